What follows belongs to an exercise in optimizing a design on an open flow for small area, a short achievable clock period and few clock cycles per item; a production flow would make more cautious choices.
At most, simulation tests tie the RTL to the original design; equivalence was not proved.
The runs stand in the order in which they began. Some may have run side by side, so a run need not build on the results above it, and the first need not be the original design.
The series may have gaps, and a smaller design here may also do less where the tests do not look.
No functional check of the RTL was part of runs 2 to 5, 13 and 15.

File: run.sh
#!/bin/bash
# synth_recipe.tcl (not shown) runs the flow's synth.tcl, then flattens the netlist and writes it again
# the make line also repeats each setting of config.mk as NAME=value (left out here)
make -C /OpenROAD-flow-scripts/flow DESIGN_CONFIG=/design/flow/config.mk WORK_HOME=/design/flow/orfs CLKGATE_MAP_FILE= SYNTH_SCRIPT=/design/flow/synth_recipe.tcl finish
File: config.mk
export PLATFORM = sky130hd
export DESIGN_NAME = gf251_interp
export DESIGN_NICKNAME = gf251_interp
export VERILOG_FILES = /design/flow/design.v
export SDC_FILE = /design/flow/constraint.sdc
export NUM_CORES = 4
export LEC_CHECK = 0
export CAP_MARGIN = 20
export CORE_MARGIN = 2
export CORE_UTILIZATION = 40
export PLACE_DENSITY = 0.6
export SLEW_MARGIN = 20
File: constraint.sdc
create_clock -name core_clock -period 24.0 [get_ports {clk}]
set_input_delay 4.8000 -clock core_clock [delete_from_list [all_inputs] [get_ports {clk}]]
set_output_delay 4.8000 -clock core_clock [all_outputs]
set_load 0.01 [all_outputs]
File: design.v
module gf251_inv (
    input  wire [7:0] a,
    output reg  [7:0] inv
);
    always @(*) begin
        case (a)
            8'd0: inv = 8'd0;
            8'd1: inv = 8'd1;
            8'd2: inv = 8'd126;
            8'd3: inv = 8'd84;
            8'd4: inv = 8'd63;
            8'd5: inv = 8'd201;
            8'd6: inv = 8'd42;
            8'd7: inv = 8'd36;
            8'd8: inv = 8'd157;
            8'd9: inv = 8'd28;
            8'd10: inv = 8'd226;
            8'd11: inv = 8'd137;
            8'd12: inv = 8'd21;
            8'd13: inv = 8'd58;
            8'd14: inv = 8'd18;
            8'd15: inv = 8'd67;
            8'd16: inv = 8'd204;
            8'd17: inv = 8'd192;
            8'd18: inv = 8'd14;
            8'd19: inv = 8'd185;
            8'd20: inv = 8'd113;
            8'd21: inv = 8'd12;
            8'd22: inv = 8'd194;
            8'd23: inv = 8'd131;
            8'd24: inv = 8'd136;
            8'd25: inv = 8'd241;
            8'd26: inv = 8'd29;
            8'd27: inv = 8'd93;
            8'd28: inv = 8'd9;
            8'd29: inv = 8'd26;
            8'd30: inv = 8'd159;
            8'd31: inv = 8'd81;
            8'd32: inv = 8'd102;
            8'd33: inv = 8'd213;
            8'd34: inv = 8'd96;
            8'd35: inv = 8'd208;
            8'd36: inv = 8'd7;
            8'd37: inv = 8'd95;
            8'd38: inv = 8'd218;
            8'd39: inv = 8'd103;
            8'd40: inv = 8'd182;
            8'd41: inv = 8'd49;
            8'd42: inv = 8'd6;
            8'd43: inv = 8'd216;
            8'd44: inv = 8'd97;
            8'd45: inv = 8'd106;
            8'd46: inv = 8'd191;
            8'd47: inv = 8'd235;
            8'd48: inv = 8'd68;
            8'd49: inv = 8'd41;
            8'd50: inv = 8'd246;
            8'd51: inv = 8'd64;
            8'd52: inv = 8'd140;
            8'd53: inv = 8'd90;
            8'd54: inv = 8'd172;
            8'd55: inv = 8'd178;
            8'd56: inv = 8'd130;
            8'd57: inv = 8'd229;
            8'd58: inv = 8'd13;
            8'd59: inv = 8'd234;
            8'd60: inv = 8'd205;
            8'd61: inv = 8'd107;
            8'd62: inv = 8'd166;
            8'd63: inv = 8'd4;
            8'd64: inv = 8'd51;
            8'd65: inv = 8'd112;
            8'd66: inv = 8'd232;
            8'd67: inv = 8'd15;
            8'd68: inv = 8'd48;
            8'd69: inv = 8'd211;
            8'd70: inv = 8'd104;
            8'd71: inv = 8'd99;
            8'd72: inv = 8'd129;
            8'd73: inv = 8'd196;
            8'd74: inv = 8'd173;
            8'd75: inv = 8'd164;
            8'd76: inv = 8'd109;
            8'd77: inv = 8'd163;
            8'd78: inv = 8'd177;
            8'd79: inv = 8'd197;
            8'd80: inv = 8'd91;
            8'd81: inv = 8'd31;
            8'd82: inv = 8'd150;
            8'd83: inv = 8'd124;
            8'd84: inv = 8'd3;
            8'd85: inv = 8'd189;
            8'd86: inv = 8'd108;
            8'd87: inv = 8'd176;
            8'd88: inv = 8'd174;
            8'd89: inv = 8'd110;
            8'd90: inv = 8'd53;
            8'd91: inv = 8'd80;
            8'd92: inv = 8'd221;
            8'd93: inv = 8'd27;
            8'd94: inv = 8'd243;
            8'd95: inv = 8'd37;
            8'd96: inv = 8'd34;
            8'd97: inv = 8'd44;
            8'd98: inv = 8'd146;
            8'd99: inv = 8'd71;
            8'd100: inv = 8'd123;
            8'd101: inv = 8'd169;
            8'd102: inv = 8'd32;
            8'd103: inv = 8'd39;
            8'd104: inv = 8'd70;
            8'd105: inv = 8'd153;
            8'd106: inv = 8'd45;
            8'd107: inv = 8'd61;
            8'd108: inv = 8'd86;
            8'd109: inv = 8'd76;
            8'd110: inv = 8'd89;
            8'd111: inv = 8'd199;
            8'd112: inv = 8'd65;
            8'd113: inv = 8'd20;
            8'd114: inv = 8'd240;
            8'd115: inv = 8'd227;
            8'd116: inv = 8'd132;
            8'd117: inv = 8'd118;
            8'd118: inv = 8'd117;
            8'd119: inv = 8'd135;
            8'd120: inv = 8'd228;
            8'd121: inv = 8'd195;
            8'd122: inv = 8'd179;
            8'd123: inv = 8'd100;
            8'd124: inv = 8'd83;
            8'd125: inv = 8'd249;
            8'd126: inv = 8'd2;
            8'd127: inv = 8'd168;
            8'd128: inv = 8'd151;
            8'd129: inv = 8'd72;
            8'd130: inv = 8'd56;
            8'd131: inv = 8'd23;
            8'd132: inv = 8'd116;
            8'd133: inv = 8'd134;
            8'd134: inv = 8'd133;
            8'd135: inv = 8'd119;
            8'd136: inv = 8'd24;
            8'd137: inv = 8'd11;
            8'd138: inv = 8'd231;
            8'd139: inv = 8'd186;
            8'd140: inv = 8'd52;
            8'd141: inv = 8'd162;
            8'd142: inv = 8'd175;
            8'd143: inv = 8'd165;
            8'd144: inv = 8'd190;
            8'd145: inv = 8'd206;
            8'd146: inv = 8'd98;
            8'd147: inv = 8'd181;
            8'd148: inv = 8'd212;
            8'd149: inv = 8'd219;
            8'd150: inv = 8'd82;
            8'd151: inv = 8'd128;
            8'd152: inv = 8'd180;
            8'd153: inv = 8'd105;
            8'd154: inv = 8'd207;
            8'd155: inv = 8'd217;
            8'd156: inv = 8'd214;
            8'd157: inv = 8'd8;
            8'd158: inv = 8'd224;
            8'd159: inv = 8'd30;
            8'd160: inv = 8'd171;
            8'd161: inv = 8'd198;
            8'd162: inv = 8'd141;
            8'd163: inv = 8'd77;
            8'd164: inv = 8'd75;
            8'd165: inv = 8'd143;
            8'd166: inv = 8'd62;
            8'd167: inv = 8'd248;
            8'd168: inv = 8'd127;
            8'd169: inv = 8'd101;
            8'd170: inv = 8'd220;
            8'd171: inv = 8'd160;
            8'd172: inv = 8'd54;
            8'd173: inv = 8'd74;
            8'd174: inv = 8'd88;
            8'd175: inv = 8'd142;
            8'd176: inv = 8'd87;
            8'd177: inv = 8'd78;
            8'd178: inv = 8'd55;
            8'd179: inv = 8'd122;
            8'd180: inv = 8'd152;
            8'd181: inv = 8'd147;
            8'd182: inv = 8'd40;
            8'd183: inv = 8'd203;
            8'd184: inv = 8'd236;
            8'd185: inv = 8'd19;
            8'd186: inv = 8'd139;
            8'd187: inv = 8'd200;
            8'd188: inv = 8'd247;
            8'd189: inv = 8'd85;
            8'd190: inv = 8'd144;
            8'd191: inv = 8'd46;
            8'd192: inv = 8'd17;
            8'd193: inv = 8'd238;
            8'd194: inv = 8'd22;
            8'd195: inv = 8'd121;
            8'd196: inv = 8'd73;
            8'd197: inv = 8'd79;
            8'd198: inv = 8'd161;
            8'd199: inv = 8'd111;
            8'd200: inv = 8'd187;
            8'd201: inv = 8'd5;
            8'd202: inv = 8'd210;
            8'd203: inv = 8'd183;
            8'd204: inv = 8'd16;
            8'd205: inv = 8'd60;
            8'd206: inv = 8'd145;
            8'd207: inv = 8'd154;
            8'd208: inv = 8'd35;
            8'd209: inv = 8'd245;
            8'd210: inv = 8'd202;
            8'd211: inv = 8'd69;
            8'd212: inv = 8'd148;
            8'd213: inv = 8'd33;
            8'd214: inv = 8'd156;
            8'd215: inv = 8'd244;
            8'd216: inv = 8'd43;
            8'd217: inv = 8'd155;
            8'd218: inv = 8'd38;
            8'd219: inv = 8'd149;
            8'd220: inv = 8'd170;
            8'd221: inv = 8'd92;
            8'd222: inv = 8'd225;
            8'd223: inv = 8'd242;
            8'd224: inv = 8'd158;
            8'd225: inv = 8'd222;
            8'd226: inv = 8'd10;
            8'd227: inv = 8'd115;
            8'd228: inv = 8'd120;
            8'd229: inv = 8'd57;
            8'd230: inv = 8'd239;
            8'd231: inv = 8'd138;
            8'd232: inv = 8'd66;
            8'd233: inv = 8'd237;
            8'd234: inv = 8'd59;
            8'd235: inv = 8'd47;
            8'd236: inv = 8'd184;
            8'd237: inv = 8'd233;
            8'd238: inv = 8'd193;
            8'd239: inv = 8'd230;
            8'd240: inv = 8'd114;
            8'd241: inv = 8'd25;
            8'd242: inv = 8'd223;
            8'd243: inv = 8'd94;
            8'd244: inv = 8'd215;
            8'd245: inv = 8'd209;
            8'd246: inv = 8'd50;
            8'd247: inv = 8'd188;
            8'd248: inv = 8'd167;
            8'd249: inv = 8'd125;
            8'd250: inv = 8'd250;
            8'd251: inv = 8'd0;
            8'd252: inv = 8'd0;
            8'd253: inv = 8'd0;
            8'd254: inv = 8'd0;
            8'd255: inv = 8'd0;
            default: inv = 8'd0;
        endcase
    end
endmodule
module gf251_mul (
    input  wire [7:0] a,
    input  wire [7:0] b,
    output wire [7:0] p
);
    wire [15:0] prod = a * b;
    wire [15:0] rem  = prod % 16'd251;
    assign p = rem[7:0];
endmodule
module gf251_interp (
    input  wire        clk,
    input  wire        rst,
    input  wire        start,
    input  wire [3:0]  k,
    input  wire [63:0] xs,      
    input  wire [63:0] ys,      
    output wire        ready,
    output wire        done,
    output wire [1:0]  err,     
    output wire [63:0] coef     
);
    localparam S_IDLE  = 3'd0;
    localparam S_PASS  = 3'd1;
    localparam S_DEFL  = 3'd2;
    localparam S_LINIT = 3'd3;
    localparam S_LDIV  = 3'd4;
    localparam S_LMUL  = 3'd5;
    localparam S_ACC   = 3'd6;
    localparam S_DONE  = 3'd7;
    reg [2:0] state;
    reg [3:0] kk;
    reg [3:0] p;
    reg [2:0] i;
    reg [2:0] j;
    reg [7:0] x [0:7];
    reg [7:0] w [0:7];
    reg [7:0] c [0:7];
    reg [7:0] lag;
    reg [7:0] t;
    reg [7:0] acc;
    reg [1:0] err_r;
    wire [3:0] top  = kk - p;
    wire       last_i = ({1'b0, i} == top - 4'd1);
    wire       last_j = ({1'b0, j} == top - 4'd1);
    function [7:0] fadd(input [7:0] a, input [7:0] b);
        reg [8:0] s;
        begin
            s = a + b;
            fadd = (s >= 9'd251) ? s - 9'd251 : s[7:0];
        end
    endfunction
    function [7:0] fsub(input [7:0] a, input [7:0] b);
        begin
            fsub = (a >= b) ? a - b : a + 8'd251 - b;
        end
    endfunction
    reg  [7:0] inv_a;
    wire [7:0] inv_q;
    reg  [7:0] mul_a;
    reg  [7:0] mul_b;
    wire [7:0] mul_p;
    gf251_inv u_inv (.a(inv_a), .inv(inv_q));
    gf251_mul u_mul (.a(mul_a), .b(mul_b), .p(mul_p));
    always @(*) begin
        inv_a = fsub(x[i], x[j]);
        mul_a = lag;
        mul_b = t;
        case (state)
            S_DEFL: begin
                inv_a = x[i];
                mul_a = fsub(w[i], c[p[2:0] - 3'd1]);
                mul_b = inv_q;
            end
            S_LDIV: begin
                mul_a = fsub(8'd0, x[j]);
                mul_b = inv_q;
            end
            S_ACC: begin
                mul_a = w[i];
                mul_b = lag;
            end
            default: ;
        endcase
    end
    wire [7:0] acc_next = fadd(acc, mul_p);
    integer n;
    always @(posedge clk) begin
        if (rst) begin
            state <= S_IDLE;
            err_r <= 2'd0;
        end else begin
            case (state)
                S_IDLE: if (start) begin
                    kk <= k;
                    for (n = 0; n < 8; n = n + 1) begin
                        x[n] <= xs[8*n +: 8];
                        w[n] <= ys[8*n +: 8];
                        c[n] <= 8'd0;
                    end
                    p <= 4'd0;
                    if (k == 4'd0 || k > 4'd8) begin
                        err_r <= 2'd1;
                        state <= S_DONE;
                    end else begin
                        err_r <= 2'd0;
                        state <= S_PASS;
                    end
                end
                S_PASS: begin
                    i <= 3'd0;
                    acc <= 8'd0;
                    state <= (p == 4'd0) ? S_LINIT : S_DEFL;
                end
                S_DEFL: begin
                    if (x[i] == 8'd0) begin
                        err_r <= 2'd2;
                        state <= S_DONE;
                    end else begin
                        w[i] <= mul_p;
                        if (last_i) begin
                            i <= 3'd0;
                            state <= S_LINIT;
                        end else begin
                            i <= i + 3'd1;
                        end
                    end
                end
                S_LINIT: begin
                    lag <= 8'd1;
                    j <= 3'd0;
                    state <= S_LDIV;
                end
                S_LDIV: begin
                    if (j == i) begin
                        if (last_j) state <= S_ACC;
                        else j <= j + 3'd1;
                    end else if (x[i] == x[j]) begin
                        err_r <= 2'd2;
                        state <= S_DONE;
                    end else begin
                        t <= mul_p;
                        state <= S_LMUL;
                    end
                end
                S_LMUL: begin
                    lag <= mul_p;
                    if (last_j) begin
                        state <= S_ACC;
                    end else begin
                        j <= j + 3'd1;
                        state <= S_LDIV;
                    end
                end
                S_ACC: begin
                    if (last_i) begin
                        c[p[2:0]] <= acc_next;
                        if (p == kk - 4'd1) begin
                            state <= S_DONE;
                        end else begin
                            p <= p + 4'd1;
                            state <= S_PASS;
                        end
                    end else begin
                        acc <= acc_next;
                        i <= i + 3'd1;
                        state <= S_LINIT;
                    end
                end
                S_DONE: state <= S_IDLE;
                default: state <= S_IDLE;
            endcase
        end
    end
    assign ready = (state == S_IDLE);
    assign done  = (state == S_DONE);
    assign err   = err_r;
    assign coef  = {c[7], c[6], c[5], c[4], c[3], c[2], c[1], c[0]};
endmodule
==> load_flow_metrics.sql, run 1 <==
INSERT INTO impl_metrics (metric_group, metric, value, unit) VALUES
('finish', 'multi_input_comb_area', '0.0144', 'sq mm'),
('placed_design', 'dp_worst_setup_slack', '0.213', 'ns'),
('placed_design', 'hpwl_after_detailed_placement', '61.7', 'mm'),
('cts', 'cts_buffer_count', '22', ''),
('finish', 'register_area', '0.00707', 'sq mm'),
('cts', 'clock-sinks', '238', ''),
('worst_setup_path', 'highest_net_fanout_along_the_worst_path', '55', ''),
('status', 'outcome', 'timing/DRC/antenna clean', ''),
('worst_setup_path', 'critical_path.top_delay_family', 'compound AO/OA/AOI/OAI gates', ''),
('global_route', 'maximum_number_of_pins_on_one_net_before_global_route_repair', '69', ''),
('worst_setup_path', 'timing.critical_path.from_type', 'register', ''),
('floorplan', 'core_area', '0.0551', 'sq mm'),
('yosys', 'post_synth.cell_area_avg', '8.76', 'sq um'),
('cts', 'tritoncts', 'built', ''),
('global_route', 'vias_in_the_first_global_route', '20900', ''),
('routing', 'routed_wire_length_per_instance', '23.5', 'um'),
('routing', 'routed_via_density', '6.29', ''),
('placed_design', 'gpl.final_weighted_congestion', '1.04', ''),
('routing', 'drtPass1Iterations', '10', ''),
('worst_setup_path', 'most_numerous_cell_on_the_critical_path', 'sky130_fd_sc_hd__ha_1', ''),
('floorplan', 'core.rowCount', '86', ''),
('cts', 'clockRootBuffer', 'sky130_fd_sc_hd__clkbuf_16', ''),
('yosys', 'seq_area_frac_synth', '31.7', '%'),
('worst_setup_path', 'crit_start', 'i[1]$_DFFE_PP_', ''),
('yosys', 'ys_seq_elements', '238', ''),
('min_path', 'min_from', 'err_r[1]$_SDFFE_PP0P_', ''),
('timing', 'relSlewSlack', '22.4', '%'),
('routing', 'num_vias', '21800', ''),
('timing', 'post-route-period-util', '95.1', '%'),
('finish', 'final_layout_size_suffix_gt1_share', '11.1', '%'),
('worst_setup_path', 'critical_path.reg2reg.startpoint', 'i[1]$_DFFE_PP_', ''),
('yosys', 'synthDistinctLibCells', '124', ''),
('finish', 'final_net_count', '2999', ''),
('worst_setup_path', 'critical_path_sink_type', 'register', ''),
('yosys', 'postSynth.topFlopCell', 'sky130_fd_sc_hd__edfxtp_1', ''),
('global_route', 'globalRouteTotalUtil', '27.3', '%'),
('worst_setup_path', 'cp_num_buf_inv', '9', ''),
('floorplan', 'die_width', '240', 'um'),
('yosys', 'synthArstFlopShare', '0', '%'),
('routing', 'drc', '0', ''),
('yosys', 'synth_edf_count', '230', ''),
('timing', 'fmaxAchievable', '43.8', 'MHz'),
('worst_setup_path', 'crit_required', '24.26', 'ns'),
('cts', 'ctsHtreeMaxLevel', '1', ''),
('yosys', 'postSynthCellCount', '2547', ''),
('yosys', 'synth.net_count', '2847', ''),
('timing', 'slew_violations', '0', ''),
('placed_design', 'count_of_buffers_inserted_at_the_top_level_ports', '202', ''),
('worst_setup_path', 'cpPeakStageDelay', '0.70', 'ns'),
('timing', 'setup_ws_final', '1.19', 'ns'),
('finish', 'area_growth_syn_to_layout', '17.6', '%'),
('timing', 'timing.final.hold_violations', '0', ''),
('routing', 'drt_wl_total', '81.5', 'mm'),
('global_route', 'number_of_antenna_violations_at_the_first_check_in_global_routing', '1', ''),
('cts', 'maximum_count_of_clock_buffers_along_a_single_path', '3', ''),
('timing', 'finalWorstPathRequiredPeriod', '22.82', 'ns'),
('floorplan', 'floorplan.initialDensity', '40.5', '%'),
('floorplan', 'floorplan.io_pins', '203', ''),
('finish', 'utilization', '47.6', '%'),
('global_route', 'congestion_overflow_gr', '0', ''),
('floorplan', 'die_area', '0.0577', 'sq mm'),
('routing', 'antenna_left', '0', ''),
('cts', 'clock_latency', '0.53', 'ns'),
('timing', 'slew_worst_pin', '1.16', 'ns'),
('finish', 'nFillCells', '5341', ''),
('cts', 'clk_pin_slew_worst_paths', '0.08', 'ns'),
('timing', 'fin_worst_skew', '0.0191', 'ns'),
('yosys', 'synth.yosys.warnings', '3', ''),
('run', 'max-cap-violations', '0', ''),
('routing', 'drt_first_iter_violations', '2473', ''),
('timing', 'tns', '0', 'ns'),
('global_route', 'grt_first_pass_wirelength', '123', 'mm'),
('finish', 'diodes', '0', ''),
('worst_setup_path', 'cp_arrival', '23.07', 'ns'),
('timing', 'timing.final.setup_violations', '0', ''),
('worst_setup_path', 'critical_path_class', 'register to register', ''),
('worst_setup_path', 'slowest_stage', 'sky130_fd_sc_hd__or4_1', ''),
('yosys', 'synthesis.area', '0.0223', 'sq mm'),
('floorplan', 'dieHeight', '240', 'um'),
('worst_setup_path', 'r2r_slack', '1.19', 'ns'),
('min_path', 'holdCritPathClass', 'register to register', '');
-- state kept, by name (all words and copies together), names as in the netlist, named ones only --
| register | flops |
|---|---|
| i | 3 |
| w | 64 |
| lag | 8 |
| p | 4 |
| c | 64 |
| state | 3 |
| j | 3 |
| kk | 4 |
| acc | 8 |
| t | 8 |
| err_r | 2 |
| x | 64 |
-- cell type report --
class                      count  area share [%]
multi-input combinational   2020            54.8
sequential                   238            26.9
timing repair buffer         270            9.70
tap                          748            3.57
clock buffer                  25            2.22
inverter                     147            2.13
clock inverter                14           0.677
-- cell usage in the layout (no fill, tap or decap), types with 48 or more instances in the layout --
master | synthesis | routed
sky130_fd_sc_hd__nand2_1 | 245 | 245
sky130_fd_sc_hd__a31oi_1 | 58 | 57
sky130_fd_sc_hd__buf_4 | 11 | 67
sky130_fd_sc_hd__nor2_1 | 334 | 331
sky130_fd_sc_hd__xnor2_1 | 52 | 48
sky130_fd_sc_hd__ha_1 | 122 | 118
sky130_fd_sc_hd__edfxtp_1 | 230 | 230
sky130_fd_sc_hd__a21oi_1 | 143 | 140
sky130_fd_sc_hd__clkdlybuf4s50_1 | 0 | 202
sky130_fd_sc_hd__nand3_1 | 54 | 54
sky130_fd_sc_hd__nor3_1 | 77 | 73
sky130_fd_sc_hd__o21ai_0 | 134 | 133
sky130_fd_sc_hd__inv_1 | 142 | 139
-- final timing paths --
kind | cells past startpoint | endpoint
setup reg to reg | 81 | c[5][7]$_SDFFCE_PN0P_
hold reg to reg | 2 | err_r[1]$_SDFFE_PP0P_
hold / removal | 2 | err_r[1]$_SDFFE_PP0P_
setup / recovery | 81 | c[5][7]$_SDFFCE_PN0P_
-- worst register-to-register path, delay by kind of cell, from the launching register on --
kind / cells / cell delay, ns
compound gates: 32 / 7.32
xor+xnor: 3 / 1.07
fa+ha+maj: 13 / 5.03
buf+inv: 9 / 1.52
flops: 1 / 0.58
mux: 3 / 0.76
simple gates: 21 / 6.28
-- what timing repair did --
| item | in CTS | in global routing |
|---|---|---|
| endpoints found under the setup margin | 0 | 72 |
| hold buffers | 0 | 0 |
| setup buffers | 0 | 4 |
| resized for setup | 0 | 46 |
-- kinds of logic after synthesis --
kind of cell / share of synthesized area [%]
mux: 5.82
simple gates: 18.5
compound gates: 24.8
flops: 31.7
xor+xnor: 3.21
buf+inv: 5.25
fa+ha+maj: 10.8
-- cells in the mapped netlist, types with 15 or more instances --
cell | instances | area [sq um]
sky130_fd_sc_hd__a221oi_1 | 27 | 236
sky130_fd_sc_hd__o21ai_1 | 36 | 180
sky130_fd_sc_hd__nand4_1 | 15 | 93.8
sky130_fd_sc_hd__mux2_2 | 31 | 349
sky130_fd_sc_hd__o22ai_1 | 19 | 119
sky130_fd_sc_hd__nand2b_1 | 20 | 125
sky130_fd_sc_hd__and3_1 | 17 | 106
sky130_fd_sc_hd__a211oi_1 | 25 | 188
sky130_fd_sc_hd__o31ai_1 | 19 | 143
sky130_fd_sc_hd__ha_1 | 122 | 1530
sky130_fd_sc_hd__or2_2 | 22 | 138
sky130_fd_sc_hd__xnor2_1 | 52 | 455
sky130_fd_sc_hd__xor2_1 | 26 | 228
sky130_fd_sc_hd__a21oi_1 | 143 | 716
sky130_fd_sc_hd__mux2i_1 | 23 | 230
sky130_fd_sc_hd__nand3_1 | 54 | 270
sky130_fd_sc_hd__o21a_1 | 23 | 173
sky130_fd_sc_hd__or3_1 | 17 | 106
sky130_fd_sc_hd__nor4_1 | 17 | 106
sky130_fd_sc_hd__buf_1 | 16 | 60.1
sky130_fd_sc_hd__edfxtp_1 | 230 | 6910
sky130_fd_sc_hd__and2_1 | 16 | 100
sky130_fd_sc_hd__a21o_1 | 23 | 173
sky130_fd_sc_hd__nand2_1 | 245 | 920
sky130_fd_sc_hd__o311ai_0 | 22 | 193
sky130_fd_sc_hd__a311oi_1 | 18 | 158
sky130_fd_sc_hd__mux4_2 | 32 | 721
sky130_fd_sc_hd__nor3_1 | 77 | 385
sky130_fd_sc_hd__a22oi_1 | 26 | 195
sky130_fd_sc_hd__fa_1 | 43 | 861
sky130_fd_sc_hd__o21ai_0 | 134 | 671
sky130_fd_sc_hd__nor2_1 | 334 | 1250
sky130_fd_sc_hd__buf_2 | 16 | 80.1
sky130_fd_sc_hd__clkbuf_1 | 96 | 360
sky130_fd_sc_hd__inv_1 | 142 | 533
sky130_fd_sc_hd__o211ai_1 | 42 | 315
sky130_fd_sc_hd__a31oi_1 | 58 | 363
-- metrics by stage --
stage / hold slack, ns / cells / area, sq um
2_1_floorplan: 0.491 / 2547 / 22300
6_report: 0.529 / 3462 / 26200
3_5_place_dp: 0.519 / 3418 / 25200
5_1_grt: 0.544 / 3462 / 26200
4_1_cts: 0.534 / 3457 / 26000
3_3_place_gp: 0.520 / 3418 / 25200
-- per-layer routing --
metal	GRT usage [%]	part of all wire [%]	vias up
li1	-	-	9892
met5	0	0.023	-
met3	4.04	8.4	191
met4	10.1	4.0	2
met1	37.1	42	10600
met2	43.9	46	1103
Testbench counts, summed over its fixed seeds: cycles 86,080, items 384.
Power of run 1 is not shown: default switching activity piles up to over one toggle a cycle in this logic, so the estimate is an artifact.
==> inputs of run 2 (changes only) <==
--- a/design.v
+++ b/design.v
@@ -265,13 +265,27 @@
     end
 endmodule
 module gf251_mul (
-    input  wire [7:0] a,
-    input  wire [7:0] b,
-    output wire [7:0] p
+    input  wire [8:0]  u,
+    input  wire [7:0]  c,
+    output wire [13:0] s
 );
-    wire [15:0] prod = a * b;
-    wire [15:0] rem  = prod % 16'd251;
-    assign p = rem[7:0];
+    function [7:0] wt(input integer w);
+        integer n, v;
+        begin
+            v = 1;
+            for (n = 0; n < w; n = n + 1) v = (2 * v) % 251;
+            wt = v[7:0];
+        end
+    endfunction
+    reg [13:0] acc;
+    integer i, j;
+    always @(*) begin
+        acc = 14'd0;
+        for (i = 0; i < 9; i = i + 1)
+            for (j = 0; j < 8; j = j + 1)
+                acc = acc + ((u[i] & c[j]) ? {6'd0, wt(i + j)} : 14'd0);
+    end
+    assign s = acc;
 endmodule
 module gf251_interp (
     input  wire        clk,
@@ -285,160 +299,122 @@
     output wire [1:0]  err,     
     output wire [63:0] coef     
 );
-    localparam S_IDLE  = 3'd0;
-    localparam S_PASS  = 3'd1;
-    localparam S_DEFL  = 3'd2;
-    localparam S_LINIT = 3'd3;
-    localparam S_LDIV  = 3'd4;
-    localparam S_LMUL  = 3'd5;
-    localparam S_ACC   = 3'd6;
-    localparam S_DONE  = 3'd7;
-    reg [2:0] state;
-    reg [3:0] kk;
-    reg [3:0] p;
-    reg [2:0] i;
-    reg [2:0] j;
+    localparam ST_IDLE = 2'd0;
+    localparam ST_RUN  = 2'd1;
+    localparam ST_DONE = 2'd2;
+    reg [1:0] st;
     reg [7:0] x [0:7];
-    reg [7:0] w [0:7];
-    reg [7:0] c [0:7];
-    reg [7:0] lag;
-    reg [7:0] t;
-    reg [7:0] acc;
+    reg [7:0] a [0:7];
     reg [1:0] err_r;
-    wire [3:0] top  = kk - p;
-    wire       last_i = ({1'b0, i} == top - 4'd1);
-    wire       last_j = ({1'b0, j} == top - 4'd1);
-    function [7:0] fadd(input [7:0] a, input [7:0] b);
-        reg [8:0] s;
-        begin
-            s = a + b;
-            fadd = (s >= 9'd251) ? s - 9'd251 : s[7:0];
-        end
-    endfunction
-    function [7:0] fsub(input [7:0] a, input [7:0] b);
-        begin
-            fsub = (a >= b) ? a - b : a + 8'd251 - b;
-        end
-    endfunction
-    reg  [7:0] inv_a;
-    wire [7:0] inv_q;
-    reg  [7:0] mul_a;
-    reg  [7:0] mul_b;
-    wire [7:0] mul_p;
-    gf251_inv u_inv (.a(inv_a), .inv(inv_q));
-    gf251_mul u_mul (.a(mul_a), .b(mul_b), .p(mul_p));
-    always @(*) begin
-        inv_a = fsub(x[i], x[j]);
-        mul_a = lag;
-        mul_b = t;
-        case (state)
-            S_DEFL: begin
-                inv_a = x[i];
-                mul_a = fsub(w[i], c[p[2:0] - 3'd1]);
-                mul_b = inv_q;
-            end
-            S_LDIV: begin
-                mul_a = fsub(8'd0, x[j]);
-                mul_b = inv_q;
-            end
-            S_ACC: begin
-                mul_a = w[i];
-                mul_b = lag;
-            end
-            default: ;
-        endcase
-    end
-    wire [7:0] acc_next = fadd(acc, mul_p);
+    reg [2:0] km1;           
+    reg       rv;            
+    reg       ph;            
+    reg [2:0] p;             
+    reg [2:0] xb;            
+    reg [2:0] kl;            
+    reg       s1v;
+    reg       s1ph;
+    reg [2:0] s1p;
+    reg [7:0] s1c;
+    reg        s2v;
+    reg [2:0]  s2d;
+    reg [11:0] s2s;
+    reg [7:0]  s2a;
+    wire start_ok = start && (st != ST_RUN);
+    wire [7:0] xh = x[p + 3'd1];
+    wire [7:0] xl = x[xb];
+    wire [8:0] xdf = {1'b0, xh} - {1'b0, xl};
+    wire [7:0] xd = xdf[8] ? xdf[7:0] + 8'd251 : xdf[7:0];
+    wire [7:0] xinv;
+    gf251_inv u_inv (.a(xd), .inv(xinv));
+    wire [7:0] xneg = (xl == 8'd0) ? 8'd0 : 8'd251 - xl;
+    wire [7:0] c_next = ph ? xneg : xinv;
+    wire       dz = ph ? (xl == 8'd0) : (xh == xl);
+    wire [2:0] s1d = s1ph ? s1p : s1p + 3'd1;
+    wire       hazard = s1v && (s1d == p || s1d == p + 3'd1);
+    wire       adv = rv && !hazard;
+    wire [7:0] a_lo = a[s1p];
+    wire [7:0] a_hi = a[s1p + 3'd1];
+    wire [8:0] u = s1ph ? {1'b0, a_hi} : {1'b0, a_hi} + 9'd251 - {1'b0, a_lo};
+    wire [13:0] ps;
+    gf251_mul u_mul (.u(u), .c(s1c), .s(ps));
+    wire [11:0] t  = s2s + {4'd0, s2a};
+    wire [8:0]  r1 = {1'b0, t[7:0]} + {3'd0, t[11:8], 2'd0} + {5'd0, t[11:8]};
+    wire [8:0]  r2 = r1 - 9'd251;
+    wire [7:0]  res = r1 >= 9'd251 ? r2[7:0] : r1[7:0];
     integer n;
     always @(posedge clk) begin
         if (rst) begin
-            state <= S_IDLE;
-            err_r <= 2'd0;
+            st  <= ST_IDLE;
+            rv  <= 1'b0;
+            s1v <= 1'b0;
+            s2v <= 1'b0;
         end else begin
-            case (state)
-                S_IDLE: if (start) begin
-                    kk <= k;
-                    for (n = 0; n < 8; n = n + 1) begin
-                        x[n] <= xs[8*n +: 8];
-                        w[n] <= ys[8*n +: 8];
-                        c[n] <= 8'd0;
-                    end
-                    p <= 4'd0;
-                    if (k == 4'd0 || k > 4'd8) begin
-                        err_r <= 2'd1;
-                        state <= S_DONE;
+            s2v <= s1v;
+            s2d <= s1d;
+            s2s <= ps[11:0];
+            s2a <= s1ph ? a_lo : 8'd0;
+            s1v <= adv;
+            if (adv) begin
+                s1ph <= ph;
+                s1p  <= p;
+                s1c  <= c_next;
+                if (dz) err_r <= 2'd2;
+                if (!ph) begin
+                    if (xb != 3'd0) begin
+                        p  <= p - 3'd1;
+                        xb <= xb - 3'd1;
+                    end else if (kl != 3'd0) begin
+                        kl <= kl - 3'd1;
+                        p  <= km1 - 3'd1;
+                        xb <= kl - 3'd1;
                     end else begin
-                        err_r <= 2'd0;
-                        state <= S_PASS;
-                    end
-                end
-                S_PASS: begin
-                    i <= 3'd0;
-                    acc <= 8'd0;
-                    state <= (p == 4'd0) ? S_LINIT : S_DEFL;
-                end
-                S_DEFL: begin
-                    if (x[i] == 8'd0) begin
-                        err_r <= 2'd2;
-                        state <= S_DONE;
+                        ph <= 1'b1;
+                        p  <= km1 - 3'd1;
+                        xb <= km1 - 3'd1;
+                    end
+                end else begin
+                    if (p != km1 - 3'd1) begin
+                        p <= p + 3'd1;
+                    end else if (xb != 3'd0) begin
+                        xb <= xb - 3'd1;
+                        p  <= xb - 3'd1;
                     end else begin
-                        w[i] <= mul_p;
-                        if (last_i) begin
-                            i <= 3'd0;
-                            state <= S_LINIT;
-                        end else begin
-                            i <= i + 3'd1;
-                        end
+                        rv <= 1'b0;
                     end
                 end
-                S_LINIT: begin
-                    lag <= 8'd1;
-                    j <= 3'd0;
-                    state <= S_LDIV;
-                end
-                S_LDIV: begin
-                    if (j == i) begin
-                        if (last_j) state <= S_ACC;
-                        else j <= j + 3'd1;
-                    end else if (x[i] == x[j]) begin
-                        err_r <= 2'd2;
-                        state <= S_DONE;
-                    end else begin
-                        t <= mul_p;
-                        state <= S_LMUL;
-                    end
-                end
-                S_LMUL: begin
-                    lag <= mul_p;
-                    if (last_j) begin
-                        state <= S_ACC;
-                    end else begin
-                        j <= j + 3'd1;
-                        state <= S_LDIV;
-                    end
-                end
-                S_ACC: begin
-                    if (last_i) begin
-                        c[p[2:0]] <= acc_next;
-                        if (p == kk - 4'd1) begin
-                            state <= S_DONE;
-                        end else begin
-                            p <= p + 4'd1;
-                            state <= S_PASS;
-                        end
-                    end else begin
-                        acc <= acc_next;
-                        i <= i + 3'd1;
-                        state <= S_LINIT;
-                    end
-                end
-                S_DONE: state <= S_IDLE;
-                default: state <= S_IDLE;
+            end
+            if (s2v) begin
+                for (n = 0; n < 8; n = n + 1)
+                    if (s2d == n[2:0]) a[n] <= res;
+            end
+            case (st)
+                ST_RUN: if (!rv && !s1v) st <= ST_DONE;
+                default: st <= ST_IDLE;
             endcase
+            if (start_ok) begin
+                for (n = 0; n < 8; n = n + 1) begin
+                    x[n] <= xs[8*n +: 8];
+                    a[n] <= (n < k) ? ys[8*n +: 8] : 8'd0;
+                end
+                km1 <= k[2:0] - 3'd1;
+                ph  <= 1'b0;
+                p   <= k[2:0] - 3'd2;
+                xb  <= k[2:0] - 3'd2;
+                kl  <= k[2:0] - 3'd2;
+                if (k == 4'd0 || k > 4'd8) begin
+                    err_r <= 2'd1;
+                    st    <= ST_DONE;
+                end else begin
+                    err_r <= 2'd0;
+                    rv    <= (k != 4'd1);
+                    st    <= ST_RUN;
+                end
+            end
         end
     end
-    assign ready = (state == S_IDLE);
-    assign done  = (state == S_DONE);
+    assign ready = (st != ST_RUN);
+    assign done  = (st == ST_DONE);
     assign err   = err_r;
-    assign coef  = {c[7], c[6], c[5], c[4], c[3], c[2], c[1], c[0]};
+    assign coef  = {a[7], a[6], a[5], a[4], a[3], a[2], a[1], a[0]};
 endmodule
==> run 2 against run 1 <==
  * Non-clock buffer count down 42
  * Core utilization is 0.23 points higher
  * Final area shrank 21%
  * Cell count decreased by 24%
  * Highest routed layer is now met4
==> load_flow_metrics.sql, run 2 <==
INSERT INTO impl_metrics (metric_group, metric, value, unit) VALUES
('run', 'max-cap-violations', '0', ''),
('timing', 'slew_violations', '0', ''),
('worst_setup_path', 'cp_arrival', '10.41', 'ns'),
('yosys', 'yosys.area.top_type', 'sky130_fd_sc_hd__edfxtp_1', ''),
('routing', 'drtPass1Iterations', '6', ''),
('global_route', 'grt_first_pass_wirelength', '92.8', 'mm'),
('routing', 'routed_wire_length_per_instance', '23.0', 'um'),
('worst_setup_path', 'critical_path_sink_type', 'register', ''),
('worst_setup_path', 'highest_net_fanout_along_the_worst_path', '19', ''),
('global_route', 'vias_in_the_first_global_route', '15900', ''),
('routing', 'drt_wl_total', '60.2', 'mm'),
('yosys', 'synth.area.top_cells', 'sky130_fd_sc_hd__edfxtp_1 30%, sky130_fd_sc_hd__fa_1 11%, sky130_fd_sc_hd__ha_1 8.0%', ''),
('timing', 'timing.final.hold_violations', '0', ''),
('cts', 'cts-resized-gates', '0', ''),
('yosys', 'synth.yosys.warnings', '5', ''),
('finish', 'nFillCells', '4084', ''),
('yosys', 'postSynth.topFlopCell', 'sky130_fd_sc_hd__edfxtp_1', ''),
('cts', 'clock-sinks', '183', ''),
('yosys', 'synth_largest_type_area_fraction', '30.3', '%'),
('cts', 'tritoncts', 'built', ''),
('worst_setup_path', 'slowest_stage', 'sky130_fd_sc_hd__a2111oi_0', ''),
('finish', 'area_growth_syn_to_layout', '17.4', '%'),
('floorplan', 'core.rowCount', '76', ''),
('yosys', 'synth.net_count', '2252', ''),
('placed_design', 'gpl.final_weighted_congestion', '0.968', ''),
('timing', 'fmaxAchievable', '98.0', 'MHz'),
('placed_design', 'count_of_buffers_inserted_at_the_top_level_ports', '202', ''),
('timing', 'finalWorstPathRequiredPeriod', '10.20', 'ns'),
('timing', 'relSlewSlack', '26.6', '%'),
('finish', 'mostFrequentLayoutCells', '202 x sky130_fd_sc_hd__clkdlybuf4s50_1, 192 x sky130_fd_sc_hd__inv_1, 178 x sky130_fd_sc_hd__edfxtp_1', ''),
('global_route', 'globalRouteTotalUtil', '25.8', '%'),
('routing', 'num_vias', '16100', ''),
('yosys', 'post_synth.cell_area_avg', '9.27', 'sq um'),
('yosys', 'synthTopCellsByCount', '192 x sky130_fd_sc_hd__inv_1, 178 x sky130_fd_sc_hd__edfxtp_1, 174 x sky130_fd_sc_hd__nand2_1, 150 x sky130_fd_sc_hd__a21oi_1, 115 x sky130_fd_sc_hd__nor2_1', ''),
('routing', 'met2WireLength', '28.3', 'mm'),
('yosys', 'synthDistinctLibCells', '83', ''),
('timing', 'post-route-period-util', '42.5', '%'),
('worst_setup_path', 'timing.critical_path.from_type', 'register', ''),
('routing', 'drt_first_iter_violations', '1907', ''),
('routing', 'antenna_left', '0', ''),
('cts', 'maximum_count_of_clock_buffers_along_a_single_path', '2', ''),
('cts', 'cts_buffer_count', '17', ''),
('placed_design', 'hpwl_after_detailed_placement', '44.5', 'mm'),
('worst_setup_path', 'critical_path.top_delay_family', 'adder cells', ''),
('yosys', 'postSynthCellCount', '1903', ''),
('yosys', 'seq_area_frac_synth', '30.9', '%'),
('timing', 'slew_worst_pin', '1.10', 'ns'),
('min_path', 'min_from', 's1v$_SDFF_PP0_', ''),
('routing', 'routed_via_density', '6.13', ''),
('yosys', 'synthesis.area', '0.0176', 'sq mm'),
('worst_setup_path', 'critical_path.reg2reg.startpoint', 's1p[2]$_DFFE_PP_', ''),
('worst_setup_path', 'crit_start', 's1p[2]$_DFFE_PP_', ''),
('cts', 'clockRootBuffer', 'sky130_fd_sc_hd__clkbuf_16', ''),
('global_route', 'number_of_antenna_violations_at_the_first_check_in_global_routing', '0', ''),
('status', 'outcome', 'timing/DRC/antenna clean', ''),
('floorplan', 'floorplan.io_pins', '203', ''),
('global_route', 'maximum_number_of_pins_on_one_net_before_global_route_repair', '75', ''),
('cts', 'post_cts.repair.setup_buffers', '0', ''),
('global_route', 'congestion_overflow_gr', '0', ''),
('worst_setup_path', 'crit_required', '24.21', 'ns'),
('floorplan', 'floorplan.initialDensity', '40.8', '%'),
('timing', 'rsz0062_at_grt', 'no', ''),
('cts', 'clock_latency', '0.46', 'ns'),
('routing', 'drc', '0', ''),
('yosys', 'synth_edf_count', '178', ''),
('floorplan', 'core_area', '0.0433', 'sq mm'),
('finish', 'final_net_count', '2373', ''),
('floorplan', 'dieHeight', '214', 'um'),
('min_path', 'holdCritPathClass', 'register to register', ''),
('finish', 'mostFrequentLayoutCell', 'sky130_fd_sc_hd__clkdlybuf4s50_1', ''),
('worst_setup_path', 'critical_path_class', 'register to register', ''),
('routing', 'met1_length', '25.0', 'mm'),
('routing', 'top_layer_used', 'met4', ''),
('finish', 'diodes', '0', ''),
('yosys', 'ys_seq_elements', '183', ''),
('worst_setup_path', 'cp_num_buf_inv', '5', ''),
('finish', 'final_layout_size_suffix_gt1_share', '5.40', '%'),
('timing', 'fin_worst_skew', '0.0138', 'ns'),
('routing', 'wl_met3', '5.09', 'mm'),
('worst_setup_path', 'cpPeakStageDelay', '0.83', 'ns'),
('cts', 'clk_pin_slew_worst_paths', '0.07', 'ns'),
('yosys', 'synthArstFlopShare', '0', '%'),
('floorplan', 'die_area', '0.0458', 'sq mm'),
('timing', 'timing.final.setup_violations', '0', ''),
('timing', 'tns', '0', 'ns'),
('cts', 'ctsHoldBuffers', '0', ''),
('floorplan', 'die_width', '214', 'um'),
('cts', 'ctsHtreeMaxLevel', '4', ''),
('yosys', 'post-synth-top-count-cell', 'sky130_fd_sc_hd__inv_1', ''),
('finish', 'reg_top3', 'a x64, x x64, s2s x12', '');
run 2: cell count changes after synthesis, moves of 19 or more:
| cell | before | now |
|---|---|---|
| sky130_fd_sc_hd__o21ai_0 | 134 | 73 |
| sky130_fd_sc_hd__or2_2 | 22 | 2 |
| sky130_fd_sc_hd__fa_1 | 43 | 101 |
| sky130_fd_sc_hd__nor2_1 | 334 | 115 |
| sky130_fd_sc_hd__a21o_1 | 23 | 61 |
| sky130_fd_sc_hd__o21ai_1 | 36 | 5 |
| sky130_fd_sc_hd__nand2_1 | 245 | 174 |
| sky130_fd_sc_hd__a31oi_1 | 58 | 21 |
| sky130_fd_sc_hd__nor3_1 | 77 | 42 |
| sky130_fd_sc_hd__mux4_2 | 32 | 0 |
| sky130_fd_sc_hd__edfxtp_1 | 230 | 178 |
| sky130_fd_sc_hd__and2_1 | 16 | 35 |
| sky130_fd_sc_hd__o211ai_1 | 42 | 20 |
| sky130_fd_sc_hd__inv_1 | 142 | 192 |
run 2: layout make-up:
cell class	count	area, sq um	area share, %
multi-input combinational	1401	11000	53.2
timing repair buffer	228	2220	10.7
sequential	183	5450	26.3
clock buffer	22	444	2.14
clock inverter	10	120	0.580
tap	585	732	3.53
inverter	193	724	3.50
run 2: path summary, 6_finish.rpt:
path	slack, ns	depth (start not counted)	endpoint
max	13.80	37	s2s[11]$_DFFE_PN_
min	0.50	1	s2v$_SDFF_PP0_
max reg2reg	13.80	37	s2s[11]$_DFFE_PN_
min reg2reg	0.50	1	s2v$_SDFF_PP0_
run 2: cell families (layout without fill, tap and decap cells):
family	after synthesis	after routing	synth area share, %
AO/OA/AOI/OAI	589	589	23.5
flip-flops	183	183	30.9
buffers and inverters	319	453	6.94
adder cells (fa/ha/maj)	214	214	19.5
XOR/XNOR	62	62	3.31
multiplexers	51	51	3.11
AND/OR/NAND/NOR	485	485	12.8
run 2: per-stage QoR:
stage / cell area (sq um) / instances / hold WS (ns) / utilization [%] / worst slack [ns]
5_1_grt: 20700 / 2622 / 0.526 / 47.9 / 13.15
2_1_floorplan: 17600 / 1903 / 0.424 / - / 14.70
3_5_place_dp: 20100 / 2589 / 0.498 / 46.5 / 13.91
3_3_place_gp: 20100 / 2589 / 0.494 / 46.5 / 14.07
6_report: 20700 / 2622 / 0.504 / 47.9 / 13.80
4_1_cts: 20700 / 2621 / 0.506 / 47.8 / 13.88
run 2: per-layer routing:
layer | up-vias | track usage (%)
met5 | - | 0
met3 | 156 | 4.71
li1 | 7207 | -
met2 | 860 | 41.9
met1 | 7859 | 34.8
met4 | 0 | 8.69
Power of run 2 is left out for the same reason.
==> inputs of run 3 (changes only) <==
==> design.v (replaced) <==
module gf251_inv (
    input  wire [6:0] a,
    output wire [7:0] inv
);
    localparam [1023:0] TABLE = {
        64'h0000f95364b3c3e4,
        64'h87757684e3f01441,
        64'hc7594c563d2d9946,
        64'h2720a97b47922c22,
        64'h25f31bdd50356eae,
        64'hb06cbd037c961f5b,
        64'hc5b1a36da4adc481,
        64'h6368d3300fe87033,
        64'h04a66bcdea0de582,
        64'hb2ac5a8c40f62944,
        64'hebbf6a61d80631b6,
        64'h67da5f07d060d566,
        64'h519f1a095d1df188,
        64'h83c20c71b90ec0cc,
        64'h43123a1589e21c9d,
        64'h242ac93f547e0100
    };
    assign inv = TABLE[{a, 3'd0} +: 8];
endmodule
module gf251_mul (
    input  wire [8:0]  u,       
    input  wire [7:0]  c,
    input  wire [7:0]  v,
    output wire [11:0] s        
);
    function integer wt(input integer w);
        integer n, t;
        begin
            t = 1;
            for (n = 0; n < w; n = n + 1) t = (2 * t) % 251;
            wt = t;
        end
    endfunction
    function integer kconst(input integer dummy);
        integer j, t;
        begin
            t = 0;
            for (j = 0; j < 8; j = j + 1) t = t + wt(8 + j);
            kconst = (251 - (t % 251)) % 251;
        end
    endfunction
    reg [11:0] acc;
    integer i, j;
    always @(*) begin
        acc = {4'd0, v} + kconst(0);
        for (i = 0; i < 8; i = i + 1)
            for (j = 0; j < 8; j = j + 1)
                acc = acc + ((u[i] & c[j]) ? wt(i + j) : 0);
        for (j = 0; j < 8; j = j + 1)
            acc = acc + ((u[8] & c[j]) ? 0 : wt(8 + j));
    end
    assign s = acc;
endmodule
module gf251_interp (
    input  wire        clk,
    input  wire        rst,
    input  wire        start,
    input  wire [3:0]  k,
    input  wire [63:0] xs,      
    input  wire [63:0] ys,      
    output wire        ready,
    output wire        done,
    output wire [1:0]  err,     
    output wire [63:0] coef     
);
    localparam ST_IDLE = 2'd0;
    localparam ST_RUN  = 2'd1;
    localparam ST_DONE = 2'd2;
    reg [1:0] st;
    reg [7:0] x [0:7];
    reg [7:0] a [0:7];
    reg [1:0] err_r;
    reg [2:0] km1;           
    reg       r0v;
    reg       ph;            
    reg [2:0] p;             
    reg [2:0] xb;            
    reg [2:0] kl;            
    reg       r1v;
    reg       r1ph;
    reg [2:0] r1p;
    reg       r1neg;         
    reg [7:0] r1x;           
    reg       s1v;
    reg [2:0] s1d;
    reg [8:0] s1u;
    reg [7:0] s1c;
    reg [7:0] s1w;
    reg        s2v;
    reg [2:0]  s2d;
    reg [11:0] s2s;
    wire start_ok = start && (st != ST_RUN);
    wire [4:0] sh  = {1'b0, s2s[11:8]};
    wire [9:0] q0  = {2'd0, s2s[7:0]} + {3'd0, sh, 2'd0} + {5'd0, sh};
    wire [9:0] q1  = q0 - 10'd251;
    wire [7:0] res = q1[9] ? q0[7:0] : q1[7:0];
    wire [2:0] p1  = p + 3'd1;
    wire [7:0] xh  = x[p1];
    wire [7:0] xl  = x[xb];
    wire [8:0] d1  = {1'b0, xh} - {1'b0, xl};           
    wire [8:0] d2  = {1'b0, xl} - {1'b0, xh};           
    wire [8:0] e1  = 9'd251 - d1;                       
    wire [8:0] e2  = 9'd251 - d2;
    wire       sgn = d1[8];                             
    wire [7:0] ab  = sgn ? d2[7:0] : d1[7:0];           
    wire       big = ab > 8'd125;
    wire [6:0] fold = !big ? ab[6:0] : (sgn ? e2[6:0] : e1[6:0]);
    wire       dz  = ph ? (xl == 8'd0) : (xh == xl);
    wire [7:0] rinv;
    gf251_inv u_inv (.a(r1x[6:0]), .inv(rinv));
    wire [7:0] c_next = r1ph ? r1x : rinv;
    wire [2:0] r1p1 = r1p + 3'd1;
    wire [7:0] alo = (s2v && s2d == r1p)  ? res : a[r1p];
    wire [7:0] ahi = (s2v && s2d == r1p1) ? res : a[r1p1];
    wire [7:0] opa = r1ph ? 8'd0 : (r1neg ? alo : ahi);
    wire [7:0] opb = r1ph ? ahi  : (r1neg ? ahi : alo);
    wire [8:0] u_next = {1'b0, opa} - {1'b0, opb};
    wire [7:0] w_next = r1ph ? alo : 8'd0;
    wire [2:0] d_next = r1ph ? r1p : r1p1;
    wire hazard = s1v && (s1d == r1p || s1d == r1p1);
    wire adv1   = r1v && !hazard;             
    wire adv0   = r0v && (!r1v || adv1);      
    wire [11:0] ps;
    gf251_mul u_mul (.u(s1u), .c(s1c), .v(s1w), .s(ps));
    always @(posedge clk) begin
        if (rst) begin
            st  <= ST_IDLE;
            r0v <= 1'b0;
            r1v <= 1'b0;
            s1v <= 1'b0;
            s2v <= 1'b0;
        end else begin
            s2v <= s1v;
            s1v <= adv1;
            if (adv0) r1v <= 1'b1;
            else if (adv1) r1v <= 1'b0;
            if (adv0) begin
                if (!ph) begin
                    if (xb != 3'd0) begin
                        p  <= p - 3'd1;
                        xb <= xb - 3'd1;
                    end else if (kl != 3'd0) begin
                        kl <= kl - 3'd1;
                        p  <= km1 - 3'd1;
                        xb <= kl - 3'd1;
                    end else begin
                        ph <= 1'b1;
                        p  <= km1 - 3'd1;
                        xb <= km1 - 3'd1;
                    end
                end else begin
                    if (p != km1 - 3'd1) begin
                        p <= p + 3'd1;
                    end else if (xb != 3'd0) begin
                        xb <= xb - 3'd1;
                        p  <= xb - 3'd1;
                    end else begin
                        r0v <= 1'b0;
                    end
                end
            end
            case (st)
                ST_RUN: if (!r0v && !r1v && !s1v) st <= ST_DONE;
                default: st <= ST_IDLE;
            endcase
            if (start_ok) begin
                km1 <= k[2:0] - 3'd1;
                ph  <= 1'b0;
                p   <= k[2:0] - 3'd2;
                xb  <= k[2:0] - 3'd2;
                kl  <= k[2:0] - 3'd2;
                if (k == 4'd0 || k > 4'd8) begin
                    st <= ST_DONE;
                end else begin
                    r0v <= (k != 4'd1);
                    st  <= ST_RUN;
                end
            end
        end
    end
    integer n;
    always @(posedge clk) begin
        s2d <= s1d;
        s2s <= ps;
        if (adv0) begin
            r1ph  <= ph;
            r1p   <= p;
            r1neg <= sgn ^ big;
            r1x   <= ph ? xl : {1'b0, fold};
        end
        if (adv1) begin
            s1d <= d_next;
            s1u <= u_next;
            s1c <= c_next;
            s1w <= w_next;
        end
        if (adv0 && dz) err_r <= 2'd2;
        for (n = 0; n < 8; n = n + 1)
            if (s2v && s2d == n[2:0]) a[n] <= res;
        if (start_ok) begin
            for (n = 0; n < 8; n = n + 1) begin
                x[n] <= xs[8*n +: 8];
                a[n] <= (n < k) ? ys[8*n +: 8] : 8'd0;
            end
            err_r <= (k == 4'd0 || k > 4'd8) ? 2'd1 : 2'd0;
        end
    end
    assign ready = (st != ST_RUN);
    assign done  = (st == ST_DONE);
    assign err   = err_r;
    assign coef  = {a[7], a[6], a[5], a[4], a[3], a[2], a[1], a[0]};
endmodule
==> run 3 against run 2 <==
  * Sequential cell count grew 22
  * Critical path depth fell by 29
  * Register-to-register slack better by 4.2 ns
  * Area after synthesis up 0.26%
  * Cell count fell by 1.8%
  * Non-clock buffer count decreased by 9
  * Critical endpoint is now a[2][0]$_DFFE_PP_
  * Clock skew is 0.00054 ns higher
==> load_flow_metrics.sql, run 3 <==
INSERT INTO impl_metrics (metric_group, metric, value, unit) VALUES
('status', 'outcome', 'timing/DRC/antenna clean', ''),
('yosys', 'synthDistinctLibCells', '91', ''),
('routing', 'drtPass1Iterations', '7', ''),
('global_route', 'grt_util_met1', '28.7', '%'),
('placed_design', 'hpwl_after_detailed_placement', '41.6', 'mm'),
('cts', 'post_cts.repair.setup_buffers', '0', ''),
('timing', 'fin_worst_skew', '0.0144', 'ns'),
('routing', 'num_vias', '14900', ''),
('global_route', 'congestion_overflow_gr', '0', ''),
('yosys', 'synth.net_count', '2177', ''),
('global_route', 'grt_util_met3', '3.18', '%'),
('floorplan', 'floorplan.io_pins', '203', ''),
('yosys', 'synthArstFlopShare', '0', '%'),
('run', 'max-cap-violations', '0', ''),
('global_route', 'grt_first_pass_wirelength', '83.4', 'mm'),
('routing', 'drt_wl_total', '53.4', 'mm'),
('yosys', 'synthTopCellsByCount', '199 x sky130_fd_sc_hd__inv_1, 184 x sky130_fd_sc_hd__edfxtp_1, 178 x sky130_fd_sc_hd__nand2_1, 111 x sky130_fd_sc_hd__a21oi_1, 111 x sky130_fd_sc_hd__fa_1', ''),
('placed_design', 'place.detailed.instances', '2533', ''),
('yosys', 'post-synth-top-count-cell', 'sky130_fd_sc_hd__inv_1', ''),
('worst_setup_path', 'crit_required', '24.25', 'ns'),
('yosys', 'postSynth.topFlopCell', 'sky130_fd_sc_hd__edfxtp_1', ''),
('global_route', 'top_usage_layer', 'met2', ''),
('global_route', 'globalRouteTotalUtil', '22.7', '%'),
('floorplan', 'core_area', '0.0439', 'sq mm'),
('worst_setup_path', 'timing.critical_path.from_type', 'primary input', ''),
('yosys', 'synth_largest_type_area_fraction', '31.2', '%'),
('timing', 'slew_worst_pin', '1.10', 'ns'),
('floorplan', 'dieHeight', '214', 'um'),
('yosys', 'ys_seq_elements', '205', ''),
('yosys', 'seq_area_frac_synth', '33.6', '%'),
('timing', 'tns', '0', 'ns'),
('cts', 'ctsHoldBuffers', '0', ''),
('floorplan', 'die_width', '214', 'um'),
('finish', 'mostFrequentLayoutCells', '202 x sky130_fd_sc_hd__clkdlybuf4s50_1, 198 x sky130_fd_sc_hd__inv_1, 184 x sky130_fd_sc_hd__edfxtp_1', ''),
('global_route', 'number_of_antenna_violations_at_the_first_check_in_global_routing', '0', ''),
('timing', 'relSlewSlack', '26.2', '%'),
('finish', 'reg_top3', 'a x64, x x64, s2s x12', ''),
('worst_setup_path', 'cp_arrival', '7.22', 'ns'),
('yosys', 'postSynthCellCount', '1834', ''),
('yosys', 'synthesis.area', '0.0177', 'sq mm'),
('routing', 'antenna_left', '0', ''),
('timing', 'post-route-period-util', '29.1', '%'),
('finish', 'diodes', '0', ''),
('finish', 'final_layout_size_suffix_gt1_share', '5.80', '%'),
('yosys', 'synth.yosys.warnings', '4', ''),
('cts', 'clockRootBuffer', 'sky130_fd_sc_hd__clkbuf_16', ''),
('worst_setup_path', 'critical_path_class', 'primary input to register', ''),
('placed_design', 'count_of_buffers_inserted_at_the_top_level_ports', '202', ''),
('floorplan', 'core.rowCount', '77', ''),
('cts', 'clock-sinks', '205', ''),
('yosys', 'post_synth.cell_area_avg', '9.64', 'sq um'),
('yosys', 'synth.area.top_cells', 'sky130_fd_sc_hd__edfxtp_1 31%, sky130_fd_sc_hd__fa_1 13%, sky130_fd_sc_hd__ha_1 6.9%', ''),
('timing', 'slew_violations', '0', ''),
('finish', 'final-instance-count-excl-fill', '2574', ''),
('finish', 'area_growth_syn_to_layout', '18.2', '%'),
('cts', 'cts_buffer_count', '24', ''),
('finish', 'final_net_count', '2310', ''),
('cts', 'clock_latency', '0.54', 'ns'),
('global_route', 'gr-usage-met2', '40.1', '%'),
('cts', 'maximum_count_of_clock_buffers_along_a_single_path', '3', ''),
('global_route', 'vias_in_the_first_global_route', '14900', ''),
('worst_setup_path', 'critical_path_sink_type', 'register', ''),
('floorplan', 'die_area', '0.0459', 'sq mm'),
('timing', 'timing.final.hold_violations', '0', ''),
('timing', 'timing.final.setup_violations', '0', ''),
('routing', 'routed_wire_length_per_instance', '20.8', 'um'),
('timing', 'fmaxAchievable', '143', 'MHz'),
('cts', 'clk_pin_slew_worst_paths', '0.06', 'ns'),
('floorplan', 'floorplan.initialDensity', '40.3', '%'),
('cts', 'ctsHtreeMaxLevel', '1', ''),
('cts', 'tritoncts', 'built', ''),
('timing', 'finalWorstPathRequiredPeriod', '6.97', 'ns'),
('min_path', 'holdCritPathClass', 'register to register', ''),
('yosys', 'synth_edf_count', '184', ''),
('routing', 'routed_via_density', '5.80', ''),
('routing', 'drc', '0', ''),
('routing', 'drt_first_iter_violations', '1479', ''),
('cts', 'cts-resized-gates', '0', ''),
('yosys', 'yosys.area.top_type', 'sky130_fd_sc_hd__edfxtp_1', ''),
('worst_setup_path', 'highest_net_fanout_along_the_worst_path', '78', ''),
('placed_design', 'gpl.final_weighted_congestion', '0.910', ''),
('timing', 'rsz0062_at_grt', 'no', ''),
('finish', 'mostFrequentLayoutCell', 'sky130_fd_sc_hd__clkdlybuf4s50_1', ''),
('global_route', 'maximum_number_of_pins_on_one_net_before_global_route_repair', '81', '');
==> run 3: cell families (layout without fill, tap and decap cells) <==
group | count (synthesis) | count (layout) | share of synthesized area (%)
compound gates | 538 | 538 | 21.4
xor+xnor | 55 | 55 | 2.83
fa+ha+maj | 208 | 208 | 19.4
buf+inv | 315 | 463 | 6.92
flops | 205 | 205 | 33.6
mux | 50 | 50 | 3.34
simple gates | 463 | 463 | 12.5
==> run 3: final timing paths <==
path	startpoint	endpoint	cells after the start	slack, ns
max	start	a[2][0]$_DFFE_PP_	8	17.03
min	s1d[0]$_DFFE_PP_	s2d[0]$_DFF_P_	0	0.39
max reg2reg	s1w[0]$_SDFFCE_PN0P_	s2s[11]$_DFF_P_	20	17.96
min reg2reg	s1d[0]$_DFFE_PP_	s2d[0]$_DFF_P_	0	0.39
==> run 3: area by class of cell <==
type                    instances  area [sq um]
repair buffers                219          2150
clock buffers                  29           619
clock inverters                12           153
inverters                     203           762
fillers                      4142         23000
well taps                     592           741
flip-flops and latches        205          5950
multi-input cells            1314         10500
==> run 3: critical path: stages <==
cell                              delay [ns]
sky130_fd_sc_hd__clkdlybuf4s50_1        0.45
sky130_fd_sc_hd__nand2_1                0.05
sky130_fd_sc_hd__buf_4                  0.26
sky130_fd_sc_hd__inv_2                  0.08
sky130_fd_sc_hd__buf_4                  0.69
sky130_fd_sc_hd__nor2_1                 0.08
sky130_fd_sc_hd__a21oi_1                0.68
sky130_fd_sc_hd__nand2_1                0.11
==> run 3: per-stage QoR <==
step / hold slack [ns] / utilization [%] / area (sq um) / setup WS [ns]
after detailed placement: 0.381 / 45.8 / 20100 / 16.44
after global routing: 0.422 / 47.6 / 20900 / 16.79
after CTS: 0.396 / 47.6 / 20900 / 16.99
after floorplan: 0.367 / - / 17700 / 15.93
final: 0.393 / 47.6 / 20900 / 17.03
after global placement: 0.377 / 45.8 / 20100 / 16.47
==> run 3: routing by layer <==
| layer | wire (um) | up-vias |
|---|---|---|
| li1 | - | 6858 |
| met1 | 21500 | 7319 |
| met2 | 27100 | 638 |
| met3 | 3310 | 114 |
| met4 | 1600 | 0 |
| met5 | 0 | - |
Power of run 3 is not shown: the default activity estimate is doubtful for this run.
==> inputs of run 4 (changes only) <==
==> flow/run.sh (new file) <==
#!/bin/bash
# Standard layout, with the port buffers made of buf_4 cells
# instead of the delay buffers the resizer picks by default.
cp standard.sh standard_copy.sh.txt 2>/dev/null
export BUFFER_PORTS_ARGS="-buffer_cell sky130_fd_sc_hd__buf_4"
bash standard.sh > standard.log 2>&1
==> standard.sh (new file) <==
#!/bin/bash
# synth_recipe.tcl (not shown) runs the flow's synth.tcl, then flattens the netlist and writes it again
# the make line also repeats each setting of config.mk as NAME=value (left out here)
make -C /OpenROAD-flow-scripts/flow DESIGN_CONFIG=/design/flow/config.mk WORK_HOME=/design/flow/orfs CLKGATE_MAP_FILE= SYNTH_SCRIPT=/design/flow/synth_recipe.tcl "${@:-finish}"
removed: run.sh
==> run 4 against run 3 <==
  * Still clean
  * Synthesized cell count did not move
  * Non-clock buffer count fell by 2
  * Worst setup slack improved by 0.86 ns
  * Sequential share of layout area rose by 0.59 points
  * Sequential cell count did not move
  * Clock skew rose by 0.0047 ns
  * Critical path type unchanged
  * Largest cell class unchanged
  * Highest routed layer unchanged
==> load_flow_metrics.sql, run 4 <==
INSERT INTO impl_metrics (metric_group, metric, value, unit) VALUES
('status', 'outcome', 'timing/DRC/antenna clean', ''),
('timing', 'rsz0062_at_grt', 'no', ''),
('finish', 'mostFrequentLayoutCell', 'sky130_fd_sc_hd__buf_4', ''),
('worst_setup_path', 'most_numerous_cell_on_the_critical_path', 'sky130_fd_sc_hd__buf_4', ''),
('timing', 'relSlewSlack', '29.5', '%'),
('worst_setup_path', 'timing.critical_path.from_type', 'primary input', ''),
('timing', 'fin_worst_skew', '0.0191', 'ns'),
('worst_setup_path', 'crit_path_cell_trace', 'buf_4 -> nand2_1 -> buf_4 -> inv_2 -> buf_4 -> a211oi_1 -> a21oi_1', ''),
('global_route', 'congestion_overflow_gr', '0', ''),
('yosys', 'synth.area.top_cells', 'sky130_fd_sc_hd__edfxtp_1 31%, sky130_fd_sc_hd__fa_1 13%, sky130_fd_sc_hd__ha_1 6.9%', ''),
('global_route', 'number_of_antenna_violations_at_the_first_check_in_global_routing', '0', ''),
('cts', 'clock-sinks', '205', ''),
('routing', 'antenna_left', '0', ''),
('timing', 'finalWorstPathRequiredPeriod', '6.11', 'ns'),
('floorplan', 'floorplan.initialDensity', '40.3', '%'),
('yosys', 'seq_area_frac_synth', '33.6', '%'),
('worst_setup_path', 'crit_required', '24.26', 'ns'),
('global_route', 'vias_in_the_first_global_route', '14800', ''),
('cts', 'clockRootBuffer', 'sky130_fd_sc_hd__clkbuf_16', ''),
('routing', 'drtPass1Iterations', '6', ''),
('floorplan', 'core.rowCount', '77', ''),
('placed_design', 'hpwl_after_detailed_placement', '40.9', 'mm'),
('yosys', 'postSynthCellCount', '1834', ''),
('floorplan', 'die_area', '0.0459', 'sq mm'),
('routing', 'drt_first_iter_violations', '1511', ''),
('yosys', 'synth.net_count', '2177', ''),
('timing', 'fmaxAchievable', '164', 'MHz'),
('yosys', 'post-synth-top-count-cell', 'sky130_fd_sc_hd__inv_1', ''),
('finish', 'diodes', '0', ''),
('cts', 'clock_latency', '0.55', 'ns'),
('placed_design', 'count_of_buffers_inserted_at_the_top_level_ports', '202', ''),
('floorplan', 'die_width', '214', 'um'),
('cts', 'cts_buffer_count', '24', ''),
('cts', 'tritoncts', 'built', ''),
('yosys', 'yosys.area.top_type', 'sky130_fd_sc_hd__edfxtp_1', ''),
('yosys', 'post_synth.cell_area_avg', '9.64', 'sq um'),
('run', 'max-cap-violations', '0', ''),
('cts', 'cts-resized-gates', '0', ''),
('routing', 'drc', '0', ''),
('worst_setup_path', 'critical_path_class', 'primary input to register', ''),
('worst_setup_path', 'critical_path_sink_type', 'register', ''),
('finish', 'final_net_count', '2308', ''),
('floorplan', 'dieHeight', '214', 'um'),
('worst_setup_path', 'highest_net_fanout_along_the_worst_path', '71', ''),
('timing', 'tns', '0', 'ns'),
('yosys', 'synthDistinctLibCells', '91', ''),
('routing', 'num_vias', '14900', ''),
('yosys', 'synth_largest_type_area_fraction', '31.2', '%'),
('finish', 'reg_top3', 'a x64, x x64, s2s x12', ''),
('global_route', 'globalRouteTotalUtil', '22.3', '%'),
('routing', 'drt_wl_total', '52.6', 'mm'),
('timing', 'slew_worst_pin', '1.05', 'ns'),
('worst_setup_path', 'cpPeakStageDelay', '0.41', 'ns'),
('timing', 'post-route-period-util', '25.5', '%'),
('finish', 'nFillCells', '4226', ''),
('placed_design', 'gpl.final_weighted_congestion', '0.929', ''),
('timing', 'slew_violations', '0', ''),
('finish', 'area_growth_syn_to_layout', '15.8', '%'),
('global_route', 'grt_first_pass_wirelength', '82.6', 'mm'),
('min_path', 'holdCritPathClass', 'register to register', ''),
('yosys', 'synth_edf_count', '184', ''),
('global_route', 'maximum_number_of_pins_on_one_net_before_global_route_repair', '81', ''),
('routing', 'routed_via_density', '5.78', ''),
('finish', 'final_layout_size_suffix_gt1_share', '16.1', '%'),
('cts', 'maximum_count_of_clock_buffers_along_a_single_path', '3', ''),
('finish', 'mostFrequentLayoutCells', '217 x sky130_fd_sc_hd__buf_4, 198 x sky130_fd_sc_hd__inv_1, 184 x sky130_fd_sc_hd__edfxtp_1', ''),
('worst_setup_path', 'slowest_stage', 'sky130_fd_sc_hd__buf_4', ''),
('floorplan', 'core_area', '0.0439', 'sq mm'),
('yosys', 'synthArstFlopShare', '0', '%'),
('floorplan', 'floorplan.io_pins', '203', ''),
('timing', 'timing.final.hold_violations', '0', ''),
('worst_setup_path', 'cp_arrival', '6.37', 'ns'),
('cts', 'post_cts.repair.setup_buffers', '0', ''),
('yosys', 'ys_seq_elements', '205', ''),
('cts', 'ctsHtreeMaxLevel', '1', ''),
('yosys', 'synth.yosys.warnings', '4', ''),
('routing', 'routed_wire_length_per_instance', '20.4', 'um'),
('yosys', 'postSynth.topFlopCell', 'sky130_fd_sc_hd__edfxtp_1', ''),
('cts', 'clk_pin_slew_worst_paths', '0.07', 'ns'),
('yosys', 'synthTopCellsByCount', '199 x sky130_fd_sc_hd__inv_1, 184 x sky130_fd_sc_hd__edfxtp_1, 178 x sky130_fd_sc_hd__nand2_1, 111 x sky130_fd_sc_hd__a21oi_1, 111 x sky130_fd_sc_hd__fa_1', ''),
('yosys', 'synthesis.area', '0.0177', 'sq mm'),
('cts', 'ctsHoldBuffers', '0', ''),
('timing', 'timing.final.setup_violations', '0', '');
[run 4: cells by family (layout without fill, tap and decap cells)]
| kind of cell | count (synthesis) | count (layout) | share of synthesized area [%] |
|---|---|---|---|
| flops | 205 | 205 | 33.6 |
| fa+ha+maj | 208 | 208 | 19.4 |
| simple gates | 463 | 463 | 12.5 |
| compound gates | 538 | 538 | 21.4 |
| mux | 50 | 50 | 3.34 |
| xor+xnor | 55 | 55 | 2.83 |
| buf+inv | 315 | 464 | 6.92 |
[run 4: final timing paths]
kind | depth (start not counted) | end | slack [ns] | start
min reg2reg | 0 | s2d[0]$_DFF_P_ | 0.39 | s1d[0]$_DFFE_PP_
max reg2reg | 20 | s2s[11]$_DFF_P_ | 18.10 | s1w[0]$_SDFFCE_PN0P_
max | 7 | p[2]$_DFFE_PP_ | 17.89 | start
min | 0 | s2d[0]$_DFF_P_ | 0.39 | s1d[0]$_DFFE_PP_
[run 4: layout make-up]
class,instances,area [sq um],share of cell area [%]
Sequential cell,205,5950,29.0
Clock inverter,17,248,1.21
Tap cell,592,741,3.62
Multi-Input combinational cell,1314,10500,51.5
Clock buffer,27,612,2.99
Inverter,203,762,3.72
Timing Repair Buffer,217,1630,7.95
[run 4: worst max-delay path, delay by kind of cell]
| family | cells | cell delay [ns] |
|---|---|---|
| AOI/OAI and AO/OA | 2 | 0.41 |
| buffers and inverters | 4 | 1.09 |
| and+or+nand+nor | 1 | 0.05 |
[run 4: metrics by stage]
step / hold slack (ns) / util (%) / area [sq um] / worst slack (ns) / cells
6_report: 0.392 / 46.6 / 20500 / 17.89 / 2575
4_1_cts: 0.395 / 46.6 / 20500 / 17.88 / 2575
3_5_place_dp: 0.379 / 44.6 / 19600 / 17.36 / 2531
5_1_grt: 0.408 / 46.6 / 20500 / 17.73 / 2575
2_1_floorplan: 0.367 / - / 17700 / 15.93 / 1834
3_3_place_gp: 0.378 / 44.6 / 19600 / 17.40 / 2531
[run 4: layer usage]
| layer | vias to the layer above | global-route usage [%] | share of wire [%] |
|---|---|---|---|
| met4 | 0 | 6.27 | 3.0 |
| met5 | - | 0 | 0 |
| li1 | 6851 | - | - |
| met3 | 104 | 2.64 | 6.0 |
| met1 | 7298 | 29.0 | 40 |
| met2 | 625 | 39.3 | 51 |
Power of run 4 is not shown: the default activity estimate is doubtful for this run.
==> inputs of run 5 (changes only) <==
--- a/design.v
+++ b/design.v
@@ -23,38 +23,466 @@
     assign inv = TABLE[{a, 3'd0} +: 8];
 endmodule
 module gf251_mul (
-    input  wire [8:0]  u,       
+    input  wire [8:0]  u,
     input  wire [7:0]  c,
     input  wire [7:0]  v,
-    output wire [11:0] s        
+    output wire [11:0] sa,
+    output wire [11:0] sb
 );
-    function integer wt(input integer w);
-        integer n, t;
-        begin
-            t = 1;
-            for (n = 0; n < w; n = n + 1) t = (2 * t) % 251;
-            wt = t;
-        end
-    endfunction
-    function integer kconst(input integer dummy);
-        integer j, t;
-        begin
-            t = 0;
-            for (j = 0; j < 8; j = j + 1) t = t + wt(8 + j);
-            kconst = (251 - (t % 251)) % 251;
-        end
-    endfunction
-    reg [11:0] acc;
-    integer i, j;
-    always @(*) begin
-        acc = {4'd0, v} + kconst(0);
-        for (i = 0; i < 8; i = i + 1)
-            for (j = 0; j < 8; j = j + 1)
-                acc = acc + ((u[i] & c[j]) ? wt(i + j) : 0);
-        for (j = 0; j < 8; j = j + 1)
-            acc = acc + ((u[8] & c[j]) ? 0 : wt(8 + j));
-    end
-    assign s = acc;
+    wire t1;
+    wire t2;
+    wire t3;
+    wire t4;
+    wire t5;
+    wire t6;
+    wire t7;
+    wire t8;
+    wire t9;
+    wire t10;
+    wire t11;
+    wire t12;
+    wire t13;
+    wire t14;
+    wire t15;
+    wire t16;
+    wire t17;
+    wire t18;
+    wire t19;
+    wire t20;
+    wire t21;
+    wire t22;
+    wire t23;
+    wire t24;
+    wire t25;
+    wire t26;
+    wire t27;
+    wire t28;
+    wire t29;
+    wire t30;
+    wire t31;
+    wire t32;
+    wire t33;
+    wire t34;
+    wire t35;
+    wire t36;
+    wire t37;
+    wire t38;
+    wire t39;
+    wire t40;
+    wire t41;
+    wire t42;
+    wire t43;
+    wire t44;
+    wire t45;
+    wire t46;
+    wire t47;
+    wire t48;
+    wire t49;
+    wire t50;
+    wire t51;
+    wire t52;
+    wire t53;
+    wire t54;
+    wire t55;
+    wire t56;
+    wire t57;
+    wire t58;
+    wire t59;
+    wire t60;
+    wire t61;
+    wire t62;
+    wire t63;
+    wire t64;
+    wire t65;
+    wire t66;
+    wire t67;
+    wire t68;
+    wire t69;
+    wire t70;
+    wire t71;
+    wire t72;
+    wire t73;
+    wire t74;
+    wire t75;
+    wire t76;
+    wire t77;
+    wire t78;
+    wire t79;
+    wire t80;
+    wire t81;
+    wire t82;
+    wire t83;
+    wire t84;
+    wire t85;
+    wire t86;
+    wire t87;
+    wire t88;
+    wire t89;
+    wire t90;
+    wire t91;
+    wire t92;
+    wire t93;
+    wire t94;
+    wire t95;
+    wire t96;
+    wire t97;
+    wire t98;
+    wire t99;
+    wire t100;
+    wire t101;
+    wire t102;
+    wire t103;
+    wire t104;
+    wire t105;
+    wire t106;
+    wire t107;
+    wire t108;
+    wire t109;
+    wire t110;
+    wire t111;
+    wire t112;
+    wire t113;
+    wire t114;
+    wire t115;
+    wire t116;
+    wire t117;
+    wire t118;
+    wire t119;
+    wire t120;
+    wire t121;
+    wire t122;
+    wire t123;
+    wire t124;
+    wire t125;
+    wire t126;
+    wire t127;
+    wire t128;
+    wire t129;
+    wire t130;
+    wire t131;
+    wire t132;
+    wire t133;
+    wire t134;
+    wire t135;
+    wire t136;
+    wire t137;
+    wire t138;
+    wire t139;
+    wire t140;
+    wire t141;
+    wire t142;
+    wire t143;
+    wire t144;
+    wire t145;
+    wire t146;
+    wire t147;
+    wire t148;
+    wire t149;
+    wire t150;
+    wire t151;
+    wire t152;
+    wire t153;
+    wire t154;
+    wire t155;
+    wire t156;
+    wire t157;
+    wire t158;
+    wire t159;
+    wire t160;
+    wire t161;
+    wire t162;
+    wire t163;
+    wire t164;
+    wire t165;
+    wire t166;
+    wire t167;
+    wire t168;
+    wire t169;
+    wire t170;
+    wire t171;
+    wire t172;
+    wire t173;
+    wire t174;
+    wire t175;
+    wire t176;
+    wire t177;
+    wire t178;
+    wire t179;
+    wire t180;
+    wire t181;
+    wire t182;
+    wire t183;
+    wire t184;
+    wire t185;
+    wire t186;
+    wire t187;
+    wire t188;
+    wire t189;
+    wire t190;
+    wire t191;
+    wire t192;
+    wire t193;
+    wire t194;
+    wire t195;
+    wire t196;
+    wire t197;
+    wire t198;
+    wire t199;
+    wire t200;
+    wire t201;
+    wire t202;
+    wire t203;
+    wire t204;
+    wire t205;
+    wire t206;
+    wire t207;
+    wire t208;
+    wire t209;
+    wire t210;
+    wire t211;
+    wire t212;
+    wire t213;
+    wire t214;
+    wire t215;
+    wire t216;
+    wire t217;
+    wire t218;
+    wire t219;
+    wire t220;
+    wire t221;
+    wire t222;
+    wire t223;
+    wire t224;
+    wire t225;
+    wire t226;
+    assign t1 = (u[0] & c[2]) ^ (u[1] & c[1]) ^ (u[1] & c[7]);
+    assign t2 = ((u[0] & c[2]) & (u[1] & c[1])) | ((u[0] & c[2]) & (u[1] & c[7])) | ((u[1] & c[1]) & (u[1] & c[7]));
+    assign t3 = t1 ^ (u[2] & c[0]) ^ (u[2] & c[6]);
+    assign t4 = (t1 & (u[2] & c[0])) | (t1 & (u[2] & c[6])) | ((u[2] & c[0]) & (u[2] & c[6]));
+    assign t5 = (u[3] & c[5]) ^ (u[3] & c[7]) ^ (u[4] & c[4]);
+    assign t6 = ((u[3] & c[5]) & (u[3] & c[7])) | ((u[3] & c[5]) & (u[4] & c[4])) | ((u[3] & c[7]) & (u[4] & c[4]));
+    assign t7 = (u[4] & c[6]) ^ (u[5] & c[3]) ^ (u[5] & c[5]);
+    assign t8 = ((u[4] & c[6]) & (u[5] & c[3])) | ((u[4] & c[6]) & (u[5] & c[5])) | ((u[5] & c[3]) & (u[5] & c[5]));
+    assign t9 = t2 ^ (u[0] & c[3]) ^ (u[1] & c[2]);
+    assign t10 = (t2 & (u[0] & c[3])) | (t2 & (u[1] & c[2])) | ((u[0] & c[3]) & (u[1] & c[2]));
+    assign t11 = (u[2] & c[1]) ^ (u[2] & c[7]) ^ (u[3] & c[0]);
+    assign t12 = ((u[2] & c[1]) & (u[2] & c[7])) | ((u[2] & c[1]) & (u[3] & c[0])) | ((u[2] & c[7]) & (u[3] & c[0]));
+    assign t13 = (u[3] & c[6]) ^ (u[4] & c[5]) ^ (u[4] & c[7]);
+    assign t14 = ((u[3] & c[6]) & (u[4] & c[5])) | ((u[3] & c[6]) & (u[4] & c[7])) | ((u[4] & c[5]) & (u[4] & c[7]));
+    assign t15 = (u[5] & c[4]) ^ (u[5] & c[6]) ^ (u[6] & c[3]);
+    assign t16 = ((u[5] & c[4]) & (u[5] & c[6])) | ((u[5] & c[4]) & (u[6] & c[3])) | ((u[5] & c[6]) & (u[6] & c[3]));
+    assign t17 = (u[6] & c[5]) ^ (u[7] & c[2]);
+    assign t18 = (u[6] & c[5]) & (u[7] & c[2]);
+    assign t19 = (u[0] & c[4]) ^ (u[1] & c[3]) ^ (u[2] & c[2]);
+    assign t20 = ((u[0] & c[4]) & (u[1] & c[3])) | ((u[0] & c[4]) & (u[2] & c[2])) | ((u[1] & c[3]) & (u[2] & c[2]));
+    assign t21 = (u[3] & c[1]) ^ (u[3] & c[7]) ^ (u[4] & c[0]);
+    assign t22 = ((u[3] & c[1]) & (u[3] & c[7])) | ((u[3] & c[1]) & (u[4] & c[0])) | ((u[3] & c[7]) & (u[4] & c[0]));
+    assign t23 = (u[4] & c[6]) ^ (u[5] & c[5]) ^ (u[5] & c[7]);
+    assign t24 = ((u[4] & c[6]) & (u[5] & c[5])) | ((u[4] & c[6]) & (u[5] & c[7])) | ((u[5] & c[5]) & (u[5] & c[7]));
+    assign t25 = (u[6] & c[4]) ^ (u[6] & c[6]) ^ (u[7] & c[3]);
+    assign t26 = ((u[6] & c[4]) & (u[6] & c[6])) | ((u[6] & c[4]) & (u[7] & c[3])) | ((u[6] & c[6]) & (u[7] & c[3]));
+    assign t27 = (u[0] & c[5]) ^ (u[1] & c[4]) ^ (u[2] & c[3]);
+    assign t28 = ((u[0] & c[5]) & (u[1] & c[4])) | ((u[0] & c[5]) & (u[2] & c[3])) | ((u[1] & c[4]) & (u[2] & c[3]));
+    assign t29 = (u[3] & c[2]) ^ (u[4] & c[1]) ^ (u[4] & c[7]);
+    assign t30 = ((u[3] & c[2]) & (u[4] & c[1])) | ((u[3] & c[2]) & (u[4] & c[7])) | ((u[4] & c[1]) & (u[4] & c[7]));
+    assign t31 = (u[5] & c[0]) ^ (u[5] & c[6]) ^ (u[6] & c[5]);
+    assign t32 = ((u[5] & c[0]) & (u[5] & c[6])) | ((u[5] & c[0]) & (u[6] & c[5])) | ((u[5] & c[6]) & (u[6] & c[5]));
+    assign t33 = (u[6] & c[7]) ^ (u[7] & c[4]);
+    assign t34 = (u[6] & c[7]) & (u[7] & c[4]);
+    assign t35 = (u[0] & c[6]) ^ (u[1] & c[5]) ^ (u[2] & c[4]);
+    assign t36 = ((u[0] & c[6]) & (u[1] & c[5])) | ((u[0] & c[6]) & (u[2] & c[4])) | ((u[1] & c[5]) & (u[2] & c[4]));
+    assign t37 = (u[3] & c[3]) ^ (u[4] & c[2]) ^ (u[5] & c[1]);
+    assign t38 = ((u[3] & c[3]) & (u[4] & c[2])) | ((u[3] & c[3]) & (u[5] & c[1])) | ((u[4] & c[2]) & (u[5] & c[1]));
+    assign t39 = (u[5] & c[7]) ^ (u[6] & c[0]) ^ (u[6] & c[6]);
+    assign t40 = ((u[5] & c[7]) & (u[6] & c[0])) | ((u[5] & c[7]) & (u[6] & c[6])) | ((u[6] & c[0]) & (u[6] & c[6]));
+    assign t41 = (u[0] & c[7]) ^ (u[1] & c[6]) ^ (u[2] & c[5]);
+    assign t42 = ((u[0] & c[7]) & (u[1] & c[6])) | ((u[0] & c[7]) & (u[2] & c[5])) | ((u[1] & c[6]) & (u[2] & c[5]));
+    assign t43 = (u[3] & c[4]) ^ (u[4] & c[3]) ^ (u[5] & c[2]);
+    assign t44 = ((u[3] & c[4]) & (u[4] & c[3])) | ((u[3] & c[4]) & (u[5] & c[2])) | ((u[4] & c[3]) & (u[5] & c[2]));
+    assign t45 = (u[0] & c[0]) ^ (u[1] & c[7]) ^ (u[2] & c[6]);
+    assign t46 = ((u[0] & c[0]) & (u[1] & c[7])) | ((u[0] & c[0]) & (u[2] & c[6])) | ((u[1] & c[7]) & (u[2] & c[6]));
+    assign t47 = (u[3] & c[5]) ^ (u[4] & c[4]) ^ (u[5] & c[3]);
+    assign t48 = ((u[3] & c[5]) & (u[4] & c[4])) | ((u[3] & c[5]) & (u[5] & c[3])) | ((u[4] & c[4]) & (u[5] & c[3]));
+    assign t49 = (u[0] & c[1]) ^ (u[1] & c[0]) ^ (u[2] & c[7]);
+    assign t50 = ((u[0] & c[1]) & (u[1] & c[0])) | ((u[0] & c[1]) & (u[2] & c[7])) | ((u[1] & c[0]) & (u[2] & c[7]));
+    assign t51 = (u[3] & c[6]) ^ (u[4] & c[5]) ^ (u[5] & c[4]);
+    assign t52 = ((u[3] & c[6]) & (u[4] & c[5])) | ((u[3] & c[6]) & (u[5] & c[4])) | ((u[4] & c[5]) & (u[5] & c[4]));
+    assign t53 = (u[6] & c[3]) ^ (u[7] & c[2]);
+    assign t54 = (u[6] & c[3]) & (u[7] & c[2]);
+    assign t55 = t3 ^ t5 ^ t7;
+    assign t56 = (t3 & t5) | (t3 & t7) | (t5 & t7);
+    assign t57 = (u[6] & c[2]) ^ (u[6] & c[4]) ^ (u[7] & c[1]);
+    assign t58 = ((u[6] & c[2]) & (u[6] & c[4])) | ((u[6] & c[2]) & (u[7] & c[1])) | ((u[6] & c[4]) & (u[7] & c[1]));
+    assign t59 = (u[7] & c[3]) ^ (u[7] & c[7]) ^ ~(u[8] & c[0]);
+    assign t60 = ((u[7] & c[3]) & (u[7] & c[7])) | ((u[7] & c[3]) & ~(u[8] & c[0])) | ((u[7] & c[7]) & ~(u[8] & c[0]));
+    assign t61 = ~(u[8] & c[2]) ^ ~(u[8] & c[6]);
+    assign t62 = ~(u[8] & c[2]) & ~(u[8] & c[6]);
+    assign t63 = t4 ^ t6 ^ t8;
+    assign t64 = (t4 & t6) | (t4 & t8) | (t6 & t8);
+    assign t65 = t9 ^ t11 ^ t13;
+    assign t66 = (t9 & t11) | (t9 & t13) | (t11 & t13);
+    assign t67 = t15 ^ t17 ^ (u[7] & c[4]);
+    assign t68 = (t15 & t17) | (t15 & (u[7] & c[4])) | (t17 & (u[7] & c[4]));
+    assign t69 = ~(u[8] & c[1]) ^ ~(u[8] & c[3]) ^ ~(u[8] & c[7]);
+    assign t70 = (~(u[8] & c[1]) & ~(u[8] & c[3])) | (~(u[8] & c[1]) & ~(u[8] & c[7])) | (~(u[8] & c[3]) & ~(u[8] & c[7]));
+    assign t71 = t10 ^ t12 ^ t14;
+    assign t72 = (t10 & t12) | (t10 & t14) | (t12 & t14);
+    assign t73 = t16 ^ t18 ^ t19;
+    assign t74 = (t16 & t18) | (t16 & t19) | (t18 & t19);
+    assign t75 = t21 ^ t23 ^ t25;
+    assign t76 = (t21 & t23) | (t21 & t25) | (t23 & t25);
+    assign t77 = (u[7] & c[5]) ^ ~(u[8] & c[2]) ^ ~(u[8] & c[4]);
+    assign t78 = ((u[7] & c[5]) & ~(u[8] & c[2])) | ((u[7] & c[5]) & ~(u[8] & c[4])) | (~(u[8] & c[2]) & ~(u[8] & c[4]));
+    assign t79 = t20 ^ t22 ^ t24;
+    assign t80 = (t20 & t22) | (t20 & t24) | (t22 & t24);
+    assign t81 = t26 ^ t27 ^ t29;
+    assign t82 = (t26 & t27) | (t26 & t29) | (t27 & t29);
+    assign t83 = t31 ^ t33 ^ (u[7] & c[6]);
+    assign t84 = (t31 & t33) | (t31 & (u[7] & c[6])) | (t33 & (u[7] & c[6]));
+    assign t85 = ~(u[8] & c[3]) ^ ~(u[8] & c[5]) ^ v[5];
+    assign t86 = (~(u[8] & c[3]) & ~(u[8] & c[5])) | (~(u[8] & c[3]) & v[5]) | (~(u[8] & c[5]) & v[5]);
+    assign t87 = t28 ^ t30 ^ t32;
+    assign t88 = (t28 & t30) | (t28 & t32) | (t30 & t32);
+    assign t89 = t34 ^ t35 ^ t37;
+    assign t90 = (t34 & t35) | (t34 & t37) | (t35 & t37);
+    assign t91 = t39 ^ (u[7] & c[5]) ^ (u[7] & c[7]);
+    assign t92 = (t39 & (u[7] & c[5])) | (t39 & (u[7] & c[7])) | ((u[7] & c[5]) & (u[7] & c[7]));
+    assign t93 = ~(u[8] & c[4]) ^ ~(u[8] & c[6]) ^ v[6];
+    assign t94 = (~(u[8] & c[4]) & ~(u[8] & c[6])) | (~(u[8] & c[4]) & v[6]) | (~(u[8] & c[6]) & v[6]);
+    assign t95 = t36 ^ t38 ^ t40;
+    assign t96 = (t36 & t38) | (t36 & t40) | (t38 & t40);
+    assign t97 = t41 ^ t43 ^ (u[6] & c[1]);
+    assign t98 = (t41 & t43) | (t41 & (u[6] & c[1])) | (t43 & (u[6] & c[1]));
+    assign t99 = (u[6] & c[7]) ^ (u[7] & c[0]) ^ (u[7] & c[6]);
+    assign t100 = ((u[6] & c[7]) & (u[7] & c[0])) | ((u[6] & c[7]) & (u[7] & c[6])) | ((u[7] & c[0]) & (u[7] & c[6]));
+    assign t101 = ~(u[8] & c[5]) ^ ~(u[8] & c[7]) ^ v[7];
+    assign t102 = (~(u[8] & c[5]) & ~(u[8] & c[7])) | (~(u[8] & c[5]) & v[7]) | (~(u[8] & c[7]) & v[7]);
+    assign t103 = t45 ^ t47 ^ (u[6] & c[2]);
+    assign t104 = (t45 & t47) | (t45 & (u[6] & c[2])) | (t47 & (u[6] & c[2]));
+    assign t105 = (u[7] & c[1]) ^ (u[7] & c[7]);
+    assign t106 = (u[7] & c[1]) & (u[7] & c[7]);
+    assign t107 = t46 ^ t48 ^ t49;
+    assign t108 = (t46 & t48) | (t46 & t49) | (t48 & t49);
+    assign t109 = t51 ^ t53 ^ ~(u[8] & c[1]);
+    assign t110 = (t51 & t53) | (t51 & ~(u[8] & c[1])) | (t53 & ~(u[8] & c[1]));
+    assign t111 = ~(u[8] & c[7]) ^ v[1];
+    assign t112 = ~(u[8] & c[7]) & v[1];
+    assign t113 = t50 ^ t52 ^ t54;
+    assign t114 = (t50 & t52) | (t50 & t54) | (t52 & t54);
+    assign t115 = t55 ^ t57 ^ t59;
+    assign t116 = (t55 & t57) | (t55 & t59) | (t57 & t59);
+    assign t117 = t61 ^ v[2] ^ 1'b1;
+    assign t118 = (t61 & v[2]) | (t61 & 1'b1) | (v[2] & 1'b1);
+    assign t119 = t56 ^ t58 ^ t60;
+    assign t120 = (t56 & t58) | (t56 & t60) | (t58 & t60);
+    assign t121 = t62 ^ t63 ^ t65;
+    assign t122 = (t62 & t63) | (t62 & t65) | (t63 & t65);
+    assign t123 = t67 ^ t69 ^ v[3];
+    assign t124 = (t67 & t69) | (t67 & v[3]) | (t69 & v[3]);
+    assign t125 = t64 ^ t66 ^ t68;
+    assign t126 = (t64 & t66) | (t64 & t68) | (t66 & t68);
+    assign t127 = t70 ^ t71 ^ t73;
+    assign t128 = (t70 & t71) | (t70 & t73) | (t71 & t73);
+    assign t129 = t75 ^ t77 ^ v[4];
+    assign t130 = (t75 & t77) | (t75 & v[4]) | (t77 & v[4]);
+    assign t131 = t72 ^ t74 ^ t76;
+    assign t132 = (t72 & t74) | (t72 & t76) | (t74 & t76);
+    assign t133 = t78 ^ t79 ^ t81;
+    assign t134 = (t78 & t79) | (t78 & t81) | (t79 & t81);
+    assign t135 = t83 ^ t85 ^ 1'b1;
+    assign t136 = (t83 & t85) | (t83 & 1'b1) | (t85 & 1'b1);
+    assign t137 = t80 ^ t82 ^ t84;
+    assign t138 = (t80 & t82) | (t80 & t84) | (t82 & t84);
+    assign t139 = t86 ^ t87 ^ t89;
+    assign t140 = (t86 & t87) | (t86 & t89) | (t87 & t89);
+    assign t141 = t91 ^ t93 ^ 1'b1;
+    assign t142 = (t91 & t93) | (t91 & 1'b1) | (t93 & 1'b1);
+    assign t143 = t88 ^ t90 ^ t92;
+    assign t144 = (t88 & t90) | (t88 & t92) | (t90 & t92);
+    assign t145 = t94 ^ t95 ^ t97;
+    assign t146 = (t94 & t95) | (t94 & t97) | (t95 & t97);
+    assign t147 = t99 ^ t101 ^ 1'b1;
+    assign t148 = (t99 & t101) | (t99 & 1'b1) | (t101 & 1'b1);
+    assign t149 = t96 ^ t98 ^ t100;
+    assign t150 = (t96 & t98) | (t96 & t100) | (t98 & t100);
+    assign t151 = t102 ^ t42;
+    assign t152 = t102 & t42;
+    assign t153 = t103 ^ t105 ^ ~(u[8] & c[0]);
+    assign t154 = (t103 & t105) | (t103 & ~(u[8] & c[0])) | (t105 & ~(u[8] & c[0]));
+    assign t155 = t104 ^ t106 ^ t107;
+    assign t156 = (t104 & t106) | (t104 & t107) | (t106 & t107);
+    assign t157 = t109 ^ t111;
+    assign t158 = t109 & t111;
+    assign t159 = t108 ^ t110 ^ t112;
+    assign t160 = (t108 & t110) | (t108 & t112) | (t110 & t112);
+    assign t161 = t113 ^ t115 ^ t117;
+    assign t162 = (t113 & t115) | (t113 & t117) | (t115 & t117);
+    assign t163 = t114 ^ t116 ^ t118;
+    assign t164 = (t114 & t116) | (t114 & t118) | (t116 & t118);
+    assign t165 = t119 ^ t121 ^ t123;
+    assign t166 = (t119 & t121) | (t119 & t123) | (t121 & t123);
+    assign t167 = t120 ^ t122 ^ t124;
+    assign t168 = (t120 & t122) | (t120 & t124) | (t122 & t124);
+    assign t169 = t125 ^ t127 ^ t129;
+    assign t170 = (t125 & t127) | (t125 & t129) | (t127 & t129);
+    assign t171 = t126 ^ t128 ^ t130;
+    assign t172 = (t126 & t128) | (t126 & t130) | (t128 & t130);
+    assign t173 = t131 ^ t133 ^ t135;
+    assign t174 = (t131 & t133) | (t131 & t135) | (t133 & t135);
+    assign t175 = t132 ^ t134 ^ t136;
+    assign t176 = (t132 & t134) | (t132 & t136) | (t134 & t136);
+    assign t177 = t137 ^ t139 ^ t141;
+    assign t178 = (t137 & t139) | (t137 & t141) | (t139 & t141);
+    assign t179 = t138 ^ t140 ^ t142;
+    assign t180 = (t138 & t140) | (t138 & t142) | (t140 & t142);
+    assign t181 = t143 ^ t145 ^ t147;
+    assign t182 = (t143 & t145) | (t143 & t147) | (t145 & t147);
+    assign t183 = t144 ^ t146 ^ t148;
+    assign t184 = (t144 & t146) | (t144 & t148) | (t146 & t148);
+    assign t185 = t149 ^ t151 ^ t44;
+    assign t186 = (t149 & t151) | (t149 & t44) | (t151 & t44);
+    assign t187 = t153 ^ ~(u[8] & c[6]);
+    assign t188 = t153 & ~(u[8] & c[6]);
+    assign t189 = t154 ^ t155 ^ t157;
+    assign t190 = (t154 & t155) | (t154 & t157) | (t155 & t157);
+    assign t191 = t156 ^ t158 ^ t159;
+    assign t192 = (t156 & t158) | (t156 & t159) | (t158 & t159);
+    assign t193 = t160 ^ t162 ^ t163;
+    assign t194 = (t160 & t162) | (t160 & t163) | (t162 & t163);
+    assign t195 = t164 ^ t166 ^ t167;
+    assign t196 = (t164 & t166) | (t164 & t167) | (t166 & t167);
+    assign t197 = t168 ^ t170 ^ t171;
+    assign t198 = (t168 & t170) | (t168 & t171) | (t170 & t171);
+    assign t199 = t172 ^ t174 ^ t175;
+    assign t200 = (t172 & t174) | (t172 & t175) | (t174 & t175);
+    assign t201 = t176 ^ t178 ^ t179;
+    assign t202 = (t176 & t178) | (t176 & t179) | (t178 & t179);
+    assign t203 = t180 ^ t182 ^ t183;
+    assign t204 = (t180 & t182) | (t180 & t183) | (t182 & t183);
+    assign t205 = t184 ^ t186 ^ t150;
+    assign t206 = (t184 & t186) | (t184 & t150) | (t186 & t150);
+    assign t207 = t187 ^ v[0];
+    assign t208 = t187 & v[0];
+    assign t209 = t188 ^ t189 ^ 1'b1;
+    assign t210 = (t188 & t189) | (t188 & 1'b1) | (t189 & 1'b1);
+    assign t211 = t190 ^ t191 ^ t161;
+    assign t212 = (t190 & t191) | (t190 & t161) | (t191 & t161);
+    assign t213 = t192 ^ t193 ^ t165;
+    assign t214 = (t192 & t193) | (t192 & t165) | (t193 & t165);
+    assign t215 = t194 ^ t195 ^ t169;
+    assign t216 = (t194 & t195) | (t194 & t169) | (t195 & t169);
+    assign t217 = t196 ^ t197 ^ t173;
+    assign t218 = (t196 & t197) | (t196 & t173) | (t197 & t173);
+    assign t219 = t198 ^ t199 ^ t177;
+    assign t220 = (t198 & t199) | (t198 & t177) | (t199 & t177);
+    assign t221 = t200 ^ t201 ^ t181;
+    assign t222 = (t200 & t201) | (t200 & t181) | (t201 & t181);
+    assign t223 = t202 ^ t203 ^ t185;
+    assign t224 = (t202 & t203) | (t202 & t185) | (t203 & t185);
+    assign t225 = t204 ^ t205 ^ t152;
+    assign t226 = (t204 & t205) | (t204 & t152) | (t205 & t152);
+    assign sa = {1'b0, t226, t224, t222, t220, t218, t216, t214, t212, t210, t208, t207};
+    assign sb = {1'b0, t206, t225, t223, t221, t219, t217, t215, t213, t211, t209, 1'b1};
 endmodule
 module gf251_interp (
     input  wire        clk,
@@ -72,6 +500,8 @@
     localparam ST_RUN  = 2'd1;
     localparam ST_DONE = 2'd2;
     reg [1:0] st;
+    reg       rdy_r;
+    reg       done_r;
     reg [7:0] x [0:7];
     reg [7:0] a [0:7];
     reg [1:0] err_r;
@@ -93,8 +523,11 @@
     reg [7:0] s1w;
     reg        s2v;
     reg [2:0]  s2d;
-    reg [11:0] s2s;
-    wire start_ok = start && (st != ST_RUN);
+    reg [11:0] s2a;
+    reg [11:0] s2b;
+    wire start_ok = start && rdy_r;
+    wire k_bad    = (k == 4'd0 || k > 4'd8);
+    wire [11:0] s2s = s2a + s2b;
     wire [4:0] sh  = {1'b0, s2s[11:8]};
     wire [9:0] q0  = {2'd0, s2s[7:0]} + {3'd0, sh, 2'd0} + {5'd0, sh};
     wire [9:0] q1  = q0 - 10'd251;
@@ -125,8 +558,8 @@
     wire hazard = s1v && (s1d == r1p || s1d == r1p1);
     wire adv1   = r1v && !hazard;             
     wire adv0   = r0v && (!r1v || adv1);      
-    wire [11:0] ps;
-    gf251_mul u_mul (.u(s1u), .c(s1c), .v(s1w), .s(ps));
+    wire [11:0] psa, psb;
+    gf251_mul u_mul (.u(s1u), .c(s1c), .v(s1w), .sa(psa), .sb(psb));
     always @(posedge clk) begin
         if (rst) begin
             st  <= ST_IDLE;
@@ -139,7 +572,13 @@
             s1v <= adv1;
             if (adv0) r1v <= 1'b1;
             else if (adv1) r1v <= 1'b0;
-            if (adv0) begin
+            if (rdy_r) begin
+                km1 <= k[2:0] - 3'd1;
+                ph  <= 1'b0;
+                p   <= k[2:0] - 3'd2;
+                xb  <= k[2:0] - 3'd2;
+                kl  <= k[2:0] - 3'd2;
+            end else if (adv0) begin
                 if (!ph) begin
                     if (xb != 3'd0) begin
                         p  <= p - 3'd1;
@@ -169,12 +608,7 @@
                 default: st <= ST_IDLE;
             endcase
             if (start_ok) begin
-                km1 <= k[2:0] - 3'd1;
-                ph  <= 1'b0;
-                p   <= k[2:0] - 3'd2;
-                xb  <= k[2:0] - 3'd2;
-                kl  <= k[2:0] - 3'd2;
-                if (k == 4'd0 || k > 4'd8) begin
+                if (k_bad) begin
                     st <= ST_DONE;
                 end else begin
                     r0v <= (k != 4'd1);
@@ -183,10 +617,20 @@
             end
         end
     end
+    always @(posedge clk) begin
+        if (rst) begin
+            rdy_r  <= 1'b1;
+            done_r <= 1'b0;
+        end else begin
+            rdy_r  <= start_ok ? k_bad : (st == ST_RUN ? (!r0v && !r1v && !s1v) : 1'b1);
+            done_r <= start_ok ? k_bad : (st == ST_RUN && !r0v && !r1v && !s1v);
+        end
+    end
     integer n;
     always @(posedge clk) begin
         s2d <= s1d;
-        s2s <= ps;
+        s2a <= psa;
+        s2b <= psb;
         if (adv0) begin
             r1ph  <= ph;
             r1p   <= p;
@@ -202,16 +646,16 @@
         if (adv0 && dz) err_r <= 2'd2;
         for (n = 0; n < 8; n = n + 1)
             if (s2v && s2d == n[2:0]) a[n] <= res;
-        if (start_ok) begin
+        if (rdy_r) begin
             for (n = 0; n < 8; n = n + 1) begin
                 x[n] <= xs[8*n +: 8];
                 a[n] <= (n < k) ? ys[8*n +: 8] : 8'd0;
             end
-            err_r <= (k == 4'd0 || k > 4'd8) ? 2'd1 : 2'd0;
+            err_r <= k_bad ? 2'd1 : 2'd0;
         end
     end
-    assign ready = (st != ST_RUN);
-    assign done  = (st == ST_DONE);
+    assign ready = rdy_r;
+    assign done  = done_r;
     assign err   = err_r;
     assign coef  = {a[7], a[6], a[5], a[4], a[3], a[2], a[1], a[0]};
 endmodule
==> flow/run.sh (replaced) <==
#!/bin/bash
# The standard layout (standard.sh, unchanged), with one difference:
# the port buffers that global placement inserts are buf_4 cells instead of
# the delay buffers (clkdlybuf4s50_1) the resizer picks by default.
set -euo pipefail
export BUFFER_PORTS_ARGS="-buffer_cell sky130_fd_sc_hd__buf_4"
bash standard.sh > standard.log 2>&1
==> run 5 against run 4 <==
  * Global-route usage decreased by 0.14 points
  * Core utilization increased by 0.18 points
  * Synthesized cell count decreased by 2.9%
  * Largest cell class unchanged
  * Critical endpoint is now s1u[7]$_DFFE_PP_
  * Critical path type is now register to register
  * Highest routed layer unchanged
  * Still clean on timing, DRC and antenna
==> load_flow_metrics.sql, run 5 <==
INSERT INTO impl_metrics (metric_group, metric, value, unit) VALUES
('global_route', 'gr-usage-met2', '35.7', '%'),
('placed_design', 'gpl.final_weighted_congestion', '0.916', ''),
('timing', 'slew_violations', '0', ''),
('finish', 'final_net_count', '2262', ''),
('timing', 'tns', '0', 'ns'),
('global_route', 'globalRouteTotalUtil', '22.2', '%'),
('routing', 'routed_via_density', '5.72', ''),
('floorplan', 'die_area', '0.0448', 'sq mm'),
('global_route', 'grt_util_met3', '3.59', '%'),
('timing', 'finalWorstPathRequiredPeriod', '7.10', 'ns'),
('worst_setup_path', 'most_numerous_cell_on_the_critical_path', 'sky130_fd_sc_hd__a21o_1', ''),
('finish', 'diodes', '0', ''),
('worst_setup_path', 'cp_arrival', '7.37', 'ns'),
('routing', 'drt_first_iter_violations', '1249', ''),
('finish', 'register_area', '0.00617', 'sq mm'),
('min_path', 'holdCritPathClass', 'register to register', ''),
('finish', 'mostFrequentLayoutCell', 'sky130_fd_sc_hd__buf_4', ''),
('floorplan', 'dieHeight', '212', 'um'),
('cts', 'cts-resized-gates', '0', ''),
('finish', 'mostFrequentLayoutCells', '215 x sky130_fd_sc_hd__buf_4, 203 x sky130_fd_sc_hd__inv_1, 184 x sky130_fd_sc_hd__edfxtp_1', ''),
('yosys', 'synthesis.area', '0.0173', 'sq mm'),
('yosys', 'yosys.area.top_type', 'sky130_fd_sc_hd__edfxtp_1', ''),
('yosys', 'synth_largest_type_area_fraction', '32.0', '%'),
('routing', 'antenna_left', '0', ''),
('yosys', 'post_synth.cell_area_avg', '9.69', 'sq um'),
('worst_setup_path', 'cpPeakStageDelay', '0.60', 'ns'),
('routing', 'drtPass1Iterations', '9', ''),
('yosys', 'post-synth-top-count-cell', 'sky130_fd_sc_hd__inv_1', ''),
('finish', 'multi_input_comb_area', '0.00994', 'sq mm'),
('yosys', 'synth.yosys.warnings', '3', ''),
('routing', 'num_vias', '14200', ''),
('cts', 'clockRootBuffer', 'sky130_fd_sc_hd__clkbuf_16', ''),
('yosys', 'seq_area_frac_synth', '35.7', '%'),
('placed_design', 'count_of_buffers_inserted_at_the_top_level_ports', '202', ''),
('floorplan', 'die_width', '212', 'um'),
('finish', 'final_layout_size_suffix_gt1_share', '15.2', '%'),
('cts', 'cts_buffer_count', '24', ''),
('timing', 'timing.final.hold_violations', '0', ''),
('cts', 'tritoncts', 'built', ''),
('floorplan', 'core_area', '0.0428', 'sq mm'),
('worst_setup_path', 'slowest_stage', 'sky130_fd_sc_hd__fa_1', ''),
('worst_setup_path', 'critical_path_sink_type', 'register', ''),
('yosys', 'postSynth.topFlopCell', 'sky130_fd_sc_hd__edfxtp_1', ''),
('global_route', 'maximum_number_of_pins_on_one_net_before_global_route_repair', '111', ''),
('routing', 'drt_wl_total', '49.7', 'mm'),
('yosys', 'synthDistinctLibCells', '80', ''),
('routing', 'drc', '0', ''),
('timing', 'slew_worst_pin', '0.979', 'ns'),
('global_route', 'congestion_overflow_gr', '0', ''),
('yosys', 'synthTopCellsByCount', '203 x sky130_fd_sc_hd__inv_1, 184 x sky130_fd_sc_hd__edfxtp_1, 175 x sky130_fd_sc_hd__nand2_1, 107 x sky130_fd_sc_hd__a21oi_1, 105 x sky130_fd_sc_hd__fa_1', ''),
('worst_setup_path', 'critical_path_class', 'register to register', ''),
('floorplan', 'floorplan.io_pins', '203', ''),
('global_route', 'grt_first_pass_wirelength', '78.8', 'mm'),
('timing', 'post-route-period-util', '29.6', '%'),
('global_route', 'grt_util_met1', '30.7', '%'),
('timing', 'relSlewSlack', '34.3', '%'),
('finish', 'area_growth_syn_to_layout', '16.0', '%'),
('cts', 'ctsHtreeMaxLevel', '1', ''),
('global_route', 'vias_in_the_first_global_route', '14300', ''),
('status', 'outcome', 'timing/DRC/antenna clean', ''),
('yosys', 'synth.net_count', '2120', ''),
('yosys', 'postSynthCellCount', '1781', ''),
('timing', 'rsz0062_at_grt', 'no', ''),
('finish', 'nFillCells', '4046', ''),
('worst_setup_path', 'timing.critical_path.from_type', 'register', ''),
('global_route', 'number_of_antenna_violations_at_the_first_check_in_global_routing', '0', ''),
('yosys', 'synth_edf_count', '184', ''),
('placed_design', 'hpwl_after_detailed_placement', '38.0', 'mm'),
('floorplan', 'floorplan.initialDensity', '40.3', '%'),
('routing', 'routed_wire_length_per_instance', '20.0', 'um'),
('cts', 'clock_latency', '0.55', 'ns'),
('run', 'max-cap-violations', '0', ''),
('cts', 'ctsHoldBuffers', '0', ''),
('global_route', 'top_usage_layer', 'met2', ''),
('timing', 'timing.final.setup_violations', '0', ''),
('cts', 'clock-sinks', '216', ''),
('finish', 'reg_top3', 'a x64, x x64, s2a x11', ''),
('timing', 'fin_worst_skew', '0.0332', 'ns'),
('yosys', 'synthArstFlopShare', '0', '%'),
('cts', 'maximum_count_of_clock_buffers_along_a_single_path', '3', ''),
('yosys', 'ys_seq_elements', '216', ''),
('timing', 'fmaxAchievable', '141', 'MHz'),
('yosys', 'synth.area.top_cells', 'sky130_fd_sc_hd__edfxtp_1 32%, sky130_fd_sc_hd__fa_1 12%, sky130_fd_sc_hd__ha_1 7.2%', ''),
('floorplan', 'core.rowCount', '76', ''),
('worst_setup_path', 'crit_required', '24.28', 'ns'),
('cts', 'post_cts.repair.setup_buffers', '0', ''),
('worst_setup_path', 'highest_net_fanout_along_the_worst_path', '5', ''),
('cts', 'clk_pin_slew_worst_paths', '0.05', 'ns');
[run 5: cell count changes in the layout (fill, tap and decap cells not counted), moves of 9 or more]
cell                       before  now
sky130_fd_sc_hd__a211oi_1      32   41
sky130_fd_sc_hd__and2_1        43   60
sky130_fd_sc_hd__dfxtp_1       21   31
sky130_fd_sc_hd__mux2_2        25   15
sky130_fd_sc_hd__nand2b_1      26   16
sky130_fd_sc_hd__nor2_1        84  101
sky130_fd_sc_hd__xnor2_1       34   24
[run 5: per-layer routing]
| metal | routed length, um | share of wire, % |
|---|---|---|
| met1 | 21400 | 43 |
| met2 | 23200 | 47 |
| met3 | 3530 | 7.1 |
| met4 | 1550 | 3.1 |
| met5 | 0 | 0 |
[run 5: final timing paths]
path                         start          endpoint  slack (ns)  cells after the start
hold / removal    s1d[0]$_DFFE_PP_    s2d[0]$_DFF_P_        0.41                      0
hold reg to reg   s1d[0]$_DFFE_PP_    s2d[0]$_DFF_P_        0.41                      0
setup reg to reg    s2a[0]$_DFF_P_  s1u[7]$_DFFE_PP_       16.90                     32
setup / recovery    s2a[0]$_DFF_P_  s1u[7]$_DFFE_PP_       16.90                     32
[run 5: cell families (layout without fill, tap and decap cells)]
kind of cell               after synthesis  count (layout)  synth area share (%)
AOI/OAI and AO/OA                      490             490                  19.7
and+or+nand+nor                        473             473                  13.0
buffers and inverters                  304             464                  6.71
DFF                                    216             216                  35.7
adders and majority gates              204             204                  19.4
xor gates and xnor gates                49              49                  2.49
muxes                                   45              45                  3.01
[run 5: per-stage QoR]
stage	utilization [%]	instance area (sq um)	setup slack, ns	cells	hold WS (ns)
floorplan	-	17300	17.43	1781	0.367
global placement	44.8	19200	17.17	2443	0.396
detailed placement	44.8	19200	16.96	2443	0.385
CTS	46.8	20000	16.92	2487	0.411
global route	46.8	20000	16.08	2487	0.437
finish	46.8	20000	16.90	2487	0.409
[run 5: final cells by class]
cell class                      count  share of cell area [%]
Clock inverter                     17                    1.16
Tap cell                          546                    3.41
Sequential cell                   216                    30.8
Inverter                          205                    3.84
Clock buffer                       27                    3.10
Multi-Input combinational cell   1261                    49.6
Timing Repair Buffer              215                    8.06
[run 5: worst max-delay path: cells and delay by family, from the launching register on]
family | cells | cell delay, ns
AO/OA/AOI/OAI | 15 | 2.93
XOR/XNOR | 1 | 0.09
adder cells (fa/ha/maj) | 4 | 1.64
buffers and inverters | 2 | 0.15
flip-flops | 1 | 0.33
multiplexers | 2 | 0.37
AND/OR/NAND/NOR | 8 | 1.32
Power of run 5 is not shown: the default activity estimate is doubtful for this run.
==> inputs of run 6 (changes only) <==
==> design.v (replaced) <==
module gf251_inv (
    input  wire [6:0] a,
    output wire [7:0] inv
);
    localparam [1023:0] TABLE = {
        64'h0000f95364b3c3e4,
        64'h87757684e3f01441,
        64'hc7594c563d2d9946,
        64'h2720a97b47922c22,
        64'h25f31bdd50356eae,
        64'hb06cbd037c961f5b,
        64'hc5b1a36da4adc481,
        64'h6368d3300fe87033,
        64'h04a66bcdea0de582,
        64'hb2ac5a8c40f62944,
        64'hebbf6a61d80631b6,
        64'h67da5f07d060d566,
        64'h519f1a095d1df188,
        64'h83c20c71b90ec0cc,
        64'h43123a1589e21c9d,
        64'h242ac93f547e0100
    };
    assign inv = TABLE[{a, 3'd0} +: 8];
endmodule
module gf251_mul (
    input  wire [8:0]  u,       
    input  wire [7:0]  c,
    input  wire [7:0]  v,
    output wire [11:0] s        
);
    function integer wt(input integer w);
        integer n, t;
        begin
            t = 1;
            for (n = 0; n < w; n = n + 1) t = (2 * t) % 251;
            wt = t;
        end
    endfunction
    function integer kconst(input integer dummy);
        integer j, t;
        begin
            t = 0;
            for (j = 0; j < 8; j = j + 1) t = t + wt(8 + j);
            kconst = (251 - (t % 251)) % 251;
        end
    endfunction
    reg [11:0] acc;
    integer i, j;
    always @(*) begin
        acc = {4'd0, v} + kconst(0);
        for (i = 0; i < 8; i = i + 1)
            for (j = 0; j < 8; j = j + 1)
                acc = acc + ((u[i] & c[j]) ? wt(i + j) : 0);
        for (j = 0; j < 8; j = j + 1)
            acc = acc + ((u[8] & c[j]) ? 0 : wt(8 + j));
    end
    assign s = acc;
endmodule
module gf251_interp (
    input  wire        clk,
    input  wire        rst,
    input  wire        start,
    input  wire [3:0]  k,
    input  wire [63:0] xs,      
    input  wire [63:0] ys,      
    output wire        ready,
    output wire        done,
    output wire [1:0]  err,     
    output wire [63:0] coef     
);
    localparam ST_IDLE = 2'd0;
    localparam ST_RUN  = 2'd1;
    localparam ST_DONE = 2'd2;
    reg [1:0] st;
    reg       rdy_r;
    reg       done_r;
    reg [7:0] x [0:7];
    reg [7:0] a [0:7];
    reg [1:0] err_r;
    reg [2:0] km1;           
    reg       r0v;
    reg       ph;            
    reg [2:0] p;             
    reg [2:0] xb;            
    reg [2:0] kl;            
    reg       r1v;
    reg       r1ph;
    reg [2:0] r1p;
    reg       r1neg;         
    reg [7:0] r1x;           
    reg       s1v;
    reg [2:0] s1d;
    reg [8:0] s1u;
    reg [7:0] s1c;
    reg [7:0] s1w;
    reg        s2v;
    reg [2:0]  s2d;
    reg [11:0] s2s;
    wire start_ok = start && rdy_r;
    wire ld       = (st != ST_RUN);      
    wire k_bad    = (k == 4'd0 || k > 4'd8);
    wire [4:0] sh  = {1'b0, s2s[11:8]};
    wire [9:0] q0  = {2'd0, s2s[7:0]} + {3'd0, sh, 2'd0} + {5'd0, sh};
    wire [9:0] q1  = q0 - 10'd251;
    wire [7:0] res = q1[9] ? q0[7:0] : q1[7:0];
    wire [2:0] p1  = p + 3'd1;
    wire [7:0] xh  = x[p1];
    wire [7:0] xl  = x[xb];
    wire [8:0] d1  = {1'b0, xh} - {1'b0, xl};           
    wire [8:0] d2  = {1'b0, xl} - {1'b0, xh};           
    wire [8:0] e1  = 9'd251 - d1;                       
    wire [8:0] e2  = 9'd251 - d2;
    wire       sgn = d1[8];                             
    wire [7:0] ab  = sgn ? d2[7:0] : d1[7:0];           
    wire       big = ab > 8'd125;
    wire [6:0] fold = !big ? ab[6:0] : (sgn ? e2[6:0] : e1[6:0]);
    wire       dz  = ph ? (xl == 8'd0) : (xh == xl);
    wire [7:0] rinv;
    gf251_inv u_inv (.a(r1x[6:0]), .inv(rinv));
    wire [7:0] c_next = r1ph ? r1x : rinv;
    wire [2:0] r1p1 = r1p + 3'd1;
    wire [7:0] alo = (s2v && s2d == r1p)  ? res : a[r1p];
    wire [7:0] ahi = (s2v && s2d == r1p1) ? res : a[r1p1];
    wire [7:0] opa = r1ph ? 8'd0 : (r1neg ? alo : ahi);
    wire [7:0] opb = r1ph ? ahi  : (r1neg ? ahi : alo);
    wire [8:0] u_next = {1'b0, opa} - {1'b0, opb};
    wire [7:0] w_next = r1ph ? alo : 8'd0;
    wire [2:0] d_next = r1ph ? r1p : r1p1;
    wire hazard = s1v && (s1d == r1p || s1d == r1p1);
    wire adv1   = r1v && !hazard;             
    wire adv0   = r0v && (!r1v || adv1);      
    wire [11:0] ps;
    gf251_mul u_mul (.u(s1u), .c(s1c), .v(s1w), .s(ps));
    always @(posedge clk) begin
        if (rst) begin
            st  <= ST_IDLE;
            r0v <= 1'b0;
            r1v <= 1'b0;
            s1v <= 1'b0;
            s2v <= 1'b0;
        end else begin
            s2v <= s1v;
            s1v <= adv1;
            if (adv0) r1v <= 1'b1;
            else if (adv1) r1v <= 1'b0;
            if (ld) begin
                km1 <= k[2:0] - 3'd1;
                ph  <= 1'b0;
                p   <= k[2:0] - 3'd2;
                xb  <= k[2:0] - 3'd2;
                kl  <= k[2:0] - 3'd2;
            end else if (adv0) begin
                if (!ph) begin
                    if (xb != 3'd0) begin
                        p  <= p - 3'd1;
                        xb <= xb - 3'd1;
                    end else if (kl != 3'd0) begin
                        kl <= kl - 3'd1;
                        p  <= km1 - 3'd1;
                        xb <= kl - 3'd1;
                    end else begin
                        ph <= 1'b1;
                        p  <= km1 - 3'd1;
                        xb <= km1 - 3'd1;
                    end
                end else begin
                    if (p != km1 - 3'd1) begin
                        p <= p + 3'd1;
                    end else if (xb != 3'd0) begin
                        xb <= xb - 3'd1;
                        p  <= xb - 3'd1;
                    end else begin
                        r0v <= 1'b0;
                    end
                end
            end
            case (st)
                ST_RUN: if (!r0v && !r1v && !s1v) st <= ST_DONE;
                default: st <= ST_IDLE;
            endcase
            if (start_ok) begin
                if (k_bad) begin
                    st <= ST_DONE;
                end else begin
                    r0v <= (k != 4'd1);
                    st  <= ST_RUN;
                end
            end
        end
    end
    always @(posedge clk) begin
        if (rst) begin
            rdy_r  <= 1'b1;
            done_r <= 1'b0;
        end else begin
            rdy_r  <= start_ok ? k_bad : (st == ST_RUN ? (!r0v && !r1v && !s1v) : 1'b1);
            done_r <= start_ok ? k_bad : (st == ST_RUN && !r0v && !r1v && !s1v);
        end
    end
    integer n;
    always @(posedge clk) begin
        s2d <= s1d;
        s2s <= ps;
        if (adv0) begin
            r1ph  <= ph;
            r1p   <= p;
            r1neg <= sgn ^ big;
            r1x   <= ph ? xl : {1'b0, fold};
        end
        if (adv1) begin
            s1d <= d_next;
            s1u <= u_next;
            s1c <= c_next;
            s1w <= w_next;
        end
        if (adv0 && dz) err_r <= 2'd2;
        for (n = 0; n < 8; n = n + 1)
            if (s2v && s2d == n[2:0]) a[n] <= res;
        if (ld) begin
            for (n = 0; n < 8; n = n + 1) begin
                x[n] <= xs[8*n +: 8];
                a[n] <= (n < k) ? ys[8*n +: 8] : 8'd0;
            end
            err_r <= k_bad ? 2'd1 : 2'd0;
        end
    end
    assign ready = rdy_r;
    assign done  = done_r;
    assign err   = err_r;
    assign coef  = {a[7], a[6], a[5], a[4], a[3], a[2], a[1], a[0]};
endmodule
==> run 6 against run 5 <==
  * Cell count rose by 1.2%
  * Critical endpoint is now coef[45]
  * Critical path type is now register to primary output
  * Critical path depth down 31
  * Non-clock buffer count is 1 lower
  * Area after synthesis rose by 0.62%
  * Routed wire length rose by 4.5%
  * Highest routed layer unchanged
  * Via count up 1.2%
  * Maximum frequency increased by 17%
  * Core utilization decreased by 0.099 points
  * Largest cell class unchanged
  * Sequential share of layout area fell by 0.99 points
==> load_flow_metrics.sql, run 6 <==
INSERT INTO impl_metrics (metric_group, metric, value, unit) VALUES
('global_route', 'maximum_number_of_pins_on_one_net_before_global_route_repair', '75', ''),
('yosys', 'synthDistinctLibCells', '83', ''),
('worst_setup_path', 'worst_r2r_path_cells', '24', ''),
('cts', 'ctsHoldBuffers', '0', ''),
('yosys', 'postSynth.topFlopCell', 'sky130_fd_sc_hd__edfxtp_1', ''),
('yosys', 'synth_edf_count', '184', ''),
('cts', 'cts-resized-gates', '0', ''),
('timing', 'timing.final.setup_violations', '0', ''),
('min_path', 'holdCritPathClass', 'register to register', ''),
('finish', 'mostFrequentLayoutCells', '213 x sky130_fd_sc_hd__buf_4, 201 x sky130_fd_sc_hd__inv_1, 184 x sky130_fd_sc_hd__edfxtp_1', ''),
('timing', 'timing.final.hold_violations', '0', ''),
('worst_setup_path', 'r2r_slack', '18.08', 'ns'),
('floorplan', 'floorplan.io_pins', '203', ''),
('finish', 'mostFrequentLayoutCell', 'sky130_fd_sc_hd__buf_4', ''),
('timing', 'slew_worst_pin', '1.24', 'ns'),
('worst_setup_path', 'crit_path_cell_trace', 'buf_4', ''),
('timing', 'tns', '0', 'ns'),
('worst_setup_path', 'cp_num_buf_inv', '1', ''),
('yosys', 'synth.yosys.warnings', '4', ''),
('cts', 'clock-sinks', '207', ''),
('timing', 'slew_violations', '0', ''),
('yosys', 'synth_largest_type_area_fraction', '31.8', '%'),
('cts', 'maximum_count_of_clock_buffers_along_a_single_path', '3', ''),
('routing', 'drc', '0', ''),
('global_route', 'grt_first_pass_wirelength', '80.4', 'mm'),
('yosys', 'synthTopCellsByCount', '201 x sky130_fd_sc_hd__inv_1, 184 x sky130_fd_sc_hd__edfxtp_1, 169 x sky130_fd_sc_hd__nand2_1, 111 x sky130_fd_sc_hd__fa_1, 98 x sky130_fd_sc_hd__nor2_1', ''),
('global_route', 'vias_in_the_first_global_route', '14000', ''),
('finish', 'diodes', '0', ''),
('floorplan', 'floorplan.initialDensity', '40.4', '%'),
('global_route', 'globalRouteTotalUtil', '22.8', '%'),
('placed_design', 'hpwl_after_detailed_placement', '40.2', 'mm'),
('worst_setup_path', 'critical_path.reg2reg.startpoint', 's1w[0]$_SDFFCE_PN0P_', ''),
('cts', 'cts_buffer_count', '25', ''),
('routing', 'met1_length', '21.0', 'mm'),
('worst_setup_path', 'critical_path_class', 'register to primary output', ''),
('worst_setup_path', 'cpPeakStageDelay', '0.52', 'ns'),
('worst_setup_path', 'slowest_stage', 'sky130_fd_sc_hd__edfxtp_1', ''),
('finish', 'reg_top3', 'a x64, x x64, s2s x12', ''),
('cts', 'ctsHtreeMaxLevel', '1', ''),
('yosys', 'post-synth-top-count-cell', 'sky130_fd_sc_hd__inv_1', ''),
('placed_design', 'gpl.final_weighted_congestion', '0.933', ''),
('routing', 'antenna_left', '0', ''),
('yosys', 'postSynthCellCount', '1776', ''),
('routing', 'routed_via_density', '5.72', ''),
('floorplan', 'die_width', '212', 'um'),
('routing', 'routed_wire_length_per_instance', '20.6', 'um'),
('min_path', 'min_from', 's1d[0]$_DFFE_PP_', ''),
('worst_setup_path', 'cp_arrival', '1.27', 'ns'),
('yosys', 'synthesis.area', '0.0174', 'sq mm'),
('global_route', 'congestion_overflow_gr', '0', ''),
('cts', 'clock_latency', '0.55', 'ns'),
('timing', 'fin_worst_skew', '0.0169', 'ns'),
('yosys', 'seq_area_frac_synth', '34.5', '%'),
('routing', 'drtPass1Iterations', '6', ''),
('worst_setup_path', 'crit_required', '19.20', 'ns'),
('routing', 'num_vias', '14400', ''),
('timing', 'post-route-period-util', '25.3', '%'),
('floorplan', 'dieHeight', '212', 'um'),
('yosys', 'ys_seq_elements', '207', ''),
('timing', 'rsz0062_at_grt', 'no', ''),
('routing', 'drt_wl_total', '51.9', 'mm'),
('floorplan', 'core.rowCount', '76', ''),
('yosys', 'yosys.area.top_type', 'sky130_fd_sc_hd__edfxtp_1', ''),
('finish', 'area_growth_syn_to_layout', '15.6', '%'),
('routing', 'met2WireLength', '25.3', 'mm'),
('placed_design', 'count_of_buffers_inserted_at_the_top_level_ports', '202', ''),
('routing', 'wl_met3', '3.51', 'mm'),
('yosys', 'synth.net_count', '2119', ''),
('timing', 'relSlewSlack', '17.0', '%'),
('worst_setup_path', 'critical_path.reg2reg.endpoint', 's2s[11]$_DFF_P_', ''),
('routing', 'top_layer_used', 'met4', ''),
('finish', 'nFillCells', '4088', ''),
('yosys', 'post_synth.cell_area_avg', '9.78', 'sq um'),
('floorplan', 'die_area', '0.0451', 'sq mm'),
('worst_setup_path', 'critical_path_sink_type', 'primary output', ''),
('finish', 'final_net_count', '2257', ''),
('routing', 'drt_first_iter_violations', '1400', ''),
('worst_setup_path', 'critical_path.top_delay_family', 'flip-flops', ''),
('run', 'max-cap-violations', '0', ''),
('min_path', 'min_delay_worst_endpoint', 's2d[0]$_DFF_P_', ''),
('yosys', 'synth.area.top_cells', 'sky130_fd_sc_hd__edfxtp_1 32%, sky130_fd_sc_hd__fa_1 13%, sky130_fd_sc_hd__ha_1 7.0%', ''),
('timing', 'fmaxAchievable', '165', 'MHz'),
('cts', 'clk_pin_slew_worst_paths', '0.06', 'ns'),
('cts', 'post_cts.repair.setup_buffers', '0', ''),
('worst_setup_path', 'highest_net_fanout_along_the_worst_path', '3', ''),
('cts', 'clockRootBuffer', 'sky130_fd_sc_hd__clkbuf_16', ''),
('floorplan', 'core_area', '0.0430', 'sq mm'),
('finish', 'final_layout_size_suffix_gt1_share', '16.0', '%'),
('global_route', 'number_of_antenna_violations_at_the_first_check_in_global_routing', '0', ''),
('worst_setup_path', 'timing.critical_path.from_type', 'register', ''),
('status', 'outcome', 'timing/DRC/antenna clean', ''),
('cts', 'tritoncts', 'built', ''),
('yosys', 'synthArstFlopShare', '0', '%'),
('timing', 'finalWorstPathRequiredPeriod', '6.07', 'ns'),
('min_path', 'min_delay_path_depth', '0', '');
## run 6: through the flow
step	utilization, %	worst slack [ns]	hold slack, ns	cells	instance area, sq um
3_5_place_dp	44.8	17.71	0.376	2471	19300
3_3_place_gp	44.8	17.75	0.378	2471	19300
2_1_floorplan	-	18.09	0.369	1776	17400
5_1_grt	46.7	17.66	0.399	2518	20100
6_report	46.7	17.93	0.392	2518	20100
4_1_cts	46.7	17.90	0.393	2517	20100
## run 6: layout make-up
class	instances	area, sq um	share of cell area (%)
inverters	204	766	3.81
clock buffers	28	637	3.17
repair buffers	214	1610	8.02
multi-input cells	1262	10200	50.8
well taps	585	732	3.65
flip-flops and latches	207	5990	29.8
clock inverters	18	145	0.723
## run 6: how the worst max path moves through the flow
| stage | slack, ns | end | start | cells after the start |
|---|---|---|---|---|
| finish | 17.93 | coef[45] | a[5][5]$_DFFE_PP_ | 1 |
| floorplan | 18.09 | r0v$_SDFF_PP0_ | k[1] | 8 |
| CTS | 17.90 | coef[46] | a[5][6]$_DFFE_PP_ | 1 |
| detailed placement | 17.71 | a[0][2]$_DFFE_PP_ | k[0] | 5 |
| global route | 17.66 | s1u[7]$_DFFE_PP_ | r1p[2]$_DFFE_PP_ | 17 |
| global placement | 17.75 | a[0][6]$_DFFE_PP_ | k[0] | 6 |
## run 6: kinds of logic after synthesis
logic type	count (synthesis)	share of synthesized area, %
AND/OR/NAND/NOR	441	12.1
AO/OA/AOI/OAI	504	20.2
flip-flops	207	34.5
XOR/XNOR	56	2.91
multiplexers	53	3.62
adder cells (fa/ha/maj)	208	19.8
buffers and inverters	307	6.92
## run 6: metal layers
layer  global-route usage [%]  vias up
li1                         -     6621
met1                     29.8     7040
met2                     38.4      613
met3                     3.31      124
met4                     8.34        0
met5                        0        -
Testbench counts for the RTL of run 6, summed over its fixed seeds: cycles 13,554, items 384.
Power of run 6 is not shown: the default activity estimate is doubtful for this run.
==> inputs of run 7 (changes only) <==
--- a/design.v
+++ b/design.v
@@ -117,13 +117,12 @@
     wire       dz  = ph ? (xl == 8'd0) : (xh == xl);
     wire [7:0] rinv;
     gf251_inv u_inv (.a(r1x[6:0]), .inv(rinv));
-    wire [7:0] c_next = r1ph ? r1x : rinv;
+    wire [7:0] c_base = r1ph ? r1x : rinv;
+    wire [7:0] c_next = r1neg ? 8'd251 - c_base : c_base;
     wire [2:0] r1p1 = r1p + 3'd1;
     wire [7:0] alo = (s2v && s2d == r1p)  ? res : a[r1p];
     wire [7:0] ahi = (s2v && s2d == r1p1) ? res : a[r1p1];
-    wire [7:0] opa = r1ph ? 8'd0 : (r1neg ? alo : ahi);
-    wire [7:0] opb = r1ph ? ahi  : (r1neg ? ahi : alo);
-    wire [8:0] u_next = {1'b0, opa} - {1'b0, opb};
+    wire [8:0] u_next = {1'b0, ahi} - {1'b0, r1ph ? 8'd0 : alo};
     wire [7:0] w_next = r1ph ? alo : 8'd0;
     wire [2:0] d_next = r1ph ? r1p : r1p1;
     wire hazard = s1v && (s1d == r1p || s1d == r1p1);
@@ -204,7 +203,7 @@
         if (adv0) begin
             r1ph  <= ph;
             r1p   <= p;
-            r1neg <= sgn ^ big;
+            r1neg <= ph | (sgn ^ big);
             r1x   <= ph ? xl : {1'b0, fold};
         end
         if (adv1) begin
--- a/config.mk
+++ b/config.mk
@@ -7,6 +7,8 @@
 export LEC_CHECK = 0
 export CAP_MARGIN = 20
 export CORE_MARGIN = 2
-export CORE_UTILIZATION = 40
-export PLACE_DENSITY = 0.6
+export CORE_UTILIZATION = 55
+export CTS_CLUSTER_DIAMETER = 80
+export CTS_CLUSTER_SIZE = 24
+export PLACE_DENSITY = 0.7
 export SLEW_MARGIN = 20
==> run 7 against run 6 <==
  * Worst setup slack better by 0.055 ns
  * Sequential cell count unchanged
  * Non-clock buffer count up 9
  * Critical path type unchanged
  * Critical endpoint is now coef[40]
==> load_flow_metrics.sql, run 7 <==
INSERT INTO impl_metrics (metric_group, metric, value, unit) VALUES
('yosys', 'seq_area_frac_synth', '34.7', '%'),
('floorplan', 'floorplan.initialDensity', '56.1', '%'),
('worst_setup_path', 'highest_net_fanout_along_the_worst_path', '3', ''),
('yosys', 'synthDistinctLibCells', '81', ''),
('cts', 'cts_buffer_count', '14', ''),
('floorplan', 'dieHeight', '181', 'um'),
('timing', 'timing.final.setup_violations', '0', ''),
('worst_setup_path', 'cp_arrival', '1.22', 'ns'),
('cts', 'ctsHtreeMaxLevel', '1', ''),
('cts', 'ctsHoldBuffers', '0', ''),
('routing', 'drc', '0', ''),
('global_route', 'maximum_number_of_pins_on_one_net_before_global_route_repair', '87', ''),
('yosys', 'post-synth-top-count-cell', 'sky130_fd_sc_hd__inv_1', ''),
('floorplan', 'die_width', '181', 'um'),
('worst_setup_path', 'cpPeakStageDelay', '0.53', 'ns'),
('floorplan', 'die_area', '0.0328', 'sq mm'),
('routing', 'antenna_left', '0', ''),
('routing', 'routed_via_density', '6.13', ''),
('global_route', 'vias_in_the_first_global_route', '13800', ''),
('cts', 'tritoncts', 'built', ''),
('placed_design', 'count_of_buffers_inserted_at_the_top_level_ports', '202', ''),
('worst_setup_path', 'critical_path.top_delay_family', 'flip-flops', ''),
('yosys', 'postSynth.topFlopCell', 'sky130_fd_sc_hd__edfxtp_1', ''),
('routing', 'num_vias', '14100', ''),
('timing', 'post-route-period-util', '25.1', '%'),
('global_route', 'grt_first_pass_wirelength', '74.7', 'mm'),
('floorplan', 'core.rowCount', '64', ''),
('timing', 'fin_worst_skew', '0.0219', 'ns'),
('yosys', 'synth_largest_type_area_fraction', '32.1', '%'),
('routing', 'drtPass1Iterations', '8', ''),
('timing', 'tns', '0', 'ns'),
('yosys', 'postSynthCellCount', '1764', ''),
('yosys', 'ys_seq_elements', '207', ''),
('finish', 'final_net_count', '2245', ''),
('routing', 'drt_wl_total', '47.5', 'mm'),
('cts', 'cts-resized-gates', '0', ''),
('yosys', 'synthTopCellsByCount', '215 x sky130_fd_sc_hd__inv_1, 185 x sky130_fd_sc_hd__nand2_1, 184 x sky130_fd_sc_hd__edfxtp_1, 111 x sky130_fd_sc_hd__fa_1, 102 x sky130_fd_sc_hd__ha_1', ''),
('global_route', 'number_of_antenna_violations_at_the_first_check_in_global_routing', '0', ''),
('floorplan', 'core_area', '0.0307', 'sq mm'),
('global_route', 'globalRouteTotalUtil', '28.6', '%'),
('worst_setup_path', 'timing.critical_path.from_type', 'register', ''),
('routing', 'routed_wire_length_per_instance', '20.6', 'um'),
('yosys', 'synth.net_count', '2112', ''),
('status', 'outcome', 'timing/DRC/antenna clean', ''),
('placed_design', 'hpwl_after_detailed_placement', '36.4', 'mm'),
('cts', 'clock_latency', '0.49', 'ns'),
('placed_design', 'gpl.final_weighted_congestion', '0.957', ''),
('finish', 'final_layout_size_suffix_gt1_share', '15.1', '%'),
('finish', 'utilization', '63.2', '%'),
('global_route', 'congestion_overflow_gr', '0', ''),
('yosys', 'synth_edf_count', '184', ''),
('yosys', 'synth.area.top_cells', 'sky130_fd_sc_hd__edfxtp_1 32%, sky130_fd_sc_hd__fa_1 13%, sky130_fd_sc_hd__ha_1 7.4%', ''),
('worst_setup_path', 'critical_path_class', 'register to primary output', ''),
('floorplan', 'floorplan.io_pins', '203', ''),
('timing', 'fmaxAchievable', '166', 'MHz'),
('worst_setup_path', 'cp_num_buf_inv', '1', ''),
('yosys', 'synth.yosys.warnings', '4', ''),
('finish', 'mostFrequentLayoutCell', 'sky130_fd_sc_hd__buf_4', ''),
('worst_setup_path', 'r2r_slack', '18.10', 'ns'),
('finish', 'area_growth_syn_to_layout', '12.8', '%'),
('worst_setup_path', 'crit_required', '19.20', 'ns'),
('yosys', 'synthesis.area', '0.0172', 'sq mm'),
('cts', 'clockRootBuffer', 'sky130_fd_sc_hd__clkbuf_16', ''),
('finish', 'reg_top3', 'a x64, x x64, s2s x12', ''),
('yosys', 'synthArstFlopShare', '0', '%'),
('timing', 'slew_worst_pin', '0.977', 'ns'),
('routing', 'drt_first_iter_violations', '1636', ''),
('worst_setup_path', 'crit_path_cell_trace', 'buf_4', ''),
('worst_setup_path', 'slowest_stage', 'sky130_fd_sc_hd__edfxtp_1', ''),
('yosys', 'yosys.area.top_type', 'sky130_fd_sc_hd__edfxtp_1', ''),
('min_path', 'holdCritPathClass', 'register to register', ''),
('finish', 'mostFrequentLayoutCells', '223 x sky130_fd_sc_hd__buf_4, 215 x sky130_fd_sc_hd__inv_1, 185 x sky130_fd_sc_hd__nand2_1', ''),
('timing', 'rsz0062_at_grt', 'no', ''),
('worst_setup_path', 'critical_path_sink_type', 'primary output', ''),
('run', 'max-cap-violations', '0', ''),
('timing', 'relSlewSlack', '34.9', '%'),
('finish', 'diodes', '0', ''),
('cts', 'post_cts.repair.setup_buffers', '0', ''),
('yosys', 'post_synth.cell_area_avg', '9.77', 'sq um'),
('cts', 'maximum_count_of_clock_buffers_along_a_single_path', '3', ''),
('timing', 'finalWorstPathRequiredPeriod', '6.02', 'ns'),
('finish', 'nFillCells', '2618', ''),
('cts', 'clk_pin_slew_worst_paths', '0.10', 'ns'),
('cts', 'clock-sinks', '207', ''),
('timing', 'timing.final.hold_violations', '0', ''),
('timing', 'slew_violations', '0', '');
## run 7: cell count changes in the layout (fill, tap and decap cells not counted), sizes merged, moves of 10 or more
cell,change
a21o,-23
nor2,-19
nor3,+17
a211oi,-16
nand2,+16
inv,+15
clkinv,-13
nand2b,+11
xnor2,+10
## run 7: cell families after synthesis
| group | after synthesis | synth area share, % |
|---|---|---|
| buf+inv | 322 | 7.24 |
| flops | 207 | 34.7 |
| simple gates | 443 | 12.1 |
| compound gates | 469 | 19.2 |
| fa+ha+maj | 213 | 20.3 |
| mux | 45 | 3.03 |
| xor+xnor | 65 | 3.35 |
## run 7: per-layer routing
metal / global-route usage [%] / wire, um / vias up
met5: 0 / 0 / -
met4: 8.65 / 1500 / 0
met3: 3.00 / 3480 / 100
met2: 46.7 / 22600 / 703
met1: 40.5 / 19900 / 6796
li1: - / - / 6505
## run 7: worst paths after layout
| kind | endpoint | from | depth (start not counted) |
|---|---|---|---|
| max | coef[40] | a[5][0]$_DFFE_PP_ | 1 |
| min | s2d[0]$_DFF_P_ | s1d[0]$_DFFE_PP_ | 0 |
| max reg2reg | s2s[11]$_DFF_P_ | s1w[0]$_SDFFCE_PN0P_ | 24 |
| min reg2reg | s2d[0]$_DFF_P_ | s1d[0]$_DFFE_PP_ | 0 |
## run 7: metrics by stage
step | area (sq um) | setup WS [ns] | std cells | hold WS (ns)
after floorplan | 17200 | 17.96 | 1764 | 0.369
after global placement | 19000 | 17.70 | 2277 | 0.387
after detailed placement | 19000 | 17.65 | 2277 | 0.401
after CTS | 19400 | 18.00 | 2301 | 0.425
after global routing | 19400 | 17.69 | 2301 | 0.434
final | 19400 | 17.98 | 2301 | 0.423
## run 7: final cells by class
class | count | area (sq um) | share of cell area, %
Clock buffer | 19 | 400 | 2.06
Clock inverter | 5 | 70.1 | 0.360
Inverter | 216 | 811 | 4.17
Multi-Input combinational cell | 1235 | 10000 | 51.5
Sequential cell | 207 | 5990 | 30.8
Tap cell | 396 | 495 | 2.55
Timing Repair Buffer | 223 | 1670 | 8.61
Testbench counts for the RTL of run 7, summed over its fixed seeds: cycles 13,554, items 384.
Power of run 7 is not shown: the default activity estimate is doubtful for this run.
==> inputs of run 8 (changes only) <==
--- a/config.mk
+++ b/config.mk
@@ -7,8 +7,8 @@
 export LEC_CHECK = 0
 export CAP_MARGIN = 20
 export CORE_MARGIN = 2
-export CORE_UTILIZATION = 55
-export CTS_CLUSTER_DIAMETER = 80
+export CORE_UTILIZATION = 70
+export CTS_CLUSTER_DIAMETER = 60
 export CTS_CLUSTER_SIZE = 24
-export PLACE_DENSITY = 0.7
+export PLACE_DENSITY = 0.85
 export SLEW_MARGIN = 20
==> run 8 against run 7 <==
  * Final area is essentially flat
  * Highest routed layer unchanged
  * Routed wire length grew 5.9%
  * Die area shrank 21%
  * Clock skew is essentially flat
  * Worst setup slack lost 0.29 ns
  * Global-route usage grew 9.9 points
  * Critical path type is now register to register
  * Core utilization grew 17 points
  * Critical path depth grew 21
  * Largest cell class unchanged
==> load_flow_metrics.sql, run 8 <==
INSERT INTO impl_metrics (metric_group, metric, value, unit) VALUES
('yosys', 'synthesis.area', '0.0172', 'sq mm'),
('yosys', 'synth.yosys.warnings', '4', ''),
('yosys', 'adder_cell_area_share_of_the_yosys_netlist', '20.3', '%'),
('yosys', 'dominant_combinational_cell_family_by_area_after_synthesis', 'adder cells', ''),
('cts', 'ctsHtreeMaxLevel', '1', ''),
('min_path', 'holdCritPathClass', 'register to register', ''),
('global_route', 'grt_first_pass_wirelength', '78.3', 'mm'),
('floorplan', 'dieHeight', '161', 'um'),
('routing', 'antenna_left', '0', ''),
('yosys', 'seq_area_frac_synth', '34.7', '%'),
('cts', 'ctsHoldBuffers', '0', ''),
('cts', 'clk_pin_slew_worst_paths', '0.09', 'ns'),
('floorplan', 'die_area', '0.0259', 'sq mm'),
('yosys', 'post_synth_xor_area_fraction', '3.35', '%'),
('cts', 'clock-sinks', '207', ''),
('finish', 'final_net_count', '2241', ''),
('cts', 'tritoncts', 'built', ''),
('finish', 'nFillCells', '1475', ''),
('yosys', 'synthTopCellsByCount', '215 x sky130_fd_sc_hd__inv_1, 185 x sky130_fd_sc_hd__nand2_1, 184 x sky130_fd_sc_hd__edfxtp_1, 111 x sky130_fd_sc_hd__fa_1, 102 x sky130_fd_sc_hd__ha_1', ''),
('timing', 'timing.final.hold_violations', '0', ''),
('finish', 'reg_top3', 'a x64, x x64, s2s x12', ''),
('timing', 'slew_violations', '0', ''),
('placed_design', 'place.detailed.instances', '2197', ''),
('timing', 'rsz0062_at_grt', 'no', ''),
('yosys', 'yosys.area.top_type', 'sky130_fd_sc_hd__edfxtp_1', ''),
('finish', 'register_area', '0.00599', 'sq mm'),
('global_route', 'maximum_number_of_pins_on_one_net_before_global_route_repair', '91', ''),
('cts', 'cts-resized-gates', '0', ''),
('run', 'max-cap-violations', '0', ''),
('routing', 'routed_wire_length_per_instance', '22.6', 'um'),
('placed_design', 'count_of_buffers_inserted_at_the_top_level_ports', '202', ''),
('worst_setup_path', 'crit_start', 's1c[5]$_DFFE_PP_', ''),
('finish', 'utilization', '80.2', '%'),
('routing', 'drt_wl_total', '50.3', 'mm'),
('worst_setup_path', 'r2r_slack', '17.70', 'ns'),
('yosys', 'yosys-mux-area-fraction', '3.03', '%'),
('routing', 'drc', '0', ''),
('yosys', 'synth_edf_count', '184', ''),
('yosys', 'synthSimpleGateAreaFrac', '12.1', '%'),
('global_route', 'congestion_overflow_gr', '0', ''),
('global_route', 'number_of_antenna_violations_at_the_first_check_in_global_routing', '0', ''),
('placed_design', 'gpl.final_weighted_congestion', '0.999', ''),
('worst_setup_path', 'highest_net_fanout_along_the_worst_path', '9', ''),
('finish', 'area_growth_syn_to_layout', '12.8', '%'),
('routing', 'drtPass1Iterations', '9', ''),
('placed_design', 'hpwl_after_detailed_placement', '37.4', 'mm'),
('finish', 'final-instance-count-excl-fill', '2227', ''),
('floorplan', 'floorplan.io_pins', '203', ''),
('floorplan', 'core.rowCount', '57', ''),
('finish', 'multi_input_comb_area', '0.0100', 'sq mm'),
('yosys', 'synthDistinctLibCells', '81', ''),
('routing', 'drt_first_iter_violations', '1869', ''),
('yosys', 'ys_seq_elements', '207', ''),
('timing', 'post-route-period-util', '26.3', '%'),
('timing', 'relSlewSlack', '28.8', '%'),
('yosys', 'postSynth.topFlopCell', 'sky130_fd_sc_hd__edfxtp_1', ''),
('cts', 'post_cts.repair.setup_buffers', '0', ''),
('finish', 'mostFrequentLayoutCells', '215 x sky130_fd_sc_hd__inv_1, 215 x sky130_fd_sc_hd__buf_4, 185 x sky130_fd_sc_hd__nand2_1', ''),
('worst_setup_path', 'timing.critical_path.from_type', 'register', ''),
('floorplan', 'die_width', '161', 'um'),
('timing', 'tns', '0', 'ns'),
('cts', 'maximum_count_of_clock_buffers_along_a_single_path', '3', ''),
('yosys', 'post_synth.cell_area_avg', '9.77', 'sq um'),
('finish', 'diodes', '0', ''),
('yosys', 'synth_largest_type_area_fraction', '32.1', '%'),
('global_route', 'globalRouteTotalUtil', '38.4', '%'),
('floorplan', 'floorplan.initialDensity', '71.1', '%'),
('worst_setup_path', 'critical_path_sink_type', 'register', ''),
('finish', 'final_layout_size_suffix_gt1_share', '15.2', '%'),
('worst_setup_path', 'critical_path.reg2reg.endpoint', 's2s[11]$_DFF_P_', ''),
('worst_setup_path', 'cp_arrival', '6.73', 'ns'),
('timing', 'timing.final.setup_violations', '0', ''),
('cts', 'cts_buffer_count', '17', ''),
('cts', 'clockRootBuffer', 'sky130_fd_sc_hd__clkbuf_16', ''),
('worst_setup_path', 'critical_path_class', 'register to register', ''),
('yosys', 'synthArstFlopShare', '0', '%'),
('status', 'outcome', 'timing/DRC/antenna clean', ''),
('worst_setup_path', 'critical_path.reg2reg.startpoint', 's1c[5]$_DFFE_PP_', ''),
('worst_setup_path', 'critical_path.endpoint', 's2s[11]$_DFF_P_', ''),
('yosys', 'post-synth-top-count-cell', 'sky130_fd_sc_hd__inv_1', ''),
('routing', 'routed_via_density', '6.65', ''),
('timing', 'fin_worst_skew', '0.0222', 'ns'),
('yosys', 'synth.area.top_cells', 'sky130_fd_sc_hd__edfxtp_1 32%, sky130_fd_sc_hd__fa_1 13%, sky130_fd_sc_hd__ha_1 7.4%', ''),
('timing', 'finalWorstPathRequiredPeriod', '6.30', 'ns'),
('yosys', 'synth-compound-area-share', '19.2', '%'),
('yosys', 'postSynthCellCount', '1764', ''),
('global_route', 'vias_in_the_first_global_route', '14700', ''),
('cts', 'clock_latency', '0.51', 'ns'),
('yosys', 'synth.net_count', '2112', ''),
('timing', 'slew_worst_pin', '1.07', 'ns'),
('floorplan', 'core_area', '0.0242', 'sq mm'),
('routing', 'num_vias', '14800', ''),
('timing', 'fmaxAchievable', '159', 'MHz'),
('worst_setup_path', 'crit_required', '24.42', 'ns'),
('worst_setup_path', 'worst_r2r_path_cells', '22', '');
run 8: cell counts after synthesis:
Identical to the previous run, type by type.
run 8: layout make-up:
class | instances | area share, %
Clock buffer | 18 | 2.21
Clock inverter | 11 | 0.894
Inverter | 216 | 4.17
Multi-Input combinational cell | 1235 | 51.5
Sequential cell | 207 | 30.8
Tap cell | 324 | 2.08
Timing Repair Buffer | 216 | 8.33
run 8: worst min path at each step:
stage / startpoint / cells after the start / slack [ns] / endpoint
floorplan: s1d[0]$_DFFE_PP_ / 0 / 0.37 / s2d[0]$_DFF_P_
detailed placement: s1d[0]$_DFFE_PP_ / 0 / 0.39 / s2d[0]$_DFF_P_
CTS: s1d[0]$_DFFE_PP_ / 0 / 0.42 / s2d[0]$_DFF_P_
global placement: s1d[0]$_DFFE_PP_ / 0 / 0.40 / s2d[0]$_DFF_P_
global route: s1d[0]$_DFFE_PP_ / 0 / 0.44 / s2d[0]$_DFF_P_
finish: s1d[0]$_DFFE_PP_ / 0 / 0.43 / s2d[0]$_DFF_P_
run 8: routing by layer:
layer | global-route usage [%] | vias up | part of all wire [%]
met5 | 0 | - | 0
met4 | 15.7 | 0 | 4.2
met3 | 7.46 | 186 | 11
met2 | 63.9 | 1051 | 48
met1 | 49.9 | 7082 | 36
li1 | - | 6495 | -
run 8: worst max-delay path: stages (launching register included):
cell and delay (ns):
sky130_fd_sc_hd__edfxtp_1 0.59, sky130_fd_sc_hd__nand2_1 0.18, sky130_fd_sc_hd__fa_1 0.57, sky130_fd_sc_hd__inv_1 0.06, sky130_fd_sc_hd__fa_1 0.53, sky130_fd_sc_hd__inv_1 0.05, sky130_fd_sc_hd__fa_1 0.57, sky130_fd_sc_hd__inv_1 0.08
sky130_fd_sc_hd__fa_1 0.49, sky130_fd_sc_hd__inv_1 0.07, sky130_fd_sc_hd__fa_1 0.52, sky130_fd_sc_hd__fa_1 0.58, sky130_fd_sc_hd__inv_1 0.06, sky130_fd_sc_hd__ha_1 0.23, sky130_fd_sc_hd__fa_1 0.43, sky130_fd_sc_hd__a21oi_1 0.24
sky130_fd_sc_hd__nor2_1 0.08, sky130_fd_sc_hd__nor2_1 0.17, sky130_fd_sc_hd__o21bai_1 0.08, sky130_fd_sc_hd__a21oi_1 0.24, sky130_fd_sc_hd__o21bai_1 0.09, sky130_fd_sc_hd__a21oi_1 0.17, sky130_fd_sc_hd__xnor2_1 0.14
run 8: metrics by stage:
stage / cell area, sq um / worst slack, ns / hold WS, ns
2_1_floorplan: 17200 / 17.96 / 0.369
4_1_cts: 19400 / 17.71 / 0.423
5_1_grt: 19400 / 17.42 / 0.440
3_5_place_dp: 18800 / 17.51 / 0.391
3_3_place_gp: 18800 / 17.63 / 0.397
6_report: 19400 / 17.70 / 0.430
run 8: cells by family after synthesis:
kind of cell | after synthesis
compound gates | 469
flops | 207
xor+xnor | 65
buf+inv | 322
fa+ha+maj | 213
simple gates | 443
mux | 45
Power of run 8 is not shown: the default activity estimate is doubtful for this run.
==> inputs of run 9 (changes only) <==
--- a/design.v
+++ b/design.v
@@ -206,12 +206,10 @@
             r1neg <= ph | (sgn ^ big);
             r1x   <= ph ? xl : {1'b0, fold};
         end
-        if (adv1) begin
-            s1d <= d_next;
-            s1u <= u_next;
-            s1c <= c_next;
-            s1w <= w_next;
-        end
+        s1d <= d_next;
+        s1u <= u_next;
+        s1c <= c_next;
+        s1w <= w_next;
         if (adv0 && dz) err_r <= 2'd2;
         for (n = 0; n < 8; n = n + 1)
             if (s2v && s2d == n[2:0]) a[n] <= res;
--- a/config.mk
+++ b/config.mk
@@ -7,8 +7,8 @@
 export LEC_CHECK = 0
 export CAP_MARGIN = 20
 export CORE_MARGIN = 2
-export CORE_UTILIZATION = 70
-export CTS_CLUSTER_DIAMETER = 60
+export CORE_UTILIZATION = 55
+export CTS_CLUSTER_DIAMETER = 80
 export CTS_CLUSTER_SIZE = 24
-export PLACE_DENSITY = 0.85
+export PLACE_DENSITY = 0.7
 export SLEW_MARGIN = 20
==> run 9 against run 8 <==
  * Still clean on timing, DRC and antenna
  * Core utilization decreased by 16 points
  * Final area decreased by 2.3%
  * Hold slack got worse by 0.061 ns
  * Die area increased by 22%
  * Synthesized cell count is 2.4% lower
  * Via count fell by 6.4%
  * Register-to-register slack gained 0.23 ns
  * Critical path type unchanged
  * Critical endpoint unchanged
  * Highest routed layer unchanged
==> load_flow_metrics.sql, run 9 <==
INSERT INTO impl_metrics (metric_group, metric, value, unit) VALUES
('status', 'outcome', 'timing/DRC/antenna clean', ''),
('yosys', 'synth.net_count', '2067', ''),
('cts', 'clock-sinks', '207', ''),
('global_route', 'grt_first_pass_wirelength', '74.4', 'mm'),
('finish', 'area_growth_syn_to_layout', '14.0', '%'),
('worst_setup_path', 'crit_start', 's1w[0]$_SDFF_PN0_', ''),
('cts', 'clock_latency', '0.51', 'ns'),
('yosys', 'postSynth.topFlopCell', 'sky130_fd_sc_hd__edfxtp_1', ''),
('finish', 'multi_input_comb_area', '0.00981', 'sq mm'),
('cts', 'ctsHtreeMaxLevel', '1', ''),
('yosys', 'synth.yosys.warnings', '4', ''),
('routing', 'routed_wire_length_per_instance', '20.8', 'um'),
('worst_setup_path', 'cp_depth', '23', ''),
('finish', 'diodes', '0', ''),
('yosys', 'synthTopCellsByCount', '203 x sky130_fd_sc_hd__inv_1, 156 x sky130_fd_sc_hd__edfxtp_1, 148 x sky130_fd_sc_hd__nand2_1, 111 x sky130_fd_sc_hd__fa_1, 100 x sky130_fd_sc_hd__ha_1', ''),
('yosys', 'seq_area_frac_synth', '34.3', '%'),
('yosys', 'synthesis.area', '0.0167', 'sq mm'),
('floorplan', 'dieHeight', '178', 'um'),
('finish', 'mostFrequentLayoutCell', 'sky130_fd_sc_hd__buf_4', ''),
('yosys', 'synthDistinctLibCells', '76', ''),
('timing', 'slew_violations', '0', ''),
('routing', 'drtPass1Iterations', '9', ''),
('timing', 'slew_worst_pin', '1.07', 'ns'),
('routing', 'drt_wl_total', '46.9', 'mm'),
('timing', 'fin_worst_skew', '0.0204', 'ns'),
('floorplan', 'floorplan.io_pins', '203', ''),
('cts', 'post_cts.repair.setup_buffers', '0', ''),
('global_route', 'maximum_number_of_pins_on_one_net_before_global_route_repair', '88', ''),
('worst_setup_path', 'crit_path_cell_trace', 'inv_1 -> ha_1 -> nand2b_1 -> nand2_1 -> xor2_1 -> fa_1 -> fa_1 -> inv_1 -> fa_1 -> fa_1 -> fa_1 -> inv_1 -> fa_1 -> inv_1 -> fa_1 -> a21oi_1 -> nor2_1 -> nor2_1 -> o21bai_1 -> a21oi_1 -> o21bai_1 -> a21oi_1 -> xnor2_1', ''),
('routing', 'antenna_left', '0', ''),
('routing', 'num_vias', '13900', ''),
('timing', 'timing.final.setup_violations', '0', ''),
('timing', 'fmaxAchievable', '165', 'MHz'),
('placed_design', 'gpl.final_weighted_congestion', '0.915', ''),
('floorplan', 'die_area', '0.0317', 'sq mm'),
('global_route', 'vias_in_the_first_global_route', '13900', ''),
('finish', 'final_net_count', '2207', ''),
('floorplan', 'floorplan.initialDensity', '56.0', '%'),
('floorplan', 'core_area', '0.0297', 'sq mm'),
('worst_setup_path', 'critical_path.endpoint', 's2s[11]$_DFF_P_', ''),
('cts', 'clk_pin_slew_worst_paths', '0.09', 'ns'),
('finish', 'final_layout_size_suffix_gt1_share', '14.7', '%'),
('worst_setup_path', 'critical_path.reg2reg.startpoint', 's1w[0]$_SDFF_PN0_', ''),
('yosys', 'postSynthCellCount', '1721', ''),
('routing', 'drt_first_iter_violations', '1669', ''),
('yosys', 'synth_edf_count', '156', ''),
('worst_setup_path', 'critical_path_class', 'register to register', ''),
('min_path', 'holdCritPathClass', 'register to register', ''),
('floorplan', 'core.rowCount', '63', ''),
('worst_setup_path', 'critical_path.reg2reg.endpoint', 's2s[11]$_DFF_P_', ''),
('worst_setup_path', 'highest_net_fanout_along_the_worst_path', '3', ''),
('finish', 'utilization', '63.9', '%'),
('finish', 'register_area', '0.00571', 'sq mm'),
('worst_setup_path', 'timing.critical_path.from_type', 'register', ''),
('cts', 'cts-resized-gates', '0', ''),
('worst_setup_path', 'slowest_stage', 'sky130_fd_sc_hd__fa_1', ''),
('cts', 'maximum_count_of_clock_buffers_along_a_single_path', '3', ''),
('yosys', 'post_synth.cell_area_avg', '9.68', 'sq um'),
('cts', 'tritoncts', 'built', ''),
('run', 'max-cap-violations', '0', ''),
('worst_setup_path', 'cp_num_buf_inv', '4', ''),
('timing', 'tns', '0', 'ns'),
('floorplan', 'die_width', '178', 'um'),
('worst_setup_path', 'cpPeakStageDelay', '0.55', 'ns'),
('worst_setup_path', 'worst_r2r_path_cells', '23', ''),
('worst_setup_path', 'crit_required', '24.44', 'ns'),
('worst_setup_path', 'critical_path_sink_type', 'register', ''),
('global_route', 'globalRouteTotalUtil', '29.9', '%'),
('yosys', 'synth_largest_type_area_fraction', '28.1', '%'),
('placed_design', 'hpwl_after_detailed_placement', '35.5', 'mm'),
('routing', 'routed_via_density', '6.14', ''),
('worst_setup_path', 'most_numerous_cell_on_the_critical_path', 'sky130_fd_sc_hd__fa_1', ''),
('yosys', 'yosys.area.top_type', 'sky130_fd_sc_hd__edfxtp_1', ''),
('finish', 'reg_top3', 'a x64, x x64, s2s x12', ''),
('routing', 'drc', '0', ''),
('cts', 'ctsHoldBuffers', '0', ''),
('yosys', 'post-synth-top-count-cell', 'sky130_fd_sc_hd__inv_1', ''),
('worst_setup_path', 'critical_path.top_delay_family', 'adder cells', ''),
('placed_design', 'count_of_buffers_inserted_at_the_top_level_ports', '202', ''),
('finish', 'nFillCells', '2458', ''),
('timing', 'finalWorstPathRequiredPeriod', '6.07', 'ns'),
('timing', 'relSlewSlack', '28.6', '%'),
('yosys', 'synth.area.top_cells', 'sky130_fd_sc_hd__edfxtp_1 28%, sky130_fd_sc_hd__fa_1 13%, sky130_fd_sc_hd__ha_1 7.5%', ''),
('global_route', 'number_of_antenna_violations_at_the_first_check_in_global_routing', '0', ''),
('worst_setup_path', 'r2r_slack', '17.93', 'ns'),
('yosys', 'synthArstFlopShare', '0', '%'),
('timing', 'rsz0062_at_grt', 'no', ''),
('worst_setup_path', 'cp_arrival', '6.51', 'ns'),
('yosys', 'ys_seq_elements', '207', ''),
('cts', 'clockRootBuffer', 'sky130_fd_sc_hd__clkbuf_16', ''),
('cts', 'cts_buffer_count', '16', ''),
('finish', 'mostFrequentLayoutCells', '221 x sky130_fd_sc_hd__buf_4, 203 x sky130_fd_sc_hd__inv_1, 156 x sky130_fd_sc_hd__edfxtp_1', ''),
('timing', 'post-route-period-util', '25.3', '%'),
('global_route', 'congestion_overflow_gr', '0', ''),
('timing', 'timing.final.hold_violations', '0', '');
-- run 9: cell count changes in the layout (fill, tap and decap cells not counted), sizes merged, moves of 9 or more --
cell,previous run,this run
a22oi,27,36
dfxtp,23,51
a211oi,14,37
mux2,17,5
inv,222,209
o21ai,86,66
edfxtp,184,156
nand2,185,148
nand3,18,29
-- run 9: how the worst min path moves through the flow --
stage                         startpoint              to  slack [ns]  cells after the start
after floorplan           s1d[0]$_DFF_P_  s2d[0]$_DFF_P_        0.35                      0
after global placement    s1d[0]$_DFF_P_  s2d[0]$_DFF_P_        0.36                      0
after detailed placement  s1d[0]$_DFF_P_  s2d[0]$_DFF_P_        0.36                      0
after CTS                 s1d[0]$_DFF_P_  s2d[0]$_DFF_P_        0.37                      0
after global routing      s1d[0]$_DFF_P_  s2d[0]$_DFF_P_        0.38                      0
final                     s1d[0]$_DFF_P_  s2d[0]$_DFF_P_        0.37                      0
-- run 9: cell type report --
type / count / share of cell area, %
repair buffers: 221 / 8.74
inverters: 206 / 4.07
clock inverters: 9 / 0.652
clock buffers: 18 / 2.26
multi-input cells: 1209 / 51.7
flip-flops and latches: 207 / 30.0
well taps: 390 / 2.57
-- run 9: per-layer routing --
layer	vias to the layer above	track usage [%]	part of all wire (%)
met4	0	7.65	2.5
met1	6682	41.2	42
met5	-	0	0
met3	89	3.94	7.9
li1	6413	-	-
met2	687	49.9	48
-- run 9: per-stage QoR --
| stage | cell area, sq um | instances | hold slack (ns) | setup WS, ns |
|---|---|---|---|---|
| after floorplan | 16700 | 1721 | 0.349 | 17.96 |
| after global placement | 18400 | 2233 | 0.358 | 17.68 |
| after detailed placement | 18400 | 2233 | 0.359 | 17.61 |
| after CTS | 19000 | 2260 | 0.371 | 17.89 |
| after global routing | 19000 | 2260 | 0.377 | 17.54 |
| final | 19000 | 2260 | 0.369 | 17.93 |
-- run 9: worst register-to-register path, cell delays in order (launching register included) --
cell,delay [ns]
sky130_fd_sc_hd__dfxtp_1,0.45
sky130_fd_sc_hd__inv_1,0.08
sky130_fd_sc_hd__ha_1,0.23
sky130_fd_sc_hd__nand2b_1,0.11
sky130_fd_sc_hd__nand2_1,0.07
sky130_fd_sc_hd__xor2_1,0.20
sky130_fd_sc_hd__fa_1,0.47
sky130_fd_sc_hd__fa_1,0.54
sky130_fd_sc_hd__inv_1,0.06
sky130_fd_sc_hd__fa_1,0.50
sky130_fd_sc_hd__fa_1,0.55
sky130_fd_sc_hd__fa_1,0.55
sky130_fd_sc_hd__inv_1,0.05
sky130_fd_sc_hd__fa_1,0.53
sky130_fd_sc_hd__inv_1,0.07
sky130_fd_sc_hd__fa_1,0.46
sky130_fd_sc_hd__a21oi_1,0.16
sky130_fd_sc_hd__nor2_1,0.05
sky130_fd_sc_hd__nor2_1,0.16
sky130_fd_sc_hd__o21bai_1,0.08
sky130_fd_sc_hd__a21oi_1,0.24
sky130_fd_sc_hd__o21bai_1,0.09
sky130_fd_sc_hd__a21oi_1,0.18
sky130_fd_sc_hd__xnor2_1,0.13
-- run 9: logic make-up after synthesis --
group / share of synthesized area (%)
flip-flops: 34.3
buffers and inverters: 6.93
multiplexers: 1.56
XOR/XNOR: 3.21
AO/OA/AOI/OAI: 20.8
adder cells (fa/ha/maj): 20.9
AND/OR/NAND/NOR: 12.4
Testbench counts for the RTL of run 9, summed over its fixed seeds: cycles 13,554, items 384.
Power of run 9 is not shown: default switching activity piles up to over one toggle a cycle in this logic, so the estimate is an artifact.
==> inputs of run 10 (changes only) <==
--- a/config.mk
+++ b/config.mk
@@ -5,10 +5,10 @@
 export SDC_FILE = /design/flow/constraint.sdc
 export NUM_CORES = 4
 export LEC_CHECK = 0
-export CAP_MARGIN = 20
+export CAP_MARGIN = 0
 export CORE_MARGIN = 2
 export CORE_UTILIZATION = 55
 export CTS_CLUSTER_DIAMETER = 80
 export CTS_CLUSTER_SIZE = 24
 export PLACE_DENSITY = 0.7
-export SLEW_MARGIN = 20
+export SLEW_MARGIN = 0
==> run 10 against run 9 <==
  * Critical path type unchanged
  * Clock skew down 0.0023 ns
  * Highest routed layer unchanged
  * Hold slack gained 0.0046 ns
  * Critical path depth stayed put
  * Still clean
  * Clock-buffer cell count grew 1
  * Cell count is the same
==> load_flow_metrics.sql, run 10 <==
INSERT INTO impl_metrics (metric_group, metric, value, unit) VALUES
('placed_design', 'gpl.final_weighted_congestion', '0.915', ''),
('global_route', 'top_usage_layer', 'met2', ''),
('routing', 'drt_wl_total', '46.7', 'mm'),
('worst_setup_path', 'highest_net_fanout_along_the_worst_path', '3', ''),
('finish', 'mostFrequentLayoutCell', 'sky130_fd_sc_hd__buf_4', ''),
('cts', 'clockRootBuffer', 'sky130_fd_sc_hd__clkbuf_16', ''),
('timing', 'rsz0062_at_grt', 'no', ''),
('cts', 'clk_pin_slew_worst_paths', '0.10', 'ns'),
('placed_design', 'hpwl_after_detailed_placement', '35.5', 'mm'),
('finish', 'diodes', '0', ''),
('min_path', 'holdCritPathClass', 'register to register', ''),
('floorplan', 'dieHeight', '178', 'um'),
('global_route', 'congestion_overflow_gr', '0', ''),
('worst_setup_path', 'critical_path_sink_type', 'register', ''),
('worst_setup_path', 'cp_arrival', '6.52', 'ns'),
('cts', 'clock_latency', '0.50', 'ns'),
('yosys', 'seq_area_frac_synth', '34.3', '%'),
('status', 'outcome', 'timing/DRC/antenna clean', ''),
('yosys', 'synth.yosys.warnings', '4', ''),
('global_route', 'gr-usage-met2', '49.4', '%'),
('finish', 'mostFrequentLayoutCells', '221 x sky130_fd_sc_hd__buf_4, 203 x sky130_fd_sc_hd__inv_1, 156 x sky130_fd_sc_hd__edfxtp_1', ''),
('timing', 'tns', '0', 'ns'),
('worst_setup_path', 'timing.critical_path.from_type', 'register', ''),
('routing', 'routed_wire_length_per_instance', '20.7', 'um'),
('routing', 'routed_via_density', '6.14', ''),
('worst_setup_path', 'crit_required', '24.43', 'ns'),
('finish', 'final_net_count', '2207', ''),
('placed_design', 'count_of_buffers_inserted_at_the_top_level_ports', '202', ''),
('routing', 'drtPass1Iterations', '12', ''),
('cts', 'maximum_count_of_clock_buffers_along_a_single_path', '3', ''),
('floorplan', 'floorplan.io_pins', '203', ''),
('cts', 'ctsHoldBuffers', '0', ''),
('finish', 'final_layout_size_suffix_gt1_share', '14.5', '%'),
('yosys', 'ys_seq_elements', '207', ''),
('yosys', 'synth.net_count', '2067', ''),
('timing', 'timing.final.hold_violations', '0', ''),
('finish', 'nFillCells', '2455', ''),
('yosys', 'synthArstFlopShare', '0', '%'),
('timing', 'slew_worst_pin', '1.36', 'ns'),
('floorplan', 'floorplan.initialDensity', '56.0', '%'),
('yosys', 'synth_edf_count', '156', ''),
('timing', 'slew_violations', '0', ''),
('yosys', 'synth.area.top_cells', 'sky130_fd_sc_hd__edfxtp_1 28%, sky130_fd_sc_hd__fa_1 13%, sky130_fd_sc_hd__ha_1 7.5%', ''),
('finish', 'multi_input_comb_area', '0.00980', 'sq mm'),
('floorplan', 'die_area', '0.0317', 'sq mm'),
('timing', 'relSlewSlack', '8.55', '%'),
('finish', 'reg_top3', 'a x64, x x64, s2s x12', ''),
('global_route', 'grt_util_met1', '40.3', '%'),
('timing', 'finalWorstPathRequiredPeriod', '6.08', 'ns'),
('global_route', 'globalRouteTotalUtil', '29.7', '%'),
('global_route', 'grt_util_met3', '5.03', '%'),
('yosys', 'yosys.area.top_type', 'sky130_fd_sc_hd__edfxtp_1', ''),
('floorplan', 'core_area', '0.0297', 'sq mm'),
('worst_setup_path', 'critical_path_class', 'register to register', ''),
('run', 'max-cap-violations', '0', ''),
('cts', 'cts-resized-gates', '0', ''),
('timing', 'fmaxAchievable', '164', 'MHz'),
('global_route', 'grt_first_pass_wirelength', '73.8', 'mm'),
('cts', 'clock-sinks', '207', ''),
('yosys', 'post_synth.cell_area_avg', '9.68', 'sq um'),
('cts', 'ctsHtreeMaxLevel', '1', ''),
('cts', 'tritoncts', 'built', ''),
('global_route', 'maximum_number_of_pins_on_one_net_before_global_route_repair', '88', ''),
('finish', 'register_area', '0.00571', 'sq mm'),
('cts', 'post_cts.repair.setup_buffers', '0', ''),
('yosys', 'synthDistinctLibCells', '76', ''),
('routing', 'antenna_left', '0', ''),
('finish', 'area_growth_syn_to_layout', '14.0', '%'),
('global_route', 'number_of_antenna_violations_at_the_first_check_in_global_routing', '0', ''),
('finish', 'utilization', '63.9', '%'),
('yosys', 'postSynth.topFlopCell', 'sky130_fd_sc_hd__edfxtp_1', ''),
('floorplan', 'core.rowCount', '63', ''),
('routing', 'drt_first_iter_violations', '1649', ''),
('timing', 'timing.final.setup_violations', '0', ''),
('global_route', 'vias_in_the_first_global_route', '13800', ''),
('yosys', 'synthesis.area', '0.0167', 'sq mm'),
('yosys', 'synth_largest_type_area_fraction', '28.1', '%'),
('yosys', 'post-synth-top-count-cell', 'sky130_fd_sc_hd__inv_1', ''),
('cts', 'cts_buffer_count', '16', ''),
('timing', 'post-route-period-util', '25.4', '%'),
('timing', 'fin_worst_skew', '0.0181', 'ns'),
('routing', 'num_vias', '13900', ''),
('routing', 'drc', '0', ''),
('floorplan', 'die_width', '178', 'um'),
('yosys', 'synthTopCellsByCount', '203 x sky130_fd_sc_hd__inv_1, 156 x sky130_fd_sc_hd__edfxtp_1, 148 x sky130_fd_sc_hd__nand2_1, 111 x sky130_fd_sc_hd__fa_1, 100 x sky130_fd_sc_hd__ha_1', ''),
('yosys', 'postSynthCellCount', '1721', '');
==> run 10: cell counts after synthesis <==
Identical to the previous run, type by type.
==> run 10: path summary, 6_finish.rpt <==
path                startpoint               to  slack (ns)  cells past startpoint
max          s1w[0]$_SDFF_PN0_  s2s[11]$_DFF_P_       17.92                     23
min             s1d[0]$_DFF_P_   s2d[0]$_DFF_P_        0.37                      0
min reg2reg     s1d[0]$_DFF_P_   s2d[0]$_DFF_P_        0.37                      0
max reg2reg  s1w[0]$_SDFF_PN0_  s2s[11]$_DFF_P_       17.92                     23
==> run 10: critical path: stages, from the launching register on <==
cell and delay (ns):
sky130_fd_sc_hd__dfxtp_1 0.45, sky130_fd_sc_hd__inv_1 0.08, sky130_fd_sc_hd__ha_1 0.22, sky130_fd_sc_hd__nand2b_1 0.11, sky130_fd_sc_hd__nand2_1 0.07, sky130_fd_sc_hd__xor2_1 0.20, sky130_fd_sc_hd__fa_1 0.47, sky130_fd_sc_hd__fa_1 0.54
sky130_fd_sc_hd__inv_1 0.05, sky130_fd_sc_hd__fa_1 0.50, sky130_fd_sc_hd__fa_1 0.55, sky130_fd_sc_hd__fa_1 0.55, sky130_fd_sc_hd__inv_1 0.05, sky130_fd_sc_hd__fa_1 0.53, sky130_fd_sc_hd__inv_1 0.07, sky130_fd_sc_hd__fa_1 0.46
sky130_fd_sc_hd__a21oi_1 0.17, sky130_fd_sc_hd__nor2_1 0.05, sky130_fd_sc_hd__nor2_1 0.17, sky130_fd_sc_hd__o21bai_1 0.09, sky130_fd_sc_hd__a21oi_1 0.24, sky130_fd_sc_hd__o21bai_1 0.10, sky130_fd_sc_hd__a21oi_1 0.18, sky130_fd_sc_hd__xnor2_1 0.13
==> run 10: layout make-up <==
type / instances / area share [%]
clock inverter: 8 / 0.639
multi-input combinational: 1209 / 51.6
clock buffer: 19 / 2.28
timing repair buffer: 221 / 8.74
tap: 390 / 2.57
inverter: 206 / 4.07
sequential: 207 / 30.1
==> run 10: logic make-up (layout without fill, tap and decap cells) <==
group	Yosys count	after routing	synth area share (%)
flip-flops	207	207	34.3
AND/OR/NAND/NOR	428	428	12.4
AO/OA/AOI/OAI	485	485	20.8
adder cells (fa/ha/maj)	211	211	20.9
buffers and inverters	305	454	6.93
XOR/XNOR	61	61	3.21
multiplexers	24	24	1.56
==> run 10: layer usage <==
metal	routed length, um	share of wire [%]	vias up
li1	-	-	6415
met1	19300	41	6749
met2	22400	48	623
met3	3730	8.0	90
met4	1230	2.6	0
met5	0	0	-
==> run 10: stage by stage <==
stage	cell area (sq um)	std cells	worst slack (ns)	hold WS, ns
5_1_grt	19000	2260	17.53	0.380
3_3_place_gp	18400	2233	17.68	0.358
4_1_cts	19000	2260	17.89	0.376
2_1_floorplan	16700	1721	17.96	0.349
6_report	19000	2260	17.92	0.374
3_5_place_dp	18400	2233	17.62	0.357
Power of run 10 is left out for the same reason.
==> inputs of run 11 (changes only) <==
==> flow/run.sh (replaced) <==
#!/bin/bash
# The standard layout (standard.sh, unchanged), with one difference in
# how the ports get their buffers: global placement's own buffer_ports call is
# turned off and ports.tcl, run just before global placement, buffers every
# input with a buf_1 and every output with a buf_4 (instead of the delay
# buffers clkdlybuf4s50_1 the resizer picks by default for both).
set -euo pipefail
export DONT_BUFFER_PORTS=1
export PRE_GLOBAL_PLACE_TCL="$PWD/flow/ports.tcl"
bash standard.sh > standard.log 2>&1
==> flow/ports.tcl (new file) <==
# Buffer every input port with a buf_1 and every output port with a buf_4.
buffer_ports -inputs -buffer_cell sky130_fd_sc_hd__buf_1
buffer_ports -outputs -buffer_cell sky130_fd_sc_hd__buf_4
--- a/config.mk
+++ b/config.mk
@@ -5,10 +5,10 @@
 export SDC_FILE = /design/flow/constraint.sdc
 export NUM_CORES = 4
 export LEC_CHECK = 0
-export CAP_MARGIN = 0
+export CAP_MARGIN = 20
 export CORE_MARGIN = 2
 export CORE_UTILIZATION = 55
 export CTS_CLUSTER_DIAMETER = 80
 export CTS_CLUSTER_SIZE = 24
 export PLACE_DENSITY = 0.7
-export SLEW_MARGIN = 0
+export SLEW_MARGIN = 20
==> run 11 against run 10 <==
  * Register-to-register slack worse by 0.04 ns
  * Routed wire length is 3.8% lower
  * First-iteration DRC count shrank 9.2%
  * Cell count down 8.8%
  * Hold slack worse by 0.0039 ns
  * Non-clock buffer count down 199
  * Maximum frequency down 0.65%
  * Die area unchanged
  * Clock-buffer cell count fell by 1
  * Critical path depth is the same
  * Critical endpoint unchanged
==> load_flow_metrics.sql, run 11 <==
INSERT INTO impl_metrics (metric_group, metric, value, unit) VALUES
('yosys', 'synthTopCellsByCount', '203 x sky130_fd_sc_hd__inv_1, 156 x sky130_fd_sc_hd__edfxtp_1, 148 x sky130_fd_sc_hd__nand2_1, 111 x sky130_fd_sc_hd__fa_1, 100 x sky130_fd_sc_hd__ha_1', ''),
('placed_design', 'detailed_place.area', '0.0169', 'sq mm'),
('finish', 'register_area', '0.00571', 'sq mm'),
('timing', 'fin_worst_skew', '0.0537', 'ns'),
('finish', 'utilization', '58.6', '%'),
('yosys', 'synthSimpleGateAreaFrac', '12.4', '%'),
('yosys', 'seq_area_frac_synth', '34.3', '%'),
('timing', 'slew_worst_pin', '0.980', 'ns'),
('floorplan', 'floorplan.io_pins', '203', ''),
('yosys', 'synthesis.area', '0.0167', 'sq mm'),
('routing', 'routed_via_density', '6.39', ''),
('timing', 'finalWorstPathRequiredPeriod', '6.12', 'ns'),
('worst_setup_path', 'cp_num_buf_inv', '4', ''),
('floorplan', 'dieHeight', '178', 'um'),
('placed_design', 'hpwl_after_detailed_placement', '34.1', 'mm'),
('global_route', 'maximum_number_of_pins_on_one_net_before_global_route_repair', '88', ''),
('worst_setup_path', 'cp_arrival', '6.53', 'ns'),
('yosys', 'synth.net_count', '2067', ''),
('timing', 'relSlewSlack', '34.4', '%'),
('timing', 'post-route-period-util', '25.5', '%'),
('cts', 'clockRootBuffer', 'sky130_fd_sc_hd__clkbuf_16', ''),
('yosys', 'synth-compound-area-share', '20.8', '%'),
('cts', 'ctsHoldBuffers', '0', ''),
('yosys', 'post-synth-top-count-cell', 'sky130_fd_sc_hd__inv_1', ''),
('finish', 'mostFrequentLayoutCells', '203 x sky130_fd_sc_hd__inv_1, 156 x sky130_fd_sc_hd__edfxtp_1, 148 x sky130_fd_sc_hd__nand2_1', ''),
('routing', 'drtPass1Iterations', '8', ''),
('yosys', 'post_synth_xor_area_fraction', '3.21', '%'),
('floorplan', 'die_width', '178', 'um'),
('finish', 'nFillCells', '2544', ''),
('routing', 'drt_first_iter_violations', '1497', ''),
('run', 'max-cap-violations', '0', ''),
('worst_setup_path', 'crit_path_cell_trace', 'inv_1 -> ha_1 -> nand2b_1 -> nand2_1 -> xor2_1 -> fa_1 -> fa_1 -> inv_1 -> fa_1 -> fa_1 -> fa_1 -> inv_1 -> fa_1 -> inv_1 -> fa_1 -> a21oi_1 -> nor2_1 -> nor2_1 -> o21bai_1 -> a21oi_1 -> o21bai_1 -> a21oi_1 -> xnor2_1', ''),
('global_route', 'vias_in_the_first_global_route', '12900', ''),
('yosys', 'synth_edf_count', '156', ''),
('yosys', 'yosys.area.top_type', 'sky130_fd_sc_hd__edfxtp_1', ''),
('timing', 'timing.final.setup_violations', '0', ''),
('worst_setup_path', 'most_numerous_cell_on_the_critical_path', 'sky130_fd_sc_hd__fa_1', ''),
('worst_setup_path', 'slowest_stage', 'sky130_fd_sc_hd__fa_1', ''),
('cts', 'clk_pin_slew_worst_paths', '0.09', 'ns'),
('global_route', 'number_of_antenna_violations_at_the_first_check_in_global_routing', '1', ''),
('yosys', 'yosys-mux-area-fraction', '1.56', '%'),
('global_route', 'top_usage_layer', 'met2', ''),
('placed_design', 'gpl.final_weighted_congestion', '0.950', ''),
('yosys', 'postSynth.topFlopCell', 'sky130_fd_sc_hd__edfxtp_1', ''),
('global_route', 'congestion_overflow_gr', '0', ''),
('min_path', 'holdCritPathClass', 'register to register', ''),
('floorplan', 'core.rowCount', '63', ''),
('finish', 'final_layout_size_suffix_gt1_share', '4.37', '%'),
('timing', 'tns', '0', 'ns'),
('yosys', 'synth.yosys.warnings', '4', ''),
('floorplan', 'die_area', '0.0317', 'sq mm'),
('finish', 'multi_input_comb_area', '0.00981', 'sq mm'),
('worst_setup_path', 'critical_path.top_delay_family', 'adder cells', ''),
('cts', 'maximum_count_of_clock_buffers_along_a_single_path', '3', ''),
('yosys', 'synthArstFlopShare', '0', '%'),
('finish', 'reg_top3', 'a x64, x x64, s2s x12', ''),
('routing', 'routed_wire_length_per_instance', '21.8', 'um'),
('routing', 'drc', '0', ''),
('cts', 'post_cts.repair.setup_buffers', '0', ''),
('global_route', 'grt_util_met1', '38.1', '%'),
('yosys', 'synth_largest_type_area_fraction', '28.1', '%'),
('yosys', 'postSynthCellCount', '1721', ''),
('routing', 'antenna_left', '0', ''),
('global_route', 'grt_first_pass_wirelength', '70.5', 'mm'),
('worst_setup_path', 'timing.critical_path.from_type', 'register', ''),
('yosys', 'dominant_combinational_cell_family_by_area_after_synthesis', 'adder cells', ''),
('worst_setup_path', 'critical_path_class', 'register to register', ''),
('yosys', 'ys_seq_elements', '207', ''),
('yosys', 'adder_cell_area_share_of_the_yosys_netlist', '20.9', '%'),
('global_route', 'globalRouteTotalUtil', '28.5', '%'),
('placed_design', 'count_of_buffers_inserted_at_the_top_level_ports', '200', ''),
('finish', 'mostFrequentLayoutCell', 'sky130_fd_sc_hd__inv_1', ''),
('cts', 'ctsHtreeMaxLevel', '1', ''),
('timing', 'slew_violations', '0', ''),
('timing', 'timing.final.hold_violations', '0', ''),
('finish', 'area_growth_syn_to_layout', '4.54', '%'),
('finish', 'stdcell_area', '0.0174', 'sq mm'),
('timing', 'rsz0062_at_grt', 'no', ''),
('finish', 'final_net_count', '2007', ''),
('worst_setup_path', 'critical_path_sink_type', 'register', ''),
('yosys', 'synthDistinctLibCells', '76', ''),
('status', 'outcome', 'timing/DRC/antenna clean', ''),
('global_route', 'grt_util_met3', '6.67', '%'),
('worst_setup_path', 'highest_net_fanout_along_the_worst_path', '3', ''),
('cts', 'cts-resized-gates', '0', ''),
('global_route', 'gr-usage-met2', '46.3', '%'),
('cts', 'clock_latency', '0.52', 'ns'),
('floorplan', 'core_area', '0.0297', 'sq mm'),
('worst_setup_path', 'cpPeakStageDelay', '0.55', 'ns'),
('timing', 'holdWs', '0.370', 'ns'),
('routing', 'drt_wl_total', '45.0', 'mm'),
('cts', 'clock-sinks', '207', ''),
('floorplan', 'floorplan.initialDensity', '56.0', '%'),
('routing', 'num_vias', '13200', ''),
('yosys', 'synth.area.top_cells', 'sky130_fd_sc_hd__edfxtp_1 28%, sky130_fd_sc_hd__fa_1 13%, sky130_fd_sc_hd__ha_1 7.5%', ''),
('cts', 'cts_buffer_count', '15', ''),
('worst_setup_path', 'crit_required', '24.41', 'ns'),
('timing', 'fmaxAchievable', '163', 'MHz'),
('cts', 'tritoncts', 'built', ''),
('yosys', 'post_synth.cell_area_avg', '9.68', 'sq um');
==> run 11: cell counts after synthesis <==
Identical to the previous run, type by type.
==> run 11: worst paths after layout <==
path / slack, ns / cells past startpoint / start / to
max: 17.88 / 23 / s1w[0]$_SDFF_PN0_ / s2s[11]$_DFF_P_
min: 0.37 / 0 / s1d[0]$_DFF_P_ / s2d[0]$_DFF_P_
max reg2reg: 17.88 / 23 / s1w[0]$_SDFF_PN0_ / s2s[11]$_DFF_P_
min reg2reg: 0.37 / 0 / s1d[0]$_DFF_P_ / s2d[0]$_DFF_P_
==> run 11: layer usage <==
layer	wire length [um]	up-vias	share of wire, %
met5	0	-	0
met2	21100	647	47
met4	1320	0	2.9
li1	-	6016	-
met1	18300	6412	41
met3	4280	94	9.5
==> run 11: cell type report <==
class | instances | share of cell area (%)
well taps | 390 | 2.80
repair buffers | 22 | 0.934
flip-flops and latches | 207 | 32.8
clock buffers | 18 | 2.22
multi-input cells | 1209 | 56.4
inverters | 206 | 4.44
diodes | 1 | 0.0144
clock inverters | 8 | 0.453
==> run 11: cell families after synthesis <==
family | Yosys count
AOI/OAI and AO/OA | 485
DFF | 207
muxes | 24
xor gates and xnor gates | 61
adders and majority gates | 211
buffers and inverters | 305
and+or+nand+nor | 428
==> run 11: metrics by stage <==
stage / setup slack (ns) / cells
floorplan: 17.96 / 1721
global placement: 17.73 / 2033
detailed placement: 17.70 / 2033
CTS: 17.83 / 2059
global route: 17.53 / 2060
finish: 17.88 / 2061
==> run 11: worst reg2reg max path, cell delays in order, from the launching register on <==
cell                       delay [ns]
sky130_fd_sc_hd__dfxtp_1         0.43
sky130_fd_sc_hd__inv_1           0.07
sky130_fd_sc_hd__ha_1            0.23
sky130_fd_sc_hd__nand2b_1        0.10
sky130_fd_sc_hd__nand2_1         0.07
sky130_fd_sc_hd__xor2_1          0.25
sky130_fd_sc_hd__fa_1            0.49
sky130_fd_sc_hd__fa_1            0.55
sky130_fd_sc_hd__inv_1           0.06
sky130_fd_sc_hd__fa_1            0.50
sky130_fd_sc_hd__fa_1            0.55
sky130_fd_sc_hd__fa_1            0.55
sky130_fd_sc_hd__inv_1           0.05
sky130_fd_sc_hd__fa_1            0.52
sky130_fd_sc_hd__inv_1           0.07
sky130_fd_sc_hd__fa_1            0.46
sky130_fd_sc_hd__a21oi_1         0.16
sky130_fd_sc_hd__nor2_1          0.05
sky130_fd_sc_hd__nor2_1          0.17
sky130_fd_sc_hd__o21bai_1        0.09
sky130_fd_sc_hd__a21oi_1         0.26
sky130_fd_sc_hd__o21bai_1        0.10
sky130_fd_sc_hd__a21oi_1         0.17
sky130_fd_sc_hd__xnor2_1         0.13
Power of run 11 is left out for the same reason.
==> inputs of run 12 (changes only) <==
==> flow/run.sh (replaced) <==
#!/bin/bash
# The standard layout (standard.sh, unchanged), with one difference:
# the port buffers that global placement inserts are buf_1 cells instead of
# the delay buffers (clkdlybuf4s50_1) the resizer picks by default.
set -euo pipefail
export BUFFER_PORTS_ARGS="-buffer_cell sky130_fd_sc_hd__buf_1"
bash standard.sh > standard.log 2>&1
removed: flow/ports.tcl
==> run 12 against run 11 <==
  * Critical path type unchanged
  * Critical endpoint unchanged
  * Clock-buffer cell count is the same
  * Die area is the same
  * Still clean on timing, DRC and antenna
  * Core utilization grew 2.5 points
  * Global-route usage grew 0.70 points
==> load_flow_metrics.sql, run 12 <==
INSERT INTO impl_metrics (metric_group, metric, value, unit) VALUES
('routing', 'num_vias', '13900', ''),
('cts', 'tritoncts', 'built', ''),
('yosys', 'postSynth.topFlopCell', 'sky130_fd_sc_hd__edfxtp_1', ''),
('placed_design', 'gpl.final_weighted_congestion', '0.929', ''),
('timing', 'slew_worst_pin', '1.13', 'ns'),
('timing', 'rsz0062_at_grt', 'no', ''),
('cts', 'clock_latency', '0.50', 'ns'),
('cts', 'cts-resized-gates', '0', ''),
('min_path', 'min_delay_path_depth', '0', ''),
('cts', 'post_cts.repair.setup_buffers', '0', ''),
('yosys', 'synth_edf_count', '156', ''),
('timing', 'fmaxAchievable', '163', 'MHz'),
('min_path', 'holdCritPathClass', 'register to register', ''),
('yosys', 'synthSimpleGateAreaFrac', '12.4', '%'),
('yosys', 'yosys-mux-area-fraction', '1.56', '%'),
('floorplan', 'die_area', '0.0317', 'sq mm'),
('yosys', 'postSynthCellCount', '1721', ''),
('cts', 'cts_buffer_count', '14', ''),
('min_path', 'min_from', 's1d[0]$_DFF_P_', ''),
('yosys', 'post_synth.cell_area_avg', '9.68', 'sq um'),
('timing', 'timing.final.hold_violations', '0', ''),
('yosys', 'seq_area_frac_synth', '34.3', '%'),
('floorplan', 'die_width', '178', 'um'),
('global_route', 'number_of_antenna_violations_at_the_first_check_in_global_routing', '2', ''),
('yosys', 'synth.area.top_cells', 'sky130_fd_sc_hd__edfxtp_1 28%, sky130_fd_sc_hd__fa_1 13%, sky130_fd_sc_hd__ha_1 7.5%', ''),
('floorplan', 'floorplan.io_pins', '203', ''),
('routing', 'drt_first_iter_violations', '1759', ''),
('floorplan', 'floorplan.initialDensity', '56.0', '%'),
('finish', 'final_net_count', '2203', ''),
('global_route', 'maximum_number_of_pins_on_one_net_before_global_route_repair', '88', ''),
('timing', 'fin_worst_skew', '0.0303', 'ns'),
('worst_setup_path', 'cp_arrival', '6.56', 'ns'),
('yosys', 'adder_cell_area_share_of_the_yosys_netlist', '20.9', '%'),
('finish', 'final_layout_size_suffix_gt1_share', '3.54', '%'),
('yosys', 'post_synth_xor_area_fraction', '3.21', '%'),
('cts', 'maximum_count_of_clock_buffers_along_a_single_path', '3', ''),
('cts', 'ctsHtreeMaxLevel', '1', ''),
('floorplan', 'core_area', '0.0297', 'sq mm'),
('worst_setup_path', 'r2r_slack', '17.86', 'ns'),
('worst_setup_path', 'critical_path.endpoint', 's2s[11]$_DFF_P_', ''),
('cts', 'ctsHoldBuffers', '0', ''),
('yosys', 'synth_largest_type_area_fraction', '28.1', '%'),
('cts', 'clock-sinks', '207', ''),
('timing', 'slew_violations', '0', ''),
('worst_setup_path', 'critical_path.reg2reg.startpoint', 's1w[0]$_SDFF_PN0_', ''),
('finish', 'reg_top3', 'a x64, x x64, s2s x12', ''),
('global_route', 'grt_first_pass_wirelength', '73.2', 'mm'),
('yosys', 'synth.net_count', '2067', ''),
('timing', 'tns', '0', 'ns'),
('status', 'outcome', 'timing/DRC/antenna clean', ''),
('routing', 'drt_wl_total', '45.7', 'mm'),
('run', 'max-cap-violations', '0', ''),
('cts', 'clockRootBuffer', 'sky130_fd_sc_hd__clkbuf_16', ''),
('floorplan', 'core.rowCount', '63', ''),
('finish', 'mostFrequentLayoutCells', '203 x sky130_fd_sc_hd__inv_1, 202 x sky130_fd_sc_hd__buf_1, 156 x sky130_fd_sc_hd__edfxtp_1', ''),
('finish', 'area_growth_syn_to_layout', '8.91', '%'),
('timing', 'timing.final.setup_violations', '0', ''),
('worst_setup_path', 'highest_net_fanout_along_the_worst_path', '3', ''),
('global_route', 'congestion_overflow_gr', '0', ''),
('timing', 'finalWorstPathRequiredPeriod', '6.14', 'ns'),
('yosys', 'synthesis.area', '0.0167', 'sq mm'),
('yosys', 'dominant_combinational_cell_family_by_area_after_synthesis', 'adder cells', ''),
('yosys', 'yosys.area.top_type', 'sky130_fd_sc_hd__edfxtp_1', ''),
('worst_setup_path', 'crit_start', 's1w[0]$_SDFF_PN0_', ''),
('placed_design', 'count_of_buffers_inserted_at_the_top_level_ports', '202', ''),
('global_route', 'vias_in_the_first_global_route', '13700', ''),
('yosys', 'synthTopCellsByCount', '203 x sky130_fd_sc_hd__inv_1, 156 x sky130_fd_sc_hd__edfxtp_1, 148 x sky130_fd_sc_hd__nand2_1, 111 x sky130_fd_sc_hd__fa_1, 100 x sky130_fd_sc_hd__ha_1', ''),
('yosys', 'synth.yosys.warnings', '4', ''),
('routing', 'antenna_left', '0', ''),
('routing', 'drtPass1Iterations', '8', ''),
('yosys', 'ys_seq_elements', '207', ''),
('yosys', 'synthDistinctLibCells', '76', ''),
('timing', 'holdWs', '0.379', 'ns'),
('routing', 'drc', '0', ''),
('routing', 'routed_wire_length_per_instance', '20.2', 'um'),
('worst_setup_path', 'worst_r2r_path_cells', '23', ''),
('finish', 'nFillCells', '2578', ''),
('floorplan', 'dieHeight', '178', 'um'),
('yosys', 'synth-compound-area-share', '20.8', '%'),
('yosys', 'post-synth-top-count-cell', 'sky130_fd_sc_hd__inv_1', ''),
('finish', 'mostFrequentLayoutCell', 'sky130_fd_sc_hd__inv_1', ''),
('worst_setup_path', 'crit_required', '24.42', 'ns'),
('cts', 'clk_pin_slew_worst_paths', '0.09', 'ns'),
('global_route', 'globalRouteTotalUtil', '29.2', '%'),
('yosys', 'synthArstFlopShare', '0', '%'),
('placed_design', 'hpwl_after_detailed_placement', '34.6', 'mm'),
('routing', 'routed_via_density', '6.17', ''),
('timing', 'post-route-period-util', '25.6', '%'),
('worst_setup_path', 'timing.critical_path.from_type', 'register', ''),
('timing', 'relSlewSlack', '24.7', '%'),
('worst_setup_path', 'critical_path.reg2reg.endpoint', 's2s[11]$_DFF_P_', ''),
('worst_setup_path', 'critical_path_sink_type', 'register', ''),
('worst_setup_path', 'critical_path_class', 'register to register', '');
[run 12: cell counts after synthesis]
Identical to the previous run, type by type.
[run 12: area by class of cell]
class,instances,area [sq um],share of cell area [%]
Antenna cell,1,2.50,0.0138
Clock buffer,18,408,2.25
Multi-Input combinational cell,1209,9800,54.1
Timing Repair Buffer,219,886,4.88
Clock inverter,6,70.1,0.386
Tap cell,390,488,2.69
Inverter,206,773,4.26
Sequential cell,207,5710,31.5
[run 12: critical path: stages (launching register included)]
cell                       delay [ns]
sky130_fd_sc_hd__dfxtp_1         0.44
sky130_fd_sc_hd__inv_1           0.07
sky130_fd_sc_hd__ha_1            0.22
sky130_fd_sc_hd__nand2b_1        0.10
sky130_fd_sc_hd__nand2_1         0.07
sky130_fd_sc_hd__xor2_1          0.23
sky130_fd_sc_hd__fa_1            0.49
sky130_fd_sc_hd__fa_1            0.55
sky130_fd_sc_hd__inv_1           0.06
sky130_fd_sc_hd__fa_1            0.51
sky130_fd_sc_hd__fa_1            0.55
sky130_fd_sc_hd__fa_1            0.55
sky130_fd_sc_hd__inv_1           0.05
sky130_fd_sc_hd__fa_1            0.53
sky130_fd_sc_hd__inv_1           0.07
sky130_fd_sc_hd__fa_1            0.45
sky130_fd_sc_hd__a21oi_1         0.16
sky130_fd_sc_hd__nor2_1          0.05
sky130_fd_sc_hd__nor2_1          0.18
sky130_fd_sc_hd__o21bai_1        0.09
sky130_fd_sc_hd__a21oi_1         0.25
sky130_fd_sc_hd__o21bai_1        0.09
sky130_fd_sc_hd__a21oi_1         0.18
sky130_fd_sc_hd__xnor2_1         0.13
[run 12: worst min path at each step]
| stage | slack, ns | end |
|---|---|---|
| 5_1_grt | 0.39 | s2d[0]$_DFF_P_ |
| 6_report | 0.38 | s2d[0]$_DFF_P_ |
| 4_1_cts | 0.38 | s2d[0]$_DFF_P_ |
| 3_3_place_gp | 0.36 | s2d[0]$_DFF_P_ |
| 3_5_place_dp | 0.36 | s2d[0]$_DFF_P_ |
| 2_1_floorplan | 0.35 | s2d[0]$_DFF_P_ |
[run 12: logic make-up after synthesis]
group / after synthesis
AND/OR/NAND/NOR: 428
AO/OA/AOI/OAI: 485
adder cells (fa/ha/maj): 211
flip-flops: 207
buffers and inverters: 305
XOR/XNOR: 61
multiplexers: 24
[run 12: stage by stage]
| stage | area (sq um) | instances | util (%) | setup WS (ns) |
|---|---|---|---|---|
| CTS | 18100 | 2255 | 61.0 | 17.85 |
| finish | 18100 | 2256 | 61.0 | 17.86 |
| detailed placement | 17700 | 2231 | 59.4 | 17.40 |
| global route | 18100 | 2255 | 61.0 | 17.50 |
| global placement | 17700 | 2231 | 59.4 | 17.50 |
| floorplan | 16700 | 1721 | - | 17.96 |
[run 12: metal layers]
layer / GRT usage (%) / vias up / part of all wire (%)
met2: 48.5 / 694 / 48
met3: 3.96 / 85 / 7.5
met4: 6.76 / 2 / 2.4
met5: 0 / - / 0.033
met1: 40.7 / 6731 / 42
li1: - / 6414 / -
Power of run 12 is left out for the same reason.
==> inputs of run 13 (changes only) <==
--- a/design.v
+++ b/design.v
@@ -24,9 +24,9 @@
 endmodule
 module gf251_mul (
     input  wire [8:0]  u,       
-    input  wire [7:0]  c,
-    input  wire [7:0]  v,
-    output wire [11:0] s        
+    input  wire [7:0]  c,       
+    input  wire [9:0]  v,       
+    output wire [11:0] s
 );
     function integer wt(input integer w);
         integer n, t;
@@ -36,23 +36,15 @@
             wt = t;
         end
     endfunction
-    function integer kconst(input integer dummy);
-        integer j, t;
-        begin
-            t = 0;
-            for (j = 0; j < 8; j = j + 1) t = t + wt(8 + j);
-            kconst = (251 - (t % 251)) % 251;
-        end
-    endfunction
     reg [11:0] acc;
     integer i, j;
     always @(*) begin
-        acc = {4'd0, v} + kconst(0);
-        for (i = 0; i < 8; i = i + 1)
+        acc = 12'd0;
+        for (i = 0; i < 10; i = i + 1)
+            acc = acc + (v[i] ? wt(i) : 0);
+        for (i = 0; i < 9; i = i + 1)
             for (j = 0; j < 8; j = j + 1)
                 acc = acc + ((u[i] & c[j]) ? wt(i + j) : 0);
-        for (j = 0; j < 8; j = j + 1)
-            acc = acc + ((u[8] & c[j]) ? 0 : wt(8 + j));
     end
     assign s = acc;
 endmodule
@@ -92,7 +84,7 @@
     reg [2:0] s1d;
     reg [8:0] s1u;
     reg [7:0] s1c;
-    reg [7:0] s1w;
+    reg [9:0] s1w;
     reg        s2v;
     reg [2:0]  s2d;
     reg [11:0] s2s;
@@ -118,12 +110,14 @@
     wire [7:0] rinv;
     gf251_inv u_inv (.a(r1x[6:0]), .inv(rinv));
     wire [7:0] c_base = r1ph ? r1x : rinv;
-    wire [7:0] c_next = r1neg ? 8'd251 - c_base : c_base;
+    wire [7:0] c_neg  = 8'd251 - c_base;
+    wire [7:0] c_next = r1neg ? c_neg : c_base;
+    wire [7:0] nc     = r1neg ? c_base : c_neg;
     wire [2:0] r1p1 = r1p + 3'd1;
     wire [7:0] alo = (s2v && s2d == r1p)  ? res : a[r1p];
     wire [7:0] ahi = (s2v && s2d == r1p1) ? res : a[r1p1];
-    wire [8:0] u_next = {1'b0, ahi} - {1'b0, r1ph ? 8'd0 : alo};
-    wire [7:0] w_next = r1ph ? alo : 8'd0;
+    wire [8:0] u_next = {1'b0, ahi} + {1'b0, r1ph ? 8'd0 : ~alo};
+    wire [9:0] w_next = r1ph ? {2'd0, alo} : {nc, 2'd0};
     wire [2:0] d_next = r1ph ? r1p : r1p1;
     wire hazard = s1v && (s1d == r1p || s1d == r1p1);
     wire adv1   = r1v && !hazard;             
==> run 13 against run 12 <==
  * Still clean
  * Critical path type is now primary input to register
  * Clock-buffer cell count grew 1
  * Highest routed layer is now met4
  * Critical endpoint is now a[6][4]$_DFFE_PP_
  * Core utilization fell by 0.50 points
  * Final area rose by 2.1%
==> load_flow_metrics.sql, run 13 <==
INSERT INTO impl_metrics (metric_group, metric, value, unit) VALUES
('routing', 'drc', '0', ''),
('global_route', 'globalRouteTotalUtil', '28.0', '%'),
('floorplan', 'floorplan.initialDensity', '55.8', '%'),
('floorplan', 'floorplan.io_pins', '203', ''),
('timing', 'fmaxAchievable', '164', 'MHz'),
('worst_setup_path', 'critical_path_class', 'primary input to register', ''),
('cts', 'maximum_count_of_clock_buffers_along_a_single_path', '3', ''),
('run', 'max-cap-violations', '0', ''),
('worst_setup_path', 'crit_path_cell_trace', 'buf_1 -> nor2_1 -> nor2_1 -> o21a_1 -> nand2_1 -> o21ai_0', ''),
('floorplan', 'die_area', '0.0324', 'sq mm'),
('cts', 'cts-resized-gates', '0', ''),
('yosys', 'synth.yosys.warnings', '4', ''),
('placed_design', 'hpwl_after_detailed_placement', '34.8', 'mm'),
('routing', 'antenna_left', '0', ''),
('global_route', 'congestion_overflow_gr', '0', ''),
('min_path', 'holdCritPathClass', 'register to register', ''),
('cts', 'clock-sinks', '209', ''),
('routing', 'num_vias', '13900', ''),
('cts', 'clockRootBuffer', 'sky130_fd_sc_hd__clkbuf_16', ''),
('yosys', 'post_synth.cell_area_avg', '9.80', 'sq um'),
('global_route', 'grt_first_pass_wirelength', '74.0', 'mm'),
('timing', 'slew_worst_pin', '1.05', 'ns'),
('timing', 'slew_violations', '0', ''),
('floorplan', 'core.rowCount', '64', ''),
('routing', 'drt_first_iter_violations', '1606', ''),
('cts', 'clock_latency', '0.50', 'ns'),
('cts', 'post_cts.repair.setup_buffers', '0', ''),
('timing', 'post-route-period-util', '25.5', '%'),
('timing', 'timing.final.setup_violations', '0', ''),
('worst_setup_path', 'cpPeakStageDelay', '0.57', 'ns'),
('routing', 'routed_via_density', '6.10', ''),
('placed_design', 'count_of_buffers_inserted_at_the_top_level_ports', '202', ''),
('yosys', 'yosys.area.top_type', 'sky130_fd_sc_hd__edfxtp_1', ''),
('cts', 'ctsHoldBuffers', '0', ''),
('worst_setup_path', 'timing.critical_path.from_type', 'primary input', ''),
('worst_setup_path', 'crit_required', '24.32', 'ns'),
('finish', 'nFillCells', '2661', ''),
('timing', 'finalWorstPathRequiredPeriod', '6.11', 'ns'),
('yosys', 'postSynth.topFlopCell', 'sky130_fd_sc_hd__edfxtp_1', ''),
('yosys', 'synthTopCellsByCount', '212 x sky130_fd_sc_hd__inv_1, 159 x sky130_fd_sc_hd__nand2_1, 156 x sky130_fd_sc_hd__edfxtp_1, 114 x sky130_fd_sc_hd__fa_1, 102 x sky130_fd_sc_hd__ha_1', ''),
('yosys', 'synthesis.area', '0.0171', 'sq mm'),
('worst_setup_path', 'highest_net_fanout_along_the_worst_path', '10', ''),
('timing', 'rsz0062_at_grt', 'no', ''),
('yosys', 'post-synth-top-count-cell', 'sky130_fd_sc_hd__inv_1', ''),
('finish', 'final_net_count', '2231', ''),
('yosys', 'synthDistinctLibCells', '77', ''),
('finish', 'area_growth_syn_to_layout', '8.52', '%'),
('timing', 'tns', '0', 'ns'),
('floorplan', 'die_width', '180', 'um'),
('cts', 'clk_pin_slew_worst_paths', '0.09', 'ns'),
('worst_setup_path', 'most_numerous_cell_on_the_critical_path', 'sky130_fd_sc_hd__nor2_1', ''),
('cts', 'tritoncts', 'built', ''),
('yosys', 'synthArstFlopShare', '0', '%'),
('finish', 'mostFrequentLayoutCells', '212 x sky130_fd_sc_hd__inv_1, 202 x sky130_fd_sc_hd__buf_1, 159 x sky130_fd_sc_hd__nand2_1', ''),
('worst_setup_path', 'slowest_stage', 'sky130_fd_sc_hd__nor2_1', ''),
('yosys', 'synth.net_count', '2092', ''),
('placed_design', 'gpl.final_weighted_congestion', '0.926', ''),
('timing', 'fin_worst_skew', '0.0239', 'ns'),
('status', 'outcome', 'timing/DRC/antenna clean', ''),
('finish', 'mostFrequentLayoutCell', 'sky130_fd_sc_hd__inv_1', ''),
('floorplan', 'core_area', '0.0306', 'sq mm'),
('global_route', 'vias_in_the_first_global_route', '13600', ''),
('placed_design', 'place.detailed.instances', '2260', ''),
('global_route', 'maximum_number_of_pins_on_one_net_before_global_route_repair', '91', ''),
('timing', 'timing.final.hold_violations', '0', ''),
('yosys', 'ys_seq_elements', '209', ''),
('timing', 'relSlewSlack', '29.2', '%'),
('finish', 'final_layout_size_suffix_gt1_share', '3.81', '%'),
('finish', 'diodes', '0', ''),
('yosys', 'synth_largest_type_area_fraction', '27.5', '%'),
('yosys', 'synth_edf_count', '156', ''),
('worst_setup_path', 'cp_arrival', '6.44', 'ns'),
('cts', 'ctsHtreeMaxLevel', '1', ''),
('finish', 'reg_top3', 'a x64, x x64, s2s x12', ''),
('finish', 'final-instance-count-excl-fill', '2284', ''),
('yosys', 'synth.area.top_cells', 'sky130_fd_sc_hd__edfxtp_1 27%, sky130_fd_sc_hd__fa_1 13%, sky130_fd_sc_hd__ha_1 7.5%', ''),
('global_route', 'number_of_antenna_violations_at_the_first_check_in_global_routing', '0', ''),
('worst_setup_path', 'critical_path_sink_type', 'register', ''),
('yosys', 'seq_area_frac_synth', '33.7', '%'),
('routing', 'routed_wire_length_per_instance', '20.1', 'um'),
('yosys', 'postSynthCellCount', '1741', ''),
('routing', 'drtPass1Iterations', '8', ''),
('cts', 'cts_buffer_count', '14', ''),
('floorplan', 'dieHeight', '180', 'um'),
('routing', 'drt_wl_total', '45.8', 'mm');
## run 13: cell types whose count changed after synthesis, moves of 13 or more
cell	before	now
sky130_fd_sc_hd__a221oi_1	23	9
sky130_fd_sc_hd__mux2i_1	18	31
sky130_fd_sc_hd__o21ai_0	64	78
sky130_fd_sc_hd__a211oi_1	34	8
sky130_fd_sc_hd__a21oi_1	99	79
sky130_fd_sc_hd__clkbuf_1	82	67
sky130_fd_sc_hd__a22oi_1	36	18
## run 13: layout make-up
cell class / count / area (sq um) / share of cell area, %
Multi-Input combinational cell: 1227 / 10200 / 54.9
Sequential cell: 209 / 5750 / 31.0
Timing Repair Buffer: 215 / 856 / 4.62
Inverter: 213 / 800 / 4.32
Tap cell: 396 / 495 / 2.68
Clock buffer: 19 / 390 / 2.11
Clock inverter: 5 / 70.1 / 0.378
## run 13: logic make-up (layout without fill, tap and decap cells)
| logic type | Yosys count | count (layout) | synth area share, % |
|---|---|---|---|
| AND/OR/NAND/NOR | 451 | 451 | 13.0 |
| AO/OA/AOI/OAI | 446 | 446 | 18.6 |
| buffers and inverters | 305 | 452 | 6.91 |
| adder cells (fa/ha/maj) | 216 | 216 | 20.9 |
| flip-flops | 209 | 209 | 33.7 |
| XOR/XNOR | 58 | 58 | 2.98 |
| multiplexers | 56 | 56 | 4.06 |
## run 13: critical path: cells and delay by family
kind | cells | cell delay (ns)
AND/OR/NAND/NOR | 3 | 0.76
AO/OA/AOI/OAI | 2 | 0.54
buffers and inverters | 1 | 0.32
## run 13: metal layers
layer / global-route usage, % / share of wire [%] / vias up
met5: 0 / 0 / -
met3: 3.76 / 8.0 / 82
met4: 6.74 / 2.5 / 0
met1: 39.8 / 43 / 6722
met2: 45.8 / 46 / 671
li1: - / - / 6447
## run 13: final timing paths
path | start | to | slack (ns) | cells past startpoint
max | k[3] | a[6][4]$_DFFE_PP_ | 17.89 | 6
min reg2reg | s1d[0]$_DFF_P_ | s2d[0]$_DFF_P_ | 0.38 | 0
max reg2reg | p[0]$_DFFE_PP_ | r1x[0]$_DFFE_PP_ | 18.13 | 16
min | s1d[0]$_DFF_P_ | s2d[0]$_DFF_P_ | 0.38 | 0
## run 13: stage by stage
step | worst slack (ns) | util (%) | area, sq um | hold WS (ns)
finish | 17.89 | 60.5 | 18500 | 0.375
global route | 17.71 | 60.5 | 18500 | 0.387
CTS | 17.92 | 60.5 | 18500 | 0.377
detailed placement | 17.41 | 59.0 | 18100 | 0.364
global placement | 17.49 | 59.0 | 18000 | 0.360
floorplan | 17.96 | - | 17100 | 0.349
Power of run 13 is left out for the same reason.
==> inputs of run 14 (changes only) <==
--- a/design.v
+++ b/design.v
@@ -65,6 +65,7 @@
     localparam ST_DONE = 2'd2;
     reg [1:0] st;
     reg       rdy_r;
+    reg       fst;           
     reg       done_r;
     reg [7:0] x [0:7];
     reg [7:0] a [0:7];
@@ -95,8 +96,14 @@
     wire [9:0] q0  = {2'd0, s2s[7:0]} + {3'd0, sh, 2'd0} + {5'd0, sh};
     wire [9:0] q1  = q0 - 10'd251;
     wire [7:0] res = q1[9] ? q0[7:0] : q1[7:0];
-    wire [2:0] p1  = p + 3'd1;
-    wire [7:0] xh  = x[p1];
+    wire [7:0] xup [0:7];
+    genvar g;
+    generate
+        for (g = 0; g < 8; g = g + 1) begin : g_xup
+            assign xup[g] = x[(g + 1) % 8];
+        end
+    endgenerate
+    wire [7:0] xh  = xup[p];
     wire [7:0] xl  = x[xb];
     wire [8:0] d1  = {1'b0, xh} - {1'b0, xl};           
     wire [8:0] d2  = {1'b0, xl} - {1'b0, xh};           
@@ -185,7 +192,9 @@
         if (rst) begin
             rdy_r  <= 1'b1;
             done_r <= 1'b0;
+            fst    <= 1'b0;
         end else begin
+            fst    <= start_ok && !k_bad;
             rdy_r  <= start_ok ? k_bad : (st == ST_RUN ? (!r0v && !r1v && !s1v) : 1'b1);
             done_r <= start_ok ? k_bad : (st == ST_RUN && !r0v && !r1v && !s1v);
         end
@@ -205,12 +214,14 @@
         s1c <= c_next;
         s1w <= w_next;
         if (adv0 && dz) err_r <= 2'd2;
-        for (n = 0; n < 8; n = n + 1)
+        for (n = 0; n < 8; n = n + 1) begin
             if (s2v && s2d == n[2:0]) a[n] <= res;
+            if (fst && n[2:0] > km1) a[n] <= 8'd0;
+        end
         if (ld) begin
             for (n = 0; n < 8; n = n + 1) begin
                 x[n] <= xs[8*n +: 8];
-                a[n] <= (n < k) ? ys[8*n +: 8] : 8'd0;
+                a[n] <= ys[8*n +: 8];
             end
             err_r <= k_bad ? 2'd1 : 2'd0;
         end
==> run 14 against run 13 <==
  * Via count decreased by 2.1%
  * Highest routed layer unchanged
  * Die area decreased by 1.3%
  * Sequential cell count grew 1
  * Largest cell class unchanged
  * Maximum frequency grew 1.9%
  * Critical path depth down 5
  * Core utilization is essentially flat
  * Cell count fell by 2.9%
==> load_flow_metrics.sql, run 14 <==
INSERT INTO impl_metrics (metric_group, metric, value, unit) VALUES
('status', 'outcome', 'timing/DRC/antenna clean', ''),
('cts', 'clock-sinks', '210', ''),
('timing', 'tns', '0', 'ns'),
('cts', 'clk_pin_slew_worst_paths', '0.10', 'ns'),
('yosys', 'synth_largest_type_area_fraction', '27.8', '%'),
('finish', 'final_layout_size_suffix_gt1_share', '6.32', '%'),
('floorplan', 'dieHeight', '179', 'um'),
('floorplan', 'core.rowCount', '64', ''),
('yosys', 'synth.net_count', '2018', ''),
('timing', 'slew_worst_pin', '1.15', 'ns'),
('timing', 'relSlewSlack', '23.3', '%'),
('run', 'max-cap-violations', '0', ''),
('yosys', 'yosys.area.top_type', 'sky130_fd_sc_hd__edfxtp_1', ''),
('worst_setup_path', 'cp_arrival', '1.20', 'ns'),
('timing', 'fin_worst_skew', '0.0405', 'ns'),
('worst_setup_path', 'critical_path_sink_type', 'primary output', ''),
('routing', 'routed_wire_length_per_instance', '20.3', 'um'),
('global_route', 'congestion_overflow_gr', '0', ''),
('global_route', 'number_of_antenna_violations_at_the_first_check_in_global_routing', '0', ''),
('yosys', 'seq_area_frac_synth', '34.3', '%'),
('finish', 'mostFrequentLayoutCells', '206 x sky130_fd_sc_hd__inv_1, 202 x sky130_fd_sc_hd__buf_1, 156 x sky130_fd_sc_hd__edfxtp_1', ''),
('cts', 'clock_latency', '0.51', 'ns'),
('yosys', 'synth.yosys.warnings', '4', ''),
('placed_design', 'gpl.final_weighted_congestion', '0.943', ''),
('global_route', 'grt_first_pass_wirelength', '70.3', 'mm'),
('routing', 'num_vias', '13600', ''),
('global_route', 'vias_in_the_first_global_route', '13300', ''),
('timing', 'slew_violations', '0', ''),
('finish', 'final_net_count', '2165', ''),
('routing', 'drt_wl_total', '45.0', 'mm'),
('yosys', 'postSynthCellCount', '1665', ''),
('cts', 'clockRootBuffer', 'sky130_fd_sc_hd__clkbuf_16', ''),
('worst_setup_path', 'crit_start', 'a[4][4]$_DFFE_PP_', ''),
('worst_setup_path', 'cp_num_buf_inv', '1', ''),
('worst_setup_path', 'critical_path.reg2reg.startpoint', 's1c[7]$_DFF_P_', ''),
('yosys', 'synthTopCellsByCount', '206 x sky130_fd_sc_hd__inv_1, 156 x sky130_fd_sc_hd__edfxtp_1, 113 x sky130_fd_sc_hd__fa_1, 110 x sky130_fd_sc_hd__nand2_1, 105 x sky130_fd_sc_hd__ha_1', ''),
('finish', 'mostFrequentLayoutCell', 'sky130_fd_sc_hd__inv_1', ''),
('worst_setup_path', 'timing.critical_path.from_type', 'register', ''),
('cts', 'maximum_count_of_clock_buffers_along_a_single_path', '3', ''),
('routing', 'drt_first_iter_violations', '1351', ''),
('floorplan', 'die_area', '0.0320', 'sq mm'),
('worst_setup_path', 'crit_required', '19.20', 'ns'),
('yosys', 'synthArstFlopShare', '0', '%'),
('yosys', 'post_synth.cell_area_avg', '10.1', 'sq um'),
('yosys', 'synthesis.area', '0.0168', 'sq mm'),
('floorplan', 'die_width', '179', 'um'),
('cts', 'ctsHtreeMaxLevel', '1', ''),
('yosys', 'postSynth.topFlopCell', 'sky130_fd_sc_hd__edfxtp_1', ''),
('cts', 'post_cts.repair.setup_buffers', '0', ''),
('routing', 'drtPass1Iterations', '6', ''),
('floorplan', 'floorplan.io_pins', '203', ''),
('worst_setup_path', 'critical_path.reg2reg.endpoint', 's2s[11]$_DFF_P_', ''),
('worst_setup_path', 'r2r_slack', '18.13', 'ns'),
('cts', 'tritoncts', 'built', ''),
('worst_setup_path', 'crit_path_cell_trace', 'buf_1', ''),
('routing', 'antenna_left', '0', ''),
('placed_design', 'hpwl_after_detailed_placement', '34.5', 'mm'),
('timing', 'timing.final.hold_violations', '0', ''),
('timing', 'finalWorstPathRequiredPeriod', '6.00', 'ns'),
('yosys', 'synth.area.top_cells', 'sky130_fd_sc_hd__edfxtp_1 28%, sky130_fd_sc_hd__fa_1 13%, sky130_fd_sc_hd__ha_1 7.8%', ''),
('worst_setup_path', 'cpPeakStageDelay', '0.53', 'ns'),
('finish', 'reg_top3', 'a x64, x x64, s2s x12', ''),
('worst_setup_path', 'worst_r2r_path_cells', '22', ''),
('cts', 'cts_buffer_count', '15', ''),
('floorplan', 'core_area', '0.0303', 'sq mm'),
('yosys', 'synth_edf_count', '156', ''),
('timing', 'rsz0062_at_grt', 'no', ''),
('yosys', 'post-synth-top-count-cell', 'sky130_fd_sc_hd__inv_1', ''),
('finish', 'area_growth_syn_to_layout', '9.21', '%'),
('worst_setup_path', 'critical_path.top_delay_family', 'flip-flops', ''),
('floorplan', 'floorplan.initialDensity', '55.5', '%'),
('worst_setup_path', 'critical_path.endpoint', 'coef[36]', ''),
('min_path', 'holdCritPathClass', 'register to register', ''),
('timing', 'fmaxAchievable', '167', 'MHz'),
('yosys', 'synthDistinctLibCells', '81', ''),
('worst_setup_path', 'cp_depth', '1', ''),
('cts', 'cts-resized-gates', '0', ''),
('worst_setup_path', 'critical_path_class', 'register to primary output', ''),
('yosys', 'ys_seq_elements', '210', ''),
('global_route', 'maximum_number_of_pins_on_one_net_before_global_route_repair', '82', ''),
('routing', 'routed_via_density', '6.15', ''),
('timing', 'post-route-period-util', '25.0', '%'),
('global_route', 'globalRouteTotalUtil', '28.1', '%'),
('routing', 'drc', '0', ''),
('placed_design', 'count_of_buffers_inserted_at_the_top_level_ports', '202', ''),
('worst_setup_path', 'slowest_stage', 'sky130_fd_sc_hd__edfxtp_1', ''),
('cts', 'ctsHoldBuffers', '0', ''),
('worst_setup_path', 'highest_net_fanout_along_the_worst_path', '3', ''),
('timing', 'timing.final.setup_violations', '0', '');
==> run 14: cell types whose count changed after synthesis, sizes merged, moves of 13 or more <==
| cell | delta |
|---|---|
| mux2 | +16 |
| o21ai | -19 |
| a21oi | +24 |
| nand2 | -50 |
| a22o | +33 |
| a21o | -47 |
| a22oi | +14 |
| mux2i | -18 |
| a221oi | +13 |
==> run 14: layout make-up <==
class,count,area [sq um]
Timing Repair Buffer,226,938
Clock inverter,7,95.1
Clock buffer,19,400
Tap cell,396,495
Sequential cell,210,5770
Inverter,209,785
Fill cell,2611,12000
Multi-Input combinational cell,1150,9900
Antenna cell,1,2.50
==> run 14: logic make-up (layout without fill, tap and decap cells) <==
family | Yosys count | after routing | share of synthesized area [%]
AND/OR/NAND/NOR | 368 | 368 | 10.7
XOR/XNOR | 65 | 65 | 3.47
other | 0 | 1 | 0
AO/OA/AOI/OAI | 442 | 442 | 18.7
flip-flops | 210 | 210 | 34.3
adder cells (fa/ha/maj) | 218 | 218 | 21.2
buffers and inverters | 305 | 461 | 7.08
multiplexers | 57 | 57 | 4.54
==> run 14: how the worst min path moves through the flow <==
stage	to	startpoint	slack (ns)	cells past startpoint
after floorplan	s2d[0]$_DFF_P_	s1d[0]$_DFF_P_	0.35	0
after CTS	s2d[0]$_DFF_P_	s1d[0]$_DFF_P_	0.38	0
final	s2d[0]$_DFF_P_	s1d[0]$_DFF_P_	0.37	0
after detailed placement	s2d[0]$_DFF_P_	s1d[0]$_DFF_P_	0.37	0
after global routing	s2d[0]$_DFF_P_	s1d[0]$_DFF_P_	0.39	0
after global placement	s2d[0]$_DFF_P_	s1d[0]$_DFF_P_	0.36	0
==> run 14: layer usage <==
| metal | vias to the layer above | global-route usage [%] | routed length, um |
|---|---|---|---|
| met5 | - | 0 | 0 |
| met4 | 0 | 8.40 | 1370 |
| met3 | 103 | 3.05 | 3180 |
| met2 | 630 | 47.2 | 22000 |
| met1 | 6678 | 38.5 | 18400 |
| li1 | 6221 | - | - |
==> run 14: metrics by stage <==
| stage | util, % | hold slack, ns | worst slack (ns) | std cells | cell area (sq um) |
|---|---|---|---|---|---|
| detailed placement | 58.9 | 0.366 | 17.67 | 2191 | 17900 |
| CTS | 60.6 | 0.378 | 18.02 | 2217 | 18400 |
| global route | 60.6 | 0.391 | 17.86 | 2217 | 18400 |
| finish | 60.6 | 0.374 | 18.00 | 2218 | 18400 |
| floorplan | - | 0.349 | 18.03 | 1665 | 16800 |
| global placement | 58.9 | 0.360 | 17.75 | 2191 | 17900 |
Testbench counts for the RTL of run 14, summed over its fixed seeds: cycles 13,554, items 384.
Power of run 14 is left out for the same reason.
==> inputs of run 15 (changes only) <==
--- a/design.v
+++ b/design.v
@@ -24,9 +24,9 @@
 endmodule
 module gf251_mul (
     input  wire [8:0]  u,       
-    input  wire [7:0]  c,       
-    input  wire [9:0]  v,       
-    output wire [11:0] s
+    input  wire [7:0]  c,
+    input  wire [7:0]  v,
+    output wire [11:0] s        
 );
     function integer wt(input integer w);
         integer n, t;
@@ -36,15 +36,23 @@
             wt = t;
         end
     endfunction
+    function integer kconst(input integer dummy);
+        integer j, t;
+        begin
+            t = 0;
+            for (j = 0; j < 8; j = j + 1) t = t + wt(8 + j);
+            kconst = (251 - (t % 251)) % 251;
+        end
+    endfunction
     reg [11:0] acc;
     integer i, j;
     always @(*) begin
-        acc = 12'd0;
-        for (i = 0; i < 10; i = i + 1)
-            acc = acc + (v[i] ? wt(i) : 0);
-        for (i = 0; i < 9; i = i + 1)
+        acc = {4'd0, v} + kconst(0);
+        for (i = 0; i < 8; i = i + 1)
             for (j = 0; j < 8; j = j + 1)
                 acc = acc + ((u[i] & c[j]) ? wt(i + j) : 0);
+        for (j = 0; j < 8; j = j + 1)
+            acc = acc + ((u[8] & c[j]) ? 0 : wt(8 + j));
     end
     assign s = acc;
 endmodule
@@ -85,7 +93,7 @@
     reg [2:0] s1d;
     reg [8:0] s1u;
     reg [7:0] s1c;
-    reg [9:0] s1w;
+    reg [7:0] s1w;
     reg        s2v;
     reg [2:0]  s2d;
     reg [11:0] s2s;
@@ -117,14 +125,12 @@
     wire [7:0] rinv;
     gf251_inv u_inv (.a(r1x[6:0]), .inv(rinv));
     wire [7:0] c_base = r1ph ? r1x : rinv;
-    wire [7:0] c_neg  = 8'd251 - c_base;
-    wire [7:0] c_next = r1neg ? c_neg : c_base;
-    wire [7:0] nc     = r1neg ? c_base : c_neg;
+    wire [7:0] c_next = r1neg ? 8'd251 - c_base : c_base;
     wire [2:0] r1p1 = r1p + 3'd1;
     wire [7:0] alo = (s2v && s2d == r1p)  ? res : a[r1p];
     wire [7:0] ahi = (s2v && s2d == r1p1) ? res : a[r1p1];
-    wire [8:0] u_next = {1'b0, ahi} + {1'b0, r1ph ? 8'd0 : ~alo};
-    wire [9:0] w_next = r1ph ? {2'd0, alo} : {nc, 2'd0};
+    wire [8:0] u_next = {1'b0, ahi} - {1'b0, r1ph ? 8'd0 : alo};
+    wire [7:0] w_next = r1ph ? alo : 8'd0;
     wire [2:0] d_next = r1ph ? r1p : r1p1;
     wire hazard = s1v && (s1d == r1p || s1d == r1p1);
     wire adv1   = r1v && !hazard;             
==> run 15 against run 14 <==
  * Core utilization grew 0.22 points
  * Area after synthesis grew 2.1%
  * Worst setup slack lost 0.11 ns
  * Register-to-register slack lost 0.24 ns
  * Clock skew shrank 0.011 ns
  * Maximum frequency shrank 1.8%
  * Sequential share of layout area shrank 0.65 points
  * Largest cell class unchanged
==> load_flow_metrics.sql, run 15 <==
INSERT INTO impl_metrics (metric_group, metric, value, unit) VALUES
('status', 'outcome', 'timing/DRC/antenna clean', ''),
('finish', 'mostFrequentLayoutCell', 'sky130_fd_sc_hd__inv_1', ''),
('yosys', 'adder_cell_area_share_of_the_yosys_netlist', '20.4', '%'),
('worst_setup_path', 'cpPeakStageDelay', '0.81', 'ns'),
('floorplan', 'dieHeight', '181', 'um'),
('finish', 'final_layout_size_suffix_gt1_share', '5.17', '%'),
('finish', 'area_growth_syn_to_layout', '8.48', '%'),
('yosys', 'synthArstFlopShare', '0', '%'),
('yosys', 'synthDistinctLibCells', '85', ''),
('run', 'max-cap-violations', '0', ''),
('yosys', 'synth.yosys.warnings', '4', ''),
('routing', 'drt_wl_total', '47.0', 'mm'),
('timing', 'post-route-period-util', '25.4', '%'),
('placed_design', 'gpl.final_weighted_congestion', '0.961', ''),
('routing', 'drtPass1Iterations', '8', ''),
('worst_setup_path', 'slowest_stage', 'sky130_fd_sc_hd__edfxtp_1', ''),
('timing', 'timing.final.hold_violations', '0', ''),
('floorplan', 'core.rowCount', '64', ''),
('cts', 'cts_buffer_count', '15', ''),
('global_route', 'globalRouteTotalUtil', '28.9', '%'),
('finish', 'multi_input_comb_area', '0.0102', 'sq mm'),
('global_route', 'congestion_overflow_gr', '0', ''),
('floorplan', 'die_area', '0.0327', 'sq mm'),
('worst_setup_path', 'crit_required', '24.27', 'ns'),
('global_route', 'maximum_number_of_pins_on_one_net_before_global_route_repair', '75', ''),
('timing', 'fmaxAchievable', '164', 'MHz'),
('yosys', 'postSynthCellCount', '1761', ''),
('routing', 'num_vias', '14300', ''),
('yosys', 'postSynth.topFlopCell', 'sky130_fd_sc_hd__edfxtp_1', ''),
('yosys', 'synth-compound-area-share', '20.7', '%'),
('routing', 'routed_via_density', '6.24', ''),
('yosys', 'yosys.area.top_type', 'sky130_fd_sc_hd__edfxtp_1', ''),
('yosys', 'synthTopCellsByCount', '209 x sky130_fd_sc_hd__inv_1, 156 x sky130_fd_sc_hd__edfxtp_1, 128 x sky130_fd_sc_hd__nand2_1, 111 x sky130_fd_sc_hd__fa_1, 102 x sky130_fd_sc_hd__ha_1', ''),
('cts', 'clk_pin_slew_worst_paths', '0.09', 'ns'),
('yosys', 'post_synth.cell_area_avg', '9.76', 'sq um'),
('floorplan', 'die_width', '181', 'um'),
('min_path', 'min_delay_path_depth', '0', ''),
('timing', 'slew_violations', '0', ''),
('yosys', 'synth_edf_count', '156', ''),
('worst_setup_path', 'highest_net_fanout_along_the_worst_path', '17', ''),
('timing', 'timing.final.setup_violations', '0', ''),
('routing', 'drt_first_iter_violations', '1784', ''),
('global_route', 'grt_first_pass_wirelength', '76.4', 'mm'),
('cts', 'maximum_count_of_clock_buffers_along_a_single_path', '3', ''),
('yosys', 'ys_seq_elements', '208', ''),
('placed_design', 'hpwl_after_detailed_placement', '36.0', 'mm'),
('global_route', 'number_of_antenna_violations_at_the_first_check_in_global_routing', '0', ''),
('floorplan', 'floorplan.io_pins', '203', ''),
('cts', 'tritoncts', 'built', ''),
('timing', 'rsz0062_at_grt', 'no', ''),
('min_path', 'holdCritPathClass', 'register to register', ''),
('routing', 'routed_wire_length_per_instance', '20.5', 'um'),
('finish', 'final_net_count', '2236', ''),
('worst_setup_path', 'critical_path_sink_type', 'register', ''),
('routing', 'drc', '0', ''),
('timing', 'fin_worst_skew', '0.0291', 'ns'),
('finish', 'diodes', '0', ''),
('floorplan', 'floorplan.initialDensity', '56.0', '%'),
('yosys', 'yosys-mux-area-fraction', '3.82', '%'),
('yosys', 'post-synth-top-count-cell', 'sky130_fd_sc_hd__inv_1', ''),
('yosys', 'synthesis.area', '0.0172', 'sq mm'),
('cts', 'ctsHtreeMaxLevel', '1', ''),
('worst_setup_path', 'crit_path_cell_trace', 'inv_1 -> ha_1 -> nor3_1 -> nand2_1 -> o21a_1 -> ha_1 -> and2b_1 -> o2111ai_2 -> a31oi_4 -> mux2i_1 -> xor2_1 -> ha_1 -> inv_1 -> or2_1 -> o41ai_4 -> a311oi_1 -> a21o_1', ''),
('finish', 'mostFrequentLayoutCells', '209 x sky130_fd_sc_hd__inv_1, 202 x sky130_fd_sc_hd__buf_1, 156 x sky130_fd_sc_hd__edfxtp_1', ''),
('floorplan', 'core_area', '0.0307', 'sq mm'),
('cts', 'clock_latency', '0.51', 'ns'),
('timing', 'relSlewSlack', '32.1', '%'),
('worst_setup_path', 'most_numerous_cell_on_the_critical_path', 'sky130_fd_sc_hd__ha_1', ''),
('yosys', 'synth.net_count', '2109', ''),
('placed_design', 'count_of_buffers_inserted_at_the_top_level_ports', '202', ''),
('cts', 'post_cts.repair.setup_buffers', '0', ''),
('worst_setup_path', 'critical_path_class', 'register to register', ''),
('worst_setup_path', 'timing.critical_path.from_type', 'register', ''),
('cts', 'ctsHoldBuffers', '0', ''),
('finish', 'nFillCells', '2653', ''),
('finish', 'reg_top3', 'a x64, x x64, s2s x12', ''),
('worst_setup_path', 'worst_r2r_path_cells', '17', ''),
('routing', 'antenna_left', '0', ''),
('cts', 'cts-resized-gates', '0', ''),
('yosys', 'synth.area.top_cells', 'sky130_fd_sc_hd__edfxtp_1 27%, sky130_fd_sc_hd__fa_1 13%, sky130_fd_sc_hd__ha_1 7.4%', ''),
('yosys', 'synth_largest_type_area_fraction', '27.3', '%'),
('yosys', 'seq_area_frac_synth', '33.3', '%'),
('timing', 'finalWorstPathRequiredPeriod', '6.11', 'ns'),
('cts', 'clock-sinks', '208', ''),
('yosys', 'post_synth_xor_area_fraction', '3.15', '%'),
('timing', 'tns', '0', 'ns'),
('yosys', 'synthSimpleGateAreaFrac', '11.5', '%'),
('yosys', 'dominant_combinational_cell_family_by_area_after_synthesis', 'compound AO/OA/AOI/OAI gates', ''),
('cts', 'clockRootBuffer', 'sky130_fd_sc_hd__clkbuf_16', ''),
('global_route', 'vias_in_the_first_global_route', '14000', ''),
('timing', 'slew_worst_pin', '1.02', 'ns'),
('worst_setup_path', 'cp_arrival', '6.37', 'ns'),
('finish', 'register_area', '0.00573', 'sq mm');
## run 15: changes by cell type in the layout (fill, tap and decap cells not counted), sizes merged, moves of 6 or more
cell	change
nand2	+18
a22oi	-6
mux4	-8
o2111ai	+7
o21ai	+26
mux2i	+6
o31ai	-6
a221oi	+11
a21oi	-6
nor3	+11
## run 15: cell families after synthesis
| family | after synthesis |
|---|---|
| adder cells (fa/ha/maj) | 213 |
| buffers and inverters | 322 |
| AND/OR/NAND/NOR | 408 |
| flip-flops | 208 |
| multiplexers | 56 |
| AO/OA/AOI/OAI | 493 |
| XOR/XNOR | 61 |
## run 15: path summary, 6_finish.rpt
kind / startpoint / to / slack [ns]
min: s1d[0]$_DFF_P_ / s2d[0]$_DFF_P_ / 0.37
min reg2reg: s1d[0]$_DFF_P_ / s2d[0]$_DFF_P_ / 0.37
max reg2reg: p[2]$_DFFE_PP_ / r1x[4]$_DFFE_PP_ / 17.89
max: p[2]$_DFFE_PP_ / r1x[4]$_DFFE_PP_ / 17.89
## run 15: area by class of cell
cell class              count  area share (%)
multi-input cells        1231            54.9
flip-flops and latches    208            30.7
inverters                 210            4.23
clock buffers              18            2.07
well taps                 396            2.66
clock inverters             8           0.570
repair buffers            222            4.86
## run 15: routing by layer
layer / vias up / global-route usage, % / share of wire [%] / wire (um)
met5: - / 0 / 0 / 0
met4: 0 / 7.35 / 2.4 / 1110
met3: 98 / 4.31 / 8.5 / 4020
met2: 724 / 46.6 / 46 / 21700
met1: 6940 / 41.0 / 43 / 20200
li1: 6546 / - / - / -
## run 15: through the flow
| stage | utilization, % | setup WS (ns) | instance area [sq um] | hold WS [ns] | std cells |
|---|---|---|---|---|---|
| after detailed placement | 59.2 | 17.85 | 18100 | 0.359 | 2267 |
| after global placement | 59.2 | 17.94 | 18100 | 0.358 | 2266 |
| final | 60.8 | 17.89 | 18600 | 0.371 | 2293 |
| after CTS | 60.8 | 18.01 | 18600 | 0.374 | 2293 |
| after global routing | 60.8 | 17.55 | 18600 | 0.394 | 2293 |
| after floorplan | - | 18.16 | 17200 | 0.349 | 1761 |
## run 15: critical path: cells and delay by family, from the launching register on
family          cells  cell delay [ns]
compound gates      6             1.60
xor+xnor            1             0.33
fa+ha+maj           3             1.08
buf+inv             2             0.36
flops               1             0.81
mux                 1             0.26
simple gates        4             1.40
Power of run 15 is left out for the same reason.
==> inputs of run 16 (changes only) <==
--- a/design.v
+++ b/design.v
@@ -24,9 +24,9 @@
 endmodule
 module gf251_mul (
     input  wire [8:0]  u,       
-    input  wire [7:0]  c,
-    input  wire [7:0]  v,
-    output wire [11:0] s        
+    input  wire [7:0]  c,       
+    input  wire [9:0]  v,       
+    output wire [11:0] s
 );
     function integer wt(input integer w);
         integer n, t;
@@ -36,23 +36,15 @@
             wt = t;
         end
     endfunction
-    function integer kconst(input integer dummy);
-        integer j, t;
-        begin
-            t = 0;
-            for (j = 0; j < 8; j = j + 1) t = t + wt(8 + j);
-            kconst = (251 - (t % 251)) % 251;
-        end
-    endfunction
     reg [11:0] acc;
     integer i, j;
     always @(*) begin
-        acc = {4'd0, v} + kconst(0);
-        for (i = 0; i < 8; i = i + 1)
+        acc = 12'd0;
+        for (i = 0; i < 10; i = i + 1)
+            acc = acc + (v[i] ? wt(i) : 0);
+        for (i = 0; i < 9; i = i + 1)
             for (j = 0; j < 8; j = j + 1)
                 acc = acc + ((u[i] & c[j]) ? wt(i + j) : 0);
-        for (j = 0; j < 8; j = j + 1)
-            acc = acc + ((u[8] & c[j]) ? 0 : wt(8 + j));
     end
     assign s = acc;
 endmodule
@@ -93,7 +85,7 @@
     reg [2:0] s1d;
     reg [8:0] s1u;
     reg [7:0] s1c;
-    reg [7:0] s1w;
+    reg [9:0] s1w;
     reg        s2v;
     reg [2:0]  s2d;
     reg [11:0] s2s;
@@ -125,12 +117,14 @@
     wire [7:0] rinv;
     gf251_inv u_inv (.a(r1x[6:0]), .inv(rinv));
     wire [7:0] c_base = r1ph ? r1x : rinv;
-    wire [7:0] c_next = r1neg ? 8'd251 - c_base : c_base;
+    wire [7:0] c_neg  = 8'd251 - c_base;
+    wire [7:0] c_next = r1neg ? c_neg : c_base;
+    wire [7:0] nc     = r1neg ? c_base : c_neg;
     wire [2:0] r1p1 = r1p + 3'd1;
     wire [7:0] alo = (s2v && s2d == r1p)  ? res : a[r1p];
     wire [7:0] ahi = (s2v && s2d == r1p1) ? res : a[r1p1];
-    wire [8:0] u_next = {1'b0, ahi} - {1'b0, r1ph ? 8'd0 : alo};
-    wire [7:0] w_next = r1ph ? alo : 8'd0;
+    wire [8:0] u_next = {1'b0, ahi} + {1'b0, r1ph ? 8'd0 : ~alo};
+    wire [9:0] w_next = r1ph ? {2'd0, alo} : {nc, 2'd0};
     wire [2:0] d_next = r1ph ? r1p : r1p1;
     wire hazard = s1v && (s1d == r1p || s1d == r1p1);
     wire adv1   = r1v && !hazard;             
--- a/config.mk
+++ b/config.mk
@@ -7,8 +7,8 @@
 export LEC_CHECK = 0
 export CAP_MARGIN = 20
 export CORE_MARGIN = 2
-export CORE_UTILIZATION = 55
+export CORE_UTILIZATION = 50
 export CTS_CLUSTER_DIAMETER = 80
 export CTS_CLUSTER_SIZE = 24
-export PLACE_DENSITY = 0.7
+export PLACE_DENSITY = 0.65
 export SLEW_MARGIN = 20
==> run 16 against run 15 <==
  * Clock-buffer cell count is the same
  * Die area grew 7.6%
  * Hold slack gained 0.0070 ns
  * Still clean on timing, DRC and antenna
  * Register-to-register slack gained 0.27 ns
  * First-iteration DRC count shrank 24%
  * Synthesized cell count shrank 5.5%
  * Via count shrank 6.2%
  * Worst setup slack gained 0.11 ns
  * Non-clock buffer count grew 3
  * Largest cell class unchanged
  * Cell count shrank 1.1%
  * Critical path depth shrank 16
  * Sequential share of layout area grew 0.57 points
==> load_flow_metrics.sql, run 16 <==
INSERT INTO impl_metrics (metric_group, metric, value, unit) VALUES
('status', 'outcome', 'timing/DRC/antenna clean', ''),
('placed_design', 'count_of_buffers_inserted_at_the_top_level_ports', '202', ''),
('global_route', 'congestion_overflow_gr', '0', ''),
('yosys', 'synth.area.top_cells', 'sky130_fd_sc_hd__edfxtp_1 28%, sky130_fd_sc_hd__fa_1 13%, sky130_fd_sc_hd__ha_1 7.8%', ''),
('yosys', 'post-synth-top-count-cell', 'sky130_fd_sc_hd__inv_1', ''),
('worst_setup_path', 'cpPeakStageDelay', '0.53', 'ns'),
('timing', 'fin_worst_skew', '0.0437', 'ns'),
('finish', 'diodes', '0', ''),
('worst_setup_path', 'highest_net_fanout_along_the_worst_path', '3', ''),
('routing', 'drc', '0', ''),
('timing', 'tns', '0', 'ns'),
('yosys', 'synth.yosys.warnings', '4', ''),
('finish', 'reg_top3', 'a x64, x x64, s2s x12', ''),
('timing', 'setup_ws_final', '18.00', 'ns'),
('global_route', 'globalRouteTotalUtil', '26.2', '%'),
('placed_design', 'hpwl_after_detailed_placement', '35.5', 'mm'),
('routing', 'antenna_left', '0', ''),
('worst_setup_path', 'slowest_stage', 'sky130_fd_sc_hd__edfxtp_1', ''),
('floorplan', 'floorplan.io_pins', '203', ''),
('worst_setup_path', 'crit_required', '19.20', 'ns'),
('finish', 'mostFrequentLayoutCells', '206 x sky130_fd_sc_hd__inv_1, 202 x sky130_fd_sc_hd__buf_1, 156 x sky130_fd_sc_hd__edfxtp_1', ''),
('worst_setup_path', 'critical_path_class', 'register to primary output', ''),
('yosys', 'ys_seq_elements', '210', ''),
('floorplan', 'core_area', '0.0334', 'sq mm'),
('finish', 'multi_input_comb_area', '0.00989', 'sq mm'),
('yosys', 'synthDistinctLibCells', '81', ''),
('yosys', 'synth_edf_count', '156', ''),
('yosys', 'synth_largest_type_area_fraction', '27.8', '%'),
('timing', 'timing.final.setup_violations', '0', ''),
('cts', 'maximum_count_of_clock_buffers_along_a_single_path', '3', ''),
('timing', 'finalWorstPathRequiredPeriod', '6.00', 'ns'),
('routing', 'routed_wire_length_per_instance', '20.3', 'um'),
('yosys', 'yosys.area.top_type', 'sky130_fd_sc_hd__edfxtp_1', ''),
('timing', 'fmaxAchievable', '167', 'MHz'),
('cts', 'clockRootBuffer', 'sky130_fd_sc_hd__clkbuf_16', ''),
('yosys', 'synth.net_count', '2018', ''),
('yosys', 'post_synth.cell_area_avg', '10.1', 'sq um'),
('global_route', 'number_of_antenna_violations_at_the_first_check_in_global_routing', '1', ''),
('finish', 'final_net_count', '2164', ''),
('floorplan', 'core.rowCount', '67', ''),
('timing', 'holdWs', '0.378', 'ns'),
('global_route', 'vias_in_the_first_global_route', '13500', ''),
('timing', 'rsz0062_at_grt', 'no', ''),
('cts', 'cts_buffer_count', '15', ''),
('routing', 'routed_via_density', '5.92', ''),
('finish', 'mostFrequentLayoutCell', 'sky130_fd_sc_hd__inv_1', ''),
('timing', 'relSlewSlack', '24.7', '%'),
('floorplan', 'dieHeight', '187', 'um'),
('routing', 'num_vias', '13400', ''),
('cts', 'cts-resized-gates', '0', ''),
('cts', 'clk_pin_slew_worst_paths', '0.09', 'ns'),
('worst_setup_path', 'critical_path_sink_type', 'primary output', ''),
('floorplan', 'die_area', '0.0351', 'sq mm'),
('finish', 'nFillCells', '3051', ''),
('min_path', 'holdCritPathClass', 'register to register', ''),
('routing', 'drtPass1Iterations', '8', ''),
('routing', 'drt_wl_total', '46.0', 'mm'),
('worst_setup_path', 'critical_path.top_delay_family', 'flip-flops', ''),
('cts', 'post_cts.repair.setup_buffers', '0', ''),
('cts', 'ctsHoldBuffers', '0', ''),
('run', 'max-cap-violations', '0', ''),
('worst_setup_path', 'crit_path_cell_trace', 'buf_1', ''),
('timing', 'slew_worst_pin', '1.12', 'ns'),
('finish', 'register_area', '0.00577', 'sq mm'),
('finish', 'final-instance-count-excl-fill', '2268', ''),
('yosys', 'seq_area_frac_synth', '34.3', '%'),
('yosys', 'postSynth.topFlopCell', 'sky130_fd_sc_hd__edfxtp_1', ''),
('global_route', 'grt_first_pass_wirelength', '73.3', 'mm'),
('timing', 'post-route-period-util', '25.0', '%'),
('timing', 'timing.final.hold_violations', '0', ''),
('cts', 'clock_latency', '0.51', 'ns'),
('floorplan', 'floorplan.initialDensity', '50.4', '%'),
('cts', 'ctsHtreeMaxLevel', '1', ''),
('cts', 'clock-sinks', '210', ''),
('routing', 'drt_first_iter_violations', '1358', ''),
('global_route', 'maximum_number_of_pins_on_one_net_before_global_route_repair', '82', ''),
('placed_design', 'gpl.final_weighted_congestion', '0.907', ''),
('finish', 'area_growth_syn_to_layout', '9.50', '%'),
('finish', 'final_layout_size_suffix_gt1_share', '6.32', '%'),
('floorplan', 'die_width', '187', 'um'),
('worst_setup_path', 'cp_num_buf_inv', '1', ''),
('worst_setup_path', 'cp_arrival', '1.20', 'ns'),
('yosys', 'postSynthCellCount', '1665', ''),
('cts', 'tritoncts', 'built', ''),
('placed_design', 'place.detailed.instances', '2241', ''),
('yosys', 'synthesis.area', '0.0168', 'sq mm'),
('yosys', 'synthArstFlopShare', '0', '%'),
('yosys', 'synthTopCellsByCount', '206 x sky130_fd_sc_hd__inv_1, 156 x sky130_fd_sc_hd__edfxtp_1, 113 x sky130_fd_sc_hd__fa_1, 110 x sky130_fd_sc_hd__nand2_1, 105 x sky130_fd_sc_hd__ha_1', ''),
('worst_setup_path', 'timing.critical_path.from_type', 'register', ''),
('placed_design', 'dp_worst_setup_slack', '17.66', 'ns'),
('timing', 'slew_violations', '0', '');
## run 16: worst paths after layout
path                          start               to  slack [ns]  cells after the start
hold / removal       s1d[0]$_DFF_P_   s2d[0]$_DFF_P_        0.38                      0
setup reg to reg     s1c[7]$_DFF_P_  s2s[11]$_DFF_P_       18.16                     22
hold reg to reg      s1d[0]$_DFF_P_   s2d[0]$_DFF_P_        0.38                      0
setup / recovery  a[4][4]$_DFFE_PP_         coef[36]       18.00                      1
## run 16: layout make-up
| class | count | area share, % |
|---|---|---|
| multi-input cells | 1150 | 53.7 |
| flip-flops and latches | 210 | 31.3 |
| repair buffers | 225 | 5.05 |
| inverters | 209 | 4.26 |
| well taps | 448 | 3.04 |
| clock buffers | 18 | 2.23 |
| clock inverters | 8 | 0.468 |
## run 16: per-layer routing
metal | vias to the layer above | routed length [um] | track usage, %
li1 | 6212 | - | -
met1 | 6530 | 19300 | 35.7
met5 | - | 13 | 0
met4 | 2 | 1560 | 9.21
met3 | 103 | 3230 | 3.19
met2 | 575 | 21900 | 43.4
## run 16: stage by stage
stage / utilization (%) / cell area (sq um)
finish: 55.2 / 18400
floorplan: - / 16800
CTS: 55.2 / 18400
global placement: 53.7 / 17900
global route: 55.2 / 18400
detailed placement: 53.7 / 17900
## run 16: kinds of logic (layout without fill, tap and decap cells)
logic type | after synthesis | after routing | synth area share (%)
compound gates | 442 | 442 | 18.7
xor+xnor | 65 | 65 | 3.47
fa+ha+maj | 218 | 218 | 21.2
buf+inv | 305 | 460 | 7.08
flops | 210 | 210 | 34.3
mux | 57 | 57 | 4.54
simple gates | 368 | 368 | 10.7
Testbench counts for the RTL of run 16, summed over its fixed seeds: cycles 13,554, items 384.
Power of run 16 is left out for the same reason.
==> inputs of run 17 (changes only) <==
--- a/config.mk
+++ b/config.mk
@@ -7,8 +7,8 @@
 export LEC_CHECK = 0
 export CAP_MARGIN = 20
 export CORE_MARGIN = 2
-export CORE_UTILIZATION = 50
-export CTS_CLUSTER_DIAMETER = 80
-export CTS_CLUSTER_SIZE = 24
-export PLACE_DENSITY = 0.65
+export CORE_UTILIZATION = 55
+export CTS_CLUSTER_DIAMETER = 100
+export CTS_CLUSTER_SIZE = 32
+export PLACE_DENSITY = 0.7
 export SLEW_MARGIN = 20
==> run 17 against run 16 <==
  * Worst setup slack better by 0.027 ns
  * Register-to-register slack better by 0.02 ns
  * Maximum frequency is 0.46% higher
  * Highest routed layer is now met4
  * Sequential cell count stayed put
==> load_flow_metrics.sql, run 17 <==
INSERT INTO impl_metrics (metric_group, metric, value, unit) VALUES
('status', 'outcome', 'timing/DRC/antenna clean', ''),
('yosys', 'seq_area_frac_synth', '34.3', '%'),
('worst_setup_path', 'worst_r2r_path_cells', '22', ''),
('timing', 'holdWs', '0.380', 'ns'),
('routing', 'drc', '0', ''),
('global_route', 'congestion_overflow_gr', '0', ''),
('timing', 'slew_violations', '0', ''),
('worst_setup_path', 'crit_required', '19.20', 'ns'),
('yosys', 'synth_largest_type_area_fraction', '27.8', '%'),
('yosys', 'postSynth.topFlopCell', 'sky130_fd_sc_hd__edfxtp_1', ''),
('finish', 'final-instance-count-excl-fill', '2210', ''),
('yosys', 'post_synth.cell_area_avg', '10.1', 'sq um'),
('worst_setup_path', 'crit_path_cell_trace', 'buf_1', ''),
('floorplan', 'core.rowCount', '64', ''),
('worst_setup_path', 'cpPeakStageDelay', '0.53', 'ns'),
('placed_design', 'count_of_buffers_inserted_at_the_top_level_ports', '202', ''),
('yosys', 'yosys.area.top_type', 'sky130_fd_sc_hd__edfxtp_1', ''),
('cts', 'ctsHtreeMaxLevel', '1', ''),
('yosys', 'synth.yosys.warnings', '4', ''),
('finish', 'area_growth_syn_to_layout', '8.22', '%'),
('floorplan', 'die_width', '179', 'um'),
('cts', 'maximum_count_of_clock_buffers_along_a_single_path', '3', ''),
('timing', 'finalWorstPathRequiredPeriod', '5.97', 'ns'),
('yosys', 'synth_edf_count', '156', ''),
('min_path', 'min_delay_path_depth', '0', ''),
('cts', 'tritoncts', 'built', ''),
('routing', 'drt_wl_total', '44.7', 'mm'),
('worst_setup_path', 'slowest_stage', 'sky130_fd_sc_hd__edfxtp_1', ''),
('timing', 'post-route-period-util', '24.9', '%'),
('cts', 'cts_buffer_count', '11', ''),
('timing', 'slew_worst_pin', '1.10', 'ns'),
('worst_setup_path', 'cp_depth', '1', ''),
('cts', 'post_cts.repair.setup_buffers', '0', ''),
('routing', 'routed_wire_length_per_instance', '20.2', 'um'),
('placed_design', 'hpwl_after_detailed_placement', '34.5', 'mm'),
('worst_setup_path', 'crit_start', 'a[4][4]$_DFFE_PP_', ''),
('worst_setup_path', 'critical_path.top_delay_family', 'flip-flops', ''),
('routing', 'num_vias', '13600', ''),
('timing', 'tns', '0', 'ns'),
('global_route', 'grt_first_pass_wirelength', '69.8', 'mm'),
('cts', 'ctsHoldBuffers', '0', ''),
('yosys', 'synthesis.area', '0.0168', 'sq mm'),
('timing', 'rsz0062_at_grt', 'no', ''),
('finish', 'final_layout_size_suffix_gt1_share', '5.85', '%'),
('global_route', 'gr-usage-met2', '46.6', '%'),
('global_route', 'number_of_antenna_violations_at_the_first_check_in_global_routing', '0', ''),
('timing', 'fmaxAchievable', '167', 'MHz'),
('routing', 'drt_first_iter_violations', '1278', ''),
('yosys', 'post-synth-top-count-cell', 'sky130_fd_sc_hd__inv_1', ''),
('timing', 'timing.final.hold_violations', '0', ''),
('timing', 'fin_worst_skew', '0.0271', 'ns'),
('floorplan', 'die_area', '0.0320', 'sq mm'),
('yosys', 'synthArstFlopShare', '0', '%'),
('floorplan', 'floorplan.initialDensity', '55.5', '%'),
('worst_setup_path', 'timing.critical_path.from_type', 'register', ''),
('global_route', 'maximum_number_of_pins_on_one_net_before_global_route_repair', '82', ''),
('yosys', 'ys_seq_elements', '210', ''),
('routing', 'antenna_left', '0', ''),
('yosys', 'postSynthCellCount', '1665', ''),
('routing', 'drtPass1Iterations', '6', ''),
('finish', 'reg_top3', 'a x64, x x64, s2s x12', ''),
('cts', 'clock_latency', '0.48', 'ns'),
('floorplan', 'floorplan.io_pins', '203', ''),
('yosys', 'synthTopCellsByCount', '206 x sky130_fd_sc_hd__inv_1, 156 x sky130_fd_sc_hd__edfxtp_1, 113 x sky130_fd_sc_hd__fa_1, 110 x sky130_fd_sc_hd__nand2_1, 105 x sky130_fd_sc_hd__ha_1', ''),
('worst_setup_path', 'cp_arrival', '1.17', 'ns'),
('finish', 'final_net_count', '2161', ''),
('cts', 'clk_pin_slew_worst_paths', '0.12', 'ns'),
('min_path', 'holdCritPathClass', 'register to register', ''),
('placed_design', 'gpl.final_weighted_congestion', '0.943', ''),
('finish', 'mostFrequentLayoutCell', 'sky130_fd_sc_hd__inv_1', ''),
('yosys', 'synth.net_count', '2018', ''),
('global_route', 'grt_util_met1', '38.1', '%'),
('worst_setup_path', 'highest_net_fanout_along_the_worst_path', '3', ''),
('placed_design', 'place.detailed.instances', '2191', ''),
('timing', 'relSlewSlack', '26.4', '%'),
('yosys', 'synth.area.top_cells', 'sky130_fd_sc_hd__edfxtp_1 28%, sky130_fd_sc_hd__fa_1 13%, sky130_fd_sc_hd__ha_1 7.8%', ''),
('routing', 'routed_via_density', '6.13', ''),
('worst_setup_path', 'critical_path_sink_type', 'primary output', ''),
('floorplan', 'core_area', '0.0303', 'sq mm'),
('yosys', 'synthDistinctLibCells', '81', ''),
('worst_setup_path', 'critical_path_class', 'register to primary output', ''),
('run', 'max-cap-violations', '0', ''),
('timing', 'timing.final.setup_violations', '0', ''),
('global_route', 'top_usage_layer', 'met2', ''),
('cts', 'cts-resized-gates', '0', ''),
('finish', 'mostFrequentLayoutCells', '206 x sky130_fd_sc_hd__inv_1, 202 x sky130_fd_sc_hd__buf_1, 156 x sky130_fd_sc_hd__edfxtp_1', ''),
('cts', 'clockRootBuffer', 'sky130_fd_sc_hd__clkbuf_16', ''),
('worst_setup_path', 'critical_path.reg2reg.startpoint', 's1c[7]$_DFF_P_', ''),
('global_route', 'globalRouteTotalUtil', '27.9', '%'),
('floorplan', 'dieHeight', '179', 'um'),
('global_route', 'vias_in_the_first_global_route', '13300', ''),
('min_path', 'min_from', 's1d[0]$_DFF_P_', ''),
('global_route', 'grt_util_met3', '2.91', '%'),
('worst_setup_path', 'cp_num_buf_inv', '1', ''),
('cts', 'clock-sinks', '210', '');
run 17: logic make-up after synthesis:
kind of cell | after synthesis | synth area share [%]
xor gates and xnor gates | 65 | 3.47
DFF | 210 | 34.3
AOI/OAI and AO/OA | 442 | 18.7
buffers and inverters | 305 | 7.08
adders and majority gates | 218 | 21.2
muxes | 57 | 4.54
and+or+nand+nor | 368 | 10.7
run 17: final cells by class:
cell class,count,area (sq um)
fill,2631,12100
tap,396,495
clock inverter,3,40.0
antenna,2,5.00
sequential,210,5770
multi-input combinational,1150,9900
timing repair buffer,226,938
inverter,209,785
clock buffer,14,287
run 17: stage by stage:
step / util, % / worst slack, ns / cell area [sq um]
2_1_floorplan: - / 18.03 / 16800
3_3_place_gp: 58.9 / 17.75 / 17900
3_5_place_dp: 58.9 / 17.67 / 17900
4_1_cts: 60.0 / 18.03 / 18200
5_1_grt: 60.0 / 17.87 / 18200
6_report: 60.0 / 18.03 / 18200
run 17: metal layers:
metal / wire length (um) / vias up
li1: - / 6194
met1: 18200 / 6642
met2: 21800 / 624
met3: 3180 / 96
met4: 1470 / 0
met5: 0 / -
run 17: path summary, 6_finish.rpt:
kind	slack (ns)	to
min	0.38	s2d[0]$_DFF_P_
min reg2reg	0.38	s2d[0]$_DFF_P_
max	18.03	coef[36]
max reg2reg	18.18	s2s[11]$_DFF_P_
Power of run 17 is left out for the same reason.
==> inputs of run 18 (changes only) <==
--- a/config.mk
+++ b/config.mk
@@ -8,7 +8,7 @@
 export CAP_MARGIN = 20
 export CORE_MARGIN = 2
 export CORE_UTILIZATION = 55
-export CTS_CLUSTER_DIAMETER = 100
-export CTS_CLUSTER_SIZE = 32
+export CTS_CLUSTER_DIAMETER = 90
+export CTS_CLUSTER_SIZE = 28
 export PLACE_DENSITY = 0.7
 export SLEW_MARGIN = 20
==> run 18 against run 17 <==
  * Critical path depth unchanged
  * Worst setup slack got worse by 0.024 ns
  * Synthesized cell count stayed put
  * Sequential cell count unchanged
  * Clock-buffer cell count up 1
  * Routed wire length grew 0.66%
  * Cell count about the same
  * Register-to-register slack hardly changed
  * Core utilization grew 0.23 points
  * Die area did not move
  * Global-route usage increased by 0.078 points
  * Hold slack worse by 0.0047 ns
==> load_flow_metrics.sql, run 18 <==
INSERT INTO impl_metrics (metric_group, metric, value, unit) VALUES
('worst_setup_path', 'cp_arrival', '1.20', 'ns'),
('worst_setup_path', 'critical_path_sink_type', 'primary output', ''),
('worst_setup_path', 'r2r_slack', '18.18', 'ns'),
('timing', 'finalWorstPathRequiredPeriod', '6.00', 'ns'),
('global_route', 'congestion_overflow_gr', '0', ''),
('yosys', 'post-synth-top-count-cell', 'sky130_fd_sc_hd__inv_1', ''),
('routing', 'drtPass1Iterations', '7', ''),
('worst_setup_path', 'cpPeakStageDelay', '0.53', 'ns'),
('cts', 'clock-sinks', '210', ''),
('floorplan', 'core.rowCount', '64', ''),
('yosys', 'synthSimpleGateAreaFrac', '10.7', '%'),
('routing', 'wl_met3', '3.16', 'mm'),
('yosys', 'synth_edf_count', '156', ''),
('finish', 'area_growth_syn_to_layout', '8.64', '%'),
('timing', 'timing.final.hold_violations', '0', ''),
('cts', 'maximum_count_of_clock_buffers_along_a_single_path', '3', ''),
('cts', 'tritoncts', 'built', ''),
('worst_setup_path', 'crit_start', 'a[4][4]$_DFFE_PP_', ''),
('worst_setup_path', 'slowest_stage', 'sky130_fd_sc_hd__edfxtp_1', ''),
('routing', 'drc', '0', ''),
('yosys', 'synthArstFlopShare', '0', '%'),
('yosys', 'postSynth.topFlopCell', 'sky130_fd_sc_hd__edfxtp_1', ''),
('placed_design', 'dp_worst_setup_slack', '17.67', 'ns'),
('cts', 'cts_buffer_count', '12', ''),
('worst_setup_path', 'highest_net_fanout_along_the_worst_path', '3', ''),
('yosys', 'synth.net_count', '2018', ''),
('timing', 'holdWs', '0.375', 'ns'),
('global_route', 'vias_in_the_first_global_route', '13300', ''),
('global_route', 'globalRouteTotalUtil', '27.9', '%'),
('floorplan', 'die_width', '179', 'um'),
('timing', 'setup_ws_final', '18.00', 'ns'),
('global_route', 'grt_first_pass_wirelength', '70.0', 'mm'),
('placed_design', 'hpwl_after_detailed_placement', '34.5', 'mm'),
('floorplan', 'floorplan.io_pins', '203', ''),
('timing', 'tns', '0', 'ns'),
('timing', 'rsz0062_at_grt', 'no', ''),
('yosys', 'dominant_combinational_cell_family_by_area_after_synthesis', 'adder cells', ''),
('yosys', 'seq_area_frac_synth', '34.3', '%'),
('cts', 'cts-resized-gates', '0', ''),
('worst_setup_path', 'crit_path_cell_trace', 'buf_1', ''),
('global_route', 'maximum_number_of_pins_on_one_net_before_global_route_repair', '82', ''),
('yosys', 'synthTopCellsByCount', '206 x sky130_fd_sc_hd__inv_1, 156 x sky130_fd_sc_hd__edfxtp_1, 113 x sky130_fd_sc_hd__fa_1, 110 x sky130_fd_sc_hd__nand2_1, 105 x sky130_fd_sc_hd__ha_1', ''),
('finish', 'mostFrequentLayoutCells', '206 x sky130_fd_sc_hd__inv_1, 202 x sky130_fd_sc_hd__buf_1, 156 x sky130_fd_sc_hd__edfxtp_1', ''),
('yosys', 'adder_cell_area_share_of_the_yosys_netlist', '21.2', '%'),
('timing', 'slew_worst_pin', '1.12', 'ns'),
('routing', 'met2WireLength', '22.0', 'mm'),
('routing', 'num_vias', '13600', ''),
('routing', 'routed_wire_length_per_instance', '20.3', 'um'),
('yosys', 'post_synth.cell_area_avg', '10.1', 'sq um'),
('worst_setup_path', 'critical_path.reg2reg.startpoint', 's1c[7]$_DFF_P_', ''),
('placed_design', 'count_of_buffers_inserted_at_the_top_level_ports', '202', ''),
('finish', 'mostFrequentLayoutCell', 'sky130_fd_sc_hd__inv_1', ''),
('timing', 'post-route-period-util', '25.0', '%'),
('floorplan', 'die_area', '0.0320', 'sq mm'),
('yosys', 'synth.yosys.warnings', '4', ''),
('floorplan', 'floorplan.initialDensity', '55.5', '%'),
('run', 'max-cap-violations', '0', ''),
('timing', 'slew_violations', '0', ''),
('routing', 'antenna_left', '0', ''),
('yosys', 'yosys-mux-area-fraction', '4.54', '%'),
('finish', 'nFillCells', '2619', ''),
('timing', 'fmaxAchievable', '167', 'MHz'),
('yosys', 'synth.area.top_cells', 'sky130_fd_sc_hd__edfxtp_1 28%, sky130_fd_sc_hd__fa_1 13%, sky130_fd_sc_hd__ha_1 7.8%', ''),
('cts', 'post_cts.repair.setup_buffers', '0', ''),
('worst_setup_path', 'critical_path_class', 'register to primary output', ''),
('yosys', 'postSynthCellCount', '1665', ''),
('placed_design', 'gpl.final_weighted_congestion', '0.943', ''),
('routing', 'drt_first_iter_violations', '1336', ''),
('cts', 'ctsHoldBuffers', '0', ''),
('cts', 'clock_latency', '0.49', 'ns'),
('timing', 'timing.final.setup_violations', '0', ''),
('worst_setup_path', 'crit_required', '19.20', 'ns'),
('routing', 'drt_wl_total', '45.0', 'mm'),
('finish', 'reg_top3', 'a x64, x x64, s2s x12', ''),
('finish', 'final_net_count', '2162', ''),
('yosys', 'synth_largest_type_area_fraction', '27.8', '%'),
('routing', 'routed_via_density', '6.14', ''),
('yosys', 'synth-compound-area-share', '18.7', '%'),
('routing', 'top_layer_used', 'met4', ''),
('status', 'outcome', 'timing/DRC/antenna clean', ''),
('yosys', 'synthDistinctLibCells', '81', ''),
('yosys', 'synthesis.area', '0.0168', 'sq mm'),
('floorplan', 'dieHeight', '179', 'um'),
('yosys', 'yosys.area.top_type', 'sky130_fd_sc_hd__edfxtp_1', ''),
('routing', 'met1_length', '18.5', 'mm'),
('worst_setup_path', 'timing.critical_path.from_type', 'register', ''),
('yosys', 'post_synth_xor_area_fraction', '3.47', '%'),
('worst_setup_path', 'critical_path.top_delay_family', 'flip-flops', ''),
('cts', 'ctsHtreeMaxLevel', '1', ''),
('floorplan', 'core_area', '0.0303', 'sq mm'),
('cts', 'clockRootBuffer', 'sky130_fd_sc_hd__clkbuf_16', ''),
('cts', 'clk_pin_slew_worst_paths', '0.10', 'ns'),
('yosys', 'ys_seq_elements', '210', ''),
('min_path', 'holdCritPathClass', 'register to register', ''),
('worst_setup_path', 'cp_num_buf_inv', '1', ''),
('timing', 'relSlewSlack', '25.1', '%'),
('global_route', 'number_of_antenna_violations_at_the_first_check_in_global_routing', '0', ''),
('finish', 'final_layout_size_suffix_gt1_share', '6.06', '%'),
('timing', 'fin_worst_skew', '0.0291', 'ns'),
('min_path', 'min_from', 's1d[0]$_DFF_P_', '');
run 18: routing by layer:
metal / GRT usage (%) / up-vias
li1: - / 6197
met1: 38.1 / 6702
met2: 46.9 / 599
met3: 3.22 / 91
met4: 8.40 / 0
met5: 0 / -
run 18: cell families after synthesis:
logic type	count (synthesis)
AO/OA/AOI/OAI	442
XOR/XNOR	65
adder cells (fa/ha/maj)	218
buffers and inverters	305
flip-flops	210
multiplexers	57
AND/OR/NAND/NOR	368
run 18: final timing paths:
path         depth (start not counted)         endpoint
max                                  1         coef[36]
min                                  0   s2d[0]$_DFF_P_
max reg2reg                         22  s2s[11]$_DFF_P_
min reg2reg                          0   s2d[0]$_DFF_P_
run 18: layout make-up:
cell class | count | area (sq um) | share of cell area, %
Inverter | 209 | 785 | 4.29
Timing Repair Buffer | 226 | 938 | 5.13
Sequential cell | 210 | 5770 | 31.5
Multi-Input combinational cell | 1150 | 9900 | 54.1
Clock inverter | 5 | 66.3 | 0.363
Tap cell | 396 | 495 | 2.71
Clock buffer | 15 | 333 | 1.82
Antenna cell | 1 | 2.50 | 0.0137
run 18: per-stage QoR:
step	util, %	std cells	area, sq um
2_1_floorplan	-	1665	16800
3_3_place_gp	58.9	2191	17900
3_5_place_dp	58.9	2191	17900
4_1_cts	60.2	2211	18300
5_1_grt	60.2	2211	18300
6_report	60.2	2212	18300
Power of run 18 is left out for the same reason.

[re-timing with driven ports]
In the flow no input, the clock included, has a driving cell. The finished layouts below were timed again as built, in two steps.
Step 1: set_driving_cell puts a clkbuf_16 on clk and a buf_2 on each other input, an assumption about the parent block.
Step 2 also shifts input and output timing later by t, the mid clock arrival at the registers, as if the neighbouring blocks saw the same clock.
Slacks: ideal ports / drivers / drivers and shift; pairs: ideal ports / drivers.
run | t (ns) | setup WS [ns] | worst setup path at the end
run 1 | 0.569 | 1.185 / 1.185 / 1.185 | register to register
run 2 | 0.505 | 13.795 / 13.795 / 13.795 | register to register
run 3 | 0.587 | 17.026 / 17.046 / 16.459 | input to register
run 4 | 0.589 | 17.888 / 17.897 / 17.327 | input to register
run 5 | 0.594 | 16.903 / 16.903 / 16.903 | register to register
run 6 | 0.595 | 17.928 / 17.878 / 17.679 | input to register
run 7 | 0.534 | 17.983 / 17.933 / 17.609 | input to register
run 8 | 0.542 | 17.696 / 17.696 / 17.439 | input to register
run 9 | 0.542 | 17.929 / 17.929 / 17.607 | input to register
run 10 | 0.536 | 17.916 / 17.916 / 17.624 | input to register
run 11 | 0.539 | 17.876 / 17.876 / 17.595 | input to register
run 12 | 0.532 | 17.863 / 17.863 / 17.378 | input to register
run 13 | 0.536 | 17.887 / 17.899 / 17.363 | input to register
run 14 | 0.543 | 18.003 / 17.950 / 17.683 | input to register
run 15 | 0.546 | 17.894 / 17.894 / 17.839 | input to register
run 16 | 0.548 | 18.001 / 17.945 / 17.662 | input to register
run 17 | 0.521 | 18.029 / 17.976 / 17.686 | input to register
run 18 | 0.532 | 18.005 / 17.952 / 17.684 | input to register
After both steps setup and hold are still met in every run listed. For run 3, which loses most, drivers alone change the setup slack by +0.020 ns; drivers and shift together by -0.567 ns.
